Context: an optimization exercise on an open-source flow, tuned for small area, a short achievable clock period and few clock cycles per item. The choices shown serve that exercise and are no tape-out recipe. Where RTL was checked, it was by simulation tests only, not by an equivalence proof against the original. Order is by start time. A run may have started before the one above it ended, and the first run may already hold edits. Not every run is shown, and edits may drop behaviour that the tests do not exercise. Function not checked in runs 8, 14 and 15: the RTL went through the layout flow alone. Power is estimated from default activity; no workload was simulated.

==> design.v <==
module yrd_yuv2rgb (
    input  wire [7:0] y,
    input  wire [7:0] u,
    input  wire [7:0] v,
    output wire [7:0] r,
    output wire [7:0] g,
    output wire [7:0] b
);
    wire signed [9:0] c = $signed({2'b00, y}) - 10'sd16;
    wire signed [9:0] d = $signed({2'b00, u}) - 10'sd128;
    wire signed [9:0] e = $signed({2'b00, v}) - 10'sd128;
    wire signed [19:0] acc_r = 20'sd298 * c                   + 20'sd409 * e + 20'sd128;
    wire signed [19:0] acc_g = 20'sd298 * c - 20'sd100 * d    - 20'sd208 * e + 20'sd128;
    wire signed [19:0] acc_b = 20'sd298 * c + 20'sd516 * d                   + 20'sd128;
    wire signed [11:0] sh_r = acc_r >>> 8;
    wire signed [11:0] sh_g = acc_g >>> 8;
    wire signed [11:0] sh_b = acc_b >>> 8;
    function [7:0] clip8;
        input signed [11:0] x;
        begin
            if (x < 0)
                clip8 = 8'd0;
            else if (x > 255)
                clip8 = 8'd255;
            else
                clip8 = x[7:0];
        end
    endfunction
    assign r = clip8(sh_r);
    assign g = clip8(sh_g);
    assign b = clip8(sh_b);
endmodule
module yrd_fu (
    input  wire        clk,
    input  wire        rst,
    input  wire        cmd_valid,
    output wire        cmd_ready,
    input  wire [63:0] cmd_word,
    output reg         rsp_valid,
    input  wire        rsp_ready,
    output reg  [3:0]  rsp_status,
    output reg  [63:0] rsp_result
);
    localparam [3:0] ST_OK      = 4'd0;
    localparam [3:0] ST_ILLEGAL = 4'd11;
    localparam [7:0] OP_CLIP8   = 8'h30;
    localparam [7:0] OP_RSHR8   = 8'h31;
    localparam [7:0] OP_YUV2RGB = 8'h32;
    localparam [7:0] OP_565S    = 8'h33;
    localparam [7:0] OP_565P    = 8'h34;
    localparam [7:0] OP_LUMA    = 8'h35;
    localparam [7:0] OP_YUYV2   = 8'h36;
    wire [7:0]  op  = cmd_word[63:56];
    wire [23:0] rsv = cmd_word[55:32];
    wire [31:0] a   = cmd_word[31:0];
    wire signed [31:0] x = a;
    wire [7:0] clip_res = (x < 0) ? 8'd0 : (x > 255) ? 8'd255 : a[7:0];
    wire signed [32:0] rshr_sum = {x[31], x} + 33'sd128;
    wire signed [32:0] rshr_q   = rshr_sum >>> 8;
    wire [63:0] rshr_res = {{31{rshr_q[32]}}, rshr_q};
    wire [7:0] yuv_r, yuv_g, yuv_b;
    yrd_yuv2rgb u_yuv (
        .y(a[23:16]), .u(a[15:8]), .v(a[7:0]),
        .r(yuv_r), .g(yuv_g), .b(yuv_b)
    );
    wire [7:0] p0_r, p0_g, p0_b;
    wire [7:0] p1_r, p1_g, p1_b;
    yrd_yuv2rgb u_pix0 (
        .y(a[7:0]), .u(a[15:8]), .v(a[31:24]),
        .r(p0_r), .g(p0_g), .b(p0_b)
    );
    yrd_yuv2rgb u_pix1 (
        .y(a[23:16]), .u(a[15:8]), .v(a[31:24]),
        .r(p1_r), .g(p1_g), .b(p1_b)
    );
    wire [4:0] r5 = a[15:11];
    wire [5:0] g6 = a[10:5];
    wire [4:0] b5 = a[4:0];
    wire [7:0] s_r = {r5, 3'b000};
    wire [7:0] s_g = {g6, 2'b00};
    wire [7:0] s_b = {b5, 3'b000};
    wire [13:0] p_r_full = ({9'd0, r5} * 14'd255) / 14'd31;
    wire [13:0] p_g_full = ({8'd0, g6} * 14'd255) / 14'd63;
    wire [13:0] p_b_full = ({9'd0, b5} * 14'd255) / 14'd31;
    wire [7:0] p_r = p_r_full[7:0];
    wire [7:0] p_g = p_g_full[7:0];
    wire [7:0] p_b = p_b_full[7:0];
    reg        legal;
    reg [63:0] result;
    always @(*) begin
        legal  = 1'b0;
        result = 64'd0;
        if (rsv == 24'd0) begin
            case (op)
                OP_CLIP8: begin
                    legal  = 1'b1;
                    result = {56'd0, clip_res};
                end
                OP_RSHR8: begin
                    legal  = 1'b1;
                    result = rshr_res;
                end
                OP_YUV2RGB: begin
                    legal  = (a[31:24] == 8'd0);
                    result = {40'd0, yuv_r, yuv_g, yuv_b};
                end
                OP_565S: begin
                    legal  = (a[31:16] == 16'd0);
                    result = {40'd0, s_r, s_g, s_b};
                end
                OP_565P: begin
                    legal  = (a[31:16] == 16'd0);
                    result = {40'd0, p_r, p_g, p_b};
                end
                OP_LUMA: begin
                    legal  = (a[31:8] == 24'd0);
                    result = {40'd0, a[7:0], a[7:0], a[7:0]};
                end
                OP_YUYV2: begin
                    legal  = 1'b1;
                    result = {8'd0, p1_r, p1_g, p1_b, 8'd0, p0_r, p0_g, p0_b};
                end
                default: begin
                    legal  = 1'b0;
                end
            endcase
        end
        if (!legal)
            result = 64'd0;
    end
    assign cmd_ready = !rsp_valid || rsp_ready;
    wire   cmd_fire  = cmd_valid && cmd_ready;
    always @(posedge clk) begin
        if (rst)
            rsp_valid <= 1'b0;
        else if (cmd_ready)
            rsp_valid <= cmd_valid;
    end
    always @(posedge clk) begin
        if (cmd_fire) begin
            rsp_status <= legal ? ST_OK : ST_ILLEGAL;
            rsp_result <= result;
        end
    end
endmodule
==> run.sh <==
#!/bin/bash
# synth_recipe.tcl (not shown) runs the flow's synth.tcl, then flattens the netlist and writes it again
# the make line also repeats each setting of config.mk as NAME=value (left out here)
make -C /OpenROAD-flow-scripts/flow DESIGN_CONFIG=/design/flow/config.mk WORK_HOME=/design/flow/orfs CLKGATE_MAP_FILE= SYNTH_SCRIPT=/design/flow/synth_recipe.tcl finish
==> config.mk <==
export PLATFORM = sky130hd
export DESIGN_NAME = yrd_fu
export DESIGN_NICKNAME = yrd_fu
export VERILOG_FILES = /design/flow/design.v
export SDC_FILE = /design/flow/constraint.sdc
export NUM_CORES = 4
export LEC_CHECK = 0
export CAP_MARGIN = 20
export CORE_MARGIN = 2
export CORE_UTILIZATION = 40
export SLEW_MARGIN = 20
==> constraint.sdc <==
create_clock -name core_clock -period 12.0 [get_ports {clk}]
set_input_delay 2.4000 -clock core_clock [delete_from_list [all_inputs] [get_ports {clk}]]
set_output_delay 2.4000 -clock core_clock [all_outputs]
set_load 0.01 [all_outputs]
==> summary.txt, run 1 <==
clock skew about 0.022 ns; Rel. slew slack 24.4%; # setup viols final 0; ys async rst share 0%; register area ~0.0015 mm^2; H-tree lvl count 2; layout cell share with drive strength beyond 1 4.32%; Setup Crit Path Kind primary input to register; Tmin final 11.53 ns; hpwl dp 66.8 mm; startpoint types primary input; worst skew pair latency 0.35 ns; CORE AREA 0.0616 mm^2; Multi-input gate area 0.0213 mm^2; Seq/Total Area, Yosys roughly 6.1%; post-synthesis cell type count roughly 110; flop and latch count out of synthesis 51; Initial Util between 40% and 50%; Nets 3951; Die Y roughly 250 um; RSZ-0062 raised after global routing false; post-synth top area share between 30% and 40%; Area Overhead vs Synth 10.6%; DRC 0; Tightest Pin Transition 1.13 ns; Port Buffer Count 136; DR vias/cell 5.55; Synth Instances 3018; setup bufs post-CTS 0; Reg clk slew, reported paths 0.10 ns; arrival time at the worst endpoint 11.63 ns; wire per inst 19.6 um; leading cell type in the layout, fill and taps excluded ha_1; CP Max Fanout 8; vias in the first global route 20.7k; outcome no timing/DRC/antenna violations; Setup crit end kind register; Final Hold Fails 0; CTS tree done; critical path required time 12.10 ns; fillers 6221; antenna cells 0; Max Slew Vio Count 0; Post-DRT Antenna Nets 0; most frequent cells in the layout ha_1 (601), inv_1 (447), a21oi_1 (191); max-cap violation count 0; via count 22.1k; Highest Clock Rate 86.8 MHz; # rows 91; worst slack, placed 0.308 ns; Routability Congestion 0.951; drt initial violations 1732; final worst slack 0.474 ns; GRT Total Usage 24.4%; CP max stage cell xnor2_1; Avg Inst Size Synth 8.24 um^2; clk buf depth 2; WL final 78.1 mm; leading post-synthesis cells by cell area ha_1 (30%), fa_1 (11%), inv_1 (6.8%); Clock Tree Root clkbuf_16; I/O pin count 138; DRT Pass-1 Iters 5; ys flop type edfxtp_1; initial antenna violation count 4; GR Overflow Total 0; Synth area leader ha_1; first-pass GRT wire length 120 mm; clock sinks 51; CTS Hold Bufs 0; Cell Area, Synth 0.0249 mm^2; Die Width 253 um; CTS Buf Count 5; YS warnings 2; total die area 0.0641 mm^2; final period utilization 96.1%; post_cts resized 0; CP peak stage delay 0.72 ns; Worst Hold Class register to register; Post-synth EDFFs 50; Setup TNS Final 0 ns; largest net degree at the start of global routing 51
[synthesized netlist by cell type, drive strengths merged, types with 10 or more instances]
library cell  instances
a211o                13
a211oi               22
a21boi               23
a21o                 50
a21oi               192
a221oi               10
a22oi                11
a31oi                36
a41oi                11
and2                 27
and3                 22
buf                  28
clkbuf               36
edfxtp               50
fa                  135
ha                  601
inv                 447
mux2                 11
mux2i                14
nand2               148
nand2b               32
nand3                58
nand4                21
nor2                163
nor2b                32
nor3                 60
nor4                 21
o211ai               20
o21a                 69
o21ai               180
o21bai               43
or2                  16
or3                  13
xnor2               176
xor2                 50
[worst paths after layout]
check,startpoint,to,slack (ns),cells after the start
setup reg to reg,rsp_valid,rsp_result[54],10.41,3
setup / recovery,cmd_word[20],rsp_result[16],0.47,32
hold / removal,rsp_valid,rsp_valid,0.53,2
hold reg to reg,rsp_valid,rsp_valid,0.53,2
[cell families (layout without fill, tap and decap cells)]
kind of cell / after synthesis / count (layout) / synth area share (%)
flip-flops: 51 / 51 / 6.12
AND/OR/NAND/NOR: 650 / 650 / 13.1
other: 1 / 1 / 0.0151
buffers and inverters: 513 / 643 / 8.07
XOR/XNOR: 226 / 226 / 8.02
AO/OA/AOI/OAI: 810 / 810 / 22.2
adder cells (fa/ha/maj): 742 / 742 / 41.4
multiplexers: 25 / 25 / 1.08
[critical path: cells and delay by family]
family          cells  cell delay [ns]
buf+inv             6             1.05
xor+xnor            3             1.21
simple gates        1             0.15
fa+ha+maj           9             3.59
compound gates     13             3.19
[layer usage]
metal / track usage, % / wire length [um]
met5: 0 / 54
met4: 8.00 / 2860
met3: 2.85 / 4490
met2: 39.3 / 34400
met1: 33.6 / 36200
[final cells by class]
type                       instances  share of cell area, %
clock buffer                       5                  0.455
clock inverter                     3                  0.100
inverter                         449                   6.13
multi-input combinational       2454                   77.6
sequential                        51                   5.54
tap                              837                   3.81
timing repair buffer             186                   6.32
[registers in the layout, summed over array words and instances, names as in the netlist]
register,flops
rsp_result,49
rsp_valid,1
rsp_status,1
[stage by stage]
stage	area [um^2]	hold slack, ns	std cells	utilization [%]
6_report	27500	0.527	3985	44.6
5_1_grt	27500	0.552	3985	44.6
4_1_cts	27500	0.529	3985	44.6
3_5_place_dp	27300	0.516	3977	44.4
3_3_place_gp	27300	0.510	3977	44.4
2_1_floorplan	24900	0.593	3018	-
Testbench counts, summed over its fixed seeds: cycles 32,008, items 32,000.
Power of run 1 is left out: the tool's default activity adds up to more than one toggle a clock period on the data nets, which glitch-free logic cannot reach.
==> inputs of run 2 (changes only) <==
==> design.v (replaced) <==
module yrd_luma (
    input  wire [7:0]  y,
    output wire [15:0] ly
);
    wire [16:0] s = ({9'd0, y} << 8) + ({9'd0, y} << 5) + ({9'd0, y} << 3) + ({9'd0, y} << 1);
    assign ly = s[16:1];
endmodule
module yrd_chroma (
    input  wire [7:0]  u,
    input  wire [7:0]  v,
    output wire [16:0] cr,
    output wire [16:0] cg,
    output wire [15:0] cb
);
    wire [17:0] u1 = {10'd0, u};
    wire [17:0] v1 = {10'd0, v};
    wire [17:0] r = (v1 << 8) + (v1 << 7) + (v1 << 4) + (v1 << 3) + v1 - 18'd56992;
    wire [17:0] g = 18'd34784 - (u1 << 6) - (u1 << 5) - (u1 << 2)
                              - (v1 << 7) - (v1 << 6) - (v1 << 4);
    wire [17:0] b = (u1 << 9) + (u1 << 2) - 18'd70688;
    assign cr = r[17:1];
    assign cg = g[17:1];
    assign cb = b[17:2];
endmodule
module yrd_chan (
    input  wire [15:0] ly,      
    input  wire [16:0] c,       
    output wire [7:0]  q
);
    wire [7:0]  lo = {1'b0, ly[6:0]} + {1'b0, c[6:0]};
    wire [11:0] hi = {2'b00, ly[15:7], 1'b1} + {c[16], c[16:7], lo[7]};
    wire [10:0] t  = hi[11:1];
    assign q = t[10] ? 8'd0 : (t[9:8] != 2'b00) ? 8'd255 : t[7:0];
endmodule
module yrd_fu (
    input  wire        clk,
    input  wire        rst,
    input  wire        cmd_valid,
    output reg         cmd_ready,
    input  wire [63:0] cmd_word,
    output reg         rsp_valid,
    input  wire        rsp_ready,
    output reg  [3:0]  rsp_status,
    output reg  [63:0] rsp_result
);
    localparam [3:0] ST_OK      = 4'd0;
    localparam [3:0] ST_ILLEGAL = 4'd11;
    localparam [2:0] C_CLIP8   = 3'd0;
    localparam [2:0] C_RSHR8   = 3'd1;
    localparam [2:0] C_YUV2RGB = 3'd2;
    localparam [2:0] C_565S    = 3'd3;
    localparam [2:0] C_565P    = 3'd4;
    localparam [2:0] C_LUMA    = 3'd5;
    localparam [2:0] C_YUYV2   = 3'd6;
    wire [7:0]  op  = cmd_word[63:56];
    wire [23:0] rsv = cmd_word[55:32];
    wire [31:0] a   = cmd_word[31:0];
    wire        swap = (op[2:0] == C_YUV2RGB);
    wire        base_ok = (rsv == 24'd0) && (op[7:3] == 5'b00110) && (op[2:0] != 3'd7) &&
                          !(swap && a[31:24] != 8'd0);
    wire [31:0] a_in = swap ? {a[7:0], a[23:8], a[23:16]} : a;
    wire [35:0] p_in = {base_ok, op[2:0], a_in};
    wire adv  = !rsp_valid || rsp_ready;     
    wire fire = cmd_valid && cmd_ready;
    reg        sk_valid;
    reg [35:0] sk;
    reg        s0_valid;
    reg [35:0] s0;
    reg        s1_valid;
    always @(posedge clk) begin
        if (rst) begin
            cmd_ready <= 1'b1;
            sk_valid  <= 1'b0;
            s0_valid  <= 1'b0;
            s1_valid  <= 1'b0;
            rsp_valid <= 1'b0;
        end else begin
            cmd_ready <= adv || !(sk_valid || fire);
            if (adv) begin
                sk_valid  <= 1'b0;
                s0_valid  <= sk_valid || fire;
                s1_valid  <= s0_valid;
                rsp_valid <= s1_valid;
            end else if (fire) begin
                sk_valid  <= 1'b1;
            end
        end
    end
    always @(posedge clk) begin
        if (!sk_valid) sk <= p_in;
        if (adv)       s0 <= sk_valid ? sk : p_in;
    end
    wire        s0_ok   = s0[35];
    wire [2:0]  s0_code = s0[34:32];
    wire [31:0] s0_a    = s0[31:0];
    reg legal;
    always @(*) begin
        case (s0_code)
            C_565S, C_565P: legal = s0_ok && (s0_a[31:16] == 16'd0);
            C_LUMA:         legal = s0_ok && (s0_a[31:8] == 24'd0);
            default:        legal = s0_ok;
        endcase
    end
    wire is_yuv  = legal && (s0_code == C_YUV2RGB || s0_code == C_YUYV2);
    wire is_yuyv = legal && (s0_code == C_YUYV2);
    wire [15:0] ly0, ly1;
    wire [16:0] cr, cg;
    wire [15:0] cb;
    yrd_luma   u_ly0 (.y(s0_a[7:0]),   .ly(ly0));
    yrd_luma   u_ly1 (.y(s0_a[23:16]), .ly(ly1));
    yrd_chroma u_chr (.u(s0_a[15:8]), .v(s0_a[31:24]), .cr(cr), .cg(cg), .cb(cb));
    wire [7:0] clip_res = s0_a[31] ? 8'd0 : (s0_a[30:8] != 23'd0) ? 8'd255 : s0_a[7:0];
    wire [24:0] rshr_q = {s0_a[31], s0_a[31:8]} + {24'd0, s0_a[7]};
    function [2:0] frac31;
        input [4:0] x;
        begin
            frac31 = (x >= 5'd31) ? 3'd7 : (x >= 5'd27) ? 3'd6 : (x >= 5'd23) ? 3'd5 :
                     (x >= 5'd18) ? 3'd4 : (x >= 5'd14) ? 3'd3 : (x >= 5'd9)  ? 3'd2 :
                     (x >= 5'd5)  ? 3'd1 : 3'd0;
        end
    endfunction
    function [1:0] frac63;
        input [5:0] x;
        begin
            frac63 = (x >= 6'd63) ? 2'd3 : (x >= 6'd42) ? 2'd2 : (x >= 6'd21) ? 2'd1 : 2'd0;
        end
    endfunction
    wire [4:0] r5 = s0_a[15:11];
    wire [5:0] g6 = s0_a[10:5];
    wire [4:0] b5 = s0_a[4:0];
    wire       is_p = (s0_code == C_565P);
    wire [23:0] rgb565 = {r5, is_p ? frac31(r5) : 3'd0,
                          g6, is_p ? frac63(g6) : 2'd0,
                          b5, is_p ? frac31(b5) : 3'd0};
    reg [24:0] n_res;
    always @(*) begin
        n_res = 25'd0;
        if (legal) begin
            case (s0_code)
                C_CLIP8:        n_res = {17'd0, clip_res};
                C_RSHR8:        n_res = rshr_q;
                C_565S, C_565P: n_res = {1'b0, rgb565};
                C_LUMA:         n_res = {1'b0, s0_a[7:0], s0_a[7:0], s0_a[7:0]};
                default:        n_res = 25'd0;
            endcase
        end
    end
    reg        s1_yuv, s1_yuyv, s1_ill;
    reg [15:0] s1_f0, s1_f1;
    reg [16:0] s1_cr, s1_cg;
    reg [15:0] s1_cb;
    always @(posedge clk) begin
        if (adv) begin
            s1_yuv  <= is_yuv;
            s1_yuyv <= is_yuyv;
            s1_ill  <= !legal;
            s1_f0   <= is_yuv ? ly0 : n_res[15:0];
            s1_f1   <= is_yuv ? ly1 : {7'd0, n_res[24:16]};
            s1_cr   <= cr;
            s1_cg   <= cg;
            s1_cb   <= cb;
        end
    end
    wire [7:0] p0_r, p0_g, p0_b, p1_r, p1_g, p1_b;
    yrd_chan u_p0r (.ly(s1_f0), .c(s1_cr),         .q(p0_r));
    yrd_chan u_p0g (.ly(s1_f0), .c(s1_cg),         .q(p0_g));
    yrd_chan u_p0b (.ly(s1_f0), .c({s1_cb, 1'b0}), .q(p0_b));
    yrd_chan u_p1r (.ly(s1_f1), .c(s1_cr),         .q(p1_r));
    yrd_chan u_p1g (.ly(s1_f1), .c(s1_cg),         .q(p1_g));
    yrd_chan u_p1b (.ly(s1_f1), .c({s1_cb, 1'b0}), .q(p1_b));
    wire        sx = !s1_yuv && s1_f1[8];
    wire [23:0] lo = s1_yuv  ? {p0_r, p0_g, p0_b} : {s1_f1[7:0], s1_f0};
    wire [23:0] hi = s1_yuyv ? {p1_r, p1_g, p1_b} : {24{sx}};
    always @(posedge clk) begin
        if (adv) begin
            rsp_status <= s1_ill ? ST_ILLEGAL : ST_OK;
            rsp_result <= {{8{sx}}, hi, {8{sx}}, lo};
        end
    end
endmodule
--- a/config.mk
+++ b/config.mk
@@ -5,6 +5,7 @@
 export SDC_FILE = /design/flow/constraint.sdc
 export NUM_CORES = 4
 export LEC_CHECK = 0
+export ABC_CLOCK_PERIOD_IN_PS = 3000
 export CAP_MARGIN = 20
 export CORE_MARGIN = 2
 export CORE_UTILIZATION = 40
==> summary.txt, run 2 <==
clock sinks 210; Synth Instances around 1.6k; most flop-heavy register rsp_result; most common cell in the netlist ha_1; worst vdd ir between 0.1 and 0.15 mV; RSZ-0062 raised after global routing false; DRT Pass-1 Iters 8; CTS tree done; total die area between 0.04 and 0.05 mm^2; outcome no timing/DRC/antenna violations; CP max stage cell buf_4; Post-DRT Antenna Nets 0; Tmin final 4.74 ns; WL final 43.0 mm; leading post-synthesis cells by cell area edfxtp_1 (31%), ha_1 (17%), fa_1 (7.5%); Final Hold Fails 0; CP Max Fanout 85; fin util ~47%; Max Slew Vio Count 0; Clock Tree Root clkbuf_16; Post-synth top cells ha_1 (230), edfxtp_1 (169), inv_1 (143); post-synth top area share 30.7%; Reg clk slew, reported paths 0.06 ns; worst slack, placed between 6 and 7 ns; Tightest Pin Transition 1.03 ns; Worst Hold Class register to register; Seq/Total Area, Yosys between 30% and 40%; vias in the first global route 12.4k; ys async rst share 0%; Rel. slew slack 31.5%; worst skew pair latency 0.56 ns; startpoint types primary input; final period utilization 39.5%; GRT Total Usage 20.0%; Port Buffer Count 136; Setup Crit Path Kind primary input to register; Placed Area 0.0184 mm^2; adder-cell share of the synthesized area about a quarter; Most common cell on crit path buf_4; post-synthesis cell type count 82; max-cap violation count 0; Top Registers rsp_result x49, s0 x36, sk x36; HP Start s1_ill; I/O pin count 138; arrival time at the worst endpoint 4.92 ns; clock skew 0.0132 ns; Initial Util 40.5%; initial antenna violation count 3; CTS Hold Bufs 0; most frequent cells in the layout ha_1 (230), edfxtp_1 (169), inv_1 (143); CORE AREA 0.0408 mm^2; post_cts resized 0; Avg Inst Size Synth roughly 10 um^2; Nets 2071; cells along the critical path clkdlybuf4s50_1 > nand2b_4 > buf_4 > buf_4; leakage power 0.00821 uW; area fraction in compound gates after synthesis between 10% and 20%; Highest Clock Rate about 210 MHz; xor/xnor cell area share of the yosys netlist between 5 and 6%; Worst R2R Start s0[10]; # setup viols final 0; hold slack 0.422 ns; Area Overhead vs Synth 16.1%; Die Y 207 um; YS warnings 1; FF-to-FF setup slack 7.37 ns; main combinational cell family by area after synthesis adder cells; largest net degree at the start of global routing 86; Post-synth EDFFs 169; Synth area leader edfxtp_1; cell depth of the worst min-delay path 0; CP startpoint rsp_ready; simple-gate area share of the yosys netlist 9.79%; H-tree lvl count 1; DR vias/cell 5.50; drt initial violations ~700; ys flop type edfxtp_1; depth of the worst register-to-register path 13; Setup TNS Final 0 ns; antenna cells 0; flop and latch count out of synthesis between 200 and 250; via count 12.5k; Die Width about 210 um; final worst slack 7.26 ns; Cell Pwr Density 164 mW/mm^2; CTS Buf Count 25; # rows 74; Cell Area, Synth 0.0165 mm^2; GR Overflow Total 0; critical path required time 12.18 ns; Routability Congestion about 0.92; Largest register FFs 49; multiplexer area fraction after synthesis between 2 and 2.5%; layout cell share with drive strength beyond 1 5.49%; final instance area 0.0192 mm^2; CP peak stage delay around 0.92 ns; hpwl dp 34.1 mm; DRC 0; wire per inst 19.0 um; first-pass GRT wire length 68.2 mm; clk buf depth 3; setup bufs post-CTS 0; Setup crit end kind register; leading cell type in the layout, fill and taps excluded ha_1
[run 2: changes by cell type after synthesis, moves of 70 or more]
cell / before / now
ha_1: 601 / 230
inv_1: 447 / 143
edfxtp_1: 50 / 169
xnor2_1: 175 / 73
o21ai_0: 157 / 70
nor2_1: 163 / 87
fa_1: 135 / 62
a21oi_1: 191 / 121
[run 2: final timing paths]
path	endpoint
worst max-delay path	s1_f1[15]
worst min-delay path	rsp_status[1]
worst max register to register	s1_cg[15]
worst min register to register	rsp_status[1]
[run 2: layer usage]
layer	vias up	global-route usage, %	routed length [um]
met5	-	0	26
met4	4	7.68	1660
met1	5927	27.1	19700
li1	6033	-	-
met2	404	32.9	19300
met3	82	2.45	2300
[run 2: cell families after synthesis]
| logic type | after synthesis |
|---|---|
| buffers and inverters | 194 |
| and+or+nand+nor | 335 |
| adders and majority gates | 292 |
| DFF | 210 |
| xor gates and xnor gates | 107 |
| muxes | 38 |
| other | 1 |
| AOI/OAI and AO/OA | 416 |
[run 2: power breakdown]
| group | switching (uW) | internal, uW | total [uW] |
|---|---|---|---|
| sequential | 130 | 942 | 1070 |
| combinational | 702 | 604 | 1310 |
| clock | 318 | 456 | 773 |
[run 2: worst max-delay path, delay by kind of cell]
kind | cells | cell delay, ns
AND/OR/NAND/NOR | 1 | 0.43
buffers and inverters | 3 | 2.01
[run 2: layout make-up]
cell class	count	area [um^2]
sequential	210	5900
timing repair buffer	141	1400
clock inverter	16	164
clock buffer	30	684
multi-input combinational	1189	9870
inverter	144	541
fill	3846	21600
tap	532	666
[run 2: metrics by stage]
stage / cells / total power, uW
2_1_floorplan: 1593 / 2020
3_3_place_gp: 2216 / 2360
3_5_place_dp: 2216 / 2380
4_1_cts: 2262 / 3170
5_1_grt: 2262 / 3390
6_report: 2262 / 3150
Testbench counts for the RTL of run 2, summed over its fixed seeds: cycles 32,024, items 32,000.
==> inputs of run 3 (changes only) <==
--- a/config.mk
+++ b/config.mk
@@ -5,7 +5,6 @@
 export SDC_FILE = /design/flow/constraint.sdc
 export NUM_CORES = 4
 export LEC_CHECK = 0
-export ABC_CLOCK_PERIOD_IN_PS = 3000
 export CAP_MARGIN = 20
 export CORE_MARGIN = 2
 export CORE_UTILIZATION = 40
==> summary.txt, run 3 <==
GRT Total Usage 20.0%; Seq/Total Area, Yosys 35.6%; clock sinks 210; layout cell share with drive strength beyond 1 5.49%; DRT Pass-1 Iters 8; Largest register FFs 49; CTS Hold Bufs 0; Setup Crit Path Kind primary input to register; Cell Pwr Density 164 mW/mm^2; most common cell in the netlist ha_1; max-cap violation count 0; CP peak stage delay 0.92 ns; hold slack 0.422 ns; wire per inst 19.0 um; via count 12.5k; Highest Clock Rate 211 MHz; CTS Buf Count 25; leading post-synthesis cells by cell area edfxtp_1 (31%), ha_1 (17%), fa_1 (7.5%); Synth Instances between 1.5k and 2k; startpoint types primary input; Worst setup endpoint s1_f1[15]; Post-DRT Antenna Nets 0; GR Overflow Total 0; setup bufs post-CTS 0; post-synth top area share a little under a third; Worst Hold Class register to register; WP buf/inv 3; Final Hold Fails 0; outcome no timing/DRC/antenna violations; Setup TNS Final 0 ns; drt initial violations 680; Post-synth top cells ha_1 (230), edfxtp_1 (169), inv_1 (143); I/O pin count 138; Rel. slew slack around a third; fillers 3846; Routability Congestion 0.920; ys flop type edfxtp_1; Synth area leader edfxtp_1; Tightest Pin Transition 1.03 ns; leading cell type in the layout, fill and taps excluded ha_1; leakage power 0.00821 uW; Reg clk slew, reported paths 0.06 ns; Setup crit end kind register; Top Registers rsp_result x49, s0 x36, sk x36; largest net degree at the start of global routing 86; cell depth of the worst min-delay path 0; Clock Tree Root clkbuf_16; DRC 0; post_cts resized 0; Area Overhead vs Synth 16.1%; Post-synth EDFFs 169; worst vdd ir 0.119 mV; first-pass GRT wire length 68.2 mm; CTS tree done; Cell Area, Synth 0.0165 mm^2; H-tree lvl count 1; post-synthesis cell type count just over 80; CP max stage cell buf_4; Die Y approximately 210 um; Die Width 207 um; CORE AREA 0.0408 mm^2; FF-to-FF setup slack ~7.4 ns; critical path depth 4; Largest delay share family, worst path buffers and inverters; flop and latch count out of synthesis 210; ys async rst share 0%; RSZ-0062 raised after global routing false; Port Buffer Count 136; cells along the critical path clkdlybuf4s50_1 > nand2b_4 > buf_4 > buf_4; # setup viols final 0; DR vias/cell 5.50; depth of the worst register-to-register path 13; worst reg2reg path endpoint s1_cg[15]; clock skew 0.0132 ns; initial antenna violation count 3; clk buf depth 3; CP startpoint rsp_ready; Initial Util between 40% and 50%; vias in the first global route 12.4k; total die area 0.0430 mm^2; most frequent cells in the layout ha_1 (230), edfxtp_1 (169), inv_1 (143); critical path required time 12.18 ns; WL final around 43 mm; Multi-input gate area approximately 0.0099 mm^2; Avg Inst Size Synth 10.4 um^2; register area 0.00590 mm^2; # rows 74; Nets 2071; Most common cell on crit path buf_4; final period utilization between 30% and 40%; arrival time at the worst endpoint 4.92 ns; antenna cells 0; hpwl dp approximately 34 mm; Tmin final 4.74 ns; Max Slew Vio Count 0; worst skew pair latency 0.56 ns; Worst R2R Start s0[10]; most flop-heavy register rsp_result; CP Max Fanout 85; YS warnings 1
==> run 3: cell counts in the layout (fill, tap and decap cells not counted) <==
Identical to the previous run, type by type.
==> run 3: layout make-up <==
| cell class | count | area share, % |
|---|---|---|
| Clock buffer | 30 | 3.56 |
| Clock inverter | 16 | 0.853 |
| Inverter | 144 | 2.81 |
| Multi-Input combinational cell | 1189 | 51.3 |
| Sequential cell | 210 | 30.7 |
| Tap cell | 532 | 3.46 |
| Timing Repair Buffer | 141 | 7.28 |
==> run 3: worst min-delay path by stage <==
stage	from	end	slack [ns]
6_report	s1_ill	rsp_status[1]	0.42
5_1_grt	s1_ill	rsp_status[1]	0.44
4_1_cts	s1_ill	rsp_status[1]	0.42
3_5_place_dp	s1_ill	rsp_status[1]	0.42
3_3_place_gp	s1_ill	rsp_status[1]	0.41
2_1_floorplan	s1_ill	rsp_status[1]	0.40
==> run 3: kinds of logic after synthesis <==
family	count (synthesis)	synth area share (%)
and+or+nand+nor	335	9.79
DFF	210	35.6
muxes	38	2.44
other	1	0.0227
buffers and inverters	194	4.82
AOI/OAI and AO/OA	416	16.7
xor gates and xnor gates	107	5.66
adders and majority gates	292	24.9
==> run 3: power breakdown <==
group          internal [uW]  switching (uW)
combinational            604             702
sequential               942             130
clock                    456             318
==> run 3: stage by stage <==
step           power, uW  util [%]  instances  worst slack [ns]  cell area (um^2)
2_1_floorplan       2020         -       1593              4.20             16500
3_3_place_gp        2360      45.0       2216              6.68             18400
3_5_place_dp        2380      45.0       2216              6.62             18400
4_1_cts             3170      47.1       2262              7.22             19200
5_1_grt             3390      47.1       2262              7.04             19200
6_report            3150      47.1       2262              7.26             19200
==> run 3: layer usage <==
| metal | routed length (um) | vias to the layer above | track usage (%) |
|---|---|---|---|
| li1 | - | 6033 | - |
| met1 | 19700 | 5927 | 27.1 |
| met2 | 19300 | 404 | 32.9 |
| met3 | 2300 | 82 | 2.45 |
| met4 | 1660 | 4 | 7.68 |
| met5 | 26 | - | 0 |
==> inputs of run 4 (changes only) <==
==> flow/run.sh (new file) <==
#!/bin/bash
# Layout: the standard flow (standard synthesis unchanged), with
#  - port buffers of a plain buffer cell instead of the default delay-buffer,
set -uo pipefail
MARGIN=$(cat flow/margin.txt 2>/dev/null || echo 8)
bash standard.sh SETUP_SLACK_MARGIN=$MARGIN \
    "BUFFER_PORTS_ARGS=-buffer_cell sky130_fd_sc_hd__buf_2" \
    finish > flow_make.log 2>&1
==> flow/margin.txt (new file) <==
8
==> standard.sh (new file) <==
#!/bin/bash
# synth_recipe.tcl (not shown) runs the flow's synth.tcl, then flattens the netlist and writes it again
# the make line also repeats each setting of config.mk as NAME=value (left out here)
make -C /OpenROAD-flow-scripts/flow DESIGN_CONFIG=/design/flow/config.mk WORK_HOME=/design/flow/orfs CLKGATE_MAP_FILE= SYNTH_SCRIPT=/design/flow/synth_recipe.tcl "${@:-finish}"
--- a/config.mk
+++ b/config.mk
@@ -7,5 +7,6 @@
 export LEC_CHECK = 0
 export CAP_MARGIN = 20
 export CORE_MARGIN = 2
-export CORE_UTILIZATION = 40
+export CORE_UTILIZATION = 60
+export CTS_BUF_LIST = sky130_fd_sc_hd__clkbuf_4 sky130_fd_sc_hd__clkbuf_8
 export SLEW_MARGIN = 20
removed: run.sh
==> summary.txt, run 4 <==
Largest register FFs 49; Seq/Total Area, Yosys ~36%; GR Overflow Total 0; GRT Total Usage a little under a third; Nets 2167; Port Buffer Count around 140; post-synth top area share 30.7%; total die area 0.0289 mm^2; I/O pin count 138; Post-DRT Antenna Nets 0; DRT Pass-1 Iters 7; leading cell type in the layout, fill and taps excluded ha_1; final period utilization 33.0%; ys flop type edfxtp_1; critical path required time 12.28 ns; # setup viols final 0; CP max stage cell fa_1; worst slack, placed 7.00 ns; Setup Crit Path Kind register to register; net switching power 1210 uW; Largest delay share family, worst path adder cells; Clock power frac 21.0%; most flop-heavy register rsp_result; Synth Instances between 1.5k and 2k; largest net degree at the start of global routing 68; worst skew pair latency 0.54 ns; Placed Area approximately 0.017 mm^2; worst vdd ir between 0.09 and 0.1 mV; hpwl dp 33.4 mm; leading post-synthesis cells by cell area edfxtp_1 (31%), ha_1 (17%), fa_1 (7.5%); depth of the worst register-to-register path 15; cells along the critical path buf_6 > fa_1 > inv_2 > fa_1 > inv_2 > fa_1 > inv_2 > ha_4 > a21oi_4 > o21ai_4 > o41ai_4 > buf_4 > o21bai_1 > a21oi_1 > xnor2_1; Setup crit end kind register; Combinational Power Share 46.3%; vias in the first global route approximately 12k; critical path depth 15; CTS tree done; RSZ-0062 raised after global routing true; Max Slew Vio Count 0; layout cell share with drive strength beyond 1 20.4%; most common cell in the netlist ha_1; most frequent cells in the layout ha_1 (224), edfxtp_1 (169), buf_2 (136); via count 13.0k; Clock Tree Root clkbuf_8; post-synthesis cell type count 82; Rel. slew slack 33.7%; Tmin final 3.96 ns; Final Hold Fails 0; Die Y approximately 170 um; CP Max Fanout 4; DRC 0; Synth area leader edfxtp_1; wire per inst a little over 20 um; cell depth of the worst min-delay path 0; flop and latch count out of synthesis between 200 and 250; drt initial violations roughly 960; Sw Share 37.3%; max-cap violation count 0; Post-synth EDFFs 169; Setup TNS Final 0 ns; WL final 44.3 mm; YS warnings 1; startpoint types register; Die Width 170 um; H-tree lvl count 2; Routability Congestion roughly 0.96; arrival time at the worst endpoint roughly 4.3 ns; Worst Hold Class register to register; leakage power 0.00869 uW; Area Overhead vs Synth 15.3%; CTS Buf Count 37; hold slack 0.441 ns; final instance area between 0.015 and 0.02 mm^2; CORE AREA ~0.027 mm^2; clock sinks 210; WP buf/inv 5; Pint 2020 uW; Avg Inst Size Synth 10.4 um^2; clk buf depth 3; Cell Pwr Density approximately 170 mW/mm^2; # rows 60; antenna cells 0; Cells after DPL 2028; Cell Area, Synth between 0.015 and 0.02 mm^2; Cell Count, Final, Fillers Out between 2k and 2.5k; outcome no timing/DRC/antenna violations; Top Registers rsp_result x49, s0 x36, sk x36; Tightest Pin Transition approximately 0.99 ns; initial antenna violation count 2; DR vias/cell 5.98; Seq pwr share 32.7%; clock skew about 0.016 ns; ys async rst share 0%; Post-synth top cells ha_1 (230), edfxtp_1 (169), inv_1 (143); Highest Clock Rate 252 MHz; final worst slack 8.04 ns; first-pass GRT wire length approximately 67 mm; CP peak stage delay 0.52 ns; Initial Util 61.2%; Reg clk slew, reported paths 0.06 ns
run 4: path summary, 6_finish.rpt:
path | from | endpoint | slack, ns
setup / recovery | s0[27] | s1_cg[13] | 8.04
hold / removal | s1_ill | rsp_status[1] | 0.44
setup reg to reg | s0[27] | s1_cg[13] | 8.04
hold reg to reg | s1_ill | rsp_status[1] | 0.44
run 4: repair_timing:
action,in CTS,in global routing
gates resized for setup,18,34
gates cloned,1,0
hold buffers,0,0
endpoints found under the setup margin,88,45
pin swaps,8,26
setup buffers,29,51
endpoints found under the hold margin,0,0
run 4: cells by family (layout without fill, tap and decap cells):
| kind of cell | count (synthesis) | count (layout) | share of synthesized area [%] |
|---|---|---|---|
| AO/OA/AOI/OAI | 416 | 416 | 16.7 |
| XOR/XNOR | 107 | 107 | 5.66 |
| adder cells (fa/ha/maj) | 292 | 292 | 24.9 |
| buffers and inverters | 194 | 432 | 4.82 |
| flip-flops | 210 | 210 | 35.6 |
| multiplexers | 38 | 38 | 2.44 |
| other | 1 | 1 | 0.0227 |
| AND/OR/NAND/NOR | 335 | 336 | 9.79 |
run 4: per-stage QoR:
stage	utilization [%]	total power [uW]
after detailed placement	64.7	2360
after CTS	68.6	3120
final	70.6	3230
after global placement	64.7	2320
after global routing	70.6	3450
after floorplan	-	2030
run 4: area by class of cell:
cell class	instances	area [um^2]
Fill cell	2082	7940
Timing Repair Buffer	224	1360
Tap cell	341	427
Inverter	144	558
Multi-Input combinational cell	1190	10100
Clock inverter	12	109
Sequential cell	210	5900
Clock buffer	52	647
run 4: power groups by stage:
| stage | Clock (uW) | Sequential [uW] | Combinational [uW] |
|---|---|---|---|
| after floorplan | 0 | 1020 | 1010 |
| after global placement | 0 | 1090 | 1240 |
| after detailed placement | 0 | 1090 | 1280 |
| after CTS | 691 | 1060 | 1370 |
| after global routing | 714 | 1060 | 1670 |
| final | 677 | 1060 | 1500 |
run 4: layer usage:
layer / up-vias / share of wire (%) / track usage (%)
met2: 497 / 46 / 49.5
met5: - / 0.027 / 0
met3: 121 / 6.1 / 4.63
li1: 6228 / - / -
met4: 2 / 5.6 / 16.8
met1: 6149 / 42 / 39.5
==> inputs of run 5 (changes only) <==
==> flow/margin.txt (replaced) <==
8.5
--- a/config.mk
+++ b/config.mk
@@ -7,6 +7,7 @@
 export LEC_CHECK = 0
 export CAP_MARGIN = 20
 export CORE_MARGIN = 2
-export CORE_UTILIZATION = 60
+export CORE_UTILIZATION = 70
 export CTS_BUF_LIST = sky130_fd_sc_hd__clkbuf_4 sky130_fd_sc_hd__clkbuf_8
+export CTS_CLUSTER_SIZE = 30
 export SLEW_MARGIN = 20
==> summary.txt, run 5 <==
Avg Inst Size Synth 10.4 um^2; CP Max Fanout 4; depth of the worst register-to-register path 15; Max Slew Vio Count 0; H-tree lvl count 2; Reg clk slew, reported paths 0.07 ns; Final Hold Fails 0; most frequent cells in the layout ha_1 (194), edfxtp_1 (169), buf_2 (135); Port Buffer Count 136; final instance area 0.0204 mm^2; via count 14.7k; Nets ~2.2k; CP startpoint s0[28]; CTS Buf Count 35; hpwl dp between 30 and 40 mm; Clock Tree Root clkbuf_8; # setup viols final 0; Top Registers rsp_result x49, s0 x36, sk x36; GR Overflow Total 0; Post-synth EDFFs 169; YS warnings 1; Tmin final between 4 and 5 ns; HP Start s1_ill; CORE AREA 0.0233 mm^2; Setup Crit Path Kind register to register; largest net degree at the start of global routing 80; Highest Clock Rate between 200 and 250 MHz; Hold Path Sink rsp_status[1]; Seq/Total Area, Yosys 35.6%; clock skew 0.0204 ns; Setup crit end kind register; GRT Total Usage 38.7%; Cell Pwr Density about 180 mW/mm^2; Clock power frac 18.1%; clk buf depth 3; Synth area leader edfxtp_1; # rows 56; leakage power 0.00909 uW; Cell Area, Synth 0.0165 mm^2; most flop-heavy register rsp_result; drt initial violations roughly 2.2k; RSZ-0062 raised after global routing true; I/O pin count 138; DRT Pass-1 Iters 7; Largest register FFs just under 50; leading post-synthesis cells by cell area edfxtp_1 (31%), ha_1 (17%), fa_1 (7.5%); Rel. slew slack 30.9%; Initial Util 70.9%; fillers 1144; worst skew pair latency 0.55 ns; startpoint types register; DRC 0; Die Width between 150 and 200 um; worst reg2reg path endpoint s1_cr[16]; clock sinks 210; arrival time at the worst endpoint about 4.5 ns; cell depth of the worst min-delay path 0; Placed Area 0.0176 mm^2; Die Y approximately 160 um; worst vdd ir ~0.12 mV; outcome no timing/DRC/antenna violations; Sw Share 40.3%; FF-to-FF setup slack approximately 7.8 ns; CTS tree done; flop and latch count out of synthesis 210; Post-DRT Antenna Nets 0; Synth Instances 1593; vias in the first global route 13.4k; wire per inst 24.6 um; Seq pwr share 28.2%; antenna cells 0; critical path required time 12.29 ns; Routability Congestion 1.03; total die area around 0.025 mm^2; layout cell share with drive strength beyond 1 29.8%; leading cell type in the layout, fill and taps excluded ha_1; Post-synth top cells ha_1 (230), edfxtp_1 (169), inv_1 (143); Area Overhead vs Synth 23.5%; most common cell in the netlist ha_1; first-pass GRT wire length 73.1 mm; ys async rst share 0%; DR vias/cell 6.65; Worst Hold Class register to register; Combinational Power Share 53.6%; ys flop type edfxtp_1; post-synth top area share 30.7%; net switching power 1520 uW; final period utilization 34.8%; Setup TNS Final 0 ns; Tightest Pin Transition 1.04 ns; WL final 54.4 mm; initial antenna violation count 1; max-cap violation count 0; CTS Hold Bufs 0; Pint 2250 uW; post-synthesis cell type count 82; Worst R2R Start s0[28]
run 5: worst max path at each step:
stage / depth (start not counted) / slack, ns / endpoint
detailed placement: 4 / 7.05 / s1_f1[11]
floorplan: 14 / 8.16 / s1_cr[16]
global route: 16 / 7.80 / s1_cr[16]
global placement: 4 / 7.14 / s1_f1[12]
CTS: 14 / 8.12 / s1_cg[13]
finish: 15 / 7.83 / s1_cr[16]
run 5: cell type report:
type | count | area (um^2) | share of cell area, %
well taps | 319 | 399 | 1.95
clock buffers | 46 | 577 | 2.82
clock inverters | 14 | 145 | 0.710
flip-flops and latches | 210 | 5900 | 28.9
multi-input cells | 1190 | 10800 | 53.0
inverters | 144 | 581 | 2.84
repair buffers | 290 | 2010 | 9.82
run 5: cells by family (layout without fill, tap and decap cells):
kind of cell,Yosys count,count (layout),share of synthesized area (%)
AOI/OAI and AO/OA,416,416,16.7
DFF,210,210,35.6
muxes,38,38,2.44
and+or+nand+nor,335,336,9.79
other,1,1,0.0227
buffers and inverters,194,494,4.82
xor gates and xnor gates,107,107,5.66
adders and majority gates,292,292,24.9
run 5: power groups by stage:
| stage | combinational, uW | sequential [uW] | clock, uW |
|---|---|---|---|
| floorplan | 1080 | 1020 | 0 |
| global placement | 1310 | 1070 | 0 |
| detailed placement | 1370 | 1080 | 0 |
| CTS | 1580 | 1040 | 675 |
| global route | 2140 | 1060 | 707 |
| finish | 2020 | 1060 | 683 |
run 5: stage by stage:
stage,cells,hold WS [ns],power [uW],worst slack (ns),util [%]
2_1_floorplan,1593,0.400,2100,8.16,-
3_3_place_gp,2006,0.418,2380,7.14,75.6
3_5_place_dp,2006,0.425,2450,7.05,75.6
4_1_cts,2163,0.443,3300,8.12,83.4
5_1_grt,2213,0.454,3910,7.80,87.6
6_report,2213,0.454,3760,7.83,87.6
run 5: routing by layer:
layer | vias up | wire, um | track usage (%)
met5 | - | 12 | 0
met4 | 2 | 4570 | 22.6
met3 | 343 | 5640 | 5.86
met1 | 6889 | 19000 | 48.7
li1 | 6365 | - | -
met2 | 1107 | 25200 | 63.6
run 5: repair_timing:
action | in CTS | in global routing
gates resized for setup | 80 | 123
endpoints found under the setup margin | 186 | 159
gates cloned | 1 | 1
pin swaps | 72 | 121
setup buffers | 96 | 49
run 5: worst max-delay path, cell delays in order (launching register included):
cell	delay, ns
edfxtp_1	0.49
inv_4	0.10
fa_2	0.56
inv_2	0.04
fa_2	0.55
ha_4	0.24
ha_4	0.26
a21o_1	0.21
a21oi_2	0.18
o21bai_1	0.11
a21oi_2	0.19
nor2b_2	0.08
o2111ai_1	0.21
nand3_1	0.15
o41a_1	0.37
xnor2_1	0.15
==> inputs of run 6 (changes only) <==
==> flow/margin.txt (replaced) <==
8
==> summary.txt, run 6 <==
outcome no timing/DRC/antenna violations; net switching power 1330 uW; fillers 1384; Worst Hold Class register to register; GRT Total Usage between 30% and 40%; Highest Clock Rate 237 MHz; Cell Area, Synth 0.0165 mm^2; YS warnings 1; post-synthesis cell type count 82; Cell Pwr Density approximately 180 mW/mm^2; most common cell in the netlist ha_1; register area 0.00590 mm^2; Reg clk slew, reported paths 0.06 ns; Clock power frac a little over a fifth; Synth Instances 1593; Tightest Pin Transition 1.02 ns; Initial Util a little under three quarters; worst vdd ir 0.177 mV; Combinational Power Share ~48%; # setup viols final 0; DRT Pass-1 Iters 7; Max Slew Vio Count 0; leakage power ~0.0087 uW; Post-DRT Antenna Nets 0; largest net degree at the start of global routing 71; flop and latch count out of synthesis 210; Most common cell on crit path ha_1; # rows 56; WL final 47.7 mm; H-tree lvl count 2; CORE AREA 0.0233 mm^2; layout cell share with drive strength beyond 1 about a fifth; final instance area about 0.019 mm^2; vias in the first global route 13.2k; Rel. slew slack 32.0%; worst skew pair latency between 0.5 and 0.6 ns; Area Overhead vs Synth 15.8%; Pint 2100 uW; CP Max Fanout 9; Final Hold Fails 0; first-pass GRT wire length 70.0 mm; total die area 0.0249 mm^2; Multi-input gate area approximately 0.010 mm^2; hpwl dp 33.3 mm; DR vias/cell 6.41; Post-synth EDFFs 169; Tot Pwr 3430 uW; antenna cells 0; wire per inst 22.2 um; CP peak stage delay between 0.6 and 0.7 ns; Setup TNS Final 0 ns; GR Overflow Total 0; startpoint types register; Die Width between 150 and 200 um; drt initial violations 1420; Seq/Total Area, Yosys about 36%; ys flop type edfxtp_1; most flop-heavy register rsp_result; via count 13.8k; global route hottest layer met2; ys async rst share 0%; leading post-synthesis cells by cell area edfxtp_1 (31%), ha_1 (17%), fa_1 (7.5%); Avg Inst Size Synth 10.4 um^2; Sw Share between 30% and 40%; met3 Use GR 5.67%; Nets between 2k and 2.5k; Setup Crit Path Kind register to register; Seq pwr share between 30% and 40%; final period utilization 35.1%; fin util 82.1%; arrival time at the worst endpoint 4.54 ns; CTS tree done; Synth area leader edfxtp_1; Top Registers rsp_result x49, s0 x36, sk x36; met2 GRT Util 59.0%; CTS Hold Bufs 0; leading cell type in the layout, fill and taps excluded ha_1; clk buf depth 3; Port Buffer Count 136; Largest register FFs 49; max-cap violation count 0; cells along the critical path ha_1 > ha_1 > fa_1 > inv_1 > ha_1 > a21boi_0 > o21ai_0 > nand2b_1 > a21oi_1 > o21ai_2 > a41oi_2 > a21oi_2 > a31oi_1; CP max stage cell edfxtp_1; Tmin final 4.21 ns; grt met1 use between 40% and 50%; Clock Tree Root clkbuf_8; Setup crit end kind register; DRC 0; critical path required time roughly 12 ns; Post-synth top cells ha_1 (230), edfxtp_1 (169), inv_1 (143); Placed Area between 0.015 and 0.02 mm^2; Die Y roughly 160 um; Routability Congestion 1.02; CTS Buf Count 36; most frequent cells in the layout ha_1 (218), edfxtp_1 (169), buf_2 (136); I/O pin count about 140; RSZ-0062 raised after global routing true; post-synth top area share 30.7%; hold slack 0.436 ns; clock skew around 0.024 ns; initial antenna violation count 0; clock sinks 210
[run 6: through the flow]
step	worst slack, ns	instances
6_report	7.79	2149
5_1_grt	7.78	2149
4_1_cts	7.85	2105
3_5_place_dp	7.05	2005
3_3_place_gp	7.11	2005
2_1_floorplan	8.01	1593
[run 6: layout make-up]
type / instances / area share [%]
Clock buffer: 48 / 3.19
Inverter: 144 / 2.92
Tap cell: 319 / 2.08
Timing Repair Buffer: 223 / 7.12
Sequential cell: 210 / 30.8
Clock inverter: 16 / 1.03
Multi-Input combinational cell: 1189 / 52.9
[run 6: power by group through the flow]
stage	logic, uW	clock network, uW	registers [uW]
floorplan	1010	0	1020
global placement	1220	0	1080
detailed placement	1290	0	1080
CTS	1410	729	1050
global route	1780	760	1060
finish	1650	725	1050
[run 6: kinds of logic (layout without fill, tap and decap cells)]
group | after synthesis | in the layout | synth area share [%]
buffers and inverters | 194 | 431 | 4.82
AO/OA/AOI/OAI | 416 | 416 | 16.7
XOR/XNOR | 107 | 107 | 5.66
AND/OR/NAND/NOR | 335 | 335 | 9.79
multiplexers | 38 | 38 | 2.44
other | 1 | 1 | 0.0227
adder cells (fa/ha/maj) | 292 | 292 | 24.9
flip-flops | 210 | 210 | 35.6
[run 6: per-layer routing]
layer	vias to the layer above	wire (um)
li1	6229	-
met2	853	21600
met1	6446	18100
met5	-	0
met4	0	4120
met3	246	3930
[run 6: path summary, 6_finish.rpt]
| kind | startpoint | end | slack (ns) | cells past startpoint |
|---|---|---|---|---|
| worst min-delay path | s1_ill | rsp_status[1] | 0.44 | 0 |
| worst min register to register | s1_ill | rsp_status[1] | 0.44 | 0 |
| worst max register to register | s0[8] | s1_cg[16] | 7.79 | 13 |
| worst max-delay path | s0[8] | s1_cg[16] | 7.79 | 13 |
[run 6: what timing repair did]
action	in CTS	in global routing
endpoints found under the hold margin	0	0
endpoints found under the setup margin	90	116
resized for setup	23	53
setup buffers	36	44
pin swaps	10	40
[run 6: critical path, delay by kind of cell (launching register included)]
kind | cells | cell delay (ns)
buf+inv | 1 | 0.05
flops | 1 | 0.61
fa+ha+maj | 4 | 1.55
simple gates | 1 | 0.15
compound gates | 7 | 1.64
==> inputs of run 7 (changes only) <==
--- a/design.v
+++ b/design.v
@@ -27,9 +27,8 @@
     input  wire [16:0] c,       
     output wire [7:0]  q
 );
-    wire [7:0]  lo = {1'b0, ly[6:0]} + {1'b0, c[6:0]};
-    wire [11:0] hi = {2'b00, ly[15:7], 1'b1} + {c[16], c[16:7], lo[7]};
-    wire [10:0] t  = hi[11:1];
+    wire [17:0] s = {2'b00, ly} + {c[16], c};
+    wire [10:0] t  = s[17:7];
     assign q = t[10] ? 8'd0 : (t[9:8] != 2'b00) ? 8'd255 : t[7:0];
 endmodule
 module yrd_fu (
==> flow/margin.txt (replaced) <==
8.3
--- a/config.mk
+++ b/config.mk
@@ -7,7 +7,6 @@
 export LEC_CHECK = 0
 export CAP_MARGIN = 20
 export CORE_MARGIN = 2
-export CORE_UTILIZATION = 70
+export CORE_UTILIZATION = 50
 export CTS_BUF_LIST = sky130_fd_sc_hd__clkbuf_4 sky130_fd_sc_hd__clkbuf_8
-export CTS_CLUSTER_SIZE = 30
 export SLEW_MARGIN = 20
==> summary.txt, run 7 <==
Worst Hold Class register to register; Post-synth top cells ha_1 (231), edfxtp_1 (169), inv_1 (128); Max Slew Vio Count 0; most frequent cells in the layout ha_1 (216), edfxtp_1 (169), buf_2 (136); Setup TNS Final 0 ns; vias in the first global route 12.0k; Synth Instances ~1.5k; DRT Pass-1 Iters 5; startpoint types register; Cell Pwr Density 179 mW/mm^2; CTS Buf Count 38; # rows 66; CP Max Fanout 7; Reg clk slew, reported paths 0.07 ns; most flop-heavy register rsp_result; Area Overhead vs Synth 17.5%; H-tree lvl count 2; hpwl dp 33.2 mm; Largest register FFs 49; Final Hold Fails 0; clock sinks 210; Setup Crit Path Kind register to register; RSZ-0062 raised after global routing true; worst slack, placed 7.00 ns; Die Width 184 um; Post-synth EDFFs between 150 and 200; Routability Congestion 0.940; final period utilization 31.8%; Top Registers rsp_result x49, s0 x36, sk x36; CTS Hold Bufs 0; antenna cells 0; post-synth top area share 31.2%; most common cell in the netlist ha_1; flop and latch count out of synthesis 210; Post-DRT Antenna Nets 0; CTS tree done; fin util 59.2%; GR Overflow Total 0; critical path required time 12.30 ns; first-pass GRT wire length 67.1 mm; ys flop type edfxtp_1; wire per inst 19.9 um; FF-to-FF setup slack 8.18 ns; Port Buffer Count 136; Highest Clock Rate 262 MHz; clk buf depth 3; Rel. slew slack between 30% and 40%; Avg Inst Size Synth 10.7 um^2; leading cell type in the layout, fill and taps excluded ha_1; drt initial violations 861; initial antenna violation count 0; Setup crit end kind register; layout cell share with drive strength beyond 1 24.0%; largest net degree at the start of global routing around 80; DR vias/cell 5.66; post-synthesis cell type count 84; DRC 0; worst vdd ir between 0.1 and 0.15 mV; Synth area leader edfxtp_1; Initial Util about half; # setup viols final 0; leakage power 0.00869 uW; worst skew pair latency about 0.57 ns; GRT Total Usage 26.0%; via count ~12k; leading post-synthesis cells by cell area edfxtp_1 (31%), ha_1 (18%), fa_1 (6.9%); ys async rst share 0%; Tightest Pin Transition 1.02 ns; Nets 2085; WL final 43.8 mm; Cell Area, Synth around 0.016 mm^2; YS warnings 1; clock skew 0.0258 ns; final worst slack 8.18 ns; arrival time at the worst endpoint between 4 and 5 ns; Die Y 184 um; Clock Tree Root clkbuf_8; outcome no timing/DRC/antenna violations; CORE AREA 0.0323 mm^2; hold slack roughly 0.42 ns; max-cap violation count 0; total die area about 0.034 mm^2; Tmin final ~3.8 ns; Seq/Total Area, Yosys 36.2%; I/O pin count 138
-- run 7: logic make-up (layout without fill, tap and decap cells) --
group	after synthesis	in the layout	synth area share (%)
buffers and inverters	184	424	4.78
XOR/XNOR	112	112	6.03
flip-flops	210	210	36.2
other	1	1	0.0230
adder cells (fa/ha/maj)	287	287	24.6
multiplexers	39	39	2.55
AND/OR/NAND/NOR	301	302	9.10
AO/OA/AOI/OAI	383	383	16.6
-- run 7: final cells by class --
type / instances / area (um^2)
clock buffer: 55 / 651
clock inverter: 13 / 75.1
fill: 2784 / 13200
inverter: 129 / 519
multi-input combinational: 1124 / 10000
sequential: 210 / 5900
tap: 442 / 553
timing repair buffer: 227 / 1430
-- run 7: path summary, 6_finish.rpt --
path / from / endpoint / cells after the start
worst max-delay path: s0[27] / s1_cg[13] / 17
worst min-delay path: s1_ill / rsp_status[1] / 0
worst max register to register: s0[27] / s1_cg[13] / 17
worst min register to register: s1_ill / rsp_status[1] / 0
-- run 7: critical path, cell delays in order (launching register included) --
cell and delay, ns:
edfxtp_1 0.43, buf_6 0.16, buf_4 0.13, buf_6 0.14
ha_1 0.27, inv_1 0.05, fa_1 0.54, inv_1 0.06
fa_1 0.55, inv_1 0.07, ha_4 0.27, nor3_1 0.24
nor2_2 0.08, o41ai_4 0.07, buf_4 0.18, o21bai_1 0.06
a21oi_1 0.16, xnor2_1 0.10
-- run 7: metrics by stage --
step	instances	cell area, um^2	total power (uW)
floorplan	1517	16400	2080
global placement	2046	17400	2410
detailed placement	2046	17400	2440
CTS	2181	18800	3290
global route	2200	19100	3660
finish	2200	19100	3410
-- run 7: layer usage --
metal	track usage [%]	part of all wire, %
met5	0	0
met4	9.57	3.4
met3	3.89	5.6
met2	43.5	47
met1	34.2	44
-- run 7: repair_timing --
action,4_1_cts,5_1_grt
endpoints found under the setup margin,115,106
setup buffers,67,18
pin swaps,35,26
gates cloned,0,1
resized for setup,47,32
-- run 7: power by group --
group | leakage, uW | switching (uW) | internal, uW
clock network | 0.000382 | 299 | 351
logic | 0.00606 | 893 | 835
registers | 0.00224 | 96.6 | 940
Testbench counts for the RTL of run 7, summed over its fixed seeds: cycles 32,024, items 32,000.
==> inputs of run 8 (changes only) <==
--- a/design.v
+++ b/design.v
@@ -1,34 +1,247 @@
 module yrd_luma (
-    input  wire [7:0]  y,
-    output wire [15:0] ly
+    input  wire [7:0] y,
+    output wire [8:0] hi,
+    output wire [6:0] lo
 );
-    wire [16:0] s = ({9'd0, y} << 8) + ({9'd0, y} << 5) + ({9'd0, y} << 3) + ({9'd0, y} << 1);
-    assign ly = s[16:1];
+    function [12:0] m298;
+        input [3:0] n;
+        reg   [15:0] d;
+        begin
+            d = 16'd1 << n;
+            m298[0] = |(d & 16'h0000);
+            m298[1] = |(d & 16'haaaa);
+            m298[2] = |(d & 16'hcccc);
+            m298[3] = |(d & 16'h5a5a);
+            m298[4] = |(d & 16'h936c);
+            m298[5] = |(d & 16'hb6da);
+            m298[6] = |(d & 16'hdb6c);
+            m298[7] = |(d & 16'h1c70);
+            m298[8] = |(d & 16'hb52a);
+            m298[9] = |(d & 16'h264c);
+            m298[10] = |(d & 16'h3870);
+            m298[11] = |(d & 16'h3f80);
+            m298[12] = |(d & 16'hc000);
+        end
+    endfunction
+    wire [16:0] s = {m298(y[7:4]), 4'd0} + {4'd0, m298(y[3:0])};
+    assign hi = s[16:8];
+    assign lo = s[7:1];
 endmodule
 module yrd_chroma (
-    input  wire [7:0]  u,
-    input  wire [7:0]  v,
-    output wire [16:0] cr,
-    output wire [16:0] cg,
-    output wire [15:0] cb
+    input  wire [7:0] u,
+    input  wire [7:0] v,
+    output wire [9:0] r_hi,
+    output wire [6:0] r_lo,
+    output wire [9:0] g_hi,
+    output wire [6:0] g_lo,
+    output wire [9:0] b_hi,
+    output wire [6:0] b_lo
 );
-    wire [17:0] u1 = {10'd0, u};
-    wire [17:0] v1 = {10'd0, v};
-    wire [17:0] r = (v1 << 8) + (v1 << 7) + (v1 << 4) + (v1 << 3) + v1 - 18'd56992;
-    wire [17:0] g = 18'd34784 - (u1 << 6) - (u1 << 5) - (u1 << 2)
-                              - (v1 << 7) - (v1 << 6) - (v1 << 4);
-    wire [17:0] b = (u1 << 9) + (u1 << 2) - 18'd70688;
-    assign cr = r[17:1];
-    assign cg = g[17:1];
-    assign cb = b[17:2];
+    function [12:0] m409;
+        input [3:0] n;
+        reg   [15:0] d;
+        begin
+            d = 16'd1 << n;
+            m409[0] = |(d & 16'haaaa);
+            m409[1] = |(d & 16'hcccc);
+            m409[2] = |(d & 16'hf0f0);
+            m409[3] = |(d & 16'h55aa);
+            m409[4] = |(d & 16'hcc66);
+            m409[5] = |(d & 16'h96b4);
+            m409[6] = |(d & 16'he738);
+            m409[7] = |(d & 16'had6a);
+            m409[8] = |(d & 16'h9ce6);
+            m409[9] = |(d & 16'hd6b4);
+            m409[10] = |(d & 16'he738);
+            m409[11] = |(d & 16'h07c0);
+            m409[12] = |(d & 16'hf800);
+        end
+    endfunction
+    function [17:0] r_k;
+        input [3:0] n;
+        reg   [15:0] d;
+        begin
+            d = 16'd1 << n;
+            r_k[0] = |(d & 16'haaaa);
+            r_k[1] = |(d & 16'hcccc);
+            r_k[2] = |(d & 16'hf0f0);
+            r_k[3] = |(d & 16'h55aa);
+            r_k[4] = |(d & 16'hcc66);
+            r_k[5] = |(d & 16'h694b);
+            r_k[6] = |(d & 16'h8e73);
+            r_k[7] = |(d & 16'h5ad6);
+            r_k[8] = |(d & 16'hc631);
+            r_k[9] = |(d & 16'h6b5a);
+            r_k[10] = |(d & 16'h739c);
+            r_k[11] = |(d & 16'h83e0);
+            r_k[12] = |(d & 16'hfc00);
+            r_k[13] = |(d & 16'hffff);
+            r_k[14] = |(d & 16'h0000);
+            r_k[15] = |(d & 16'h0000);
+            r_k[16] = |(d & 16'hffff);
+            r_k[17] = |(d & 16'hffff);
+        end
+    endfunction
+    function [14:0] m1600n;
+        input [3:0] n;
+        reg   [15:0] d;
+        begin
+            d = 16'd1 << n;
+            m1600n[0] = |(d & 16'h0000);
+            m1600n[1] = |(d & 16'h0000);
+            m1600n[2] = |(d & 16'h0000);
+            m1600n[3] = |(d & 16'h0000);
+            m1600n[4] = |(d & 16'h0000);
+            m1600n[5] = |(d & 16'h0000);
+            m1600n[6] = |(d & 16'h5555);
+            m1600n[7] = |(d & 16'h3333);
+            m1600n[8] = |(d & 16'h0f0f);
+            m1600n[9] = |(d & 16'h55aa);
+            m1600n[10] = |(d & 16'h6633);
+            m1600n[11] = |(d & 16'h2d69);
+            m1600n[12] = |(d & 16'h1ce7);
+            m1600n[13] = |(d & 16'h03e0);
+            m1600n[14] = |(d & 16'h001f);
+        end
+    endfunction
+    function [10:0] m100n;
+        input [3:0] n;
+        reg   [15:0] d;
+        begin
+            d = 16'd1 << n;
+            m100n[0] = |(d & 16'h0000);
+            m100n[1] = |(d & 16'h0000);
+            m100n[2] = |(d & 16'h5555);
+            m100n[3] = |(d & 16'h3333);
+            m100n[4] = |(d & 16'h0f0f);
+            m100n[5] = |(d & 16'h55aa);
+            m100n[6] = |(d & 16'h6633);
+            m100n[7] = |(d & 16'h2d69);
+            m100n[8] = |(d & 16'h1ce7);
+            m100n[9] = |(d & 16'h03e0);
+            m100n[10] = |(d & 16'h001f);
+        end
+    endfunction
+    function [15:0] m3328n;
+        input [3:0] n;
+        reg   [15:0] d;
+        begin
+            d = 16'd1 << n;
+            m3328n[0] = |(d & 16'h0000);
+            m3328n[1] = |(d & 16'h0000);
+            m3328n[2] = |(d & 16'h0000);
+            m3328n[3] = |(d & 16'h0000);
+            m3328n[4] = |(d & 16'h0000);
+            m3328n[5] = |(d & 16'h0000);
+            m3328n[6] = |(d & 16'h0000);
+            m3328n[7] = |(d & 16'h0000);
+            m3328n[8] = |(d & 16'h5555);
+            m3328n[9] = |(d & 16'h3333);
+            m3328n[10] = |(d & 16'h5a5a);
+            m3328n[11] = |(d & 16'h639c);
+            m3328n[12] = |(d & 16'h294a);
+            m3328n[13] = |(d & 16'h18c6);
+            m3328n[14] = |(d & 16'h07c1);
+            m3328n[15] = |(d & 16'h003f);
+        end
+    endfunction
+    function [17:0] g_k;
+        input [3:0] n;
+        reg   [15:0] d;
+        begin
+            d = 16'd1 << n;
+            g_k[0] = |(d & 16'h0000);
+            g_k[1] = |(d & 16'h0000);
+            g_k[2] = |(d & 16'hffff);
+            g_k[3] = |(d & 16'h0000);
+            g_k[4] = |(d & 16'haaaa);
+            g_k[5] = |(d & 16'h6666);
+            g_k[6] = |(d & 16'h4b4b);
+            g_k[7] = |(d & 16'h738c);
+            g_k[8] = |(d & 16'hd6a5);
+            g_k[9] = |(d & 16'h319c);
+            g_k[10] = |(d & 16'hf07c);
+            g_k[11] = |(d & 16'h0ffc);
+            g_k[12] = |(d & 16'hfffc);
+            g_k[13] = |(d & 16'h0003);
+            g_k[14] = |(d & 16'hffff);
+            g_k[15] = |(d & 16'h0000);
+            g_k[16] = |(d & 16'hffff);
+            g_k[17] = |(d & 16'hffff);
+        end
+    endfunction
+    function [12:0] m516;
+        input [3:0] n;
+        reg   [15:0] d;
+        begin
+            d = 16'd1 << n;
+            m516[0] = |(d & 16'h0000);
+            m516[1] = |(d & 16'h0000);
+            m516[2] = |(d & 16'haaaa);
+            m516[3] = |(d & 16'hcccc);
+            m516[4] = |(d & 16'hf0f0);
+            m516[5] = |(d & 16'hff00);
+            m516[6] = |(d & 16'h0000);
+            m516[7] = |(d & 16'h0000);
+            m516[8] = |(d & 16'h0000);
+            m516[9] = |(d & 16'haaaa);
+            m516[10] = |(d & 16'hcccc);
+            m516[11] = |(d & 16'hf0f0);
+            m516[12] = |(d & 16'hff00);
+        end
+    endfunction
+    function [17:0] b_k;
+        input [3:0] n;
+        reg   [15:0] d;
+        begin
+            d = 16'd1 << n;
+            b_k[0] = |(d & 16'h0000);
+            b_k[1] = |(d & 16'h0000);
+            b_k[2] = |(d & 16'haaaa);
+            b_k[3] = |(d & 16'hcccc);
+            b_k[4] = |(d & 16'hf0f0);
+            b_k[5] = |(d & 16'h00ff);
+            b_k[6] = |(d & 16'h00ff);
+            b_k[7] = |(d & 16'h00ff);
+            b_k[8] = |(d & 16'h00ff);
+            b_k[9] = |(d & 16'haa55);
+            b_k[10] = |(d & 16'h3366);
+            b_k[11] = |(d & 16'hc387);
+            b_k[12] = |(d & 16'h03f8);
+            b_k[13] = |(d & 16'h03ff);
+            b_k[14] = |(d & 16'h03ff);
+            b_k[15] = |(d & 16'h03ff);
+            b_k[16] = |(d & 16'hfc00);
+            b_k[17] = |(d & 16'hffff);
+        end
+    endfunction
+    wire [17:0] r = {1'b0, m409(v[7:4]), 4'd0} + r_k(v[3:0]);
+    wire [17:0] g = {3'd0, m1600n(u[7:4])} + {7'd0, m100n(u[3:0])} +
+                    {2'd0, m3328n(v[7:4])} + g_k(v[3:0]);
+    wire [17:0] b = {1'b0, m516(u[7:4]), 4'd0} + b_k(u[3:0]);
+    assign r_hi = r[17:8];
+    assign r_lo = r[7:1];
+    assign g_hi = g[17:8];
+    assign g_lo = g[7:1];
+    assign b_hi = b[17:8];
+    assign b_lo = b[7:1];
+endmodule
+module yrd_carry (
+    input  wire [6:0] a,
+    input  wire [6:0] b,
+    output wire       k
+);
+    wire [7:0] s = {1'b0, a} + {1'b0, b};
+    assign k = s[7];
 endmodule
 module yrd_chan (
-    input  wire [15:0] ly,      
-    input  wire [16:0] c,       
-    output wire [7:0]  q
+    input  wire [8:0] ly,       
+    input  wire [9:0] c,        
+    input  wire       k,        
+    output wire [7:0] q
 );
-    wire [17:0] s = {2'b00, ly} + {c[16], c};
-    wire [10:0] t  = s[17:7];
+    wire [11:0] s = {3'b000, ly, 1'b1} + {c[9], c[9], c, k};
+    wire [10:0] t = s[11:1];
     assign q = t[10] ? 8'd0 : (t[9:8] != 2'b00) ? 8'd255 : t[7:0];
 endmodule
 module yrd_fu (
@@ -102,12 +315,22 @@
     end
     wire is_yuv  = legal && (s0_code == C_YUV2RGB || s0_code == C_YUYV2);
     wire is_yuyv = legal && (s0_code == C_YUYV2);
-    wire [15:0] ly0, ly1;
-    wire [16:0] cr, cg;
-    wire [15:0] cb;
-    yrd_luma   u_ly0 (.y(s0_a[7:0]),   .ly(ly0));
-    yrd_luma   u_ly1 (.y(s0_a[23:16]), .ly(ly1));
-    yrd_chroma u_chr (.u(s0_a[15:8]), .v(s0_a[31:24]), .cr(cr), .cg(cg), .cb(cb));
+    wire [8:0] ly0_hi, ly1_hi;
+    wire [6:0] ly0_lo, ly1_lo;
+    wire [9:0] cr_hi, cg_hi, cb_hi;
+    wire [6:0] cr_lo, cg_lo, cb_lo;
+    yrd_luma   u_ly0 (.y(s0_a[7:0]),   .hi(ly0_hi), .lo(ly0_lo));
+    yrd_luma   u_ly1 (.y(s0_a[23:16]), .hi(ly1_hi), .lo(ly1_lo));
+    yrd_chroma u_chr (.u(s0_a[15:8]), .v(s0_a[31:24]),
+                      .r_hi(cr_hi), .r_lo(cr_lo), .g_hi(cg_hi), .g_lo(cg_lo),
+                      .b_hi(cb_hi), .b_lo(cb_lo));
+    wire [5:0] k;
+    yrd_carry u_k0r (.a(ly0_lo), .b(cr_lo), .k(k[0]));
+    yrd_carry u_k0g (.a(ly0_lo), .b(cg_lo), .k(k[1]));
+    yrd_carry u_k0b (.a(ly0_lo), .b(cb_lo), .k(k[2]));
+    yrd_carry u_k1r (.a(ly1_lo), .b(cr_lo), .k(k[3]));
+    yrd_carry u_k1g (.a(ly1_lo), .b(cg_lo), .k(k[4]));
+    yrd_carry u_k1b (.a(ly1_lo), .b(cb_lo), .k(k[5]));
     wire [7:0] clip_res = s0_a[31] ? 8'd0 : (s0_a[30:8] != 23'd0) ? 8'd255 : s0_a[7:0];
     wire [24:0] rshr_q = {s0_a[31], s0_a[31:8]} + {24'd0, s0_a[7]};
     function [2:0] frac31;
@@ -145,30 +368,32 @@
         end
     end
     reg        s1_yuv, s1_yuyv, s1_ill;
-    reg [15:0] s1_f0, s1_f1;
-    reg [16:0] s1_cr, s1_cg;
-    reg [15:0] s1_cb;
+    reg [8:0]  s1_y0, s1_y1;
+    reg [9:0]  s1_cr, s1_cg, s1_cb;
+    reg [5:0]  s1_k;
     always @(posedge clk) begin
         if (adv) begin
             s1_yuv  <= is_yuv;
             s1_yuyv <= is_yuyv;
             s1_ill  <= !legal;
-            s1_f0   <= is_yuv ? ly0 : n_res[15:0];
-            s1_f1   <= is_yuv ? ly1 : {7'd0, n_res[24:16]};
-            s1_cr   <= cr;
-            s1_cg   <= cg;
-            s1_cb   <= cb;
+            s1_y0   <= is_yuv ? ly0_hi : n_res[8:0];
+            s1_y1   <= is_yuv ? ly1_hi : n_res[17:9];
+            s1_cr   <= cr_hi;
+            s1_cg   <= cg_hi;
+            s1_cb   <= is_yuv ? cb_hi : {3'd0, n_res[24:18]};
+            s1_k    <= k;
         end
     end
     wire [7:0] p0_r, p0_g, p0_b, p1_r, p1_g, p1_b;
-    yrd_chan u_p0r (.ly(s1_f0), .c(s1_cr),         .q(p0_r));
-    yrd_chan u_p0g (.ly(s1_f0), .c(s1_cg),         .q(p0_g));
-    yrd_chan u_p0b (.ly(s1_f0), .c({s1_cb, 1'b0}), .q(p0_b));
-    yrd_chan u_p1r (.ly(s1_f1), .c(s1_cr),         .q(p1_r));
-    yrd_chan u_p1g (.ly(s1_f1), .c(s1_cg),         .q(p1_g));
-    yrd_chan u_p1b (.ly(s1_f1), .c({s1_cb, 1'b0}), .q(p1_b));
-    wire        sx = !s1_yuv && s1_f1[8];
-    wire [23:0] lo = s1_yuv  ? {p0_r, p0_g, p0_b} : {s1_f1[7:0], s1_f0};
+    yrd_chan u_p0r (.ly(s1_y0), .c(s1_cr), .k(s1_k[0]), .q(p0_r));
+    yrd_chan u_p0g (.ly(s1_y0), .c(s1_cg), .k(s1_k[1]), .q(p0_g));
+    yrd_chan u_p0b (.ly(s1_y0), .c(s1_cb), .k(s1_k[2]), .q(p0_b));
+    yrd_chan u_p1r (.ly(s1_y1), .c(s1_cr), .k(s1_k[3]), .q(p1_r));
+    yrd_chan u_p1g (.ly(s1_y1), .c(s1_cg), .k(s1_k[4]), .q(p1_g));
+    yrd_chan u_p1b (.ly(s1_y1), .c(s1_cb), .k(s1_k[5]), .q(p1_b));
+    wire [24:0] n_s1 = {s1_cb[6:0], s1_y1, s1_y0};
+    wire        sx = !s1_yuv && n_s1[24];
+    wire [23:0] lo = s1_yuv  ? {p0_r, p0_g, p0_b} : n_s1[23:0];
     wire [23:0] hi = s1_yuyv ? {p1_r, p1_g, p1_b} : {24{sx}};
     always @(posedge clk) begin
         if (adv) begin
==> summary.txt, run 8 <==
Setup crit end kind register; # rows 64; arrival time at the worst endpoint 4.44 ns; Port Buffer Count 136; Area Overhead vs Synth 13.8%; leakage power 0.00762 uW; leading cell type in the layout, fill and taps excluded edfxtp_1; Initial Util 50.7%; cells along the critical path buf_6 > xnor2_2 > a221oi_2 > ha_1 > nor2b_2 > o21ai_2 > a21oi_2 > buf_4 > nand2b_4 > fa_1 > inv_2 > ha_4 > o21ai_0 > a21oi_2 > nand2_2 > o31ai_4 > a21o_1 > a21oi_2; Tot Pwr between 2000 and 3000 uW; critical path required time about 12 ns; startpoint types register; Synth Instances 1697; Worst Hold Class register to register; Tightest Pin Transition 1.01 ns; Top Registers rsp_result x49, s0 x36, sk x36; GR Overflow Total 0; WP buf/inv 3; max-cap violation count 0; ys async rst share 0%; Tmin final 4.15 ns; clk buf depth 2; CTS Buf Count 17; CORE AREA 0.0305 mm^2; vias in the first global route 12.2k; Cells after DPL 2126; Cell Area, Synth 0.0155 mm^2; RSZ-0062 raised after global routing true; drt initial violations 1202; CP startpoint s0[9]; largest net degree at the start of global routing 90; Worst setup endpoint s1_cg[9]; layout cell share with drive strength beyond 1 20.3%; CP max stage cell edfxtp_1; Rel. slew slack between 30% and 40%; total die area about 0.032 mm^2; worst reg2reg path endpoint s1_cg[9]; flop and latch count out of synthesis 184; I/O pin count between 100 and 150; depth of the worst register-to-register path 18; Nets a little over 2k; via count 13.2k; hpwl dp 32.2 mm; Routability Congestion 0.934; Avg Inst Size Synth 9.12 um^2; CTS Hold Bufs 0; Largest delay share family, worst path compound AO/OA/AOI/OAI gates; Setup Crit Path Kind register to register; CTS tree done; clock sinks approximately 180; GRT Total Usage 26.5%; ys flop type edfxtp_1; DRT Pass-1 Iters 5; CP Max Fanout 6; fillers roughly 2.7k; outcome no timing/DRC/antenna violations; Highest Clock Rate 241 MHz; FF-to-FF setup slack 7.85 ns; leading post-synthesis cells by cell area edfxtp_1 (28%), ha_1 (12%), dfxtp_1 (5.3%); critical path depth 18; Post-DRT Antenna Nets 0; most flop-heavy register rsp_result; post-synthesis cell type count 78; YS warnings 3; H-tree lvl count 4; Max Slew Vio Count 0; Cell Count, Final, Fillers Out 2229; most frequent cells in the layout edfxtp_1 (143), ha_1 (141), buf_2 (137); Clock Tree Root clkbuf_8; first-pass GRT wire length 67.3 mm; Die Y roughly 180 um; Reg clk slew, reported paths around 0.12 ns; Seq/Total Area, Yosys 33.0%; WL final 44.4 mm; initial antenna violation count 0; worst vdd ir ~0.073 mV; DR vias/cell just under 6; antenna cells 0; Post-synth top cells ha_1 (150), a21oi_1 (143), edfxtp_1 (143); CP peak stage delay ~0.51 ns; wire per inst 19.9 um; Largest register FFs 49; clock skew 0.0193 ns; Worst R2R Start s0[9]; DRC 0; final period utilization roughly 35%; Most common cell on crit path a21oi_2; Setup TNS Final 0 ns; Final Hold Fails 0; Post-synth EDFFs 143; Cell Pwr Density between 150 and 200 mW/mm^2; most common cell in the netlist ha_1; worst skew pair latency 0.53 ns; post-synth top area share around 28%; Synth area leader edfxtp_1; # setup viols final 0; Die Width roughly 180 um
## run 8: changes by cell type after synthesis, sizes merged, moves of 39 or more
cell / change
nand2: +39
o21ai: +53
clkbuf: +49
inv: -54
ha: -81
a21oi: +45
## run 8: worst min-delay path by stage
stage / end / cells past startpoint / start / slack [ns]
floorplan: rsp_status[1] / 0 / s1_ill / 0.40
global placement: rsp_status[1] / 0 / s1_ill / 0.40
detailed placement: rsp_status[1] / 0 / s1_ill / 0.44
CTS: rsp_valid / 2 / s1_valid / 0.46
global route: rsp_status[1] / 0 / s1_ill / 0.47
finish: rsp_valid / 2 / s1_valid / 0.45
## run 8: worst register-to-register path, stage by stage, from the launching register on
cell and delay (ns):
edfxtp_1 0.51, buf_6 0.19, xnor2_2 0.14, a221oi_2 0.30, ha_1 0.32, nor2b_2 0.18, o21ai_2 0.17, a21oi_2 0.09
buf_4 0.14, nand2b_4 0.13, fa_1 0.49, inv_2 0.04, ha_4 0.32, o21ai_0 0.15, a21oi_2 0.20, nand2_2 0.11
o31ai_4 0.26, a21o_1 0.15, a21oi_2 0.04
## run 8: timing repair
action                     in CTS  in global routing
setup endpoints to repair      89                 79
setup buffers                  27                 42
gates cloned                    1                  0
pin swaps                       8                 40
gates resized for setup        19                 40
## run 8: area by class of cell
type | instances | area [um^2] | share of cell area, %
multi-input combinational | 1326 | 9960 | 56.5
sequential | 184 | 5120 | 29.0
timing repair buffer | 216 | 1330 | 7.53
tap | 396 | 495 | 2.81
inverter | 75 | 289 | 1.64
clock buffer | 17 | 234 | 1.33
clock inverter | 15 | 203 | 1.15
## run 8: cells by family (layout without fill, tap and decap cells)
family / count (synthesis) / in the layout / synth area share [%]
fa+ha+maj: 170 / 170 / 14.6
buf+inv: 192 / 323 / 5.20
xor+xnor: 144 / 144 / 8.15
mux: 47 / 47 / 3.22
other cells: 2 / 7 / 0.0485
flops: 184 / 184 / 33.0
compound gates: 524 / 524 / 21.9
simple gates: 434 / 434 / 13.8
## run 8: power breakdown
group          total (uW)  internal, uW  switching, uW
Sequential            895           794            101
Clock                 453           180            273
Combinational        1340           609            734
## run 8: routing by layer
metal | wire length (um) | track usage (%) | up-vias
met4 | 1540 | 10.0 | 0
met1 | 19500 | 35.4 | 6218
met5 | 0 | 0 | -
li1 | - | - | 6473
met2 | 21000 | 43.8 | 420
met3 | 2400 | 3.46 | 86
## run 8: per-stage QoR
| step | setup slack (ns) | area [um^2] | hold WS, ns | util [%] |
|---|---|---|---|---|
| after floorplan | 8.17 | 15600 | 0.400 | - |
| final | 7.85 | 17600 | 0.449 | 57.8 |
| after global routing | 7.65 | 17600 | 0.468 | 57.8 |
| after CTS | 7.93 | 17100 | 0.457 | 56.0 |
| after global placement | 7.36 | 16300 | 0.403 | 53.5 |
| after detailed placement | 7.33 | 16300 | 0.438 | 53.5 |
==> inputs of run 9 (changes only) <==
==> design.v: back to that of run 7 <==
==> flow/margin.txt (replaced) <==
8
--- a/config.mk
+++ b/config.mk
@@ -7,6 +7,6 @@
 export LEC_CHECK = 0
 export CAP_MARGIN = 20
 export CORE_MARGIN = 2
-export CORE_UTILIZATION = 50
+export CORE_UTILIZATION = 60
 export CTS_BUF_LIST = sky130_fd_sc_hd__clkbuf_4 sky130_fd_sc_hd__clkbuf_8
 export SLEW_MARGIN = 20
==> summary.txt, run 9 <==
outcome no timing/DRC/antenna violations; cell depth of the worst min-delay path 0; Cell Pwr Density approximately 170 mW/mm^2; DRT Pass-1 Iters 8; FF-to-FF setup slack between 8 and 9 ns; Top Registers rsp_result x49, s0 x36, sk x36; clk buf depth 3; CP Max Fanout 5; layout cell share with drive strength beyond 1 19.9%; Setup Crit Path Kind register to register; Routability Congestion ~0.98; Clock Tree Root clkbuf_8; cells along the critical path inv_2 > fa_1 > fa_1 > inv_1 > fa_1 > inv_1 > ha_4 > and3_1 > a21oi_2 > o21ai_2 > o41ai_4 > o2111ai_1 > a21oi_1 > xor2_1; Largest register FFs 49; RSZ-0062 raised after global routing true; HP Start s1_ill; GR Overflow Total 0; ys flop type edfxtp_1; # setup viols final 0; Synth area leader edfxtp_1; Cells after DPL 1947; max-cap violation count 0; most frequent cells in the layout ha_1 (226), edfxtp_1 (169), buf_2 (136); H-tree lvl count 2; arrival time at the worst endpoint 4.27 ns; leakage power 0.00845 uW; # rows 60; DR vias/cell 6.02; hpwl dp 31.9 mm; initial antenna violation count 0; Tmin final 3.89 ns; Port Buffer Count 136; ys async rst share 0%; Avg Inst Size Synth 10.7 um^2; critical path depth 14; met2 WL 18.9 mm; met3 routed WL around 2.7 mm; Nets 2050; GRT Total Usage 29.3%; Reg clk slew, reported paths 0.07 ns; CTS tree done; Largest delay share family, worst path adder cells; largest net degree at the start of global routing 79; Hold Path Sink rsp_status[1]; CTS Buf Count 37; Placed Area 0.0172 mm^2; DR top layer met4; Setup crit end kind register; flop and latch count out of synthesis 210; worst skew pair latency around 0.55 ns; most common cell in the netlist ha_1; Cell Count, Final, Fillers Out between 2k and 2.5k; Post-DRT Antenna Nets 0; Worst R2R Start s0[11]; Most common cell on crit path fa_1; first-pass GRT wire length roughly 64 mm; CP peak stage delay 0.55 ns; Tightest Pin Transition 0.975 ns; Setup TNS Final 0 ns; worst vdd ir 0.0950 mV; startpoint types register; Die Width 169 um; Post-synth top cells ha_1 (231), edfxtp_1 (169), inv_1 (128); final instance area roughly 0.018 mm^2; Area Overhead vs Synth 13.1%; Final Hold Fails 0; WL met1 17.5 mm; depth of the worst register-to-register path 14; clock skew 0.0200 ns; clock sinks 210; Rel. slew slack 35.0%; Multi-input gate area 0.00972 mm^2; wire per inst 20.1 um; Max Slew Vio Count 0; CP max stage cell fa_1; YS warnings 1; via count approximately 12k; DRC 0; drt initial violations approximately 1.1k; I/O pin count 138; antenna cells 0; vias in the first global route 11.7k; fillers between 2k and 2.5k; post-synth top area share between 30% and 40%; Die Y ~170 um; worst reg2reg path endpoint s1_cg[15]; Highest Clock Rate 257 MHz; most flop-heavy register rsp_result; Synth Instances 1517; leading post-synthesis cells by cell area edfxtp_1 (31%), ha_1 (18%), fa_1 (6.9%); CORE AREA 0.0268 mm^2; Post-synth EDFFs 169; Initial Util 60.7%; post-synthesis cell type count 84; total die area 0.0285 mm^2; register area 0.00590 mm^2; leading cell type in the layout, fill and taps excluded ha_1; WL final just over 40 mm; Worst Hold Class register to register; Cell Area, Synth 0.0163 mm^2; WP buf/inv 3; Seq/Total Area, Yosys 36.2%; final period utilization 32.4%; critical path required time 12.37 ns
[run 9: final cells by class]
type | instances | share of cell area, %
sequential | 210 | 32.0
clock buffer | 48 | 3.25
clock inverter | 15 | 0.632
tap | 341 | 2.32
multi-input combinational | 1123 | 52.8
timing repair buffer | 194 | 6.19
inverter | 129 | 2.75
[run 9: what timing repair did]
item,in CTS,in global routing
endpoints found under the setup margin,90,90
setup buffers,30,20
gates resized for setup,22,15
hold buffers,0,0
pin swaps,10,5
[run 9: per-layer routing]
layer,track usage (%),vias to the layer above
met3,4.28,125
li1,-,5945
met1,38.3,5828
met2,47.8,509
met4,15.2,0
met5,0,-
[run 9: worst max path at each step]
| stage | slack [ns] | end | from |
|---|---|---|---|
| 2_1_floorplan | 8.03 | s0[29] | cmd_word[58] |
| 3_3_place_gp | 7.06 | s1_cb[7] | rsp_ready |
| 3_5_place_dp | 7.01 | s1_cb[7] | rsp_ready |
| 4_1_cts | 8.00 | s1_cr[15] | s0[27] |
| 5_1_grt | 7.91 | s1_cg[15] | s0[27] |
| 6_report | 8.11 | s1_cg[15] | s0[11] |
[run 9: worst register-to-register path, stage by stage, from the launching register on]
cell,delay [ns]
edfxtp_1,0.45
inv_2,0.12
fa_1,0.46
fa_1,0.55
inv_1,0.05
fa_1,0.53
inv_1,0.06
ha_4,0.26
and3_1,0.18
a21oi_2,0.11
o21ai_2,0.09
o41ai_4,0.35
o2111ai_1,0.14
a21oi_1,0.17
xor2_1,0.22
[run 9: cell families (layout without fill, tap and decap cells)]
family / after synthesis / in the layout / synth area share [%]
buf+inv: 184 / 386 / 4.78
compound gates: 383 / 383 / 16.6
xor+xnor: 112 / 112 / 6.03
mux: 39 / 39 / 2.55
simple gates: 301 / 301 / 9.10
other cells: 1 / 1 / 0.0230
flops: 210 / 210 / 36.2
fa+ha+maj: 287 / 287 / 24.6
[run 9: report_power, final]
part	internal (uW)	switching (uW)	total, uW
Clock	350	297	646
Combinational	649	776	1420
Sequential	940	99.6	1040
Total	1940	1170	3110
[run 9: metrics by stage]
stage	utilization (%)	total power (uW)	hold WS [ns]	setup slack, ns
final	68.7	3110	0.430	8.11
after global routing	68.7	3330	0.440	7.91
after CTS	67.8	3060	0.430	8.00
after detailed placement	64.1	2360	0.408	7.01
after global placement	64.1	2330	0.420	7.06
after floorplan	-	2040	0.400	8.03
Testbench counts for the RTL of run 9, summed over its fixed seeds: cycles 32,024, items 32,000.
==> inputs of run 10 (changes only) <==
--- a/design.v
+++ b/design.v
@@ -1,34 +1,235 @@
 module yrd_luma (
-    input  wire [7:0]  y,
-    output wire [15:0] ly
-);
-    wire [16:0] s = ({9'd0, y} << 8) + ({9'd0, y} << 5) + ({9'd0, y} << 3) + ({9'd0, y} << 1);
-    assign ly = s[16:1];
+    input  wire [7:0] y,
+    output wire [8:0] hi,
+    output wire [6:0] lo
+);
+    wire [16:0] y1 = {9'd0, y};
+    wire [16:0] s = (y1 << 8) + (y1 << 5) + (y1 << 3) + (y1 << 1);
+    assign hi = s[16:8];
+    assign lo = s[7:1];
 endmodule
 module yrd_chroma (
-    input  wire [7:0]  u,
-    input  wire [7:0]  v,
-    output wire [16:0] cr,
-    output wire [16:0] cg,
-    output wire [15:0] cb
-);
-    wire [17:0] u1 = {10'd0, u};
-    wire [17:0] v1 = {10'd0, v};
-    wire [17:0] r = (v1 << 8) + (v1 << 7) + (v1 << 4) + (v1 << 3) + v1 - 18'd56992;
-    wire [17:0] g = 18'd34784 - (u1 << 6) - (u1 << 5) - (u1 << 2)
-                              - (v1 << 7) - (v1 << 6) - (v1 << 4);
-    wire [17:0] b = (u1 << 9) + (u1 << 2) - 18'd70688;
-    assign cr = r[17:1];
-    assign cg = g[17:1];
-    assign cb = b[17:2];
+    input  wire [7:0] u,
+    input  wire [7:0] v,
+    output wire [9:0] r_hi,
+    output wire [6:0] r_lo,
+    output wire [9:0] g_hi,
+    output wire [6:0] g_lo,
+    output wire [9:0] b_hi,
+    output wire [6:0] b_lo
+);
+    function [12:0] m409;
+        input [3:0] n;
+        reg   [15:0] d;
+        begin
+            d = 16'd1 << n;
+            m409[0] = |(d & 16'haaaa);
+            m409[1] = |(d & 16'hcccc);
+            m409[2] = |(d & 16'hf0f0);
+            m409[3] = |(d & 16'h55aa);
+            m409[4] = |(d & 16'hcc66);
+            m409[5] = |(d & 16'h96b4);
+            m409[6] = |(d & 16'he738);
+            m409[7] = |(d & 16'had6a);
+            m409[8] = |(d & 16'h9ce6);
+            m409[9] = |(d & 16'hd6b4);
+            m409[10] = |(d & 16'he738);
+            m409[11] = |(d & 16'h07c0);
+            m409[12] = |(d & 16'hf800);
+        end
+    endfunction
+    function [17:0] r_k;
+        input [3:0] n;
+        reg   [15:0] d;
+        begin
+            d = 16'd1 << n;
+            r_k[0] = |(d & 16'haaaa);
+            r_k[1] = |(d & 16'hcccc);
+            r_k[2] = |(d & 16'hf0f0);
+            r_k[3] = |(d & 16'h55aa);
+            r_k[4] = |(d & 16'hcc66);
+            r_k[5] = |(d & 16'h694b);
+            r_k[6] = |(d & 16'h8e73);
+            r_k[7] = |(d & 16'h5ad6);
+            r_k[8] = |(d & 16'hc631);
+            r_k[9] = |(d & 16'h6b5a);
+            r_k[10] = |(d & 16'h739c);
+            r_k[11] = |(d & 16'h83e0);
+            r_k[12] = |(d & 16'hfc00);
+            r_k[13] = |(d & 16'hffff);
+            r_k[14] = |(d & 16'h0000);
+            r_k[15] = |(d & 16'h0000);
+            r_k[16] = |(d & 16'hffff);
+            r_k[17] = |(d & 16'hffff);
+        end
+    endfunction
+    function [14:0] m1600n;
+        input [3:0] n;
+        reg   [15:0] d;
+        begin
+            d = 16'd1 << n;
+            m1600n[0] = |(d & 16'h0000);
+            m1600n[1] = |(d & 16'h0000);
+            m1600n[2] = |(d & 16'h0000);
+            m1600n[3] = |(d & 16'h0000);
+            m1600n[4] = |(d & 16'h0000);
+            m1600n[5] = |(d & 16'h0000);
+            m1600n[6] = |(d & 16'h5555);
+            m1600n[7] = |(d & 16'h3333);
+            m1600n[8] = |(d & 16'h0f0f);
+            m1600n[9] = |(d & 16'h55aa);
+            m1600n[10] = |(d & 16'h6633);
+            m1600n[11] = |(d & 16'h2d69);
+            m1600n[12] = |(d & 16'h1ce7);
+            m1600n[13] = |(d & 16'h03e0);
+            m1600n[14] = |(d & 16'h001f);
+        end
+    endfunction
+    function [10:0] m100n;
+        input [3:0] n;
+        reg   [15:0] d;
+        begin
+            d = 16'd1 << n;
+            m100n[0] = |(d & 16'h0000);
+            m100n[1] = |(d & 16'h0000);
+            m100n[2] = |(d & 16'h5555);
+            m100n[3] = |(d & 16'h3333);
+            m100n[4] = |(d & 16'h0f0f);
+            m100n[5] = |(d & 16'h55aa);
+            m100n[6] = |(d & 16'h6633);
+            m100n[7] = |(d & 16'h2d69);
+            m100n[8] = |(d & 16'h1ce7);
+            m100n[9] = |(d & 16'h03e0);
+            m100n[10] = |(d & 16'h001f);
+        end
+    endfunction
+    function [15:0] m3328n;
+        input [3:0] n;
+        reg   [15:0] d;
+        begin
+            d = 16'd1 << n;
+            m3328n[0] = |(d & 16'h0000);
+            m3328n[1] = |(d & 16'h0000);
+            m3328n[2] = |(d & 16'h0000);
+            m3328n[3] = |(d & 16'h0000);
+            m3328n[4] = |(d & 16'h0000);
+            m3328n[5] = |(d & 16'h0000);
+            m3328n[6] = |(d & 16'h0000);
+            m3328n[7] = |(d & 16'h0000);
+            m3328n[8] = |(d & 16'h5555);
+            m3328n[9] = |(d & 16'h3333);
+            m3328n[10] = |(d & 16'h5a5a);
+            m3328n[11] = |(d & 16'h639c);
+            m3328n[12] = |(d & 16'h294a);
+            m3328n[13] = |(d & 16'h18c6);
+            m3328n[14] = |(d & 16'h07c1);
+            m3328n[15] = |(d & 16'h003f);
+        end
+    endfunction
+    function [17:0] g_k;
+        input [3:0] n;
+        reg   [15:0] d;
+        begin
+            d = 16'd1 << n;
+            g_k[0] = |(d & 16'h0000);
+            g_k[1] = |(d & 16'h0000);
+            g_k[2] = |(d & 16'hffff);
+            g_k[3] = |(d & 16'h0000);
+            g_k[4] = |(d & 16'haaaa);
+            g_k[5] = |(d & 16'h6666);
+            g_k[6] = |(d & 16'h4b4b);
+            g_k[7] = |(d & 16'h738c);
+            g_k[8] = |(d & 16'hd6a5);
+            g_k[9] = |(d & 16'h319c);
+            g_k[10] = |(d & 16'hf07c);
+            g_k[11] = |(d & 16'h0ffc);
+            g_k[12] = |(d & 16'hfffc);
+            g_k[13] = |(d & 16'h0003);
+            g_k[14] = |(d & 16'hffff);
+            g_k[15] = |(d & 16'h0000);
+            g_k[16] = |(d & 16'hffff);
+            g_k[17] = |(d & 16'hffff);
+        end
+    endfunction
+    wire [17:0] r = {1'b0, m409(v[7:4]), 4'd0} + r_k(v[3:0]);
+    wire [17:0] g1 = {3'd0, m1600n(u[7:4])};
+    wire [17:0] g2 = {7'd0, m100n(u[3:0])};
+    wire [17:0] g3 = {2'd0, m3328n(v[7:4])};
+    wire [17:0] g4 = g_k(v[3:0]);
+    wire [17:0] gs1 = g1 ^ g2 ^ g3;
+    wire [17:0] gc1 = {(g1[16:0] & g2[16:0]) | (g1[16:0] & g3[16:0]) | (g2[16:0] & g3[16:0]), 1'b0};
+    wire [17:0] gs2 = gs1 ^ gc1 ^ g4;
+    wire [17:0] gc2 = {(gs1[16:0] & gc1[16:0]) | (gs1[16:0] & g4[16:0]) | (gc1[16:0] & g4[16:0]), 1'b0};
+    wire [17:0] g = gs2 + gc2;
+    function [12:0] m516;
+        input [3:0] n;
+        reg   [15:0] d;
+        begin
+            d = 16'd1 << n;
+            m516[0] = |(d & 16'h0000);
+            m516[1] = |(d & 16'h0000);
+            m516[2] = |(d & 16'haaaa);
+            m516[3] = |(d & 16'hcccc);
+            m516[4] = |(d & 16'hf0f0);
+            m516[5] = |(d & 16'hff00);
+            m516[6] = |(d & 16'h0000);
+            m516[7] = |(d & 16'h0000);
+            m516[8] = |(d & 16'h0000);
+            m516[9] = |(d & 16'haaaa);
+            m516[10] = |(d & 16'hcccc);
+            m516[11] = |(d & 16'hf0f0);
+            m516[12] = |(d & 16'hff00);
+        end
+    endfunction
+    function [17:0] b_k;
+        input [3:0] n;
+        reg   [15:0] d;
+        begin
+            d = 16'd1 << n;
+            b_k[0] = |(d & 16'h0000);
+            b_k[1] = |(d & 16'h0000);
+            b_k[2] = |(d & 16'haaaa);
+            b_k[3] = |(d & 16'hcccc);
+            b_k[4] = |(d & 16'hf0f0);
+            b_k[5] = |(d & 16'h00ff);
+            b_k[6] = |(d & 16'h00ff);
+            b_k[7] = |(d & 16'h00ff);
+            b_k[8] = |(d & 16'h00ff);
+            b_k[9] = |(d & 16'haa55);
+            b_k[10] = |(d & 16'h3366);
+            b_k[11] = |(d & 16'hc387);
+            b_k[12] = |(d & 16'h03f8);
+            b_k[13] = |(d & 16'h03ff);
+            b_k[14] = |(d & 16'h03ff);
+            b_k[15] = |(d & 16'h03ff);
+            b_k[16] = |(d & 16'hfc00);
+            b_k[17] = |(d & 16'hffff);
+        end
+    endfunction
+    wire [17:0] b = {1'b0, m516(u[7:4]), 4'd0} + b_k(u[3:0]);
+    assign r_hi = r[17:8];
+    assign r_lo = r[7:1];
+    assign g_hi = g[17:8];
+    assign g_lo = g[7:1];
+    assign b_hi = b[17:8];
+    assign b_lo = b[7:1];
+endmodule
+module yrd_carry (
+    input  wire [6:0] a,
+    input  wire [6:0] b,
+    output wire       k
+);
+    wire [7:0] s = {1'b0, a} + {1'b0, b};
+    assign k = s[7];
 endmodule
 module yrd_chan (
-    input  wire [15:0] ly,      
-    input  wire [16:0] c,       
-    output wire [7:0]  q
-);
-    wire [17:0] s = {2'b00, ly} + {c[16], c};
-    wire [10:0] t  = s[17:7];
+    input  wire [8:0] ly,       
+    input  wire [9:0] c,        
+    input  wire       k,        
+    output wire [7:0] q
+);
+    wire [11:0] s = {3'b000, ly, 1'b1} + {c[9], c[9], c, k};
+    wire [10:0] t = s[11:1];
     assign q = t[10] ? 8'd0 : (t[9:8] != 2'b00) ? 8'd255 : t[7:0];
 endmodule
 module yrd_fu (
@@ -102,12 +303,22 @@
     end
     wire is_yuv  = legal && (s0_code == C_YUV2RGB || s0_code == C_YUYV2);
     wire is_yuyv = legal && (s0_code == C_YUYV2);
-    wire [15:0] ly0, ly1;
-    wire [16:0] cr, cg;
-    wire [15:0] cb;
-    yrd_luma   u_ly0 (.y(s0_a[7:0]),   .ly(ly0));
-    yrd_luma   u_ly1 (.y(s0_a[23:16]), .ly(ly1));
-    yrd_chroma u_chr (.u(s0_a[15:8]), .v(s0_a[31:24]), .cr(cr), .cg(cg), .cb(cb));
+    wire [8:0] ly0_hi, ly1_hi;
+    wire [6:0] ly0_lo, ly1_lo;
+    wire [9:0] cr_hi, cg_hi, cb_hi;
+    wire [6:0] cr_lo, cg_lo, cb_lo;
+    yrd_luma   u_ly0 (.y(s0_a[7:0]),   .hi(ly0_hi), .lo(ly0_lo));
+    yrd_luma   u_ly1 (.y(s0_a[23:16]), .hi(ly1_hi), .lo(ly1_lo));
+    yrd_chroma u_chr (.u(s0_a[15:8]), .v(s0_a[31:24]),
+                      .r_hi(cr_hi), .r_lo(cr_lo), .g_hi(cg_hi), .g_lo(cg_lo),
+                      .b_hi(cb_hi), .b_lo(cb_lo));
+    wire [5:0] k;
+    yrd_carry u_k0r (.a(ly0_lo), .b(cr_lo), .k(k[0]));
+    yrd_carry u_k0g (.a(ly0_lo), .b(cg_lo), .k(k[1]));
+    yrd_carry u_k0b (.a(ly0_lo), .b(cb_lo), .k(k[2]));
+    yrd_carry u_k1r (.a(ly1_lo), .b(cr_lo), .k(k[3]));
+    yrd_carry u_k1g (.a(ly1_lo), .b(cg_lo), .k(k[4]));
+    yrd_carry u_k1b (.a(ly1_lo), .b(cb_lo), .k(k[5]));
     wire [7:0] clip_res = s0_a[31] ? 8'd0 : (s0_a[30:8] != 23'd0) ? 8'd255 : s0_a[7:0];
     wire [24:0] rshr_q = {s0_a[31], s0_a[31:8]} + {24'd0, s0_a[7]};
     function [2:0] frac31;
@@ -145,30 +356,32 @@
         end
     end
     reg        s1_yuv, s1_yuyv, s1_ill;
-    reg [15:0] s1_f0, s1_f1;
-    reg [16:0] s1_cr, s1_cg;
-    reg [15:0] s1_cb;
+    reg [8:0]  s1_y0, s1_y1;
+    reg [9:0]  s1_cr, s1_cg, s1_cb;
+    reg [5:0]  s1_k;
     always @(posedge clk) begin
         if (adv) begin
             s1_yuv  <= is_yuv;
             s1_yuyv <= is_yuyv;
             s1_ill  <= !legal;
-            s1_f0   <= is_yuv ? ly0 : n_res[15:0];
-            s1_f1   <= is_yuv ? ly1 : {7'd0, n_res[24:16]};
-            s1_cr   <= cr;
-            s1_cg   <= cg;
-            s1_cb   <= cb;
+            s1_y0   <= is_yuv ? ly0_hi : n_res[8:0];
+            s1_y1   <= is_yuv ? ly1_hi : n_res[17:9];
+            s1_cr   <= cr_hi;
+            s1_cg   <= cg_hi;
+            s1_cb   <= is_yuv ? cb_hi : {3'd0, n_res[24:18]};
+            s1_k    <= k;
         end
     end
     wire [7:0] p0_r, p0_g, p0_b, p1_r, p1_g, p1_b;
-    yrd_chan u_p0r (.ly(s1_f0), .c(s1_cr),         .q(p0_r));
-    yrd_chan u_p0g (.ly(s1_f0), .c(s1_cg),         .q(p0_g));
-    yrd_chan u_p0b (.ly(s1_f0), .c({s1_cb, 1'b0}), .q(p0_b));
-    yrd_chan u_p1r (.ly(s1_f1), .c(s1_cr),         .q(p1_r));
-    yrd_chan u_p1g (.ly(s1_f1), .c(s1_cg),         .q(p1_g));
-    yrd_chan u_p1b (.ly(s1_f1), .c({s1_cb, 1'b0}), .q(p1_b));
-    wire        sx = !s1_yuv && s1_f1[8];
-    wire [23:0] lo = s1_yuv  ? {p0_r, p0_g, p0_b} : {s1_f1[7:0], s1_f0};
+    yrd_chan u_p0r (.ly(s1_y0), .c(s1_cr), .k(s1_k[0]), .q(p0_r));
+    yrd_chan u_p0g (.ly(s1_y0), .c(s1_cg), .k(s1_k[1]), .q(p0_g));
+    yrd_chan u_p0b (.ly(s1_y0), .c(s1_cb), .k(s1_k[2]), .q(p0_b));
+    yrd_chan u_p1r (.ly(s1_y1), .c(s1_cr), .k(s1_k[3]), .q(p1_r));
+    yrd_chan u_p1g (.ly(s1_y1), .c(s1_cg), .k(s1_k[4]), .q(p1_g));
+    yrd_chan u_p1b (.ly(s1_y1), .c(s1_cb), .k(s1_k[5]), .q(p1_b));
+    wire [24:0] n_s1 = {s1_cb[6:0], s1_y1, s1_y0};
+    wire        sx = !s1_yuv && n_s1[24];
+    wire [23:0] lo = s1_yuv  ? {p0_r, p0_g, p0_b} : n_s1[23:0];
     wire [23:0] hi = s1_yuyv ? {p1_r, p1_g, p1_b} : {24{sx}};
     always @(posedge clk) begin
         if (adv) begin
==> flow/run.sh (replaced) <==
#!/bin/bash
# Layout: the standard flow (standard synthesis unchanged), with
#  - port buffers of a plain buffer cell instead of the default delay buffer,
#  - clock tree sinks clustered into fewer, larger leaf clusters and no dummy
#    loads.
# Each step's full output is in orfs/logs/; make's own output in flow_make.log.
set -uo pipefail
bash standard.sh SETUP_SLACK_MARGIN=8.2 \
    "BUFFER_PORTS_ARGS=-buffer_cell sky130_fd_sc_hd__buf_2" \
    "CTS_ARGS=-sink_clustering_enable -repair_clock_nets -dont_use_dummy_load -sink_clustering_size 20 -sink_clustering_max_diameter 100 -buf_list {sky130_fd_sc_hd__clkbuf_8 sky130_fd_sc_hd__clkbuf_16}" \
    finish > flow_make.log 2>&1
removed: flow/margin.txt
==> summary.txt, run 10 <==
outcome no timing/DRC/antenna violations; worst slack, placed 7.23 ns; Setup Crit Path Kind register to register; clock sinks around 180; Reg clk slew, reported paths 0.07 ns; WP buf/inv 2; DR vias/cell 6.15; startpoint types register; Routability Congestion 0.950; Pint 1590 uW; Tmin final 3.74 ns; worst vdd ir 0.0841 mV; hpwl dp ~32 mm; Post-DRT Antenna Nets 0; I/O pin count 138; CORE AREA roughly 0.026 mm^2; Die Width 165 um; DRC 0; initial antenna violation count 0; Tightest Pin Transition 1.06 ns; Highest Clock Rate 267 MHz; Largest delay share family, worst path compound AO/OA/AOI/OAI gates; Setup TNS Final 0 ns; YS warnings 2; layout cell share with drive strength beyond 1 16.7%; via count 13.0k; antenna cells 0; CP peak stage delay 0.55 ns; Worst Hold Class register to register; Setup crit end kind register; ys flop type edfxtp_1; # setup viols final 0; Final Hold Fails 0; # rows 59; ys async rst share 0%; Synth area leader edfxtp_1; Post-synth EDFFs 143; post-synthesis cell type count 83; CTS tree done; most common cell in the netlist ha_1; cell depth of the worst min-delay path 0; post-synth top area share 27.4%; register area 0.00512 mm^2; Synth Instances roughly 1.6k; Cell Area, Synth ~0.016 mm^2; depth of the worst register-to-register path 15; vias in the first global route 11.8k; Tot Pwr 2620 uW; Multi-input gate area 0.00977 mm^2; wire per inst approximately 20 um; final instance area 0.0173 mm^2; WL final 41.9 mm; clock skew 0.0265 ns; Placed Area 0.0164 mm^2; max-cap violation count 0; most flop-heavy register rsp_result; Combinational Power Share 48.8%; Top Registers rsp_result x49, s0 x36, sk x36; CTS Buf Count 17; final worst slack 8.26 ns; Cells after DPL between 2k and 2.5k; largest net degree at the start of global routing 58; worst skew pair latency 0.44 ns; fillers about 2.1k; Sw Share 39.2%; most frequent cells in the layout ha_1 (184), edfxtp_1 (143), buf_2 (136); Post-synth top cells ha_1 (186), edfxtp_1 (143), a21oi_1 (131); Clock Tree Root clkbuf_16; CP Max Fanout 8; leakage power 0.00767 uW; drt initial violations 1108; GR Overflow Total 0; final period utilization between 30 and 40%; leading cell type in the layout, fill and taps excluded ha_1; Die Y 165 um; critical path depth 15; Cell Pwr Density 151 mW/mm^2; Initial Util 60.6%; Max Slew Vio Count 0; Seq/Total Area, Yosys approximately a third; Nets around 2.1k; Rel. slew slack ~28%; GRT Total Usage between 30 and 40%; clk buf depth 2; net switching power 1030 uW; total die area 0.0274 mm^2; DRT Pass-1 Iters 6; Area Overhead vs Synth 10.5%; Avg Inst Size Synth 9.51 um^2; arrival time at the worst endpoint about 4 ns; Port Buffer Count 136; first-pass GRT wire length 63.8 mm; flop and latch count out of synthesis about 180; CP max stage cell fa_1; Seq pwr share 33.5%; RSZ-0062 raised after global routing false; leading post-synthesis cells by cell area edfxtp_1 (27%), ha_1 (15%), dfxtp_1 (5.2%); H-tree lvl count 4; Cell Count, Final, Fillers Out 2109; critical path required time 12.17 ns; Clock power frac 17.7%; Largest register FFs 49; cells along the critical path clkinvlp_4 > a21oi_2 > nor3_2 > a31oi_4 > fa_1 > fa_1 > inv_1 > ha_4 > a21oi_2 > o221a_2 > o41ai_1 > a21oi_1 > o21ai_1 > a21oi_1 > xnor2_1
-- run 10: cell count changes after synthesis, moves of 21 or more --
| cell | delta |
|---|---|
| o21ai_0 | +46 |
| ha_1 | -45 |
| nor2_1 | +45 |
| a21oi_1 | +36 |
| inv_1 | -29 |
| o22ai_1 | +28 |
| edfxtp_1 | -26 |
| fa_1 | -21 |
-- run 10: worst paths after layout --
| kind | startpoint | slack [ns] | to |
|---|---|---|---|
| worst min register to register | s1_ill | 0.43 | rsp_status[1] |
| worst max register to register | s0[11] | 8.26 | s1_cg[8] |
| worst max-delay path | s0[11] | 8.26 | s1_cg[8] |
| worst min-delay path | s1_ill | 0.43 | rsp_status[1] |
-- run 10: repair_timing --
item                                    in CTS  in global routing
endpoints found under the setup margin      61                 68
pin swaps                                    1                  5
gates cloned                                 1                  0
setup buffers                               20                 26
hold buffers                                 0                  0
resized for setup                            6                 27
-- run 10: final cells by class --
class | instances | area share [%]
clock buffer | 17 | 2.46
inverter | 104 | 2.31
multi-input combinational | 1274 | 56.5
sequential | 184 | 29.6
tap | 335 | 2.42
timing repair buffer | 195 | 6.74
-- run 10: cells by family after synthesis --
family,synth area share [%]
AO/OA/AOI/OAI,19.7
AND/OR/NAND/NOR,12.6
adder cells (fa/ha/maj),19.4
buffers and inverters,5.81
flip-flops,32.7
XOR/XNOR,6.77
multiplexers,2.97
other,0.0480
-- run 10: through the flow --
step	util (%)	hold slack [ns]
after floorplan	-	0.400
after global placement	63.3	0.408
after detailed placement	63.3	0.416
after CTS	65.6	0.433
after global routing	66.9	0.438
final	66.9	0.433
-- run 10: routing by layer --
layer  up-vias  GRT usage (%)  part of all wire [%]  wire length, um
met4         0           15.0                   4.8             2030
met3       120           4.50                   6.9             2910
met1      6025           39.1                    41            17300
li1       6260              -                     -                -
met2       557           51.5                    47            19700
met5         -              0                     0                0
-- run 10: power groups by stage --
stage	Clock [uW]	Combinational [uW]	Sequential, uW
after global placement	0	1160	901
after CTS	472	1210	881
after floorplan	0	906	857
after global routing	494	1430	885
final	464	1280	877
after detailed placement	0	1180	902
Testbench counts for the RTL of run 10, summed over its fixed seeds: cycles 32,024, items 32,000.
==> inputs of run 11 (changes only) <==
==> flow/run.sh (replaced) <==
#!/bin/bash
# Layout: the standard flow (standard synthesis unchanged), with
#  - port buffers of a plain buffer cell instead of the default delay-buffer,
set -uo pipefail
MARGIN=$(cat flow/margin.txt 2>/dev/null || echo 8)
bash standard.sh SETUP_SLACK_MARGIN=$MARGIN \
    "BUFFER_PORTS_ARGS=-buffer_cell sky130_fd_sc_hd__buf_2" \
    finish > flow_make.log 2>&1
==> flow/margin.txt (new file) <==
8.2
==> summary.txt, run 11 <==
Pint about 1500 uW; Post-synth EDFFs about 140; YS warnings 2; Worst Hold Class register to register; Cell Area, Synth approximately 0.016 mm^2; register area 0.00512 mm^2; Seq/Total Area, Yosys 32.7%; HP Start s1_ill; Post-synth top cells ha_1 (186), edfxtp_1 (143), a21oi_1 (131); Initial Util 60.6%; H-tree lvl count 4; Tmin final around 3.7 ns; wire per inst 19.9 um; GR Overflow Total 0; Port Buffer Count 136; post-synth top area share between 20% and 30%; # setup viols final 0; Nets just over 2k; GRT Total Usage 30.8%; Max Slew Vio Count 0; initial antenna violation count 0; I/O pin count 138; leading post-synthesis cells by cell area edfxtp_1 (27%), ha_1 (15%), dfxtp_1 (5.2%); worst slack, placed 7.23 ns; startpoint types register; Area Overhead vs Synth 10.2%; ys async rst share 0%; clock skew 0.0301 ns; Clock power frac 16.4%; Sw Share roughly two fifths; antenna cells 0; clock sinks roughly 180; Reg clk slew, reported paths around 0.10 ns; outcome no timing/DRC/antenna violations; Routability Congestion 0.950; most frequent cells in the layout ha_1 (184), edfxtp_1 (143), buf_2 (136); worst skew pair latency 0.48 ns; arrival time at the worst endpoint 3.95 ns; fillers ~2.1k; CP Max Fanout 6; Avg Inst Size Synth 9.51 um^2; RSZ-0062 raised after global routing true; Worst R2R Start s0[11]; net switching power 1070 uW; post-synthesis cell type count 83; leading cell type in the layout, fill and taps excluded ha_1; DRT Pass-1 Iters 6; depth of the worst register-to-register path 16; # rows 59; total die area 0.0274 mm^2; layout cell share with drive strength beyond 1 17.2%; worst reg2reg path endpoint s1_cg[8]; critical path required time 12.21 ns; DRC 0; Tightest Pin Transition between 1 and 1.5 ns; Top Registers rsp_result x49, s0 x36, sk x36; FF-to-FF setup slack 8.26 ns; drt initial violations 1075; Post-DRT Antenna Nets 0; CTS Hold Bufs 0; CTS Buf Count 17; Highest Clock Rate 267 MHz; Setup crit end kind register; max-cap violation count 0; Synth Instances 1646; final period utilization 31.2%; flop and latch count out of synthesis 184; worst vdd ir roughly 0.087 mV; leakage power 0.00765 uW; final worst slack 8.26 ns; Multi-input gate area slightly below 0.01 mm^2; WL final 42.2 mm; Largest register FFs 49; Setup Crit Path Kind register to register; via count between 10k and 15k; Hold Path Sink rsp_status[1]; Cell Pwr Density 150 mW/mm^2; Clock Tree Root clkbuf_8; largest net degree at the start of global routing 58; Rel. slew slack 29.2%; Die Y between 150 and 200 um; Combinational Power Share 49.8%; hpwl dp 31.8 mm; first-pass GRT wire length 64.1 mm; Final Hold Fails 0; cell depth of the worst min-delay path 0; clk buf depth 2; most flop-heavy register rsp_result; Synth area leader edfxtp_1; Setup TNS Final 0 ns; ys flop type edfxtp_1; most common cell in the netlist ha_1; CTS tree done; DR vias/cell slightly above 6; Die Width roughly 170 um; Seq pwr share between 30% and 40%; vias in the first global route 11.9k; CORE AREA ~0.026 mm^2
==> run 11: power groups by stage <==
stage / logic, uW / registers (uW) / clock network [uW]
CTS: 1220 / 878 / 434
floorplan: 906 / 857 / 0
global placement: 1160 / 901 / 0
global route: 1440 / 884 / 457
finish: 1290 / 876 / 425
detailed placement: 1180 / 902 / 0
==> run 11: worst max-delay path by stage <==
stage	cells after the start	to	start	slack, ns
floorplan	5	s0[29]	cmd_word[58]	8.23
global placement	4	s1_y0[1]	rsp_ready	7.29
detailed placement	4	s1_y0[2]	rsp_ready	7.23
CTS	15	s1_cg[8]	s0[8]	8.17
global route	15	s1_cg[8]	s0[11]	8.11
finish	16	s1_cg[8]	s0[11]	8.26
==> run 11: what timing repair did <==
action	CTS	global route
pin swaps	1	6
setup endpoints to repair	61	17
resized for setup	8	25
setup buffers	23	21
cloned	1	0
==> run 11: critical path, stage by stage (launching register included) <==
cell and delay (ns):
edfxtp_1 0.48, buf_4 0.18, buf_6 0.12, nor2_2 0.11, nand2_1 0.10, a31oi_4 0.20
fa_1 0.46, fa_1 0.55, inv_1 0.06, ha_4 0.28, nand2_1 0.09, o221a_2 0.26
o41ai_2 0.06, a21oi_2 0.13, o21ai_1 0.16, a21oi_1 0.09, xnor2_1 0.14
==> run 11: final cells by class <==
class	instances	share of cell area [%]
multi-input cells	1274	56.7
flip-flops and latches	184	29.7
repair buffers	193	6.57
well taps	335	2.43
inverters	104	2.31
clock buffers	19	1.44
clock inverters	13	0.841
==> run 11: cell families (layout without fill, tap and decap cells) <==
| family | after synthesis | count (layout) | share of synthesized area, % |
|---|---|---|---|
| other | 2 | 6 | 0.0480 |
| muxes | 44 | 44 | 2.97 |
| buffers and inverters | 193 | 329 | 5.81 |
| AOI/OAI and AO/OA | 482 | 482 | 19.7 |
| and+or+nand+nor | 398 | 399 | 12.6 |
| DFF | 184 | 184 | 32.7 |
| adders and majority gates | 222 | 222 | 19.4 |
| xor gates and xnor gates | 121 | 121 | 6.77 |
==> run 11: per-layer routing <==
metal  vias to the layer above  wire (um)  track usage, %
met2                       524      20200            52.7
met4                         0       1790            12.5
met5                         -          0               0
li1                       6282          -               -
met3                       119       2800            4.35
met1                      6045      17400            39.2
==> run 11: metrics by stage <==
step,power (uW),hold WS [ns],std cells,utilization [%],instance area (um^2)
finish,2590,0.440,2122,66.8,17200
global placement,2060,0.408,2045,63.3,16400
floorplan,1760,0.400,1650,-,15700
detailed placement,2080,0.416,2045,63.3,16400
CTS,2530,0.440,2101,65.6,17000
global route,2780,0.446,2122,66.8,17200
==> inputs of run 12 (changes only) <==
==> flow/margin.txt (replaced) <==
8.4
==> summary.txt, run 12 <==
GRT Total Usage 31.4%; final period utilization between 30% and 40%; wire per inst 20.1 um; ys flop type edfxtp_1; area fraction in compound gates after synthesis 19.7%; Seq/Total Area, Yosys ~33%; # rows 59; fin util 68.4%; Setup TNS Final 0 ns; first-pass GRT wire length 65.3 mm; Post-synth EDFFs about 140; Synth Instances 1646; Cell Pwr Density approximately 150 mW/mm^2; Highest Clock Rate 272 MHz; outcome no timing/DRC/antenna violations; Worst Hold Class register to register; DR vias/cell 6.15; antenna cells 0; drt initial violations 1238; CTS Buf Count 17; Die Y about 170 um; Cell Area, Synth ~0.016 mm^2; initial antenna violation count 0; worst vdd ir 0.0994 mV; total die area 0.0274 mm^2; post-synth top area share 27.4%; critical path required time 12.22 ns; CORE AREA about 0.026 mm^2; Setup Crit Path Kind register to register; CTS tree done; clk buf depth 2; DRC 0; leading post-synthesis cells by cell area edfxtp_1 (27%), ha_1 (15%), dfxtp_1 (5.2%); Tmin final between 3 and 4 ns; FF-to-FF setup slack 8.32 ns; Top Registers rsp_result x49, s0 x36, sk x36; layout cell share with drive strength beyond 1 20.0%; Synth area leader edfxtp_1; CP Max Fanout 5; arrival time at the worst endpoint just under 4 ns; Avg Inst Size Synth 9.51 um^2; Routability Congestion 0.990; leading cell type in the layout, fill and taps excluded ha_1; most flop-heavy register rsp_result; H-tree lvl count 4; simple-gate area share of the yosys netlist 12.6%; RSZ-0062 raised after global routing true; largest net degree at the start of global routing 56; Post-synth top cells ha_1 (186), edfxtp_1 (143), a21oi_1 (131); YS warnings 2; clock sinks approximately 180; Nets 2094; final worst slack around 8.3 ns; DRT Pass-1 Iters 6; # setup viols final 0; Area Overhead vs Synth 13.0%; Reg clk slew, reported paths 0.10 ns; vias in the first global route approximately 12k; max-cap violation count 0; Setup crit end kind register; most frequent cells in the layout ha_1 (183), edfxtp_1 (143), buf_2 (136); worst skew pair latency roughly 0.48 ns; Cells after DPL 2045; CTS Hold Bufs 0; I/O pin count 138; main combinational cell family by area after synthesis compound AO/OA/AOI/OAI gates; Rel. slew slack 28.9%; Port Buffer Count 136; ys async rst share 0%; startpoint types register; Final Hold Fails 0; Tightest Pin Transition around 1.1 ns; multiplexer area fraction after synthesis 2.97%; Max Slew Vio Count 0; clock skew 0.0240 ns; Clock Tree Root clkbuf_8; worst slack, placed 7.24 ns; via count 13.2k; xor/xnor cell area share of the yosys netlist 6.77%; Largest register FFs between 40 and 50; leakage power 0.00787 uW; adder-cell share of the synthesized area 19.4%; post-synthesis cell type count 83; WL final 43.3 mm; Cell Count, Final, Fillers Out 2153; GR Overflow Total 0; flop and latch count out of synthesis 184; Initial Util 60.6%; Post-DRT Antenna Nets 0; Die Width 165 um; hpwl dp approximately 32 mm; most common cell in the netlist ha_1
## run 12: cell counts after synthesis
Identical to the previous run, type by type.
## run 12: power breakdown
| group | switching, uW | leakage, uW | internal (uW) |
|---|---|---|---|
| logic | 780 | 0.00570 | 596 |
| clock network | 262 | 0.000204 | 179 |
| registers | 75.9 | 0.00196 | 794 |
| total | 1120 | 0.00787 | 1570 |
## run 12: cell families (layout without fill, tap and decap cells)
group	Yosys count	in the layout
compound gates	482	482
xor+xnor	121	121
fa+ha+maj	222	222
buf+inv	193	360
flops	184	184
mux	44	44
other cells	2	6
simple gates	398	399
## run 12: worst max-delay path, stage by stage (launching register included)
cell and delay [ns]:
edfxtp_1 0.55, buf_4 0.23, nor3_4 0.26, a31oi_4 0.07
fa_1 0.43, fa_1 0.53, inv_2 0.05, ha_4 0.26
a21oi_2 0.18, o221a_2 0.24, o41ai_4 0.08, a21oi_2 0.20
o21bai_1 0.11, a21oi_2 0.14, xnor2_1 0.09
## run 12: path summary, 6_finish.rpt
| kind | depth (start not counted) | end | startpoint |
|---|---|---|---|
| max | 14 | s1_cg[6] | s0[9] |
| min | 0 | rsp_status[1] | s1_ill |
| min reg2reg | 0 | rsp_status[1] | s1_ill |
| max reg2reg | 14 | s1_cg[6] | s0[9] |
## run 12: per-layer routing
metal	global-route usage [%]	up-vias	routed length [um]
met3	4.15	102	2580
met1	40.3	6248	18100
met2	54.6	553	21100
li1	-	6331	-
met5	0	-	0
met4	10.7	0	1580
## run 12: repair_timing
action                     4_1_cts  5_1_grt
cloned                           1        0
resized for setup               31       43
pin swaps                        6       28
setup endpoints to repair       94       97
setup buffers                   34       41
## run 12: final cells by class
class	instances	area, um^2
Inverter	104	409
Fill cell	2116	8160
Clock buffer	18	241
Tap cell	335	419
Clock inverter	14	174
Multi-Input combinational cell	1274	9920
Sequential cell	184	5120
Timing Repair Buffer	224	1400
## run 12: metrics by stage
| step | hold WS [ns] | power, uW | cell area, um^2 |
|---|---|---|---|
| detailed placement | 0.413 | 2090 | 16400 |
| floorplan | 0.400 | 1760 | 15700 |
| global route | 0.454 | 2870 | 17700 |
| finish | 0.438 | 2690 | 17700 |
| CTS | 0.439 | 2590 | 17200 |
| global placement | 0.402 | 2060 | 16400 |
==> inputs of run 13 (changes only) <==
==> flow/margin.txt (replaced) <==
8.2
--- a/config.mk
+++ b/config.mk
@@ -7,6 +7,6 @@
 export LEC_CHECK = 0
 export CAP_MARGIN = 20
 export CORE_MARGIN = 2
-export CORE_UTILIZATION = 60
+export CORE_UTILIZATION = 70
 export CTS_BUF_LIST = sky130_fd_sc_hd__clkbuf_4 sky130_fd_sc_hd__clkbuf_8
 export SLEW_MARGIN = 20
==> summary.txt, run 13 <==
outcome no timing/DRC/antenna violations; WL final around 43 mm; Synth area leader edfxtp_1; xor/xnor cell area share of the yosys netlist 6.77%; YS warnings 2; layout cell share with drive strength beyond 1 about 17%; Seq pwr share 34.0%; Seq/Total Area, Yosys 32.7%; ys async rst share 0%; most frequent cells in the layout ha_1 (184), edfxtp_1 (143), buf_2 (136); Die Y 154 um; CP peak stage delay 0.55 ns; wire per inst approximately 21 um; worst skew pair latency roughly 0.48 ns; Cell Area, Synth 0.0156 mm^2; # setup viols final 0; Port Buffer Count 136; Avg Inst Size Synth around 9.5 um^2; post-synthesis cell type count 83; via count around 13k; Cells after DPL 1988; Cell Pwr Density between 150 and 200 mW/mm^2; Rel. slew slack 36.3%; Post-synth top cells ha_1 (186), edfxtp_1 (143), a21oi_1 (131); RSZ-0062 raised after global routing true; Setup TNS Final 0 ns; Reg clk slew, reported paths 0.10 ns; Routability Congestion 0.998; DRC 0; fin util 78.2%; Setup Crit Path Kind register to register; CP Max Fanout 10; Initial Util 71.5%; Tot Pwr 2590 uW; Die Width around 150 um; I/O pin count roughly 140; final worst slack ~8.3 ns; Setup crit end kind register; ys flop type edfxtp_1; simple-gate area share of the yosys netlist 12.6%; Highest Clock Rate 269 MHz; max-cap violation count 0; WP buf/inv 2; antenna cells 0; flop and latch count out of synthesis around 180; CTS tree done; arrival time at the worst endpoint ~3.9 ns; main combinational cell family by area after synthesis compound AO/OA/AOI/OAI gates; fillers 1468; Combinational Power Share 50.0%; CTS Hold Bufs 0; final period utilization 31.0%; worst vdd ir 0.118 mV; Cell Count, Final, Fillers Out 2061; net switching power 1070 uW; Clock Tree Root clkbuf_8; Post-DRT Antenna Nets 0; critical path required time 12.23 ns; Clock power frac between 10% and 20%; Largest register FFs 49; Synth Instances 1646; leading post-synthesis cells by cell area edfxtp_1 (27%), ha_1 (15%), dfxtp_1 (5.2%); Post-synth EDFFs ~140; clock skew 0.0162 ns; post-synth top area share 27.4%; most common cell in the netlist ha_1; Sw Share about 41%; most flop-heavy register rsp_result; worst slack, placed roughly 7.3 ns; startpoint types register; hpwl dp 32.2 mm; Tightest Pin Transition 0.956 ns; CP max stage cell fa_1; clock sinks 184; total die area 0.0236 mm^2; leading cell type in the layout, fill and taps excluded ha_1; cells along the critical path buf_4 > nor3_2 > nor3_2 > a31oi_4 > fa_1 > fa_1 > inv_1 > ha_4 > nand2_1 > o221a_2 > o41ai_1 > a21oi_1 > o21ai_0 > a21oi_1 > xnor2_1; Final Hold Fails 0; initial antenna violation count 0; Tmin final 3.72 ns; first-pass GRT wire length between 60 and 70 mm; Worst Hold Class register to register; # rows 54; Top Registers rsp_result x49, s0 x36, sk x36; Area Overhead vs Synth 9.36%; multiplexer area fraction after synthesis 2.97%; clk buf depth 2; adder-cell share of the synthesized area 19.4%; Pint 1510 uW; DRT Pass-1 Iters 6; leakage power 0.00762 uW; CORE AREA 0.0219 mm^2; H-tree lvl count 4; Nets 2058; vias in the first global route 12.7k; largest net degree at the start of global routing 57; drt initial violations roughly 1.1k; GR Overflow Total 0; DR vias/cell 6.48; Max Slew Vio Count 0; CTS Buf Count 17; area fraction in compound gates after synthesis between 10% and 20%; Largest delay share family, worst path adder cells; GRT Total Usage a little over a third
==> run 13: cell counts after synthesis <==
No cell type changed its count.
==> run 13: stage by stage <==
| stage | area, um^2 | hold slack, ns |
|---|---|---|
| after floorplan | 15700 | 0.400 |
| after global placement | 16300 | 0.408 |
| after detailed placement | 16300 | 0.414 |
| after CTS | 16800 | 0.436 |
| after global routing | 17100 | 0.460 |
| final | 17100 | 0.434 |
==> run 13: layer usage <==
metal | global-route usage (%) | part of all wire [%]
met5 | 0 | 0
met4 | 20.8 | 6.1
met3 | 5.89 | 8.0
met2 | 59.6 | 48
met1 | 43.6 | 38
==> run 13: repair_timing <==
action	4_1_cts	5_1_grt
gates resized for setup	10	19
endpoints found under the setup margin	68	74
pin swaps	1	3
setup buffers	18	24
==> run 13: cells by family after synthesis <==
logic type               after synthesis
AO/OA/AOI/OAI                        482
AND/OR/NAND/NOR                      398
adder cells (fa/ha/maj)              222
buffers and inverters                193
flip-flops                           184
XOR/XNOR                             121
multiplexers                          44
other                                  2
==> run 13: power by group through the flow <==
stage                     logic (uW)  clock network [uW]  registers, uW
after floorplan                  906                   0            857
after global placement          1140                   0            904
after detailed placement        1190                   0            907
after CTS                       1220                 417            883
after global routing            1430                 440            885
final                           1290                 415            880
==> run 13: final timing paths <==
kind	from	end	slack, ns	cells after the start
setup / recovery	s0[8]	s1_cg[8]	8.28	15
hold / removal	s1_ill	rsp_status[1]	0.43	0
setup reg to reg	s0[8]	s1_cg[8]	8.28	15
hold reg to reg	s1_ill	rsp_status[1]	0.43	0
==> run 13: layout make-up <==
type,count,area [um^2],share of cell area [%]
Clock buffer,17,234,1.37
Clock inverter,14,144,0.841
Inverter,104,395,2.31
Multi-Input combinational cell,1273,9770,57.1
Sequential cell,184,5120,29.9
Tap cell,280,350,2.05
Timing Repair Buffer,189,1100,6.41
==> inputs of run 14 (changes only) <==
--- a/design.v
+++ b/design.v
@@ -63,104 +63,99 @@
             r_k[17] = |(d & 16'hffff);
         end
     endfunction
-    function [14:0] m1600n;
-        input [3:0] n;
-        reg   [15:0] d;
+    function [14:0] g_a;
+        input [5:0] n;
+        reg   [63:0] d;
         begin
-            d = 16'd1 << n;
-            m1600n[0] = |(d & 16'h0000);
-            m1600n[1] = |(d & 16'h0000);
-            m1600n[2] = |(d & 16'h0000);
-            m1600n[3] = |(d & 16'h0000);
-            m1600n[4] = |(d & 16'h0000);
-            m1600n[5] = |(d & 16'h0000);
-            m1600n[6] = |(d & 16'h5555);
-            m1600n[7] = |(d & 16'h3333);
-            m1600n[8] = |(d & 16'h0f0f);
-            m1600n[9] = |(d & 16'h55aa);
-            m1600n[10] = |(d & 16'h6633);
-            m1600n[11] = |(d & 16'h2d69);
-            m1600n[12] = |(d & 16'h1ce7);
-            m1600n[13] = |(d & 16'h03e0);
-            m1600n[14] = |(d & 16'h001f);
+            d = 64'd1 << n;
+            g_a[0] = |(d & 64'h0000000000000000);
+            g_a[1] = |(d & 64'h0000000000000000);
+            g_a[2] = |(d & 64'h0000000000000000);
+            g_a[3] = |(d & 64'h0000000000000000);
+            g_a[4] = |(d & 64'h5555555555555555);
+            g_a[5] = |(d & 64'h3333333333333333);
+            g_a[6] = |(d & 64'h0f0f0f0f0f0f0f0f);
+            g_a[7] = |(d & 64'h55aa55aa55aa55aa);
+            g_a[8] = |(d & 64'h663399cc663399cc);
+            g_a[9] = |(d & 64'h2d694b5ad296b4a5);
+            g_a[10] = |(d & 64'h1ce738c6318e739c);
+            g_a[11] = |(d & 64'h03e0f83e0f81f07c);
+            g_a[12] = |(d & 64'h001ff801ff800ffc);
+            g_a[13] = |(d & 64'h000007ffff800003);
+            g_a[14] = |(d & 64'h00000000007fffff);
         end
     endfunction
-    function [10:0] m100n;
-        input [3:0] n;
-        reg   [15:0] d;
+    function [8:0] g_b;
+        input [1:0] n;
+        reg   [3:0] d;
         begin
-            d = 16'd1 << n;
-            m100n[0] = |(d & 16'h0000);
-            m100n[1] = |(d & 16'h0000);
-            m100n[2] = |(d & 16'h5555);
-            m100n[3] = |(d & 16'h3333);
-            m100n[4] = |(d & 16'h0f0f);
-            m100n[5] = |(d & 16'h55aa);
-            m100n[6] = |(d & 16'h6633);
-            m100n[7] = |(d & 16'h2d69);
-            m100n[8] = |(d & 16'h1ce7);
-            m100n[9] = |(d & 16'h03e0);
-            m100n[10] = |(d & 16'h001f);
+            d = 4'd1 << n;
+            g_b[0] = |(d & 4'h0);
+            g_b[1] = |(d & 4'h0);
+            g_b[2] = |(d & 4'h5);
+            g_b[3] = |(d & 4'h3);
+            g_b[4] = |(d & 4'h0);
+            g_b[5] = |(d & 4'h5);
+            g_b[6] = |(d & 4'h6);
+            g_b[7] = |(d & 4'h2);
+            g_b[8] = |(d & 4'h1);
         end
     endfunction
-    function [15:0] m3328n;
-        input [3:0] n;
-        reg   [15:0] d;
+    function [15:0] g_c;
+        input [2:0] n;
+        reg   [7:0] d;
         begin
-            d = 16'd1 << n;
-            m3328n[0] = |(d & 16'h0000);
-            m3328n[1] = |(d & 16'h0000);
-            m3328n[2] = |(d & 16'h0000);
-            m3328n[3] = |(d & 16'h0000);
-            m3328n[4] = |(d & 16'h0000);
-            m3328n[5] = |(d & 16'h0000);
-            m3328n[6] = |(d & 16'h0000);
-            m3328n[7] = |(d & 16'h0000);
-            m3328n[8] = |(d & 16'h5555);
-            m3328n[9] = |(d & 16'h3333);
-            m3328n[10] = |(d & 16'h5a5a);
-            m3328n[11] = |(d & 16'h639c);
-            m3328n[12] = |(d & 16'h294a);
-            m3328n[13] = |(d & 16'h18c6);
-            m3328n[14] = |(d & 16'h07c1);
-            m3328n[15] = |(d & 16'h003f);
+            d = 8'd1 << n;
+            g_c[0] = |(d & 8'h00);
+            g_c[1] = |(d & 8'h00);
+            g_c[2] = |(d & 8'h00);
+            g_c[3] = |(d & 8'h00);
+            g_c[4] = |(d & 8'h00);
+            g_c[5] = |(d & 8'h00);
+            g_c[6] = |(d & 8'h00);
+            g_c[7] = |(d & 8'h00);
+            g_c[8] = |(d & 8'h00);
+            g_c[9] = |(d & 8'h55);
+            g_c[10] = |(d & 8'h33);
+            g_c[11] = |(d & 8'h5a);
+            g_c[12] = |(d & 8'h63);
+            g_c[13] = |(d & 8'h29);
+            g_c[14] = |(d & 8'h18);
+            g_c[15] = |(d & 8'h07);
         end
     endfunction
-    function [17:0] g_k;
-        input [3:0] n;
-        reg   [15:0] d;
+    function [17:0] g_d;
+        input [4:0] n;
+        reg   [31:0] d;
         begin
-            d = 16'd1 << n;
-            g_k[0] = |(d & 16'h0000);
-            g_k[1] = |(d & 16'h0000);
-            g_k[2] = |(d & 16'hffff);
-            g_k[3] = |(d & 16'h0000);
-            g_k[4] = |(d & 16'haaaa);
-            g_k[5] = |(d & 16'h6666);
-            g_k[6] = |(d & 16'h4b4b);
-            g_k[7] = |(d & 16'h738c);
-            g_k[8] = |(d & 16'hd6a5);
-            g_k[9] = |(d & 16'h319c);
-            g_k[10] = |(d & 16'hf07c);
-            g_k[11] = |(d & 16'h0ffc);
-            g_k[12] = |(d & 16'hfffc);
-            g_k[13] = |(d & 16'h0003);
-            g_k[14] = |(d & 16'hffff);
-            g_k[15] = |(d & 16'h0000);
-            g_k[16] = |(d & 16'hffff);
-            g_k[17] = |(d & 16'hffff);
+            d = 32'd1 << n;
+            g_d[0] = |(d & 32'h00000000);
+            g_d[1] = |(d & 32'h00000000);
+            g_d[2] = |(d & 32'hffffffff);
+            g_d[3] = |(d & 32'h00000000);
+            g_d[4] = |(d & 32'haaaaaaaa);
+            g_d[5] = |(d & 32'h66666666);
+            g_d[6] = |(d & 32'h4b4b4b4b);
+            g_d[7] = |(d & 32'h738c738c);
+            g_d[8] = |(d & 32'hd6a5295a);
+            g_d[9] = |(d & 32'h319ce739);
+            g_d[10] = |(d & 32'hf07c1f07);
+            g_d[11] = |(d & 32'h0ffc00ff);
+            g_d[12] = |(d & 32'hfffc0000);
+            g_d[13] = |(d & 32'h0003ffff);
+            g_d[14] = |(d & 32'hffffffff);
+            g_d[15] = |(d & 32'h00000000);
+            g_d[16] = |(d & 32'hffffffff);
+            g_d[17] = |(d & 32'hffffffff);
         end
     endfunction
     wire [17:0] r = {1'b0, m409(v[7:4]), 4'd0} + r_k(v[3:0]);
-    wire [17:0] g1 = {3'd0, m1600n(u[7:4])};
-    wire [17:0] g2 = {7'd0, m100n(u[3:0])};
-    wire [17:0] g3 = {2'd0, m3328n(v[7:4])};
-    wire [17:0] g4 = g_k(v[3:0]);
-    wire [17:0] gs1 = g1 ^ g2 ^ g3;
-    wire [17:0] gc1 = {(g1[16:0] & g2[16:0]) | (g1[16:0] & g3[16:0]) | (g2[16:0] & g3[16:0]), 1'b0};
-    wire [17:0] gs2 = gs1 ^ gc1 ^ g4;
-    wire [17:0] gc2 = {(gs1[16:0] & gc1[16:0]) | (gs1[16:0] & g4[16:0]) | (gc1[16:0] & g4[16:0]), 1'b0};
-    wire [17:0] g = gs2 + gc2;
+    wire [17:0] g1 = {3'd0, g_a(u[7:2])};
+    wire [17:0] g2 = {9'd0, g_b(u[1:0])} | {2'd0, g_c(v[7:5])};
+    wire [17:0] g3 = g_d(v[4:0]);
+    wire [17:0] gs = g1 ^ g2 ^ g3;
+    wire [17:0] gc = {(g1[16:0] & g2[16:0]) | (g1[16:0] & g3[16:0]) | (g2[16:0] & g3[16:0]), 1'b0};
+    wire [17:0] g = gs + gc;
     function [12:0] m516;
         input [3:0] n;
         reg   [15:0] d;
@@ -320,7 +315,14 @@
     yrd_carry u_k1g (.a(ly1_lo), .b(cg_lo), .k(k[4]));
     yrd_carry u_k1b (.a(ly1_lo), .b(cb_lo), .k(k[5]));
     wire [7:0] clip_res = s0_a[31] ? 8'd0 : (s0_a[30:8] != 23'd0) ? 8'd255 : s0_a[7:0];
-    wire [24:0] rshr_q = {s0_a[31], s0_a[31:8]} + {24'd0, s0_a[7]};
+    wire [24:0] rshr_q;
+    genvar ri;
+    generate
+        for (ri = 0; ri < 24; ri = ri + 1) begin : g_rshr
+            assign rshr_q[ri] = s0_a[8 + ri] ^ (&s0_a[7 + ri:7]);
+        end
+    endgenerate
+    assign rshr_q[24] = s0_a[31] ^ (&s0_a[31:7]);
     function [2:0] frac31;
         input [4:0] x;
         begin
==> flow/margin.txt (replaced) <==
8.35
--- a/config.mk
+++ b/config.mk
@@ -7,6 +7,6 @@
 export LEC_CHECK = 0
 export CAP_MARGIN = 20
 export CORE_MARGIN = 2
-export CORE_UTILIZATION = 70
-export CTS_BUF_LIST = sky130_fd_sc_hd__clkbuf_4 sky130_fd_sc_hd__clkbuf_8
+export CORE_UTILIZATION = 60
+export CTS_BUF_LIST = sky130_fd_sc_hd__clkbuf_8 sky130_fd_sc_hd__clkbuf_16
 export SLEW_MARGIN = 20
==> summary.txt, run 14 <==
outcome no timing/DRC/antenna violations; DR vias/cell 6.24; cells along the critical path buf_4 > ha_2 > or2_2 > fa_1 > ha_1 > a211oi_1 > nor2_1 > nor4_2 > a21oi_1 > a211oi_2 > a21oi_1 > xor2_1; drt initial violations 1522; GRT Total Usage 30.8%; leakage power 0.00779 uW; # rows 59; RSZ-0062 raised after global routing false; Most common cell on crit path a21oi_1; final worst slack 8.47 ns; Max Slew Vio Count 0; hold slack 0.452 ns; hpwl dp 31.3 mm; arrival time at the worst endpoint 3.71 ns; Cell Pwr Density 150 mW/mm^2; via count 13.5k; H-tree lvl count 4; Tightest Pin Transition 0.977 ns; Reg clk slew, reported paths 0.08 ns; GR Overflow Total 0; Die Y 166 um; DRC 0; Setup Crit Path Kind register to register; critical path required time 12.19 ns; first-pass GRT wire length 67.0 mm; ys flop type edfxtp_1; leading cell type in the layout, fill and taps excluded ha_1; Setup crit end kind register; Cell Area, Synth ~0.016 mm^2; clock skew between 0.02 and 0.025 ns; final period utilization 29.4%; most flop-heavy register rsp_result; total die area 0.0275 mm^2; Die Width about 170 um; DRT Pass-1 Iters 6; Seq/Total Area, Yosys 32.5%; Setup TNS Final 0 ns; Tmin final between 3 and 4 ns; most frequent cells in the layout ha_1 (174), edfxtp_1 (143), buf_2 (136); max-cap violation count 0; Post-DRT Antenna Nets 0; Clock Tree Root clkbuf_16; clk buf depth 2; startpoint types register; Largest delay share family, worst path adder cells; # setup viols final 0; most common cell in the netlist ha_1; worst vdd ir 0.0798 mV; post-synth top area share 27.3%; CTS tree done; ys async rst share 0%; Synth area leader edfxtp_1; Post-synth EDFFs 143; initial antenna violation count 0; CP Max Fanout 11; CTS Buf Count 17; worst skew pair latency 0.44 ns; Largest register FFs 49; YS warnings 2; CP peak stage delay 0.47 ns; layout cell share with drive strength beyond 1 17.6%; WP buf/inv 1; I/O pin count 138; WL final about 43 mm; Routability Congestion 0.993; Post-synth top cells ha_1 (177), edfxtp_1 (143), a21oi_1 (135); Highest Clock Rate 283 MHz; Rel. slew slack 34.9%; Port Buffer Count around 140; Initial Util 60.7%; largest net degree at the start of global routing 56; flop and latch count out of synthesis 184; CORE AREA between 0.02 and 0.03 mm^2; clock sinks roughly 180; Avg Inst Size Synth ~9.4 um^2; worst slack, placed 7.30 ns; Worst Hold Class register to register; vias in the first global route 12.6k; Top Registers rsp_result x49, s0 x36, sk x36; Final Hold Fails 0; Nets 2097; wire per inst 19.8 um; CP max stage cell fa_1; Area Overhead vs Synth 12.7%; antenna cells 0; leading post-synthesis cells by cell area edfxtp_1 (27%), ha_1 (14%), dfxtp_1 (5.2%); post-synthesis cell type count 95; Synth Instances between 1.5k and 2k
-- run 14: cell types whose count changed after synthesis, moves of 10 or more --
| cell | change |
|---|---|
| o21bai_1 | -10 |
| xnor2_1 | -10 |
| o21a_1 | +10 |
| clkbuf_1 | +13 |
| a21boi_0 | -13 |
| nand2_1 | +40 |
| o22ai_1 | -15 |
| a221o_1 | +15 |
| o21ai_0 | -11 |
| inv_1 | -19 |
| xor2_1 | +11 |
-- run 14: cells by family (layout without fill, tap and decap cells) --
group / after synthesis / count (layout) / share of synthesized area, %
fa+ha+maj: 211 / 211 / 18.4
simple gates: 456 / 457 / 14.2
mux: 46 / 46 / 3.12
buf+inv: 180 / 326 / 4.87
xor+xnor: 122 / 122 / 6.79
other cells: 2 / 5 / 0.0477
flops: 184 / 184 / 32.5
compound gates: 480 / 480 / 20.0
-- run 14: area by class of cell --
class	count	area, um^2
clock inverters	12	87.6
fillers	2084	8190
well taps	335	419
multi-input cells	1321	10000
inverters	83	315
clock buffers	20	489
repair buffers	211	1280
flip-flops and latches	184	5120
-- run 14: worst paths after layout --
check	start	to	slack, ns	cells past startpoint
setup reg to reg	s0[9]	s1_cg[7]	8.47	12
hold / removal	s1_ill	rsp_status[1]	0.45	0
hold reg to reg	s1_ill	rsp_status[1]	0.45	0
setup / recovery	s0[9]	s1_cg[7]	8.47	12
-- run 14: repair_timing --
item                                    4_1_cts  5_1_grt
setup buffers                                35       32
resized for setup                             9       28
cloned                                        1        0
endpoints found under the setup margin       74      102
pin swaps                                     1        4
hold buffers                                  0        0
-- run 14: where the power goes --
part	switching, uW	total (uW)	internal (uW)
logic	684	1220	535
clock network	269	567	298
registers	86.2	879	793
total	1040	2670	1630
-- run 14: metrics by stage --
stage	instance area, um^2	power (uW)	utilization [%]	cells
floorplan	15800	1740	-	1684
global placement	16500	2000	63.6	2066
detailed placement	16500	2020	63.6	2066
CTS	17400	2610	67.0	2134
global route	17700	2840	68.4	2166
finish	17700	2670	68.4	2166
-- run 14: worst register-to-register path, stage by stage (launching register included) --
cell      delay, ns
edfxtp_1       0.43
buf_4          0.21
ha_2           0.24
or2_2          0.34
fa_1           0.47
ha_1           0.35
a211oi_1       0.26
nor2_1         0.12
nor4_2         0.15
a21oi_1        0.11
a211oi_2       0.28
a21oi_1        0.14
xor2_1         0.16
-- run 14: routing by layer --
| metal | GRT usage, % | part of all wire [%] | vias to the layer above |
|---|---|---|---|
| li1 | - | - | 6480 |
| met5 | 0 | 0 | - |
| met2 | 51.5 | 47 | 634 |
| met3 | 4.39 | 7.4 | 141 |
| met1 | 39.5 | 41 | 6263 |
| met4 | 14.8 | 5.1 | 0 |
==> inputs of run 15 (changes only) <==
--- a/design.v
+++ b/design.v
@@ -357,7 +357,7 @@
             endcase
         end
     end
-    reg        s1_yuv, s1_yuyv, s1_ill;
+    reg        s1_yuv, s1_yuyv, s1_ill, s1_sx;
     reg [8:0]  s1_y0, s1_y1;
     reg [9:0]  s1_cr, s1_cg, s1_cb;
     reg [5:0]  s1_k;
@@ -366,12 +366,13 @@
             s1_yuv  <= is_yuv;
             s1_yuyv <= is_yuyv;
             s1_ill  <= !legal;
+            s1_sx   <= n_res[24];
             s1_y0   <= is_yuv ? ly0_hi : n_res[8:0];
             s1_y1   <= is_yuv ? ly1_hi : n_res[17:9];
             s1_cr   <= cr_hi;
             s1_cg   <= cg_hi;
-            s1_cb   <= is_yuv ? cb_hi : {3'd0, n_res[24:18]};
-            s1_k    <= k;
+            s1_cb   <= cb_hi;
+            s1_k    <= is_yuv ? k : n_res[23:18];
         end
     end
     wire [7:0] p0_r, p0_g, p0_b, p1_r, p1_g, p1_b;
@@ -381,8 +382,8 @@
     yrd_chan u_p1r (.ly(s1_y1), .c(s1_cr), .k(s1_k[3]), .q(p1_r));
     yrd_chan u_p1g (.ly(s1_y1), .c(s1_cg), .k(s1_k[4]), .q(p1_g));
     yrd_chan u_p1b (.ly(s1_y1), .c(s1_cb), .k(s1_k[5]), .q(p1_b));
-    wire [24:0] n_s1 = {s1_cb[6:0], s1_y1, s1_y0};
-    wire        sx = !s1_yuv && n_s1[24];
+    wire [23:0] n_s1 = {s1_k, s1_y1, s1_y0};
+    wire        sx = s1_sx;
     wire [23:0] lo = s1_yuv  ? {p0_r, p0_g, p0_b} : n_s1[23:0];
     wire [23:0] hi = s1_yuyv ? {p1_r, p1_g, p1_b} : {24{sx}};
     always @(posedge clk) begin
--- a/flow/run.sh
+++ b/flow/run.sh
@@ -4,5 +4,5 @@
 set -uo pipefail
 MARGIN=$(cat flow/margin.txt 2>/dev/null || echo 8)
 bash standard.sh SETUP_SLACK_MARGIN=$MARGIN \
-    "BUFFER_PORTS_ARGS=-buffer_cell sky130_fd_sc_hd__buf_2" \
+    "BUFFER_PORTS_ARGS=-buffer_cell sky130_fd_sc_hd__buf_1" \
     finish > flow_make.log 2>&1
--- a/config.mk
+++ b/config.mk
@@ -7,6 +7,6 @@
 export LEC_CHECK = 0
 export CAP_MARGIN = 20
 export CORE_MARGIN = 2
-export CORE_UTILIZATION = 60
+export CORE_UTILIZATION = 70
 export CTS_BUF_LIST = sky130_fd_sc_hd__clkbuf_8 sky130_fd_sc_hd__clkbuf_16
 export SLEW_MARGIN = 20
==> summary.txt, run 15 <==
WL final 46.6 mm; cells along the critical path fa_1 > ha_1 > ha_1 > inv_1 > fa_1 > xnor2_1 > ha_1 > o21ai_0 > a21oi_1 > o21ai_0 > o21ai_1; antenna cells 0; DR vias/cell 6.58; CORE AREA between 0.02 and 0.025 mm^2; Reg clk slew, reported paths ~0.080 ns; Rel. slew slack between 30% and 40%; CP max stage cell edfxtp_1; leading cell type in the layout, fill and taps excluded ha_1; largest net degree at the start of global routing 64; CTS tree done; critical path required time 12.18 ns; CP Max Fanout 4; Avg Inst Size Synth 9.38 um^2; clock sinks 185; RSZ-0062 raised after global routing true; initial antenna violation count 0; Max Slew Vio Count 0; worst vdd ir 0.0937 mV; Clock power frac 21.9%; Top Registers rsp_result x49, s0 x36, sk x36; Tmin final 3.68 ns; max-cap violation count 0; met3 routed WL 4.04 mm; DRT Pass-1 Iters 6; flop and latch count out of synthesis ~190; Sw Share 40.9%; startpoint types register; Post-DRT Antenna Nets 0; DRC 0; via count about 14k; CTS Buf Count 17; Cell Area, Synth around 0.016 mm^2; arrival time at the worst endpoint around 3.9 ns; YS warnings 2; Most common cell on crit path ha_1; clock skew 0.0272 ns; post-synthesis cell type count 91; most common cell in the netlist ha_1; wire per inst 21.9 um; first-pass GRT wire length between 60 and 70 mm; most frequent cells in the layout ha_1 (175), edfxtp_1 (144), buf_1 (136); post-synth top area share 27.3%; total die area 0.0238 mm^2; Cell Pwr Density 156 mW/mm^2; net switching power 1130 uW; outcome no timing/DRC/antenna violations; Routability Congestion 0.991; leakage power 0.00740 uW; Die Y approximately 150 um; WL met1 18.1 mm; Setup crit end kind register; hpwl dp 31.7 mm; Tot Pwr 2770 uW; Port Buffer Count 136; final period utilization 30.6%; Seq pwr share 31.6%; WP buf/inv 1; Largest register FFs 49; # setup viols final 0; Die Width around 150 um; GR Overflow Total 0; Tightest Pin Transition ~1.0 ns; leading post-synthesis cells by cell area edfxtp_1 (27%), ha_1 (14%), dfxtp_1 (5.2%); CP peak stage delay 0.53 ns; Setup TNS Final 0 ns; fillers about 1.5k; Synth area leader edfxtp_1; clk buf depth 2; H-tree lvl count 4; vias in the first global route 12.8k; Seq/Total Area, Yosys 32.5%; Synth Instances 1688; Setup Crit Path Kind register to register; CTS Hold Bufs 0; Final Hold Fails 0; Post-synth EDFFs 144; I/O pin count between 100 and 150; Area Overhead vs Synth 12.0%; DR top layer met4; Combinational Power Share 46.5%; GRT Total Usage 37.5%; Highest Clock Rate 272 MHz; most flop-heavy register rsp_result; HP Start s1_ill; worst skew pair latency 0.47 ns; Initial Util a little over two thirds; Pint 1640 uW; drt initial violations 1503; met2 WL 21.8 mm; Clock Tree Root clkbuf_16; Largest delay share family, worst path adder cells; CP startpoint s0[20]; Post-synth top cells ha_1 (177), edfxtp_1 (144), nor2_1 (134); Worst Hold Class register to register; Nets 2113; ys async rst share 0%; layout cell share with drive strength beyond 1 11.4%; ys flop type edfxtp_1; Worst R2R Start s0[20]; # rows 55
-- run 15: worst paths after layout --
kind | cells after the start | slack [ns] | endpoint
setup reg to reg | 11 | 8.32 | s1_k[5]
hold / removal | 0 | 0.43 | rsp_status[1]
hold reg to reg | 0 | 0.43 | rsp_status[1]
setup / recovery | 11 | 8.32 | s1_k[5]
-- run 15: area by class of cell --
class	count	area, um^2	share of cell area, %
Clock buffer	17	425	2.40
Inverter	80	303	1.71
Clock inverter	15	198	1.11
Multi-Input combinational cell	1327	10100	57.1
Tap cell	285	357	2.01
Timing Repair Buffer	223	1180	6.67
Sequential cell	185	5150	29.0
-- run 15: routing by layer --
layer | global-route usage [%] | vias up
met4 | 19.9 | 0
met2 | 62.9 | 806
met5 | 0 | -
met3 | 5.72 | 192
met1 | 47.1 | 6518
li1 | - | 6509
-- run 15: cell families after synthesis --
family / after synthesis / synth area share, %
compound gates: 521 / 21.5
xor+xnor: 116 / 6.41
fa+ha+maj: 212 / 18.3
buf+inv: 181 / 4.90
flops: 185 / 32.5
mux: 44 / 2.94
other cells: 2 / 0.0474
simple gates: 427 / 13.4
-- run 15: metrics by stage --
stage                     hold slack [ns]  cells  worst slack [ns]  area, um^2  util (%)
after floorplan                     0.400   1691              8.36       15900         -
after global placement              0.402   2018              7.47       16300      72.7
after detailed placement            0.406   2018              7.41       16300      72.7
after CTS                           0.424   2079              8.32       17200      76.8
after global routing                0.431   2132              8.23       17700      79.1
final                               0.429   2132              8.32       17700      79.1
-- run 15: worst reg2reg max path, delay by kind of cell (launching register included) --
family	cells	cell delay, ns
AOI/OAI and AO/OA	4	0.51
xor gates and xnor gates	1	0.47
adders and majority gates	5	1.82
buffers and inverters	1	0.09
DFF	1	0.53
-- run 15: what timing repair did --
action,in CTS,in global routing
pin swaps,0,3
gates resized for setup,14,27
setup buffers,27,53
setup endpoints to repair,90,44
cloned,2,0
-- run 15: power by group through the flow --
stage	Combinational [uW]	Clock [uW]	Sequential, uW
3_3_place_gp	1100	0	908
5_1_grt	1410	624	880
3_5_place_dp	1140	0	909
6_report	1290	608	874
2_1_floorplan	905	0	852
4_1_cts	1190	602	881
==> inputs of run 16 (changes only) <==
--- a/design.v
+++ b/design.v
@@ -3,8 +3,35 @@
     output wire [8:0] hi,
     output wire [6:0] lo
 );
-    wire [16:0] y1 = {9'd0, y};
-    wire [16:0] s = (y1 << 8) + (y1 << 5) + (y1 << 3) + (y1 << 1);
+    wire [16:0] t1 = {1'b0, y, 8'd0};
+    wire [16:0] t2 = {4'd0, y, 5'd0};
+    wire [16:0] t3 = {6'd0, y, 3'd0};
+    wire [16:0] t4 = {8'd0, y, 1'b0};
+    wire [16:0] s1 = t1 ^ t2 ^ t3;
+    wire [16:0] c1 = {(t1[15:0] & t2[15:0]) | (t1[15:0] & t3[15:0]) | (t2[15:0] & t3[15:0]), 1'b0};
+    wire [16:0] s2 = s1 ^ c1 ^ t4;
+    wire [16:0] c2 = {(s1[15:0] & c1[15:0]) | (s1[15:0] & t4[15:0]) | (c1[15:0] & t4[15:0]), 1'b0};
+    function [16:0] carries;
+        input [16:0] x, z;
+        reg   [16:0] g, p;
+        integer i, d;
+        begin
+            g = x & z;
+            p = x ^ z;
+            for (d = 1; d < 17; d = d * 2)
+                for (i = 2 * d - 1; i < 17; i = i + 2 * d) begin
+                    g[i] = g[i] | (p[i] & g[i - d]);
+                    p[i] = p[i] & p[i - d];
+                end
+            for (d = 8; d >= 1; d = d / 2)
+                for (i = 3 * d - 1; i < 17; i = i + 2 * d) begin
+                    g[i] = g[i] | (p[i] & g[i - d]);
+                    p[i] = p[i] & p[i - d];
+                end
+            carries = {g[15:0], 1'b0};
+        end
+    endfunction
+    wire [16:0] s = s2 ^ c2 ^ carries(s2, c2);
     assign hi = s[16:8];
     assign lo = s[7:1];
 endmodule
@@ -223,8 +250,31 @@
     input  wire       k,        
     output wire [7:0] q
 );
-    wire [11:0] s = {3'b000, ly, 1'b1} + {c[9], c[9], c, k};
-    wire [10:0] t = s[11:1];
+    wire [10:0] a = {2'b00, ly};
+    wire [10:0] b = {c[9], c};
+    function [10:0] carries;
+        input [10:0] x, y;
+        input        cin;
+        reg   [10:0] g, p;
+        integer i, d;
+        begin
+            g = x & y;
+            p = x ^ y;
+            g[0] = g[0] | (p[0] & cin);
+            for (d = 1; d < 11; d = d * 2)
+                for (i = 2 * d - 1; i < 11; i = i + 2 * d) begin
+                    g[i] = g[i] | (p[i] & g[i - d]);
+                    p[i] = p[i] & p[i - d];
+                end
+            for (d = 4; d >= 1; d = d / 2)
+                for (i = 3 * d - 1; i < 11; i = i + 2 * d) begin
+                    g[i] = g[i] | (p[i] & g[i - d]);
+                    p[i] = p[i] & p[i - d];
+                end
+            carries = {g[9:0], cin};
+        end
+    endfunction
+    wire [10:0] t = a ^ b ^ carries(a, b, k);
     assign q = t[10] ? 8'd0 : (t[9:8] != 2'b00) ? 8'd255 : t[7:0];
 endmodule
 module yrd_fu (
==> flow/margin.txt (replaced) <==
8.2
--- a/config.mk
+++ b/config.mk
@@ -8,5 +8,5 @@
 export CAP_MARGIN = 20
 export CORE_MARGIN = 2
 export CORE_UTILIZATION = 70
-export CTS_BUF_LIST = sky130_fd_sc_hd__clkbuf_8 sky130_fd_sc_hd__clkbuf_16
+export CTS_BUF_LIST = sky130_fd_sc_hd__clkbuf_4 sky130_fd_sc_hd__clkbuf_8
 export SLEW_MARGIN = 20
==> summary.txt, run 16 <==
leading post-synthesis cells by cell area edfxtp_1 (28%), ha_1 (13%), fa_1 (9.5%); leading cell type in the layout, fill and taps excluded ha_1; post-synth top area share 28.5%; layout cell share with drive strength beyond 1 approximately 9.6%; # setup viols final 0; flop and latch count out of synthesis 185; Die Width 151 um; wire per inst 20.8 um; Clock Tree Root clkbuf_8; DR vias/cell ~6.4; worst vdd ir 0.0804 mV; GRT Total Usage 36.0%; Cell Count, Final, Fillers Out between 1.5k and 2k; initial antenna violation count 0; Routability Congestion approximately 1.0; Cell Pwr Density 145 mW/mm^2; Die Y approximately 150 um; clock skew 0.0281 ns; total die area 0.0229 mm^2; GR Overflow Total 0; most common cell in the netlist ha_1; H-tree lvl count 4; post-synthesis cell type count 75; Worst Hold Class register to register; Rel. slew slack 33.5%; Synth area leader edfxtp_1; clk buf depth 2; I/O pin count 138; WL final 40.8 mm; ys async rst share 0%; Highest Clock Rate 265 MHz; DRC 0; Largest register FFs 49; RSZ-0062 raised after global routing true; Avg Inst Size Synth 9.82 um^2; via count 12.7k; CTS tree done; vias in the first global route roughly 12k; Post-DRT Antenna Nets 0; Cells after DPL 1883; most frequent cells in the layout ha_1 (158), edfxtp_1 (144), buf_1 (136); Setup crit end kind register; final period utilization a little under a third; Area Overhead vs Synth 9.70%; Worst R2R Start s0[24]; Setup TNS Final 0 ns; antenna cells 0; Initial Util a little under three quarters; Max Slew Vio Count 0; # rows between 50 and 60; outcome no timing/DRC/antenna violations; largest net degree at the start of global routing 98; Port Buffer Count 136; arrival time at the worst endpoint about 4.0 ns; Top Registers rsp_result x49, s0 x36, sk x36; Final Hold Fails 0; CORE AREA about 0.021 mm^2; HP Start s1_ill; CTS Buf Count 17; Post-synth top cells ha_1 (161), edfxtp_1 (144), inv_1 (119); ys flop type edfxtp_1; YS warnings 4; DRT Pass-1 Iters 8; drt initial violations 1434; CTS Hold Bufs 0; hpwl dp 30.0 mm; Tmin final about 3.8 ns; worst skew pair latency 0.49 ns; Nets 1978; Reg clk slew, reported paths 0.11 ns; Synth Instances 1547; CP startpoint s0[24]; leakage power 0.00710 uW; Setup Crit Path Kind register to register; Cell Area, Synth 0.0152 mm^2; CP Max Fanout 23; startpoint types register; clock sinks 185; Post-synth EDFFs 144; Seq/Total Area, Yosys 33.9%; first-pass GRT wire length 62.6 mm; Tightest Pin Transition 0.989 ns; most flop-heavy register rsp_result; critical path required time 12.23 ns; max-cap violation count 0
## run 16: changes by cell type in the layout (fill, tap and decap cells not counted), sizes merged, moves of 23 or more
cell / before / now
buf: 221 / 196
fa: 34 / 72
inv: 85 / 125
nor2: 135 / 101
o22ai: 20 / 48
xnor2: 73 / 50
## run 16: area by class of cell
cell class,instances,area [um^2]
fillers,1423,4480
clock buffers,17,234
inverters,126,492
multi-input cells,1151,9290
flip-flops and latches,185,5150
repair buffers,196,985
clock inverters,15,180
well taps,275,344
## run 16: path summary, 6_finish.rpt
check | end | slack (ns) | cells past startpoint
min | rsp_status[1] | 0.45 | 0
max | s1_cg[7] | 8.23 | 12
min reg2reg | rsp_status[1] | 0.45 | 0
max reg2reg | s1_cg[7] | 8.23 | 12
## run 16: worst max-delay path, stage by stage, from the launching register on
cell and delay [ns]:
edfxtp_1 0.35, buf_4 0.30, nand2b_1 0.23, nand2_1 0.09, xnor2_1 0.36, fa_1 0.50, ha_1 0.23, nor2_1 0.31
a21boi_0 0.51, o21a_1 0.23, o31ai_1 0.10, a21oi_1 0.21, xnor2_1 0.08
## run 16: power breakdown
part	total (uW)	switching, uW	leakage (uW)	internal (uW)
logic	1090	631	0.00493	459
registers	887	96.5	0.00197	790
clock network	444	267	0.000207	177
## run 16: routing by layer
| layer | up-vias | global-route usage, % | part of all wire [%] |
|---|---|---|---|
| met5 | - | 0 | 0 |
| li1 | 5821 | - | - |
| met2 | 744 | 61.1 | 48 |
| met3 | 170 | 4.76 | 8.1 |
| met1 | 5925 | 45.1 | 38 |
| met4 | 0 | 18.7 | 6.0 |
## run 16: per-stage QoR
| stage | worst slack, ns | hold slack, ns | cell area, um^2 | power [uW] | util, % |
|---|---|---|---|---|---|
| 2_1_floorplan | 8.23 | 0.400 | 15200 | 1630 | - |
| 3_3_place_gp | 7.54 | 0.418 | 15700 | 1860 | 74.4 |
| 3_5_place_dp | 7.48 | 0.408 | 15700 | 1910 | 74.4 |
| 4_1_cts | 8.10 | 0.454 | 16300 | 2350 | 77.1 |
| 5_1_grt | 8.10 | 0.479 | 16700 | 2580 | 78.8 |
| 6_report | 8.23 | 0.448 | 16700 | 2420 | 78.8 |
## run 16: logic make-up (layout without fill, tap and decap cells)
family          Yosys count  count (layout)  share of synthesized area [%]
simple gates            366             366                           12.0
other cells               2               5                         0.0494
fa+ha+maj               235             235                           22.9
mux                      42              42                           2.92
flops                   185             185                           33.9
compound gates          405             405                           16.7
buf+inv                 214             354                           5.93
xor+xnor                 98              98                           5.65
## run 16: timing repair
action,CTS,global route
setup buffers,18,32
setup endpoints to repair,111,109
gates resized for setup,3,30
pin swaps,0,3
Testbench counts for the RTL of run 16, summed over its fixed seeds: cycles 32,024, items 32,000.
==> inputs of run 17 (changes only) <==
==> flow/margin.txt (replaced) <==
8.35
--- a/config.mk
+++ b/config.mk
@@ -7,6 +7,6 @@
 export LEC_CHECK = 0
 export CAP_MARGIN = 20
 export CORE_MARGIN = 2
-export CORE_UTILIZATION = 70
-export CTS_BUF_LIST = sky130_fd_sc_hd__clkbuf_4 sky130_fd_sc_hd__clkbuf_8
+export CORE_UTILIZATION = 60
+export CTS_BUF_LIST = sky130_fd_sc_hd__clkbuf_8 sky130_fd_sc_hd__clkbuf_16
 export SLEW_MARGIN = 20
==> summary.txt, run 17 <==
outcome no timing/DRC/antenna violations; fin util 68.3%; worst vdd ir around 0.094 mV; CTS Buf Count 17; critical path required time 12.12 ns; Port Buffer Count roughly 140; H-tree lvl count 4; most frequent cells in the layout ha_1 (154), edfxtp_1 (144), buf_1 (136); main combinational cell family by area after synthesis adder cells; wire per inst 20.3 um; clock skew 0.0255 ns; Tot Pwr between 2000 and 3000 uW; vias in the first global route 11.6k; Largest register FFs 49; Multi-input gate area 0.00940 mm^2; Initial Util 60.7%; RSZ-0062 raised after global routing true; initial antenna violation count 1; antenna cells 0; flop and latch count out of synthesis 185; Final Hold Fails 0; Routability Congestion 0.946; worst reg2reg path endpoint s1_k[4]; Cell Count, Final, Fillers Out 2030; layout cell share with drive strength beyond 1 11.5%; Tightest Pin Transition 1.02 ns; DR vias/cell 6.11; post-synth top area share 28.5%; worst skew pair latency 0.44 ns; drt initial violations 1213; Area Overhead vs Synth 12.5%; largest net degree at the start of global routing 97; Seq/Total Area, Yosys between 30% and 40%; xor/xnor cell area share of the yosys netlist 5.65%; Cell Area, Synth 0.0152 mm^2; simple-gate area share of the yosys netlist 12.0%; Rel. slew slack roughly a third; CORE AREA 0.0250 mm^2; Cells after DPL 1939; Post-synth top cells ha_1 (161), edfxtp_1 (144), inv_1 (119); clk buf depth 2; area fraction in compound gates after synthesis 16.7%; hpwl dp 30.6 mm; most flop-heavy register rsp_result; arrival time at the worst endpoint 3.73 ns; GRT Total Usage 31.3%; startpoint types register; most common cell in the netlist ha_1; Setup Crit Path Kind register to register; # setup viols final 0; Post-synth EDFFs 144; leading post-synthesis cells by cell area edfxtp_1 (28%), ha_1 (13%), fa_1 (9.5%); YS warnings 4; GR Overflow Total 0; Setup TNS Final 0 ns; I/O pin count 138; Worst setup endpoint s1_k[4]; Clock Tree Root clkbuf_16; Top Registers rsp_result x49, s0 x36, sk x36; Worst R2R Start s0[8]; Post-DRT Antenna Nets 0; DRC 0; FF-to-FF setup slack between 8 and 9 ns; leading cell type in the layout, fill and taps excluded ha_1; Die Y 163 um; max-cap violation count 0; Max Slew Vio Count 0; Synth Instances between 1.5k and 2k; Avg Inst Size Synth 9.82 um^2; ys flop type edfxtp_1; DRT Pass-1 Iters 6; Tmin final about 3.6 ns; Setup crit end kind register; total die area 0.0266 mm^2; Worst Hold Class register to register; final period utilization 30.1%; via count approximately 12k; fillers 2056; leakage power 0.00725 uW; Die Width approximately 160 um; first-pass GRT wire length roughly 63 mm; Nets 1988; clock sinks 185; CP Max Fanout 6; depth of the worst register-to-register path 13; Reg clk slew, reported paths 0.08 ns; adder-cell share of the synthesized area 22.9%; CP startpoint s0[8]; Highest Clock Rate around 280 MHz; ys async rst share 0%; CTS Hold Bufs 0; Cell Pwr Density 149 mW/mm^2; multiplexer area fraction after synthesis 2.92%; CTS tree done; register area 0.00515 mm^2; Synth area leader edfxtp_1; WL final approximately 41 mm; # rows 58; post-synthesis cell type count 75
-- run 17: worst min-delay path by stage --
stage	slack, ns	from	cells after the start	endpoint
2_1_floorplan	0.40	s1_ill	0	rsp_status[1]
3_3_place_gp	0.41	s1_ill	0	rsp_status[1]
3_5_place_dp	0.42	s1_ill	0	rsp_status[1]
4_1_cts	0.42	s1_ill	0	rsp_status[1]
5_1_grt	0.45	s1_ill	0	rsp_status[1]
6_report	0.42	s1_ill	0	rsp_status[1]
-- run 17: cell families (layout without fill, tap and decap cells) --
| logic type | count (synthesis) | count (layout) |
|---|---|---|
| muxes | 42 | 42 |
| adders and majority gates | 235 | 235 |
| AOI/OAI and AO/OA | 405 | 405 |
| buffers and inverters | 214 | 364 |
| DFF | 185 | 185 |
| other | 2 | 5 |
| and+or+nand+nor | 366 | 366 |
| xor gates and xnor gates | 98 | 98 |
-- run 17: metrics by stage --
stage | cell area, um^2 | setup slack (ns) | hold WS (ns)
final | 17100 | 8.39 | 0.419
after floorplan | 15200 | 8.39 | 0.400
after global routing | 17100 | 8.27 | 0.447
after global placement | 15800 | 7.43 | 0.411
after detailed placement | 15800 | 7.41 | 0.419
after CTS | 16700 | 8.28 | 0.421
-- run 17: cell type report --
class / instances / area share [%]
multi-input cells: 1151 / 55.0
inverters: 126 / 2.85
clock buffers: 19 / 2.65
flip-flops and latches: 185 / 30.1
clock inverters: 13 / 0.732
repair buffers: 206 / 6.29
well taps: 330 / 2.41
-- run 17: timing repair --
| item | in CTS | in global routing |
|---|---|---|
| setup endpoints to repair | 102 | 71 |
| resized for setup | 19 | 42 |
| setup buffers | 31 | 28 |
| pin swaps | 6 | 14 |
-- run 17: power breakdown --
part | switching [uW] | leakage [uW] | internal, uW
registers | 98.8 | 0.00197 | 791
logic | 625 | 0.00499 | 479
clock network | 269 | 0.000285 | 286
-- run 17: routing by layer --
layer	up-vias	share of wire [%]	global-route usage, %
li1	5853	-	-
met1	5837	40	39.7
met2	566	47	51.5
met3	139	7.1	4.44
met4	0	6.2	17.9
met5	-	0	0
-- run 17: critical path: stages, from the launching register on --
cell,delay (ns)
edfxtp_1,0.46
buf_4,0.15
inv_2,0.06
ha_2,0.21
or2_4,0.28
fa_1,0.59
ha_4,0.24
a31oi_4,0.25
xnor2_1,0.21
ha_1,0.31
a21oi_1,0.14
o21ai_0,0.10
a21oi_1,0.15
o22ai_1,0.12
==> inputs of run 18 (changes only) <==
--- a/config.mk
+++ b/config.mk
@@ -7,6 +7,6 @@
 export LEC_CHECK = 0
 export CAP_MARGIN = 20
 export CORE_MARGIN = 2
-export CORE_UTILIZATION = 60
-export CTS_BUF_LIST = sky130_fd_sc_hd__clkbuf_8 sky130_fd_sc_hd__clkbuf_16
+export CORE_UTILIZATION = 70
+export CTS_BUF_LIST = sky130_fd_sc_hd__clkbuf_4 sky130_fd_sc_hd__clkbuf_8
 export SLEW_MARGIN = 20
==> summary.txt, run 18 <==
outcome no timing/DRC/antenna violations; YS warnings 4; Routability Congestion 0.993; Cell Pwr Density 145 mW/mm^2; WL final about 42 mm; Avg Inst Size Synth 9.82 um^2; clock sinks 185; Tmin final 3.64 ns; vias in the first global route between 10k and 15k; antenna cells 0; worst vdd ir roughly 0.099 mV; startpoint types register; Tot Pwr 2440 uW; DRC 0; initial antenna violation count 1; main combinational cell family by area after synthesis adder cells; post-synth top area share ~28%; leading cell type in the layout, fill and taps excluded ha_1; Initial Util between 70% and 80%; # setup viols final 0; Synth area leader edfxtp_1; first-pass GRT wire length between 60 and 70 mm; Final Hold Fails 0; Port Buffer Count 136; Clock Tree Root clkbuf_8; CP Max Fanout 16; max-cap violation count 0; Seq/Total Area, Yosys 33.9%; Synth Instances 1547; Largest register FFs 49; via count 12.9k; final period utilization between 30% and 40%; Setup Crit Path Kind register to output pin; Rel. slew slack 29.9%; total die area about 0.023 mm^2; Top Registers rsp_result x49, s0 x36, sk x36; arrival time at the worst endpoint 1.24 ns; RSZ-0062 raised after global routing true; Reg clk slew, reported paths 0.12 ns; layout cell share with drive strength beyond 1 11.5%; clock skew 0.0258 ns; most common cell in the netlist ha_1; Highest Clock Rate 275 MHz; most frequent cells in the layout ha_1 (154), edfxtp_1 (144), buf_1 (135); Nets between 1.5k and 2k; multiplexer area fraction after synthesis 2.92%; Setup crit end kind output pin; Die Width 151 um; GR Overflow Total 0; fillers 1382; ys async rst share 0%; Post-synth top cells ha_1 (161), edfxtp_1 (144), inv_1 (119); CORE AREA ~0.021 mm^2; flop and latch count out of synthesis 185; I/O pin count between 100 and 150; area fraction in compound gates after synthesis 16.7%; adder-cell share of the synthesized area 22.9%; GRT Total Usage 36.5%; # rows 53; Tightest Pin Transition roughly 1.1 ns; largest net degree at the start of global routing 98; leakage power around 0.0072 uW; H-tree lvl count 4; critical path required time between 9 and 10 ns; CTS tree done; Cell Area, Synth 0.0152 mm^2; clk buf depth 2; post-synthesis cell type count 75; DR vias/cell 6.49; fin util about four fifths; worst skew pair latency 0.50 ns; CTS Buf Count 17; Post-synth EDFFs 144; Worst Hold Class register to register; ys flop type edfxtp_1; xor/xnor cell area share of the yosys netlist 5.65%; drt initial violations between 1k and 1.5k; wire per inst 21.3 um; Post-DRT Antenna Nets 0; simple-gate area share of the yosys netlist 12.0%; Area Overhead vs Synth 10.9%; Max Slew Vio Count 0; most flop-heavy register rsp_result; Setup TNS Final 0 ns; leading post-synthesis cells by cell area edfxtp_1 (28%), ha_1 (13%), fa_1 (9.5%); Die Y 151 um; hpwl dp 29.9 mm; DRT Pass-1 Iters 9
run 18: cell types whose count changed in the layout (fill, tap and decap cells not counted), sizes merged:
cell      before  now
buf          206  212
clkinv         8    9
clkinvlp       5    4
inv          126  127
run 18: logic make-up (layout without fill, tap and decap cells):
group           after synthesis  after routing
fa+ha+maj                   235            235
mux                          42             42
other cells                   2              5
flops                       185            185
buf+inv                     214            371
compound gates              405            405
simple gates                366            366
xor+xnor                     98             98
run 18: metrics by stage:
step	hold WS, ns	cells	area, um^2	worst slack (ns)
3_5_place_dp	0.411	1881	15700	7.47
4_1_cts	0.445	1943	16400	8.25
3_3_place_gp	0.419	1881	15700	7.56
6_report	0.442	1982	16900	8.36
2_1_floorplan	0.400	1550	15200	8.39
5_1_grt	0.463	1982	16900	8.23
run 18: metal layers:
metal	wire length [um]	track usage [%]	vias to the layer above
li1	-	-	5855
met3	4160	8.01	215
met2	19700	60.4	824
met4	3130	21.7	0
met1	15300	43.6	5965
met5	0	0	-
run 18: final cells by class:
cell class,count,area [um^2],area share (%)
clock buffer,18,248,1.47
timing repair buffer,213,1130,6.72
tap,275,344,2.04
clock inverter,14,149,0.883
multi-input combinational,1151,9350,55.5
inverter,126,488,2.89
sequential,185,5150,30.5
run 18: path summary, 6_finish.rpt:
check / from / endpoint / slack, ns / cells after the start
setup / recovery: rsp_result[31] / rsp_result[27] / 8.36 / 2
hold / removal: s1_ill / rsp_status[1] / 0.44 / 0
setup reg to reg: s0[2] / s1_k[1] / 8.39 / 10
hold reg to reg: s1_ill / rsp_status[1] / 0.44 / 0
run 18: power breakdown:
| part | switching, uW | internal [uW] | total (uW) |
|---|---|---|---|
| logic | 637 | 475 | 1110 |
| clock network | 275 | 163 | 438 |
| registers | 97.3 | 790 | 887 |
| total | 1010 | 1430 | 2440 |
run 18: worst max-delay path, cell delays in order (launching register included):
cell and delay [ns]:
edfxtp_1 0.45, buf_12 0.17, buf_1 0.13
run 18: repair_timing:
item	4_1_cts	5_1_grt
setup buffers	30	39
hold buffers	0	0
gates resized for setup	19	34
pin swaps	3	10
setup endpoints to repair	136	126
==> inputs of run 19 (changes only) <==
==> flow/margin.txt (replaced) <==
8.45
--- a/config.mk
+++ b/config.mk
@@ -7,6 +7,6 @@
 export LEC_CHECK = 0
 export CAP_MARGIN = 20
 export CORE_MARGIN = 2
-export CORE_UTILIZATION = 70
-export CTS_BUF_LIST = sky130_fd_sc_hd__clkbuf_4 sky130_fd_sc_hd__clkbuf_8
+export CORE_UTILIZATION = 60
+export CTS_BUF_LIST = sky130_fd_sc_hd__clkbuf_8 sky130_fd_sc_hd__clkbuf_16
 export SLEW_MARGIN = 20
==> summary.txt, run 19 <==
outcome no timing/DRC/antenna violations; final instance area 0.0176 mm^2; DRT Pass-1 Iters 7; leakage power roughly 0.0074 uW; CP Max Fanout 16; final worst slack approximately 8.4 ns; depth of the worst register-to-register path 14; most frequent cells in the layout ha_1 (148), edfxtp_1 (144), buf_1 (135); Top Registers rsp_result x49, s0 x36, sk x36; most flop-heavy register rsp_result; wire per inst 20.7 um; Post-synth top cells ha_1 (161), edfxtp_1 (144), inv_1 (119); vias in the first global route 11.6k; Max Slew Vio Count 0; initial antenna violation count 0; ys async rst share 0%; total die area 0.0266 mm^2; GRT Total Usage 31.5%; GR Overflow Total 0; Tightest Pin Transition about 1.1 ns; final period utilization 29.9%; layout cell share with drive strength beyond 1 14.6%; Initial Util 60.7%; Setup crit end kind output pin; cell depth of the worst min-delay path 0; Cell Area, Synth 0.0152 mm^2; fillers 1996; first-pass GRT wire length 63.5 mm; I/O pin count 138; Avg Inst Size Synth 9.82 um^2; H-tree lvl count 4; drt initial violations 1269; Final Hold Fails 0; flop and latch count out of synthesis 185; CTS Hold Bufs 0; Worst Hold Class register to register; Highest Clock Rate 278 MHz; worst skew pair latency 0.45 ns; Routability Congestion 0.958; ys flop type edfxtp_1; arrival time at the worst endpoint between 1 and 1.5 ns; RSZ-0062 raised after global routing true; Clock Tree Root clkbuf_16; Largest register FFs 49; Nets 2010; leading post-synthesis cells by cell area edfxtp_1 (28%), ha_1 (13%), fa_1 (9.5%); DRC 0; Synth area leader edfxtp_1; Seq/Total Area, Yosys 33.9%; Die Width 163 um; Placed Area 0.0158 mm^2; clock skew 0.0186 ns; met2 GRT Util a little over half; global route hottest layer met2; startpoint types register; largest net degree at the start of global routing 57; via count roughly 13k; antenna cells 0; # setup viols final 0; leading cell type in the layout, fill and taps excluded ha_1; critical path required time 9.60 ns; hpwl dp 30.6 mm; most common cell in the netlist ha_1; CTS tree done; worst vdd ir approximately 0.099 mV; post-synthesis cell type count 75; # rows 58; Die Y 163 um; grt met1 use just under 40%; Synth Instances 1547; Setup Crit Path Kind register to output pin; Port Buffer Count 136; CTS Buf Count 17; clk buf depth 2; met3 Use GR around 5.5%; worst slack, placed 7.30 ns; YS warnings 4; fin util 70.1%; Post-synth EDFFs ~140; CORE AREA ~0.025 mm^2; Cell Pwr Density 150 mW/mm^2; Setup TNS Final 0 ns; DR vias/cell approximately 6.1; Rel. slew slack a little over a quarter; max-cap violation count 0; clock sinks approximately 190; Post-DRT Antenna Nets 0; hold slack between 0.4 and 0.5 ns; WL final 42.4 mm; Reg clk slew, reported paths 0.08 ns; Area Overhead vs Synth 15.5%; post-synth top area share roughly 28%; Tmin final approximately 3.6 ns
-- run 19: cell counts after synthesis --
Identical to the previous run, type by type.
-- run 19: critical path, cell delays in order (launching register included) --
cell and delay (ns):
edfxtp_1 0.44, buf_12 0.17, buf_1 0.13
-- run 19: worst paths after layout --
| path | start | end | slack, ns |
|---|---|---|---|
| max | rsp_result[31] | rsp_result[29] | 8.41 |
| min | s1_ill | rsp_status[1] | 0.43 |
| max reg2reg | s0[3] | s1_y0[7] | 8.46 |
| min reg2reg | s1_ill | rsp_status[1] | 0.43 |
-- run 19: final cells by class --
cell class	count	area, um^2	share of cell area, %
clock buffers	18	450	2.57
repair buffers	227	1250	7.15
multi-input cells	1152	9650	55.0
well taps	330	413	2.35
clock inverters	14	151	0.862
inverters	126	487	2.77
flip-flops and latches	185	5150	29.3
-- run 19: what timing repair did --
action | CTS | global route
setup buffers | 39 | 41
pin swaps | 7 | 42
cloned | 1 | 0
resized for setup | 46 | 67
hold endpoints to repair | 0 | 0
setup endpoints to repair | 152 | 74
-- run 19: metrics by stage --
| stage | power [uW] | cells |
|---|---|---|
| final | 2630 | 2052 |
| after detailed placement | 1910 | 1939 |
| after CTS | 2520 | 2011 |
| after floorplan | 1630 | 1550 |
| after global routing | 2790 | 2052 |
| after global placement | 1880 | 1939 |
-- run 19: kinds of logic after synthesis --
kind of cell | synth area share [%]
AOI/OAI and AO/OA | 16.7
xor gates and xnor gates | 5.65
adders and majority gates | 22.9
buffers and inverters | 5.93
DFF | 33.9
muxes | 2.92
other | 0.0494
and+or+nand+nor | 12.0
-- run 19: report_power, final --
part           internal (uW)  switching, uW
Sequential               790           92.5
Clock                    290            278
Combinational            512            663
Total                   1590           1030
-- run 19: routing by layer --
metal / wire [um] / vias to the layer above
met5: 0 / -
met4: 2470 / 0
met3: 3140 / 143
met2: 20300 / 614
met1: 16500 / 5937
li1: - / 5889

static timing again, ports no longer ideal:
The flow's constraints put no driver on any port. The routed layouts listed below were extracted and timed again, unchanged, in two steps. Step 1 (the two cells are an assumption about what drives the block):
set clk [get_ports {clk}]
set_driving_cell -lib_cell sky130_fd_sc_hd__clkbuf_16 $clk
set_driving_cell -lib_cell sky130_fd_sc_hd__buf_2 [delete_from_list [all_inputs] $clk]
Step 2 adds t to the input delays and takes it off the output delays; t is the mean of the earliest and latest rising clock arrival at the registers after step 1. Input paths then give back, and output paths get back, about the clock's delay inside the block. a / b / c = ideal ports / drivers / drivers and shift; a / b = the first two.
run	t (ns)	slack for setup (ns)	pins driven straight from the clock port
run 1	0.389	0.474 / 0.469 / 0.081	1
run 2	0.611	7.263 / 7.295 / 6.684	1
run 3	0.611	7.263 / 7.295 / 6.684	1
run 4	0.575	8.036 / 8.036 / 7.596	1
run 5	0.587	7.830 / 7.830 / 7.830	1
run 6	0.579	7.789 / 7.789 / 7.648	1
run 7	0.599	8.179 / 8.179 / 7.870	1
run 8	0.566	7.851 / 7.851 / 7.851	1
run 9	0.582	8.107 / 8.107 / 7.662	1
run 10	0.477	8.260 / 8.260 / 7.902	1
run 11	0.501	8.261 / 8.261 / 7.840	1
run 12	0.518	8.319 / 8.319 / 8.015	1
run 13	0.514	8.284 / 8.284 / 7.829	1
run 14	0.485	8.472 / 8.423 / 8.050	1
run 15	0.500	8.323 / 8.323 / 7.908	1
run 16	0.516	8.231 / 8.231 / 7.871	1
run 17	0.481	8.392 / 8.392 / 8.120	1
run 18	0.520	8.364 / 8.326 / 7.978	1
run 19	0.484	8.408 / 8.361 / 8.052	1
After both steps every run listed still meets setup and hold.
